What follows belongs to an exercise in optimizing a design on an open flow for small area; a production flow would make more cautious choices.
RTL that was checked went through simulation tests only; none was proved equivalent to the original.
Runs are listed by start time; runs that overlapped did not see each other's results, and the first one shown may already differ from the original design.
Some runs may be left out. An edit can pass the tests and still lose a function that they never use.
The RTL of runs 2 and 3 was laid out without a check of its function.
The clock cells of runs 8 and 10 to 21 come from the design's own scripts or RTL, not from TritonCTS.
The clock input has no modelled driver; a real chip could not lean on it and would need a root buffer or a full tree.

==> flow/design.v <==
module ufa_top (
  input             clk,
  input             rst,
  input             in_valid,
  output            in_ready,
  input      [1:0]  in_op,
  input      [7:0]  in_data,
  input      [31:0] in_now,
  output            out_valid,
  input             out_ready,
  output     [1:0]  out_kind,
  output     [31:0] out_data
);
  localparam [5:0]  RX_CAP  = 6'd40;
  localparam [31:0] T_FRAME = 32'd10;
  localparam [31:0] T_POLL  = 32'd1800000;
  localparam [1:0] OP_FEED = 2'd0, OP_TICK = 2'd1, OP_LOCK = 2'd2;
  localparam [1:0] K_WAKE = 2'd0, K_TX = 2'd1, K_EVENT = 2'd2, K_DIAG = 2'd3;
  localparam [3:0] D_OVERFLOW = 4'd1, D_TOO_SHORT = 4'd2, D_CHECKSUM = 4'd3,
                   D_SIZE = 4'd4, D_SOURCE = 4'd5, D_UNK_CMD = 4'd6,
                   D_UNK_SUB = 4'd7, D_CONFIG = 4'd8;
  localparam [3:0] E_STATUS = 4'd1, E_LOCK = 4'd2, E_LOW_BAT = 4'd3,
                   E_DISCOVERY = 4'd4, E_SETTING = 4'd5, E_UNKNOWN = 4'd6;
  localparam [2:0] LS_PIN = 3'd0, LS_NFC = 3'd1, LS_USER = 3'd2, LS_SELF = 3'd3,
                   LS_TIMEOUT = 3'd4, LS_JAM = 3'd5;
  localparam [1:0] R_NONE = 2'd0, R_ACK = 2'd1, R_DISC = 2'd2;
  localparam [2:0] S_IDLE = 3'd0, S_SUM = 3'd1, S_CHECK = 3'd2, S_DIAG = 3'd3,
                   S_EVENT = 3'd4, S_TX = 3'd5, S_SCHED = 3'd6, S_OVF = 3'd7;
  reg [7:0]  rx_buf [0:RX_CAP-1];
  reg [5:0]  rx_len;
  reg [31:0] last_byte_time;
  reg        discovered;
  reg [31:0] last_poll;
  reg        poll_force;
  reg [2:0]  state;
  reg [31:0] now_r;         
  reg [5:0]  fr_len;        
  reg [5:0]  idx;
  reg [7:0]  xsum;          
  reg [7:0]  fr_last;       
  reg        diag_v, evt_v;
  reg [31:0] diag_w, evt_w;
  reg [1:0]  reply;
  reg [7:0]  tx_cmd, tx_src, tx_seq, tx_pay;
  reg        tx_has_pay;
  reg [3:0]  tx_idx;        
  reg        tx_to_sched;   
  wire [7:0] f_cmd = rx_buf[0];
  wire [7:0] f_src = rx_buf[1];
  wire [7:0] f_seq = rx_buf[2];
  wire [7:0] f_pl  = rx_buf[3];
  wire [7:0] f_p0  = rx_buf[4];
  wire [7:0] f_p1  = rx_buf[5];
  wire       chk_short  = fr_len < 6'd5;
  wire       chk_sum    = xsum != fr_last;
  wire       chk_size   = {3'd0, fr_len} != ({1'b0, f_pl} + 9'd5);
  wire       chk_src_ok = (f_src == 8'hB0) || (f_src == 8'hB1 && f_cmd == 8'h11);
  wire       frame_ok   = !chk_short && !chk_sum && !chk_size && chk_src_ok;
  reg        c_diag_v, c_evt_v, c_force;
  reg [31:0] c_diag_w, c_evt_w;
  reg [1:0]  c_reply;
  always @(*) begin
    c_diag_v = 1'b0;
    c_diag_w = 32'd0;
    c_evt_v  = 1'b0;
    c_evt_w  = 32'd0;
    c_reply  = R_NONE;
    c_force  = 1'b0;
    if (chk_short) begin
      c_diag_v = 1'b1;
      c_diag_w = {16'd0, 2'd0, fr_len, 4'd0, D_TOO_SHORT};
    end else if (chk_sum) begin
      c_diag_v = 1'b1;
      c_diag_w = {8'd0, fr_last, xsum, 4'd0, D_CHECKSUM};
    end else if (chk_size) begin
      c_diag_v = 1'b1;
      c_diag_w = {8'd0, f_pl, 2'd0, fr_len, 4'd0, D_SIZE};
    end else if (!chk_src_ok) begin
      c_diag_v = 1'b1;
      c_diag_w = {8'd0, f_cmd, f_src, 4'd0, D_SOURCE};
    end else begin
      case (f_cmd)
        8'h11: begin
          if (f_pl != 8'd0 && f_p0 == 8'hFF) begin
            c_evt_v = 1'b1;
            c_evt_w = {27'd0, 1'b1, E_STATUS};
          end else if (f_pl != 8'd0 && f_p0 == 8'h00) begin
            c_evt_v = 1'b1;
            c_evt_w = {27'd0, 1'b0, E_STATUS};
          end
        end
        8'h30: begin
          c_evt_v = 1'b1;
          if (f_pl == 8'd0) begin
            c_diag_v = 1'b1;
            c_diag_w = {28'd0, D_UNK_SUB};
            c_evt_w  = {f_pl, f_seq, f_cmd, 4'd0, E_UNKNOWN};
          end else begin
            case (f_p0)
              8'h09: c_evt_w = {14'd0, 1'b0, 1'b0, 8'd0, 1'b0, LS_JAM, E_LOCK};
              8'h13: c_evt_w = {14'd0, 1'b0, 1'b1, (f_pl >= 8'd2) ? f_p1 : 8'd0,
                                (f_pl >= 8'd2), LS_PIN, E_LOCK};
              8'h15: c_evt_w = {14'd0, 1'b1, 1'b1, 8'd0, 1'b0, LS_USER, E_LOCK};
              8'h18: c_evt_w = {14'd0, 1'b1, 1'b1, 8'd0, 1'b0, LS_SELF, E_LOCK};
              8'h19: c_evt_w = {14'd0, 1'b0, 1'b1, 8'd0, 1'b0, LS_SELF, E_LOCK};
              8'h1B: c_evt_w = {14'd0, 1'b1, 1'b1, 8'd0, 1'b0, LS_TIMEOUT, E_LOCK};
              8'h90: c_evt_w = {14'd0, 1'b0, 1'b1, (f_pl >= 8'd2) ? f_p1 : 8'd0,
                                (f_pl >= 8'd2), LS_NFC, E_LOCK};
              8'hA7: c_evt_w = {28'd0, E_LOW_BAT};
              default: begin
                c_diag_v = 1'b1;
                c_diag_w = {16'd0, f_p0, 3'd0, 1'b1, D_UNK_SUB};
                c_evt_w  = {f_pl, f_seq, f_cmd, 4'd0, E_UNKNOWN};
              end
            endcase
          end
        end
        8'h33: begin
          c_evt_v = 1'b1;
          c_evt_w = {28'd0, E_SETTING};
          c_reply = R_ACK;
        end
        8'h37: begin
          c_diag_v = 1'b1;
          c_diag_w = {28'd0, D_CONFIG};
        end
        8'h44: begin
          c_evt_v = 1'b1;
          c_evt_w = {28'd0, E_DISCOVERY};
          c_reply = R_DISC;
          c_force = 1'b1;
        end
        default: begin
          c_diag_v = 1'b1;
          c_diag_w = {f_pl, f_seq, f_cmd, 4'd0, D_UNK_CMD};
          c_evt_v  = 1'b1;
          c_evt_w  = {f_pl, f_seq, f_cmd, 4'd0, E_UNKNOWN};
        end
      endcase
    end
  end
  wire poll_due = discovered && (poll_force || ((now_r - last_poll) > T_POLL));
  wire frame_due = (rx_len != 6'd0) && ((in_now - last_byte_time) > T_FRAME);
  wire [7:0] tx_len_byte = tx_has_pay ? 8'd1 : 8'd0;
  wire [7:0] tx_xsum     = tx_cmd ^ tx_src ^ tx_seq ^ tx_len_byte ^
                           (tx_has_pay ? tx_pay : 8'd0);
  wire [3:0] tx_last_idx = tx_has_pay ? 4'd7 : 4'd6;
  reg  [7:0] tx_byte;
  always @(*) begin
    case (tx_idx)
      4'd2:    tx_byte = tx_cmd;
      4'd3:    tx_byte = tx_src;
      4'd4:    tx_byte = tx_seq;
      4'd5:    tx_byte = tx_len_byte;
      4'd6:    tx_byte = tx_has_pay ? tx_pay : tx_xsum;
      default: tx_byte = tx_xsum;
    endcase
  end
  reg        o_valid;
  reg [1:0]  o_kind;
  reg [31:0] o_data;
  always @(*) begin
    o_valid = 1'b0;
    o_kind  = K_WAKE;
    o_data  = 32'd0;
    case (state)
      S_OVF: begin
        o_valid = 1'b1;
        o_kind  = K_DIAG;
        o_data  = diag_w;
      end
      S_DIAG: begin
        o_valid = diag_v;
        o_kind  = K_DIAG;
        o_data  = diag_w;
      end
      S_EVENT: begin
        o_valid = evt_v;
        o_kind  = K_EVENT;
        o_data  = evt_w;
      end
      S_TX: begin
        o_valid = 1'b1;
        if (tx_idx < 4'd2) begin
          o_kind = K_WAKE;
          o_data = {31'd0, (tx_idx == 4'd0)};
        end else begin
          o_kind = K_TX;
          o_data = {24'd0, tx_byte};
        end
      end
      default: ;
    endcase
  end
  assign out_valid = o_valid;
  assign out_kind  = o_kind;
  assign out_data  = o_data;
  assign in_ready  = (state == S_IDLE);
  wire out_fire = out_valid && out_ready;
  always @(posedge clk) begin
    if (rst) begin
      state          <= S_IDLE;
      rx_len         <= 6'd0;
      last_byte_time <= 32'd0;
      discovered     <= 1'b0;
      last_poll      <= 32'd0;
      poll_force     <= 1'b0;
      now_r          <= 32'd0;
      fr_len         <= 6'd0;
      idx            <= 6'd0;
      xsum           <= 8'd0;
      fr_last        <= 8'd0;
      diag_v         <= 1'b0;
      evt_v          <= 1'b0;
      diag_w         <= 32'd0;
      evt_w          <= 32'd0;
      reply          <= R_NONE;
      tx_cmd         <= 8'd0;
      tx_src         <= 8'd0;
      tx_seq         <= 8'd0;
      tx_pay         <= 8'd0;
      tx_has_pay     <= 1'b0;
      tx_idx         <= 4'd0;
      tx_to_sched    <= 1'b0;
    end else begin
      case (state)
        S_IDLE: if (in_valid) begin
          case (in_op)
            OP_FEED: begin
              rx_buf[rx_len] <= in_data;
              last_byte_time <= in_now;
              if (rx_len == RX_CAP - 6'd1) begin
                rx_len <= 6'd0;
                diag_w <= {16'd0, 2'd0, RX_CAP, 4'd0, D_OVERFLOW};
                state  <= S_OVF;
              end else begin
                rx_len <= rx_len + 6'd1;
              end
            end
            OP_TICK: begin
              now_r <= in_now;
              if (frame_due) begin
                fr_len <= rx_len;
                rx_len <= 6'd0;
                idx    <= 6'd0;
                xsum   <= 8'd0;
                state  <= S_SUM;
              end else begin
                state  <= S_SCHED;
              end
            end
            OP_LOCK: begin
              tx_cmd      <= 8'h10;
              tx_src      <= 8'hA0;
              tx_seq      <= 8'h00;
              tx_pay      <= in_data[0] ? 8'hFF : 8'h00;
              tx_has_pay  <= 1'b1;
              tx_idx      <= 4'd0;
              tx_to_sched <= 1'b0;
              state       <= S_TX;
            end
            default: ;
          endcase
        end
        S_SUM: begin
          if (idx == fr_len - 6'd1) begin
            fr_last <= rx_buf[idx];
            state   <= S_CHECK;
          end else begin
            xsum <= xsum ^ rx_buf[idx];
            idx  <= idx + 6'd1;
          end
        end
        S_CHECK: begin
          diag_v <= c_diag_v;
          diag_w <= c_diag_w;
          evt_v  <= c_evt_v;
          evt_w  <= c_evt_w;
          reply  <= c_reply;
          if (frame_ok) begin
            discovered <= 1'b1;
            if (c_force)
              poll_force <= 1'b1;
          end
          state <= S_DIAG;
        end
        S_DIAG: begin
          if (!diag_v)
            state <= S_EVENT;
          else if (out_fire)
            state <= S_EVENT;
        end
        S_EVENT: begin
          if (!evt_v || out_fire) begin
            if (reply != R_NONE) begin
              tx_cmd      <= (reply == R_ACK) ? 8'h33 : 8'h44;
              tx_src      <= 8'hA1;
              tx_seq      <= rx_buf[2];
              tx_pay      <= 8'h00;
              tx_has_pay  <= (reply == R_DISC);
              tx_idx      <= 4'd0;
              tx_to_sched <= 1'b1;
              state       <= S_TX;
            end else begin
              state <= S_SCHED;
            end
          end
        end
        S_TX: if (out_fire) begin
          if (tx_idx == tx_last_idx)
            state <= tx_to_sched ? S_SCHED : S_IDLE;
          else
            tx_idx <= tx_idx + 4'd1;
        end
        S_SCHED: begin
          if (poll_due) begin
            tx_cmd      <= 8'h11;
            tx_src      <= 8'hA0;
            tx_seq      <= 8'h00;
            tx_pay      <= 8'h00;
            tx_has_pay  <= 1'b0;
            tx_idx      <= 4'd0;
            tx_to_sched <= 1'b0;
            last_poll   <= now_r;
            poll_force  <= 1'b0;
            state       <= S_TX;
          end else begin
            state <= S_IDLE;
          end
        end
        S_OVF: if (out_fire) state <= S_IDLE;
        default: state <= S_IDLE;
      endcase
    end
  end
endmodule
==> flow/run.sh <==
#!/bin/bash
# synth_recipe.tcl (not shown) runs the flow's synth.tcl, then flattens the netlist and writes it again
# the make line also repeats each setting of config.mk as NAME=value (left out here)
make -C /OpenROAD-flow-scripts/flow DESIGN_CONFIG=/design/flow/config.mk WORK_HOME=/design/flow/orfs CLKGATE_MAP_FILE= SYNTH_SCRIPT=/design/flow/synth_recipe.tcl finish
==> flow/config.mk <==
export PLATFORM = sky130hd
export DESIGN_NAME = ufa_top
export DESIGN_NICKNAME = ufa_top
export VERILOG_FILES = /design/flow/design.v
export SDC_FILE = /design/flow/constraint.sdc
export NUM_CORES = 4
export LEC_CHECK = 0
export CAP_MARGIN = 20
export CORE_MARGIN = 2
export CORE_UTILIZATION = 40
export SLEW_MARGIN = 20
==> flow/constraint.sdc <==
create_clock -name core_clock -period 10.0 [get_ports {clk}]
set_input_delay 2.0000 -clock core_clock [delete_from_list [all_inputs] [get_ports {clk}]]
set_output_delay 2.0000 -clock core_clock [all_outputs]
set_load 0.01 [all_outputs]
==> notes.md, run 1 <==
CTS buffer count=59; Final Instance Area=31300 um2; sequential area share after synthesis=50.9%; mean post-synth cell area=10.7 um2; Post-CTS Setup Inserts=0; TNS Setup=0 ps; Cell Area, Placed=29300 um2; Starting Density=40.4%; Yosys cell types=93; DIE AREA=71500 um2; Total GRT Usage=21.3%; RSZ-0062 raised after global routing=false; DR vias/cell=5.80; cell family with most CP delay=simple AND/OR/NAND/NOR gates; ys async rst share=0%; initial antenna violation count=1; number of global-route vias before repair=20000; DR vias=20800; hold crit path type=register to register; Slew headroom=25.8%; Final Skew=59.6 ps; max-slew violations=0; Worst setup startpoint=in_now[1]; Clock transition at path regs=60 ps; commonest non-fill, non-tap cells in the layout=edfxtp_1 (320), nand2_1 (284), nor2_1 (250); CTS max path bufs=3; core box area=68600 um2; Compound-Gate Fraction of Synth Area=14.6%; Nets=2737; htree depth=2; #FFs+latches synth=545; Hold Startpoint=last_byte_time[2]$_SDFFE_PP0P_; ant diodes=0; commonest non-fill, non-tap cell in the layout=edfxtp_1; area grow syn2layout=13.0%; Top Usage Layer GRT=met2; final hold viol count=0; DRC=0; Routed Antenna Nets=0; min Tclk post-route=6070 ps; CP startpoint kind=input pin; Synth Warn #=1; max incr delay on CP=750 ps; GR Layer Usage met1=30.1%; Adder-Cell Fraction of Synth Area=3.57%; max_cap viols=0; post-cts hold buffer count=0; total gr overflow=0; cts repair resizes=0; global routing usage on met2=34.2%; FP Rows=96; Clock Root Buffer=clkbuf_16; io pins=82; reg-to-reg startpoint=last_poll[8]$_SDFFE_PP0P_; total clock sinks=545; critical path required time=10490 ps; mux contribution to synthesized area=11.1%; WL/cell=21.4 um; overall routed net length=76700 um; ys flop type=edfxtp_1; first-pass GRT wire length=119000 um; Max stage delay cell, worst path=nor3_4; crit-path cells=clkdlybuf4s50_1, ha_1, nor2b_1, o2111ai_1, a211oi_1, o21ai_0, and4_1, o32ai_1, nor4_4, and3_4, nor3_4, or2_1, a21oi_1; CP Data Arrival Time=6560 ps; Chip Width=267 um; CTS tree=done; pin count of the biggest net entering global routing=97; Syn Inst Count=2600; Worst-Skew Late Latency=660 ps; Cell Area, Synth=27700 um2; Die Y=267 um; Worst Tran Pin Value=1110 ps; maximum clock rate=0.165 GHz; Fillers=6261; fin crit share=60.7%; fraction of the mapped netlist area in simple logic gates=14.2%; fraction of layout cells with a size suffix above 1=9.66%; Post-synth EDFFs=320; GP Congestion=0.930; outcome=finished clean; router iterations before antenna repair=6; # port buffers=81; Worst Setup End Kind=register; critical path type=input pin to register; 1st-iter DRT viols=2092; met3 global-route usage=2.99%; worst path bufs/invs=1; largest family of logic cells by synthesized area=compound AO/OA/AOI/OAI gates; Finish-stage setup viols=0; xor/xnor share of the synthesized area=1.83%; crit-path max FO=27; dpl hpwl=53300 um
[synth_stat cells (all sizes together), types with 7 or more instances]
cell type	instances	area (um2)
o21a	18	135
nor2	250	938
o2111ai	9	78.8
inv	106	398
dfxtp	225	4500
o211ai	12	90.1
mux4	97	2180
nand2b	8	50.1
nand4	23	144
nor3	55	298
or4	8	60.1
a21oi	246	1240
o21ai	87	435
nor3b	11	87.6
a22oi	52	390
nor2b	26	163
o31ai	12	90.1
mux2	7	78.8
a211oi	32	245
edfxtp	320	9610
xnor2	28	245
a21o	25	188
mux2i	82	821
clkbuf	130	489
nor4	21	153
a221oi	9	78.8
a22o	28	245
nand3	53	270
a31oi	16	100
or3	23	149
or2	8	50.1
ha	76	951
and3	21	136
buf	30	160
nand3b	13	97.6
and2	18	113
nand2	284	1070
xor2	30	263
[metrics by stage]
step / std cells / util (%) / hold WS [ps] / setup slack [ps]
after CTS: 3591 / 45.7 / 456 / 4010
final: 3592 / 45.7 / 456 / 3930
after global placement: 3482 / 42.7 / 443 / 3550
after global routing: 3592 / 45.7 / 468 / 3480
after detailed placement: 3482 / 42.7 / 449 / 3340
after floorplan: 2600 / - / 432 / 4770
[layout make-up]
cell class / instances / area [um2] / area share (%)
flip-flops and latches: 545 / 14100 / 45.1
multi-input cells: 1788 / 12600 / 40.2
clock buffers: 78 / 1650 / 5.27
well taps: 931 / 1160 / 3.72
repair buffers: 112 / 1040 / 3.33
inverters: 107 / 402 / 1.28
clock inverters: 31 / 362 / 1.15
[cell families after synthesis]
| kind of cell | count (synthesis) |
|---|---|
| flip-flops | 545 |
| AO/OA/AOI/OAI | 626 |
| AND/OR/NAND/NOR | 840 |
| buffers and inverters | 267 |
| multiplexers | 186 |
| adder cells (fa/ha/maj) | 78 |
| XOR/XNOR | 58 |
[registers in the layout, indices dropped and copies added, names as in the netlist, 2 cells and up, named ones only]
register / flops
rx_buf: 320
last_byte_time: 32
last_poll: 32
now_r: 32
evt_w: 31
diag_w: 29
fr_last: 8
tx_seq: 8
xsum: 8
fr_len: 6
idx: 6
rx_len: 6
tx_cmd: 4
tx_idx: 4
state: 3
reply: 2
tx_src: 2
[per-layer routing]
layer / part of all wire [%] / wire (um)
met5: 0 / 0
met4: 2.6 / 1970
met3: 5.8 / 4460
met2: 47 / 35700
met1: 45 / 34500
[worst reg2reg max path: cells and delay by family (launching register included)]
| family | cells | cell delay, ps |
|---|---|---|
| AOI/OAI and AO/OA | 5 | 1250 |
| and+or+nand+nor | 4 | 1220 |
| muxes | 2 | 700 |
| buffers and inverters | 2 | 550 |
| adders and majority gates | 1 | 410 |
| DFF | 1 | 320 |
[final timing paths]
| path | endpoint | slack [ps] | depth (start not counted) |
|---|---|---|---|
| setup / recovery | register | 3930 | 13 |
| hold / removal | last_byte_time[2]$_SDFFE_PP0P_ | 460 | 2 |
| setup reg to reg | last_poll[1]$_SDFFE_PP0P_ | 5390 | 14 |
| hold reg to reg | last_byte_time[2]$_SDFFE_PP0P_ | 460 | 2 |
Power of run 1 is not shown: the default activity estimate is doubtful for this run.
==> inputs of run 2 (changes only) <==
==> flow/design.v (replaced) <==
module ufa_top (
  input             clk,
  input             rst,
  input             in_valid,
  output            in_ready,
  input      [1:0]  in_op,
  input      [7:0]  in_data,
  input      [31:0] in_now,
  output            out_valid,
  input             out_ready,
  output     [1:0]  out_kind,
  output     [31:0] out_data
);
  localparam [1:0] OP_FEED = 2'd0, OP_TICK = 2'd1, OP_LOCK = 2'd2;
  localparam [1:0] K_WAKE = 2'd0, K_TX = 2'd1, K_EVENT = 2'd2, K_DIAG = 2'd3;
  localparam [3:0] D_OVERFLOW = 4'd1, D_TOO_SHORT = 4'd2, D_CHECKSUM = 4'd3,
                   D_SIZE = 4'd4, D_SOURCE = 4'd5, D_UNK_CMD = 4'd6,
                   D_UNK_SUB = 4'd7, D_CONFIG = 4'd8;
  localparam [3:0] E_STATUS = 4'd1, E_LOCK = 4'd2, E_LOW_BAT = 4'd3,
                   E_DISCOVERY = 4'd4, E_SETTING = 4'd5, E_UNKNOWN = 4'd6;
  localparam [2:0] LS_PIN = 3'd0, LS_NFC = 3'd1, LS_USER = 3'd2, LS_SELF = 3'd3,
                   LS_TIMEOUT = 3'd4, LS_JAM = 3'd5;
  localparam [1:0] S_IDLE = 2'd0, S_DIAG = 2'd1, S_EVT = 2'd2, S_TX = 2'd3;
  localparam [1:0] F_LOCK = 2'd0, F_ACK = 2'd1, F_DISC = 2'd2, F_POLL = 2'd3;
  localparam [31:0] T_FRAME = 32'd10;
  localparam [31:0] T_POLL  = 32'd1800000;
  reg [5:0]  rx_len;
  reg [7:0]  h_cmd, h_src, h_seq, h_len, h_p0, h_p1;
  reg [7:0]  x_prev;         
  reg [7:0]  b_last;         
  reg [31:0] lbt;            
  reg [31:0] lp;             
  reg        lp_zero;        
  reg        discovered;
  reg [3:0]  ph;             
  reg        armed;          
  reg        ba, ga, bb, gb;   
  reg [1:0]  st;
  reg [1:0]  ftype;
  reg        tt;             
  reg [2:0]  k;              
  reg        poll_pend;
  reg [1:0] nb;
  always @(*) nb = in_now[{ph, 1'b0} +: 2];
  wire [1:0] ka = T_FRAME[{ph, 1'b0} +: 2];
  wire [1:0] kb = T_POLL[{ph, 1'b0} +: 2];
  wire       first = (ph == 4'd0);
  wire [1:0] ra = lbt[1:0];
  wire [1:0] rb = lp[1:0] & {2{~lp_zero}};
  wire [2:0] da = {1'b0, nb} - {1'b0, ra} - {2'b0, ba & ~first};
  wire [2:0] db = {1'b0, nb} - {1'b0, rb} - {2'b0, bb & ~first};
  wire ga0 = (da[0] != ka[0]) ? da[0] : (ga & ~first);
  wire ga1 = (da[1] != ka[1]) ? da[1] : ga0;
  wire gb0 = (db[0] != kb[0]) ? db[0] : (gb & ~first);
  wire gb1 = (db[1] != kb[1]) ? db[1] : gb0;
  wire [5:0] n = rx_len;
  wire chk_short  = n < 6'd5;
  wire chk_sum    = x_prev != b_last;
  wire chk_size   = {3'd0, n} != ({1'b0, h_len} + 9'd5);
  wire chk_src_ok = (h_src == 8'hB0) || (h_src == 8'hB1 && h_cmd == 8'h11);
  wire frame_ok   = !chk_short && !chk_sum && !chk_size && chk_src_ok;
  reg        c_diag_v, c_evt_v;
  reg [31:0] c_diag_w, c_evt_w;
  reg [1:0]  c_reply;        
  always @(*) begin
    c_diag_v = 1'b0;
    c_diag_w = 32'd0;
    c_evt_v  = 1'b0;
    c_evt_w  = 32'd0;
    c_reply  = 2'd0;
    if (chk_short) begin
      c_diag_v = 1'b1;
      c_diag_w = {16'd0, 2'd0, n, 4'd0, D_TOO_SHORT};
    end else if (chk_sum) begin
      c_diag_v = 1'b1;
      c_diag_w = {8'd0, b_last, x_prev, 4'd0, D_CHECKSUM};
    end else if (chk_size) begin
      c_diag_v = 1'b1;
      c_diag_w = {8'd0, h_len, 2'd0, n, 4'd0, D_SIZE};
    end else if (!chk_src_ok) begin
      c_diag_v = 1'b1;
      c_diag_w = {8'd0, h_cmd, h_src, 4'd0, D_SOURCE};
    end else begin
      case (h_cmd)
        8'h11: begin
          if (h_len != 8'd0 && h_p0 == 8'hFF) begin
            c_evt_v = 1'b1;
            c_evt_w = {27'd0, 1'b1, E_STATUS};
          end else if (h_len != 8'd0 && h_p0 == 8'h00) begin
            c_evt_v = 1'b1;
            c_evt_w = {27'd0, 1'b0, E_STATUS};
          end
        end
        8'h30: begin
          c_evt_v = 1'b1;
          if (h_len == 8'd0) begin
            c_diag_v = 1'b1;
            c_diag_w = {28'd0, D_UNK_SUB};
            c_evt_w  = {h_len, h_seq, h_cmd, 4'd0, E_UNKNOWN};
          end else begin
            case (h_p0)
              8'h09: c_evt_w = {14'd0, 1'b0, 1'b0, 8'd0, 1'b0, LS_JAM, E_LOCK};
              8'h13: c_evt_w = {14'd0, 1'b0, 1'b1, (h_len >= 8'd2) ? h_p1 : 8'd0,
                                (h_len >= 8'd2), LS_PIN, E_LOCK};
              8'h15: c_evt_w = {14'd0, 1'b1, 1'b1, 8'd0, 1'b0, LS_USER, E_LOCK};
              8'h18: c_evt_w = {14'd0, 1'b1, 1'b1, 8'd0, 1'b0, LS_SELF, E_LOCK};
              8'h19: c_evt_w = {14'd0, 1'b0, 1'b1, 8'd0, 1'b0, LS_SELF, E_LOCK};
              8'h1B: c_evt_w = {14'd0, 1'b1, 1'b1, 8'd0, 1'b0, LS_TIMEOUT, E_LOCK};
              8'h90: c_evt_w = {14'd0, 1'b0, 1'b1, (h_len >= 8'd2) ? h_p1 : 8'd0,
                                (h_len >= 8'd2), LS_NFC, E_LOCK};
              8'hA7: c_evt_w = {28'd0, E_LOW_BAT};
              default: begin
                c_diag_v = 1'b1;
                c_diag_w = {16'd0, h_p0, 3'd0, 1'b1, D_UNK_SUB};
                c_evt_w  = {h_len, h_seq, h_cmd, 4'd0, E_UNKNOWN};
              end
            endcase
          end
        end
        8'h33: begin
          c_evt_v = 1'b1;
          c_evt_w = {28'd0, E_SETTING};
          c_reply = F_ACK;
        end
        8'h37: begin
          c_diag_v = 1'b1;
          c_diag_w = {28'd0, D_CONFIG};
        end
        8'h44: begin
          c_evt_v = 1'b1;
          c_evt_w = {28'd0, E_DISCOVERY};
          c_reply = F_DISC;
        end
        default: begin
          c_diag_v = 1'b1;
          c_diag_w = {h_len, h_seq, h_cmd, 4'd0, D_UNK_CMD};
          c_evt_v  = 1'b1;
          c_evt_w  = {h_len, h_seq, h_cmd, 4'd0, E_UNKNOWN};
        end
      endcase
    end
  end
  reg [7:0] tx_byte;
  reg       tx_last;
  always @(*) begin
    tx_byte = 8'h00;
    case (k)
      3'd2: case (ftype)
              F_LOCK: tx_byte = 8'h10;
              F_ACK:  tx_byte = 8'h33;
              F_DISC: tx_byte = 8'h44;
              F_POLL: tx_byte = 8'h11;
            endcase
      3'd3: tx_byte = (ftype == F_ACK || ftype == F_DISC) ? 8'hA1 : 8'hA0;
      3'd4: tx_byte = (ftype == F_ACK || ftype == F_DISC) ? h_seq : 8'h00;
      3'd5: tx_byte = (ftype == F_LOCK || ftype == F_DISC) ? 8'h01 : 8'h00;
      3'd6: case (ftype)
              F_LOCK: tx_byte = {8{tt}};
              F_ACK:  tx_byte = h_seq ^ 8'h92;
              F_DISC: tx_byte = 8'h00;
              F_POLL: tx_byte = 8'hB1;
            endcase
      3'd7: tx_byte = (ftype == F_LOCK) ? (tt ? 8'h4E : 8'hB1) : (h_seq ^ 8'hE4);
      default: tx_byte = 8'h00;
    endcase
    tx_last = (ftype == F_LOCK || ftype == F_DISC) ? (k == 3'd7) : (k == 3'd6);
  end
  reg        o_valid;
  reg [1:0]  o_kind;
  reg [31:0] o_data;
  always @(*) begin
    o_valid = 1'b0;
    o_kind  = K_DIAG;
    o_data  = 32'd0;
    case (st)
      S_DIAG: begin
        o_kind  = K_DIAG;
        o_valid = (n == 6'd0) | c_diag_v;
        o_data  = (n == 6'd0) ? {16'd0, 8'd40, 4'd0, D_OVERFLOW} : c_diag_w;
      end
      S_EVT: begin
        o_kind  = K_EVENT;
        o_valid = c_evt_v;
        o_data  = c_evt_w;
      end
      S_TX: begin
        o_valid = 1'b1;
        if (k[2:1] == 2'd0) begin
          o_kind = K_WAKE;
          o_data = {31'd0, ~k[0]};
        end else begin
          o_kind = K_TX;
          o_data = {24'd0, tx_byte};
        end
      end
      default: ;
    endcase
  end
  assign out_valid = o_valid;
  assign out_kind  = o_kind;
  assign out_data  = o_data;
  wire out_fire = o_valid & out_ready;
  wire idle     = (st == S_IDLE);
  wire last_ph  = (ph == 4'd15);
  assign in_ready = idle & last_ph & (armed | (in_op != OP_TICK));
  wire acc = in_valid & in_ready;
  wire fd       = (n != 6'd0) & ga1;
  wire fvalid   = fd & frame_ok;
  wire disc_new = discovered | fvalid;
  wire pf       = disc_new & ((fvalid & (h_cmd == 8'h44)) | gb1);
  wire acc_feed = acc & (in_op == OP_FEED);
  wire acc_tick = acc & (in_op == OP_TICK);
  wire acc_lock = acc & (in_op == OP_LOCK);
  always @(posedge clk) begin
    lbt <= acc_feed ? in_now : {lbt[1:0], lbt[31:2]};
    lp  <= (acc_tick & pf) ? in_now : {lp[1:0], lp[31:2]};
    ba <= da[2];
    bb <= db[2];
    ga <= ga1;
    gb <= gb1;
    if (first) armed <= in_valid;
    if (acc_feed) begin
      case (rx_len)
        6'd0: h_cmd <= in_data;
        6'd1: h_src <= in_data;
        6'd2: h_seq <= in_data;
        6'd3: h_len <= in_data;
        6'd4: h_p0  <= in_data;
        6'd5: h_p1  <= in_data;
        default: ;
      endcase
      b_last <= in_data;
      x_prev <= (rx_len == 6'd0) ? 8'd0 : (x_prev ^ b_last);
    end
    if (acc_lock) tt <= in_data[0];
    if (acc_lock) poll_pend <= 1'b0;
    if (acc_tick) poll_pend <= pf;
  end
  always @(posedge clk) begin
    if (rst) begin
      ph         <= 4'd0;
      st         <= S_IDLE;
      rx_len     <= 6'd0;
      discovered <= 1'b0;
      lp_zero    <= 1'b1;
    end else begin
      ph <= ph + 4'd1;
      case (st)
        S_IDLE: begin
          if (acc_feed) begin
            if (rx_len == 6'd39) begin
              rx_len <= 6'd0;
              st     <= S_DIAG;
            end else begin
              rx_len <= rx_len + 6'd1;
            end
          end
          if (acc_lock) begin
            ftype <= F_LOCK;
            k     <= 3'd0;
            st    <= S_TX;
          end
          if (acc_tick) begin
            discovered <= disc_new;
            if (pf) lp_zero <= 1'b0;
            if (fd) begin
              st <= S_DIAG;
            end else if (pf) begin
              ftype <= F_POLL;
              k     <= 3'd0;
              st    <= S_TX;
            end
          end
        end
        S_DIAG: begin
          if (!o_valid || out_ready)
            st <= (n == 6'd0) ? S_IDLE : S_EVT;
        end
        S_EVT: begin
          if (!o_valid || out_ready) begin
            rx_len <= 6'd0;
            k      <= 3'd0;
            if (c_reply != 2'd0) begin
              ftype <= c_reply;
              st    <= S_TX;
            end else if (poll_pend) begin
              ftype <= F_POLL;
              st    <= S_TX;
            end else begin
              st <= S_IDLE;
            end
          end
        end
        S_TX: begin
          if (out_ready) begin
            k <= k + 3'd1;
            if (tx_last) begin
              k <= 3'd0;
              if (ftype != F_POLL && poll_pend) begin
                ftype <= F_POLL;
              end else begin
                st <= S_IDLE;
              end
            end
          end
        end
      endcase
    end
  end
endmodule
--- a/flow/config.mk
+++ b/flow/config.mk
@@ -7,2 +7,3 @@
 export LEC_CHECK = 0
+export ABC_AREA = 1
 export CAP_MARGIN = 20
==> run 2 against run 1 <==
Still clean. Design area down 66%. Flip-flop and latch count decreased by 391. Synthesized area down 68%. Synthesized cell count shrank 53%. Die area fell by 67%. Non-clock buffer count down 26. Clock-buffer cell count shrank 59. Final cell count decreased by 56%. First-iteration DRC count is 58% lower. Register-to-register slack got worse by 580 ps. Via count decreased by 60%. Clock skew fell by 49 ps. Highest routed layer unchanged.
==> notes.md, run 2 <==
critical path required time=8000 ps (-2490 ps); area of the multi-input gates=4260 um2 (-66%); core box area=21900 um2 (-68%); dpl hpwl=21000 um (-61%); Synth top cells by count=nand2_1 (325), inv_1 (178), o21ai_0 (110); max-slew violations=0 (unchanged); Yosys cell types=51 (-45%); total gr overflow=0 (unchanged); Clock transition at path regs=60 ps (about the same); crit-path max FO=12 (-56%); Post-synth EDFFs=72 (-78%); io pins=82 (unchanged); GR Layer Usage met1=33.5% (+3.4 points); #FFs+latches synth=154 (-72%); maximum clock rate=0.159 GHz (-3.7%); TNS Setup=0 ps (unchanged); Synth Warn #=1 (unchanged); critical path type=register to primary output; DR vias=8435 (-60%); fin crit share=63.0% (+2.3 points); Worst Tran Pin Value=1050 ps (-59.2 ps); router iterations before antenna repair=8 (+2); commonest non-fill, non-tap cells in the layout=nand2_1 (325), inv_1 (178), o21ai_0 (110); initial antenna violation count=0 (-1); Total GRT Usage=23.5% (+2.2 points); Finish-stage setup viols=0 (unchanged); max incr delay on CP=560 ps (-190 ps); CTS tree=done; final hold viol count=0 (unchanged); Chip Width=154 um (-43%); DIE AREA=23600 um2 (-67%); Synth top area share=24.2% (-10 points); Clock Root Buffer=clkbuf_16; DRC=0 (unchanged); CP Data Arrival Time=4300 ps (-2260 ps); Core Util, Final=48.0% (+2.3 points); met3 global-route usage=5.05% (+2.1 points); Slew headroom=29.4% (+3.7 points); register area=3800 um2 (-73%); Final Skew=10.9 ps (-48.8 ps); cts repair resizes=0 (unchanged); DR vias/cell=5.32 (-8.3%); 1st-iter DRT viols=872 (-58%); CTS buffer count=17 (-71%); hold crit path type=register to register; Worst R2R Setup Slack=4810 ps (-580 ps); crit-path cells=inv_1, ha_1, nor2_1, nor2_1, nand2_2, inv_2, nand2_1, nor2_1, inv_1, nand2_1, nor2_1, inv_1, a21oi_1, o21ai_0, a21oi_1, clkdlybuf4s50_1; mean post-synth cell area=7.27 um2 (-32%); Cell Area, Synth=8940 um2 (-68%); post-cts hold buffer count=0 (unchanged); Syn Inst Count=1230 (-53%); area grow syn2layout=17.5%; outcome=finished clean; Starting Density=40.9% (+0.43 points); dominant cells by area after synthesis=edfxtp_1 (24%), dfxtp_1 (18%), nand2_1 (14%); CTS max path bufs=2 (-1); pin count of the biggest net entering global routing=64 (-34%); most common cell in the netlist=nand2_1; fraction of layout cells with a size suffix above 1=5.13% (-4.5 points); htree depth=4 (+2); Max stage delay cell, worst path=clkdlybuf4s50_1; Fillers=2265 (-64%); CP startpoint kind=register; Post-CTS Setup Inserts=0 (unchanged); R2R depth=20 (+6); total clock sinks=154 (-72%); ant diodes=0 (unchanged); Setup WS post-layout=3700 ps (-232 ps); commonest non-fill, non-tap cell in the layout=nand2_1; sequential area share after synthesis=42.5% (-8.4 points); first-pass GRT wire length=43300 um (-64%); Worst Setup End Kind=primary output; pre-CTS setup slack=3880 ps (+540 ps); # port buffers=80 (-1.2%); number of global-route vias before repair=7819 (-61%); ys flop type=dfxtp_1; post-synth top area cell=edfxtp_1; min Tclk post-route=6300 ps (+232 ps); worst hold path depth=2 (unchanged); global routing usage on met2=35.6% (+1.5 points); RSZ-0062 raised after global routing=false; max_cap viols=0 (unchanged); Die Y=154 um (-43%); ys async rst share=0% (unchanged); WL/cell=17.6 um (-18%); overall routed net length=27900 um (-64%); GP Congestion=0.969 (+4.3%); Crit path top cell by count=nor2_1; Top Usage Layer GRT=met2; FP Rows=54 (-44%); Top Registers=lbt x32, lp x32; Worst-Skew Late Latency=430 ps (-230 ps); Nets=1373 (-50%); Routed Antenna Nets=0 (unchanged)
-- run 2: area by class of cell --
cell class                      instances  share of cell area, %
Clock inverter                         11                  0.810
Tap cell                              280                   3.33
Clock buffer                           19                   4.32
Multi-Input combinational cell        848                   40.6
Inverter                              188                   6.73
Timing Repair Buffer                   86                   8.05
Sequential cell                       154                   36.2
-- run 2: cells by family (layout without fill, tap and decap cells) --
| kind of cell | Yosys count | after routing | share of synthesized area [%] |
|---|---|---|---|
| AO/OA/AOI/OAI | 279 | 279 | 17.5 |
| XOR/XNOR | 4 | 4 | 0.392 |
| adder cells (fa/ha/maj) | 32 | 32 | 4.81 |
| flip-flops | 154 | 154 | 42.5 |
| buffers and inverters | 228 | 304 | 9.86 |
| other | 1 | 1 | 0.0419 |
| AND/OR/NAND/NOR | 532 | 532 | 24.9 |
-- run 2: routing by layer --
layer / share of wire, % / up-vias / wire length [um]
met4: 2.2 / 0 / 622
met2: 43 / 341 / 12000
met5: 0 / - / 0
met3: 8.5 / 41 / 2360
li1: - / 4171 / -
met1: 46 / 3882 / 12800
-- run 2: worst max-delay path: cells and delay by family, from the launching register on --
kind	cells	cell delay, ps
buf+inv	5	1360
simple gates	7	1230
compound gates	3	530
flops	1	520
fa+ha+maj	1	240
-- run 2: path summary, 6_finish.rpt --
path	start	endpoint
worst max-delay path	rx_len[0]$_SDFFE_PP0P_	out_data[17]
worst min-delay path	lbt[9]$_DFF_P_	lbt[7]$_DFF_P_
worst max register to register	ph[0]$_SDFF_PP0_	st[1]$_SDFFE_PP0P_
worst min register to register	lbt[9]$_DFF_P_	lbt[7]$_DFF_P_
-- run 2: stage by stage --
stage / hold WS, ps / std cells / cell area (um2)
finish: 427 / 1586 / 10500
global route: 457 / 1586 / 10500
floorplan: 406 / 1230 / 8940
detailed placement: 417 / 1556 / 9970
CTS: 432 / 1586 / 10500
global placement: 412 / 1556 / 9970
Power of run 2 is not shown: the default activity estimate is doubtful for this run.
==> inputs of run 3 (changes only) <==
--- a/flow/config.mk
+++ b/flow/config.mk
@@ -7,3 +7,2 @@
 export LEC_CHECK = 0
-export ABC_AREA = 1
 export CAP_MARGIN = 20
==> run 3 against run 2 <==
Routed wire length shrank 2.1%. First-iteration DRC count down 5.5%. Clock skew is 7.6 ps higher. Critical path depth down 8. Global-route usage rose by 0.83 points. Synthesized area decreased by 3.7%. Maximum frequency down 1.4%. Still clean on timing, DRC and antenna. Hold slack lost 3.0 ps. Register-to-register slack improved by 520 ps. Core utilization grew 0.69 points.
==> notes.md, run 3 <==
Post-synth EDFFs=72 (unchanged); instance count on the critical path=8 (-8); # port buffers=80 (unchanged); Top Usage Layer GRT=met2; DR vias=7516 (-11%); crit-path max FO=14 (+2); Cell Area, Synth=8610 um2 (-3.7%); Nets=1054 (-23%); GR Layer Usage met1=35.1% (+1.7 points); TNS Setup=0 ps (unchanged); CTS max path bufs=2 (unchanged); register area=3800 um2 (unchanged); commonest non-fill, non-tap cells in the layout=nand2_1 (170), dfxtp_1 (82), clkdlybuf4s50_1 (80); RSZ-0062 raised after global routing=false; min Tclk post-route=6390 ps (+86.6 ps); Starting Density=40.9% (about the same); total gr overflow=0 (unchanged); reg-to-reg startpoint=ph[0]$_SDFF_PP0_; Synth top cells by count=nand2_1 (170), dfxtp_1 (82), edfxtp_1 (72); post-cts hold buffer count=0 (unchanged); Worst-Skew Late Latency=440 ps (about the same); post-synth top area cell=edfxtp_1; Synth Warn #=1 (unchanged); Post-CTS Setup Inserts=0 (unchanged); worst path bufs/invs=1 (-4); most common cell in the netlist=nand2_1; commonest non-fill, non-tap cell in the layout=nand2_1; final hold viol count=0 (unchanged); sequential area share after synthesis=44.2% (+1.6 points); Total GRT Usage=24.3% (+0.83 points); max_cap viols=0 (unchanged); CP Data Arrival Time=4390 ps (+90 ps); Worst Tran Pin Value=1020 ps (-28.9 ps); io pins=82 (unchanged); Top Registers=lbt x32, lp x32; DIE AREA=22700 um2 (-3.6%); Yosys cell types=84 (+65%); Clock Root Buffer=clkbuf_16; Routed Antenna Nets=0 (unchanged); Syn Inst Count=916 (-26%); Die Y=151 um (-1.8%); crit path capture=out_data[28]; first-pass GRT wire length=41400 um (-4.5%); ys flop type=dfxtp_1; cts repair resizes=0 (unchanged); Final Skew=18.5 ps (+7.61 ps); Fillers=2009 (-11%); Hold Startpoint=lbt[6]$_DFF_P_; pre-CTS setup slack=3830 ps (-53.9 ps); met3 global-route usage=5.18% (+0.14 points); 1st-iter DRT viols=824 (-5.5%); global routing usage on met2=35.9% (+0.22 points); pin count of the biggest net entering global routing=54 (-16%); number of global-route vias before repair=7033 (-10%); core box area=21100 um2 (-3.7%); #FFs+latches synth=154 (unchanged); Crit path top cell by count=and2_1; ys async rst share=0% (unchanged); Worst Setup End Kind=primary output; CP startpoint kind=register; DRC=0 (unchanged); htree depth=4 (unchanged); Worst R2R Setup Slack=5330 ps (+520 ps); dpl hpwl=19700 um (-6.1%); router iterations before antenna repair=6 (-2); FP Rows=53 (-1.9%); hold crit path type=register to register; R2R depth=10 (-50%); CTS buffer count=17 (unchanged); initial antenna violation count=0 (unchanged); total clock sinks=154 (unchanged); Clock transition at path regs=70 ps (about the same); Slew headroom=31.9% (+2.5 points); CTS tree=done; Setup WS post-layout=3610 ps (-86.6 ps); WL/cell=21.6 um (+23%); GP Congestion=0.969 (about the same); fin crit share=63.9% (+0.87 points); area grow syn2layout=19.2%; mean post-synth cell area=9.40 um2 (+29%); area of the multi-input gates=4480 um2 (+5.0%); FF-to-FF End=lp[4]$_DFF_P_; fraction of layout cells with a size suffix above 1=11.3% (+6.2 points); DR vias/cell=5.95 (+12%); critical path required time=8000 ps (about the same); cell family with most CP delay=simple AND/OR/NAND/NOR gates; Worst setup startpoint=h_cmd[7]$_DFFE_PP_; max-slew violations=0 (unchanged); dominant cells by area after synthesis=edfxtp_1 (25%), dfxtp_1 (19%), nand2_1 (7.4%); Chip Width=151 um (-1.8%); critical path type=register to primary output; max incr delay on CP=580 ps (+20 ps); Synth top area share=25.1% (+0.93 points); Max stage delay cell, worst path=nor2_1; crit-path cells=nor4bb_1, nand3_1, nor2_1, and2_1, o21ai_0, a21oi_1, and2_1, clkdlybuf4s50_1; Finish-stage setup viols=0 (unchanged); overall routed net length=27300 um (-2.1%); maximum clock rate=0.157 GHz (-1.4%); ant diodes=0 (unchanged); outcome=finished clean
[run 3: area by class of cell]
cell class | instances | share of cell area [%]
timing repair buffer | 89 | 8.46
clock inverter | 15 | 1.86
multi-input combinational | 672 | 43.6
sequential | 154 | 37.0
inverter | 42 | 1.54
tap | 275 | 3.35
clock buffer | 17 | 4.14
[run 3: cell families after synthesis]
logic type,share of synthesized area (%)
adders and majority gates,5.11
xor gates and xnor gates,1.83
AOI/OAI and AO/OA,16.6
DFF,44.2
muxes,7.49
buffers and inverters,4.07
other,0.0435
and+or+nand+nor,20.7
[run 3: worst min path at each step]
| stage | end | slack, ps | depth (start not counted) |
|---|---|---|---|
| floorplan | lbt[0]$_DFF_P_ | 400 | 2 |
| global placement | lbt[15]$_DFF_P_ | 400 | 2 |
| detailed placement | lbt[6]$_DFF_P_ | 410 | 2 |
| CTS | lbt[8]$_DFF_P_ | 430 | 2 |
| global route | lbt[10]$_DFF_P_ | 440 | 2 |
| finish | lbt[4]$_DFF_P_ | 420 | 2 |
[run 3: stage by stage]
| stage | cells | instance area (um2) | utilization, % | hold WS [ps] |
|---|---|---|---|---|
| 6_report | 1264 | 10300 | 48.7 | 425 |
| 5_1_grt | 1264 | 10300 | 48.7 | 436 |
| 4_1_cts | 1264 | 10300 | 48.7 | 427 |
| 3_5_place_dp | 1232 | 9650 | 45.7 | 408 |
| 3_3_place_gp | 1232 | 9650 | 45.7 | 402 |
| 2_1_floorplan | 916 | 8610 | - | 399 |
[run 3: worst reg2reg max path: cells and delay by family, from the launching register on]
| family | cells | cell delay, ps |
|---|---|---|
| flip-flops | 1 | 830 |
| adder cells (fa/ha/maj) | 2 | 920 |
| buffers and inverters | 1 | 420 |
| multiplexers | 3 | 1620 |
| AO/OA/AOI/OAI | 2 | 330 |
| AND/OR/NAND/NOR | 2 | 460 |
[run 3: metal layers]
layer | up-vias | share of wire [%]
met1 | 3652 | 46
li1 | 3468 | -
met2 | 354 | 44
met5 | - | 0
met3 | 42 | 8.3
met4 | 0 | 2.3
Power of run 3 is not shown: the default activity estimate is doubtful for this run.
==> inputs of run 4 (changes only) <==
--- a/flow/design.v
+++ b/flow/design.v
@@ -27,3 +27,5 @@
   reg [5:0]  rx_len;
-  reg [7:0]  h_cmd, h_src, h_seq, h_len, h_p0, h_p1;
+  reg [7:0]  h_cmd, h_src, h_seq, h_len;
+  reg [7:0]  h_p;            
+  reg        p_ov, p_90;     
   reg [7:0]  x_prev;         
@@ -36,2 +38,3 @@
   reg        armed;          
+  reg        lpl;            
   reg        ba, ga, bb, gb;   
@@ -56,2 +59,3 @@
   wire [5:0] n = rx_len;
+  wire ovf        = (n == 6'd0);           
   wire chk_short  = n < 6'd5;
@@ -59,85 +63,41 @@
   wire chk_size   = {3'd0, n} != ({1'b0, h_len} + 9'd5);
-  wire chk_src_ok = (h_src == 8'hB0) || (h_src == 8'hB1 && h_cmd == 8'h11);
+  wire c11 = (h_cmd == 8'h11);
+  wire c30 = (h_cmd == 8'h30);
+  wire c33 = (h_cmd == 8'h33);
+  wire c37 = (h_cmd == 8'h37);
+  wire c44 = (h_cmd == 8'h44);
+  wire cot = ~(c11 | c30 | c33 | c37 | c44);
+  wire chk_src_ok = (h_src == 8'hB0) || (h_src == 8'hB1 && c11);
   wire frame_ok   = !chk_short && !chk_sum && !chk_size && chk_src_ok;
-  reg        c_diag_v, c_evt_v;
-  reg [31:0] c_diag_w, c_evt_w;
-  reg [1:0]  c_reply;        
-  always @(*) begin
-    c_diag_v = 1'b0;
-    c_diag_w = 32'd0;
-    c_evt_v  = 1'b0;
-    c_evt_w  = 32'd0;
-    c_reply  = 2'd0;
-    if (chk_short) begin
-      c_diag_v = 1'b1;
-      c_diag_w = {16'd0, 2'd0, n, 4'd0, D_TOO_SHORT};
-    end else if (chk_sum) begin
-      c_diag_v = 1'b1;
-      c_diag_w = {8'd0, b_last, x_prev, 4'd0, D_CHECKSUM};
-    end else if (chk_size) begin
-      c_diag_v = 1'b1;
-      c_diag_w = {8'd0, h_len, 2'd0, n, 4'd0, D_SIZE};
-    end else if (!chk_src_ok) begin
-      c_diag_v = 1'b1;
-      c_diag_w = {8'd0, h_cmd, h_src, 4'd0, D_SOURCE};
-    end else begin
-      case (h_cmd)
-        8'h11: begin
-          if (h_len != 8'd0 && h_p0 == 8'hFF) begin
-            c_evt_v = 1'b1;
-            c_evt_w = {27'd0, 1'b1, E_STATUS};
-          end else if (h_len != 8'd0 && h_p0 == 8'h00) begin
-            c_evt_v = 1'b1;
-            c_evt_w = {27'd0, 1'b0, E_STATUS};
-          end
-        end
-        8'h30: begin
-          c_evt_v = 1'b1;
-          if (h_len == 8'd0) begin
-            c_diag_v = 1'b1;
-            c_diag_w = {28'd0, D_UNK_SUB};
-            c_evt_w  = {h_len, h_seq, h_cmd, 4'd0, E_UNKNOWN};
-          end else begin
-            case (h_p0)
-              8'h09: c_evt_w = {14'd0, 1'b0, 1'b0, 8'd0, 1'b0, LS_JAM, E_LOCK};
-              8'h13: c_evt_w = {14'd0, 1'b0, 1'b1, (h_len >= 8'd2) ? h_p1 : 8'd0,
-                                (h_len >= 8'd2), LS_PIN, E_LOCK};
-              8'h15: c_evt_w = {14'd0, 1'b1, 1'b1, 8'd0, 1'b0, LS_USER, E_LOCK};
-              8'h18: c_evt_w = {14'd0, 1'b1, 1'b1, 8'd0, 1'b0, LS_SELF, E_LOCK};
-              8'h19: c_evt_w = {14'd0, 1'b0, 1'b1, 8'd0, 1'b0, LS_SELF, E_LOCK};
-              8'h1B: c_evt_w = {14'd0, 1'b1, 1'b1, 8'd0, 1'b0, LS_TIMEOUT, E_LOCK};
-              8'h90: c_evt_w = {14'd0, 1'b0, 1'b1, (h_len >= 8'd2) ? h_p1 : 8'd0,
-                                (h_len >= 8'd2), LS_NFC, E_LOCK};
-              8'hA7: c_evt_w = {28'd0, E_LOW_BAT};
-              default: begin
-                c_diag_v = 1'b1;
-                c_diag_w = {16'd0, h_p0, 3'd0, 1'b1, D_UNK_SUB};
-                c_evt_w  = {h_len, h_seq, h_cmd, 4'd0, E_UNKNOWN};
-              end
-            endcase
-          end
-        end
-        8'h33: begin
-          c_evt_v = 1'b1;
-          c_evt_w = {28'd0, E_SETTING};
-          c_reply = F_ACK;
-        end
-        8'h37: begin
-          c_diag_v = 1'b1;
-          c_diag_w = {28'd0, D_CONFIG};
-        end
-        8'h44: begin
-          c_evt_v = 1'b1;
-          c_evt_w = {28'd0, E_DISCOVERY};
-          c_reply = F_DISC;
-        end
-        default: begin
-          c_diag_v = 1'b1;
-          c_diag_w = {h_len, h_seq, h_cmd, 4'd0, D_UNK_CMD};
-          c_evt_v  = 1'b1;
-          c_evt_w  = {h_len, h_seq, h_cmd, 4'd0, E_UNKNOWN};
-        end
-      endcase
-    end
-  end
+  wire t_short = chk_short;
+  wire t_sum   = ~chk_short & chk_sum;
+  wire t_size  = ~chk_short & ~chk_sum & chk_size;
+  wire t_src   = ~chk_short & ~chk_sum & ~chk_size & ~chk_src_ok;
+  wire len0 = (h_len == 8'd0);
+  wire len2 = (h_len[7:1] != 7'd0);
+  wire q09 = ~p_ov & (h_p == 8'h09);
+  wire q15 = ~p_ov & (h_p == 8'h15);
+  wire q18 = ~p_ov & (h_p == 8'h18);
+  wire q19 = ~p_ov & (h_p == 8'h19);
+  wire q1B = ~p_ov & (h_p == 8'h1B);
+  wire qA7 = ~p_ov & (h_p == 8'hA7);
+  wire qFF = ~p_ov & (h_p == 8'hFF);
+  wire q00 = ~p_ov & (h_p == 8'h00);
+  wire qpin = p_ov & ~p_90;
+  wire qnfc = p_ov & p_90;
+  wire qlock = q09 | q15 | q18 | q19 | q1B | qpin | qnfc;
+  wire qknown = qlock | qA7;
+  wire v30 = frame_ok & c30;
+  wire t_unksub = v30 & (len0 | ~qknown);
+  wire t_cfg    = frame_ok & c37;
+  wire t_unkcmd = frame_ok & cot;
+  wire d_v = ovf | t_short | t_sum | t_size | t_src | t_unksub | t_cfg | t_unkcmd;
+  wire e_status = frame_ok & c11 & ~len0 & (qFF | q00);
+  wire e_lock   = v30 & ~len0 & qlock;
+  wire e_bat    = v30 & ~len0 & qA7;
+  wire e_disc   = frame_ok & c44;
+  wire e_set    = frame_ok & c33;
+  wire e_unk    = t_unkcmd | t_unksub;
+  wire e_v = e_status | e_lock | e_bat | e_disc | e_set | e_unk;
+  wire [1:0] c_reply = e_set ? F_ACK : (e_disc ? F_DISC : 2'd0);
   reg [7:0] tx_byte;
@@ -167,33 +127,53 @@
   end
-  reg        o_valid;
-  reg [1:0]  o_kind;
+  wire sd = (st == S_DIAG);
+  wire se = (st == S_EVT);
+  wire sx = (st == S_TX);
+  wire wake = sx & (k[2:1] == 2'd0);
+  wire o_ovf   = sd & ovf;
+  wire o_short = sd & ~ovf & t_short;
+  wire o_sum   = sd & t_sum;
+  wire o_size  = sd & t_size;
+  wire o_src   = sd & t_src;
+  wire o_usub  = sd & t_unksub;
+  wire o_cfg   = sd & t_cfg;
+  wire o_ucmd  = sd & t_unkcmd;
+  wire o_stat  = se & e_status;
+  wire o_lock  = se & e_lock;
+  wire o_bat   = se & e_bat;
+  wire o_disc  = se & e_disc;
+  wire o_set   = se & e_set;
+  wire o_unk   = se & e_unk;
+  wire o_unkany = o_ucmd | o_unk;
+  wire o_tx    = sx & ~wake;
+  wire o_slot  = o_lock & p_ov & len2;
   reg [31:0] o_data;
   always @(*) begin
-    o_valid = 1'b0;
-    o_kind  = K_DIAG;
-    o_data  = 32'd0;
-    case (st)
-      S_DIAG: begin
-        o_kind  = K_DIAG;
-        o_valid = (n == 6'd0) | c_diag_v;
-        o_data  = (n == 6'd0) ? {16'd0, 8'd40, 4'd0, D_OVERFLOW} : c_diag_w;
-      end
-      S_EVT: begin
-        o_kind  = K_EVENT;
-        o_valid = c_evt_v;
-        o_data  = c_evt_w;
-      end
-      S_TX: begin
-        o_valid = 1'b1;
-        if (k[2:1] == 2'd0) begin
-          o_kind = K_WAKE;
-          o_data = {31'd0, ~k[0]};
-        end else begin
-          o_kind = K_TX;
-          o_data = {24'd0, tx_byte};
-        end
-      end
-      default: ;
-    endcase
+    o_data = 32'd0;
+    o_data[0] = o_ovf | o_sum | o_src | o_usub | o_stat | o_bat | o_set;
+    o_data[1] = o_short | o_sum | o_ucmd | o_usub | o_lock | o_bat | o_unk;
+    o_data[2] = o_size | o_src | o_ucmd | o_usub | o_disc | o_set | o_unk;
+    o_data[3] = o_cfg;
+    if (wake) o_data[0] = ~k[0];
+    o_data[4] = (o_usub & ~len0) | (o_stat & qFF) | (o_lock & (qnfc | q18 | q19 | q09));
+    o_data[5] = o_lock & (q15 | q18 | q19);
+    o_data[6] = o_lock & (q1B | q09);
+    o_data[7] = o_slot;
+    o_data[15:8]  = ({8{o_ovf}} & 8'd40)
+                  | ({8{o_short | o_size}} & {2'd0, n})
+                  | ({8{o_sum}} & x_prev)
+                  | ({8{o_src}} & h_src)
+                  | ({8{o_usub & ~len0 | o_slot}} & h_p)
+                  | ({8{o_unkany}} & h_cmd);
+    o_data[16] = o_lock & (q15 | q18 | q19 | q1B | qpin | qnfc);
+    o_data[17] = o_lock & (q15 | q18 | q1B);
+    o_data[23:16] = o_data[23:16]
+                  | ({8{o_sum}} & b_last)
+                  | ({8{o_size}} & h_len)
+                  | ({8{o_src}} & h_cmd)
+                  | ({8{o_unkany}} & h_seq);
+    o_data[31:24] = {8{o_unkany}} & h_len;
+    if (o_tx) o_data[7:0] = tx_byte;
   end
+  wire       o_valid = (sd & d_v) | (se & e_v) | sx;
+  wire [1:0] o_kind  = sd ? K_DIAG : se ? K_EVENT : (wake ? K_WAKE : K_TX);
   assign out_valid = o_valid;
@@ -204,3 +184,5 @@
   wire last_ph  = (ph == 4'd15);
-  assign in_ready = idle & last_ph & (armed | (in_op != OP_TICK));
+  wire vnow = first ? in_valid : armed;
+  wire tick_wait = (in_op == OP_TICK) & pf & ~lpl;
+  assign in_ready = idle & last_ph & armed & ~tick_wait;
   wire acc = in_valid & in_ready;
@@ -214,4 +196,4 @@
   always @(posedge clk) begin
-    lbt <= acc_feed ? in_now : {lbt[1:0], lbt[31:2]};
-    lp  <= (acc_tick & pf) ? in_now : {lp[1:0], lp[31:2]};
+    lbt <= {(vnow & (in_op == OP_FEED)) ? nb : lbt[1:0], lbt[31:2]};
+    lp  <= {lpl ? nb : lp[1:0], lp[31:2]};
     ba <= da[2];
@@ -227,4 +209,11 @@
         6'd3: h_len <= in_data;
-        6'd4: h_p0  <= in_data;
-        6'd5: h_p1  <= in_data;
+        6'd4: begin
+          h_p  <= in_data;
+          p_ov <= 1'b0;
+        end
+        6'd5: if (h_p == 8'h13 || h_p == 8'h90) begin
+          h_p  <= in_data;
+          p_ov <= 1'b1;
+          p_90 <= h_p[7];
+        end
         default: ;
@@ -245,4 +234,6 @@
       lp_zero    <= 1'b1;
+      lpl        <= 1'b0;
     end else begin
       ph <= ph + 4'd1;
+      if (last_ph) lpl <= idle & armed & in_valid & tick_wait;
       case (st)
@@ -276,3 +267,3 @@
           if (!o_valid || out_ready)
-            st <= (n == 6'd0) ? S_IDLE : S_EVT;
+            st <= ovf ? S_IDLE : S_EVT;
         end
--- a/flow/config.mk
+++ b/flow/config.mk
@@ -10,2 +10,5 @@
 export CORE_UTILIZATION = 40
+export CTS_BUF_LIST = sky130_fd_sc_hd__clkbuf_8
+export CTS_CLUSTER_DIAMETER = 200
+export CTS_CLUSTER_SIZE = 60
 export SLEW_MARGIN = 20
==> run 4 against run 3 <==
Still clean. Final cell count down 17%. Clock-buffer cell count unchanged. Flip-flop and latch count down 5. Via count down 20%. First-iteration DRC count down 38%. Register-to-register slack worse by 190 ps. Non-clock buffer count down 8. Worst setup slack worse by 1900 ps. Clock skew down 1.6 ps. Synthesized cell count down 19%. Critical path depth up 5. Highest routed layer unchanged.
==> notes.md, run 4 <==
outcome=finished clean; 1st-iter DRT viols=508 (-38%); Die Y=140 um (-6.9%); Routed Antenna Nets=0 (unchanged); fraction of layout cells with a size suffix above 1=8.31% (-3.0 points); Hold WS=332 ps (-92.5 ps); dominant cells by area after synthesis=edfxtp_1 (26%), dfxtp_1 (23%), ha_1 (4.2%); Top Registers=lbt x32, lp x32; WL/cell=19.8 um (-8.2%); commonest non-fill, non-tap cells in the layout=dfxtp_1 (84), clkdlybuf4s50_1 (80), nand2_1 (79); overall routed net length=20700 um (-24%); Syn Inst Count=738 (-19%); commonest non-fill, non-tap cell in the layout=dfxtp_1; DR vias/cell=5.77 (-3.0%); Adder-Cell Fraction of Synth Area=5.41% (+0.30 points); Chip Width=140 um (-6.9%); cts repair resizes=0 (unchanged); DRC=0 (unchanged); CTS max path bufs=2 (unchanged); ys async rst share=0% (unchanged); Post-CTS Setup Inserts=0 (unchanged); final hold viol count=0 (unchanged); Final Skew=16.9 ps (-1.60 ps); FP Rows=49 (-7.5%); DR vias=6042 (-20%); CTS tree=done; Worst Setup End Kind=primary output; Synth top cells by count=dfxtp_1 (84), nand2_1 (79), edfxtp_1 (65); crit-path max FO=5 (-9); largest family of logic cells by synthesized area=simple AND/OR/NAND/NOR gates; pin count of the biggest net entering global routing=25 (-54%); fin cells=1047 (-17%); most common cell in the netlist=dfxtp_1; Worst Tran Pin Value=936 ps (-85.8 ps); #FFs+latches synth=149 (-3.2%); Fillers=1669 (-17%); total gr overflow=0 (unchanged); first-pass GRT wire length=32600 um (-21%); placed cells=1015 (-18%); number of global-route vias before repair=5891 (-16%); Clock transition at path regs=100 ps (+30 ps); CTS buffer count=17 (unchanged); Compound-Gate Fraction of Synth Area=16.3% (-0.27 points); CP startpoint kind=input pin; critical path required time=8000 ps (about the same); Post-synth EDFFs=65 (-9.7%); ys flop type=dfxtp_1; total clock sinks=149 (-3.2%); mean post-synth cell area=10.1 um2 (+7.2%); mux contribution to synthesized area=3.78% (-3.7 points); max-slew violations=0 (unchanged); post-synth top area cell=edfxtp_1; Starting Density=41.2% (+0.30 points); ant diodes=0 (unchanged); initial antenna violation count=0 (unchanged); Slew headroom=37.4% (+5.5 points); dpl hpwl=15600 um (-21%); Clock Root Buffer=clkbuf_8; core box area=18100 um2 (-14%); hold crit path type=register to register; Nets=880 (-17%); Yosys cell types=86 (+2.4%); xor/xnor share of the synthesized area=2.00% (+0.17 points); GP Congestion=0.909 (-6.1%); post-cts hold buffer count=0 (unchanged); Total GRT Usage=21.3% (-3.0 points); area grow syn2layout=18.5%; Cell Area, Synth=7440 um2 (-14%); TNS Setup=0 ps (unchanged); Worst-Skew Late Latency=460 ps (+20 ps); fraction of the mapped netlist area in simple logic gates=19.4% (-1.3 points); io pins=82 (unchanged); critical path type=input pin to primary output; maximum clock rate=0.121 GHz (-23%); fin crit share=82.6% (+19 points); min Tclk post-route=8260 ps (+1870 ps); htree depth=4 (unchanged); # port buffers=80 (unchanged); Synth Warn #=1 (unchanged); Synth top area share=26.2% (+1.1 points); max_cap viols=0 (unchanged); router iterations before antenna repair=5 (-1); sequential area share after synthesis=48.8% (+4.7 points); DIE AREA=19700 um2 (-13%); Finish-stage setup viols=0 (unchanged); CP Data Arrival Time=6260 ps (+1870 ps); RSZ-0062 raised after global routing=false
-- run 4: path summary, 6_finish.rpt --
check	slack, ps	endpoint	cells past startpoint	start
worst max-delay path	1740	in_ready	13	in_now[30]
worst min-delay path	330	lbt[14]$_DFF_P_	0	lbt[16]$_DFF_P_
worst max register to register	5140	st[1]$_SDFFE_PP0P_	13	ph[0]$_SDFF_PP0_
worst min register to register	330	lbt[14]$_DFF_P_	0	lbt[16]$_DFF_P_
-- run 4: per-stage QoR --
step	utilization [%]	setup WS [ps]	area, um2
2_1_floorplan	-	2960	7440
3_3_place_gp	46.4	1880	8380
3_5_place_dp	46.4	1760	8390
4_1_cts	48.8	1770	8820
5_1_grt	48.8	1450	8820
6_report	48.8	1740	8820
-- run 4: layer usage --
layer / vias to the layer above / wire length [um] / GRT usage, %
li1: 2846 / - / -
met1: 2927 / 9160 / 29.2
met2: 237 / 9710 / 33.8
met3: 32 / 1440 / 4.34
met4: 0 / 427 / 7.28
met5: - / 0 / 0
-- run 4: area by class of cell --
cell class | instances | area (um2) | area share [%]
Tap cell | 229 | 287 | 3.25
Clock buffer | 17 | 234 | 2.65
Inverter | 42 | 158 | 1.79
Timing Repair Buffer | 81 | 808 | 9.16
Multi-Input combinational cell | 514 | 3500 | 39.7
Clock inverter | 15 | 199 | 2.25
Sequential cell | 149 | 3630 | 41.2
-- run 4: cells by family after synthesis --
logic type	Yosys count
AOI/OAI and AO/OA	175
adders and majority gates	30
other	1
and+or+nand+nor	276
muxes	15
xor gates and xnor gates	17
DFF	149
buffers and inverters	75
-- run 4: worst max-delay path, cell delays in order --
cell             delay (ps)
clkdlybuf4s50_1         400
mux4_2                  460
mux4_2                  560
fa_1                    380
inv_1                    70
fa_1                    450
nor4b_1                 190
a211oi_1                230
a21boi_0                500
a31oi_1                 250
nor2_1                  180
a31oi_1                 110
clkdlybuf4s50_1         480
Power of run 4 is not shown: the default activity estimate is doubtful for this run.
==> inputs of run 5 (changes only) <==
==> flow/flow/run.sh (new file) <==
#!/bin/bash
# Standard ORFS layout (standard.sh), with two changes:
#  - ports are buffered with the smallest buffer instead of clkdlybuf4s50_1;
#  - CTS uses clkbuf_8 without dummy loads.
set -euo pipefail
bash standard.sh \
  "BUFFER_PORTS_ARGS=-buffer_cell sky130_fd_sc_hd__buf_1" \
  "CTS_ARGS=-sink_clustering_enable -repair_clock_nets -buf_list sky130_fd_sc_hd__clkbuf_8 -dont_use_dummy_load" \
  finish > standard_sh.log 2>&1
==> flow/standard.sh (new file) <==
#!/bin/bash
# synth_recipe.tcl (not shown) runs the flow's synth.tcl, then flattens the netlist and writes it again
# the make line also repeats each setting of config.mk as NAME=value (left out here)
make -C /OpenROAD-flow-scripts/flow DESIGN_CONFIG=/design/flow/config.mk WORK_HOME=/design/flow/orfs CLKGATE_MAP_FILE= SYNTH_SCRIPT=/design/flow/synth_recipe.tcl "${@:-finish}"
--- a/flow/config.mk
+++ b/flow/config.mk
@@ -10,5 +10,2 @@
 export CORE_UTILIZATION = 40
-export CTS_BUF_LIST = sky130_fd_sc_hd__clkbuf_8
-export CTS_CLUSTER_DIAMETER = 200
-export CTS_CLUSTER_SIZE = 60
 export SLEW_MARGIN = 20
removed: flow/run.sh
==> run 5 against run 4 <==
Final cell count down 1.1%. Hold slack worse by 24 ps. Critical path depth unchanged. Synthesized cell count unchanged. Critical endpoint unchanged. Largest cell class unchanged.
==> notes.md, run 5 <==
Total GRT Usage=20.2% (-1.1 points); maximum clock rate=0.133 GHz (+9.8%); FP Rows=49 (unchanged); Chip Width=140 um (unchanged); TNS Setup=0 ps (unchanged); Worst Tran Pin Value=868 ps (-67.3 ps); commonest non-fill, non-tap cell in the layout=dfxtp_1; Synth top area share=26.2% (unchanged); crit-path cells=buf_1, mux4_2, mux4_2, fa_1, inv_1, fa_1, nor4b_1, a211oi_1, a21boi_0, a31oi_1, nor2_1, a31oi_1, buf_1; Routed Antenna Nets=0 (unchanged); dominant cells by area after synthesis=edfxtp_1 (26%), dfxtp_1 (23%), ha_1 (4.2%); crit-path max FO=5 (unchanged); Clock transition at path regs=100 ps (about the same); final hold viol count=0 (unchanged); CTS buffer count=17 (unchanged); Die Y=140 um (unchanged); CP Data Arrival Time=5530 ps (-730 ps); Starting Density=41.2% (unchanged); post-synth top area cell=edfxtp_1; hold crit path type=register to register; GP Congestion=0.881 (-3.1%); DR vias/cell=5.70 (-1.2%); Top Registers=lbt x32, lp x32; outcome=finished clean; Slew headroom=41.4% (+4.0 points); router iterations before antenna repair=5 (unchanged); max incr delay on CP=550 ps (about the same); core box area=18100 um2 (unchanged); first-pass GRT wire length=30900 um (-5.1%); RSZ-0062 raised after global routing=false; Worst-Skew Late Latency=470 ps (about the same); DRC=0 (unchanged); Worst Setup End Kind=primary output; post-cts hold buffer count=0 (unchanged); max_cap viols=0 (unchanged); # port buffers=80 (unchanged); Nets=883 (+0.34%); DIE AREA=19700 um2 (unchanged); number of global-route vias before repair=5572 (-5.4%); R2R depth=13 (unchanged); dpl hpwl=14600 um (-6.9%); htree depth=4 (unchanged); max-slew violations=0 (unchanged); Syn Inst Count=738 (unchanged); Post-CTS Setup Inserts=0 (unchanged); area grow syn2layout=9.35%; DR vias=5904 (-2.3%); worst hold path depth=0 (unchanged); CP startpoint kind=input pin; Synth top cells by count=dfxtp_1 (84), nand2_1 (79), edfxtp_1 (65); mean post-synth cell area=10.1 um2 (unchanged); Fillers=1758 (+5.3%); pin count of the biggest net entering global routing=24 (-4.0%); Synth Warn #=1 (unchanged); Finish-stage setup viols=0 (unchanged); commonest non-fill, non-tap cells in the layout=dfxtp_1 (84), buf_1 (80), nand2_1 (79); Final Skew=31.6 ps (+14.7 ps); cts repair resizes=0 (unchanged); total gr overflow=0 (unchanged); critical path type=input pin to primary output; 1st-iter DRT viols=411 (-19%); fin crit share=75.3% (-7.4 points); CTS max path bufs=2 (unchanged); most common cell in the netlist=dfxtp_1; initial antenna violation count=0 (unchanged); CTS tree=done; #FFs+latches synth=149 (unchanged); io pins=82 (unchanged); overall routed net length=19600 um (-5.3%); Max stage delay cell, worst path=mux4_2; ant diodes=0 (unchanged); Cell Area, Synth=7440 um2 (unchanged); total clock sinks=149 (unchanged); critical path required time=8000 ps (about the same); sequential area share after synthesis=48.8% (unchanged); Clock Root Buffer=clkbuf_8; ys flop type=dfxtp_1; Yosys cell types=86 (unchanged); min Tclk post-route=7530 ps (-736 ps); ys async rst share=0% (unchanged); Post-synth EDFFs=65 (unchanged); WL/cell=19.0 um (-4.2%); fraction of layout cells with a size suffix above 1=6.70% (-1.6 points)
## run 5: changes by cell type in the layout (fill, tap and decap cells not counted), sizes merged
cell,change
buf,+83
clkdlybuf4s50,-80
inv,-9
clkinv,-6
## run 5: final timing paths
| kind | start | to | slack (ps) |
|---|---|---|---|
| worst min-delay path | lbt[16]$_DFF_P_ | lbt[14]$_DFF_P_ | 310 |
| worst max register to register | ph[0]$_SDFF_PP0_ | st[1]$_SDFFE_PP0P_ | 5230 |
| worst min register to register | lbt[16]$_DFF_P_ | lbt[14]$_DFF_P_ | 310 |
| worst max-delay path | in_now[22] | in_ready | 2470 |
## run 5: metrics by stage
| step | utilization [%] | cell area (um2) | hold WS, ps | std cells | setup WS, ps |
|---|---|---|---|---|---|
| 6_report | 45.0 | 8140 | 308 | 1035 | 2470 |
| 5_1_grt | 45.0 | 8140 | 319 | 1035 | 2190 |
| 4_1_cts | 45.0 | 8140 | 311 | 1035 | 2460 |
| 3_5_place_dp | 43.7 | 7910 | 312 | 1018 | 2470 |
| 3_3_place_gp | 43.7 | 7910 | 310 | 1018 | 2560 |
| 2_1_floorplan | - | 7440 | 310 | 738 | 2960 |
## run 5: metal layers
layer / global-route usage, % / routed length, um
met4: 6.59 / 351
met2: 30.3 / 8970
met3: 4.48 / 1320
met5: 0 / 0
met1: 28.9 / 9000
## run 5: cell type report
class                           instances  area (um2)  share of cell area, %
Sequential cell                       149        3630                   44.6
Multi-Input combinational cell        514        3500                   43.0
Tap cell                              229         287                   3.52
Inverter                               42         158                   1.94
Timing Repair Buffer                   84         330                   4.06
Clock buffer                           17         234                   2.87
## run 5: worst max-delay path: cells and delay by family
family	cells	cell delay [ps]
adders and majority gates	2	840
buffers and inverters	3	310
AOI/OAI and AO/OA	4	1010
and+or+nand+nor	2	350
muxes	2	1020
## run 5: cells by family after synthesis
family	after synthesis	share of synthesized area, %
AOI/OAI and AO/OA	175	16.3
xor gates and xnor gates	17	2.00
adders and majority gates	30	5.41
buffers and inverters	75	4.20
DFF	149	48.8
muxes	15	3.78
other	1	0.0504
and+or+nand+nor	276	19.4
Power of run 5 is not shown: the default activity estimate is doubtful for this run.
==> inputs of run 6 (changes only) <==
--- a/flow/design.v
+++ b/flow/design.v
@@ -102,27 +102,27 @@
   wire [1:0] c_reply = e_set ? F_ACK : (e_disc ? F_DISC : 2'd0);
-  reg [7:0] tx_byte;
-  reg       tx_last;
+  reg [7:0] tx_c;
   always @(*) begin
-    tx_byte = 8'h00;
-    case (k)
-      3'd2: case (ftype)
-              F_LOCK: tx_byte = 8'h10;
-              F_ACK:  tx_byte = 8'h33;
-              F_DISC: tx_byte = 8'h44;
-              F_POLL: tx_byte = 8'h11;
-            endcase
-      3'd3: tx_byte = (ftype == F_ACK || ftype == F_DISC) ? 8'hA1 : 8'hA0;
-      3'd4: tx_byte = (ftype == F_ACK || ftype == F_DISC) ? h_seq : 8'h00;
-      3'd5: tx_byte = (ftype == F_LOCK || ftype == F_DISC) ? 8'h01 : 8'h00;
-      3'd6: case (ftype)
-              F_LOCK: tx_byte = {8{tt}};
-              F_ACK:  tx_byte = h_seq ^ 8'h92;
-              F_DISC: tx_byte = 8'h00;
-              F_POLL: tx_byte = 8'hB1;
-            endcase
-      3'd7: tx_byte = (ftype == F_LOCK) ? (tt ? 8'h4E : 8'hB1) : (h_seq ^ 8'hE4);
-      default: tx_byte = 8'h00;
+    case ({ftype, k})
+      {F_LOCK, 3'd2}: tx_c = 8'h10;
+      {F_LOCK, 3'd3}: tx_c = 8'hA0;
+      {F_LOCK, 3'd5}: tx_c = 8'h01;
+      {F_LOCK, 3'd7}: tx_c = 8'hB1;
+      {F_ACK,  3'd2}: tx_c = 8'h33;
+      {F_ACK,  3'd3}: tx_c = 8'hA1;
+      {F_ACK,  3'd6}: tx_c = 8'h92;
+      {F_DISC, 3'd2}: tx_c = 8'h44;
+      {F_DISC, 3'd3}: tx_c = 8'hA1;
+      {F_DISC, 3'd5}: tx_c = 8'h01;
+      {F_DISC, 3'd7}: tx_c = 8'hE4;
+      {F_POLL, 3'd2}: tx_c = 8'h11;
+      {F_POLL, 3'd3}: tx_c = 8'hA0;
+      {F_POLL, 3'd6}: tx_c = 8'hB1;
+      default:        tx_c = 8'h00;
     endcase
-    tx_last = (ftype == F_LOCK || ftype == F_DISC) ? (k == 3'd7) : (k == 3'd6);
-  end
+  end
+  wire m_tt  = tt & (ftype == F_LOCK) & (k[2:1] == 2'b11);
+  wire m_seq = (ftype == F_ACK  & (k == 3'd4 | k == 3'd6)) |
+               (ftype == F_DISC & (k == 3'd4 | k == 3'd7));
+  wire [7:0] tx_byte = tx_c ^ {8{m_tt}} ^ ({8{m_seq}} & h_seq);
+  wire tx_last = (ftype == F_LOCK || ftype == F_DISC) ? (k == 3'd7) : (k == 3'd6);
   wire sd = (st == S_DIAG);
@@ -231,2 +231,3 @@
       st         <= S_IDLE;
+      k          <= 3'd0;
       rx_len     <= 6'd0;
@@ -250,3 +251,2 @@
             ftype <= F_LOCK;
-            k     <= 3'd0;
             st    <= S_TX;
@@ -260,3 +260,2 @@
               ftype <= F_POLL;
-              k     <= 3'd0;
               st    <= S_TX;
@@ -266,3 +265,3 @@
         S_DIAG: begin
-          if (!o_valid || out_ready)
+          if (out_ready)
             st <= ovf ? S_IDLE : S_EVT;
@@ -270,14 +269,6 @@
         S_EVT: begin
-          if (!o_valid || out_ready) begin
+          if (out_ready) begin
             rx_len <= 6'd0;
-            k      <= 3'd0;
-            if (c_reply != 2'd0) begin
-              ftype <= c_reply;
-              st    <= S_TX;
-            end else if (poll_pend) begin
-              ftype <= F_POLL;
-              st    <= S_TX;
-            end else begin
-              st <= S_IDLE;
-            end
+            ftype  <= (c_reply != 2'd0) ? c_reply : F_POLL;
+            st     <= ((c_reply != 2'd0) | poll_pend) ? S_TX : S_IDLE;
           end
@@ -288,8 +279,6 @@
             if (tx_last) begin
-              k <= 3'd0;
-              if (ftype != F_POLL && poll_pend) begin
-                ftype <= F_POLL;
-              end else begin
+              k     <= 3'd0;
+              ftype <= F_POLL;
+              if (ftype == F_POLL || !poll_pend)
                 st <= S_IDLE;
-              end
             end
==> flow/flow/run.sh (replaced) <==
#!/bin/bash
# Own layout flow: the standard flow (standard.sh) with
#  1. the standard synthesis, then its combinational logic re-mapped by ABC with
#     an area-oriented script (every register cell, name and type is kept:
#     the registers are blackboxes to ABC);
#  2. ports buffered with buf_1 (still one buffer per port);
#  3. CTS with clkbuf_8 and no dummy loads.
# Each tool writes its full output to a log of its own in this folder.
set -euo pipefail
HERE=$(pwd)
PLAT=$FLOW_HOME/platforms/$FLOW_PLATFORM
LIB=$PLAT/lib/sky130_fd_sc_hd__tt_025C_1v80.lib
RES=$HERE/orfs/results/$FLOW_PLATFORM/ufa_top/base
VARS=("BUFFER_PORTS_ARGS=-buffer_cell sky130_fd_sc_hd__buf_1"
      "CTS_ARGS=-sink_clustering_enable -repair_clock_nets -buf_list sky130_fd_sc_hd__clkbuf_8 -dont_use_dummy_load")

# 1. standard synthesis up to the Yosys netlist
bash standard.sh "${VARS[@]}" "$RES/1_2_yosys.v" > log_1_synth.log 2>&1

# 2. re-map the combinational logic
python3 flow/genmodels.py "$LIB" cells_models.v > log_2_models.log 2>&1
DU=$(sed -n '/DONT_USE_CELLS/,/^$/p' $PLAT/config.mk | grep -o 'sky130_fd_sc_hd__[a-z0-9_]*' | sed 's/^/-dont_use /' | tr '\n' ' ')
cp "$RES/1_2_yosys.v" 1_2_yosys_standard.v
cat > resyn.ys <<EOS
read_verilog cells_models.v
read_verilog 1_2_yosys_standard.v
hierarchy -top $FLOW_TOP
flatten
techmap
opt -fast
opt_clean
abc -script $HERE/flow/area.abc -liberty $LIB $DU
opt_clean -purge
splitnets
hilomap -singleton -hicell sky130_fd_sc_hd__conb_1 HI -locell sky130_fd_sc_hd__conb_1 LO
insbuf -buf sky130_fd_sc_hd__buf_4 A X
opt_clean -purge
rename -hide w:*.*
write_verilog -noattr -nohex -nodec 1_2_yosys_resyn.v
tee -o resyn_stat.txt stat -liberty $LIB
EOS
yosys -s resyn.ys > log_2_resyn.log 2>&1
cp 1_2_yosys_resyn.v "$RES/1_2_yosys.v"
rm -f "$RES/1_synth.odb" "$RES/1_synth.sdc"

# 3. the rest of the standard flow
bash standard.sh "${VARS[@]}" finish > log_3_layout.log 2>&1
==> flow/flow/area.abc (new file) <==
strash
ifraig
dc2
&get -n
&st
&synch2
&if -a -K 6
&mfs
&st
&dch -f
&nf -a -R 1000
&put
topo
==> flow/flow/genmodels.py (new file) <==
#!/usr/bin/env python3
"""Write Verilog models of the combinational cells of a liberty file (sequential
cells become blackboxes), so that Yosys can flatten a mapped netlist into plain
logic while leaving every register cell untouched.
usage: genmodels.py LIB OUT"""
import re, sys
lib = open(sys.argv[1]).read()
out = []
for p in re.split(r'\n\s*cell \("', lib)[1:]:
    name = p[:p.index('"')]
    seq = ('ff (' in p) or ('latch (' in p) or ('statetable' in p)
    ins, outs = [], []
    for pn, pb in re.findall(r'pin \("(\w+)"\)\s*\{(.*?)\n\s{8}\}', p, re.S):
        d = re.search(r'direction : "?(\w+)"?', pb)
        if not d:
            continue
        if d.group(1) == 'input':
            ins.append(pn)
        elif d.group(1) == 'output':
            f = re.search(r'function : "(.*?)"', pb)
            outs.append((pn, f.group(1) if f else None))
    ins = list(dict.fromkeys(ins))
    outs = list({o: (o, f) for o, f in outs}.values())
    ports = ', '.join(ins + [o for o, _ in outs])
    decl = ''.join(f' input {i};\n' for i in ins)
    if seq or not outs or any(f is None for _, f in outs):
        out.append(f'(* blackbox *) module {name}({ports});\n{decl}'
                   + ''.join(f' output {o};\n' for o, _ in outs) + 'endmodule\n')
        continue
    body = ''
    for o, f in outs:
        g = f.replace('!', '~')
        g = re.sub(r"(\w+)'", r'~\1', g)
        g = re.sub(r'(\w|\))\s+(?=[\w(~])', r'\1 & ', g)
        body += f' output {o};\n assign {o} = {g};\n'
    out.append(f'module {name}({ports});\n{decl}{body}endmodule\n')
open(sys.argv[2], 'w').write('\n'.join(out))
==> run 6 against run 5 <==
Largest cell class unchanged. First-iteration DRC count up 65%. Synthesized cell count down 14%. Final cell count down 8.4%. Still clean on timing, DRC and antenna. Sequential share of layout area up 5.2 points. Clock-buffer cell count unchanged. Non-clock buffer count down 1. Register-to-register slack better by 310 ps. Critical path depth up 3. Routed wire length down 9.5%.
==> notes.md, run 6 <==
Starting Density=40.5% (-0.61 points); mean post-synth cell area=10.1 um2 (+0.15%); cts repair resizes=0 (unchanged); Clock Root Buffer=clkbuf_8; Finish-stage setup viols=0 (unchanged); DR vias=5524 (-6.4%); Core Util, Final=45.8% (+0.82 points); final hold viol count=0 (unchanged); fin cells=948 (-8.4%); Top Registers=lbt x32, lp x32; Worst Setup End Kind=primary output; worst hold path depth=0 (unchanged); router iterations before antenna repair=6 (+1); Worst R2R Setup Slack=5540 ps (+310 ps); WL/cell=18.8 um (-1.1%); Nets=780 (-12%); Post-CTS Setup Inserts=0 (unchanged); outcome=finished clean; total gr overflow=0 (unchanged); Met3 Wirelength=1510 um (+15%); number of global-route vias before repair=5053 (-9.3%); Slew headroom=30.9% (-11 points); first-pass GRT wire length=27500 um (-11%); total clock sinks=149 (unchanged); Total GRT Usage=21.2% (+1.0 points); R2R depth=16 (+3); GP Congestion=0.905 (+2.8%); Clock transition at path regs=80 ps (-20 ps); core box area=15800 um2 (-13%); pin count of the biggest net entering global routing=20 (-17%); CTS max path bufs=2 (unchanged); met2 wire len=7760 um (-13%); Fillers=1520 (-14%); 1st-iter DRT viols=680 (+65%); max incr delay on CP=500 ps (-50 ps); Chip Width=130 um (-7.1%); Crit path top cell by count=o21ai_0; Syn Inst Count=633 (-14%); Cell Area, Placed=6990 um2 (-12%); min Tclk post-route=7310 ps (-213 ps); area grow syn2layout=13.0%; # port buffers=79 (-1.3%); fraction of layout cells with a size suffix above 1=3.28% (-3.4 points); max_cap viols=0 (unchanged); RSZ-0062 raised after global routing=false; hold crit path type=register to register; initial antenna violation count=0 (unchanged); placed cells=931 (-8.5%); htree depth=4 (unchanged); DR vias/cell=5.83 (+2.2%); CP Data Arrival Time=5310 ps (-220 ps); critical path required time=8000 ps (about the same); Die Y=130 um (-7.1%); commonest non-fill, non-tap cells in the layout=dfxtp_1 (87), buf_1 (79), nor2_1 (69); CTS tree=done; Met1 Routed Length=8140 um (-9.6%); DIE AREA=17000 um2 (-14%); TNS Setup=0 ps (unchanged); Routed Antenna Nets=0 (unchanged); CTS buffer count=17 (unchanged); FP Rows=46 (-6.1%); ant diodes=0 (unchanged); maximum clock rate=0.137 GHz (+2.9%); critical path type=input pin to primary output; crit-path cells=buf_1, o22ai_1, or4_1, o211ai_1, o21ai_0, maj3_1, xnor2_1, o21ai_0, o31ai_1, or2_0, nor3b_1, o21ai_0, o21ai_0, nand2b_1, and4_1, buf_1; cell family with most CP delay=simple AND/OR/NAND/NOR gates; commonest non-fill, non-tap cell in the layout=dfxtp_1; Final Instance Area=7230 um2 (-11%); io pins=82 (unchanged); Cell Area, Synth=6390 um2 (-14%); crit-path max FO=6 (+1); Final Skew=39.9 ps (+8.26 ps); Hold Startpoint=lp[5]$_DFF_P_; Synth Warn #=1 (unchanged); Worst Hold End=lp[3]$_DFF_P_; max-slew violations=0 (unchanged); fin crit share=73.1% (-2.1 points); dpl hpwl=12900 um (-11%); overall routed net length=17800 um (-9.5%); DRC=0 (unchanged); Worst Tran Pin Value=1030 ps (+158 ps); Max stage delay cell, worst path=maj3_1; CP startpoint kind=input pin; worst path bufs/invs=2 (-1); reg-to-reg startpoint=ph[0]$_SDFF_PP0_; uppermost layer routed=met4; FF-to-FF End=poll_pend$_SDFFCE_PP0P_; post-cts hold buffer count=0 (unchanged); Worst-Skew Late Latency=450 ps (-20 ps)
run 6: changes by cell type in the layout (fill, tap and decap cells not counted), moves of 10 or more:
cell and change:
a21oi_1 +17, nor2_1 +18, ha_1 -25, o22ai_1 +15, and2_1 -15, clkinv_1 +14, mux4_2 -10, nand2_1 -23
xnor2_1 +11, inv_1 -41, nand3_1 -12
run 6: worst max path at each step:
stage / start / endpoint / slack, ps / depth (start not counted)
global placement: in_now[8] / in_ready / 2900 / 16
global route: in_now[8] / in_ready / 2360 / 16
detailed placement: in_now[14] / in_ready / 2720 / 16
finish: in_now[14] / in_ready / 2690 / 16
floorplan: in_now[14] / in_ready / 3330 / 14
CTS: in_now[14] / in_ready / 2720 / 16
run 6: worst register-to-register path, stage by stage (launching register included):
cell and delay [ps]:
dfxtp_1 530, or2_0 530, nor2_1 90, or4_1 510, o211ai_1 90, o21ai_0 340, maj3_1 500, xnor2_1 160
o21ai_0 180, o31ai_1 110, or2_0 270, nor3b_1 270, o21ai_0 130, o21ai_0 120, nand2b_1 150, nand2_1 120
o21ai_0 90
run 6: per-stage QoR:
step	hold slack [ps]	setup slack [ps]
6_report	309	2690
2_1_floorplan	310	3330
3_5_place_dp	312	2720
3_3_place_gp	310	2900
5_1_grt	318	2360
4_1_cts	312	2720
run 6: layout make-up:
| class | count | area (um2) | share of cell area (%) |
|---|---|---|---|
| Multi-Input combinational cell | 469 | 2740 | 37.9 |
| Sequential cell | 149 | 3600 | 49.9 |
| Tap cell | 216 | 270 | 3.74 |
| Timing Repair Buffer | 83 | 327 | 4.52 |
| Clock buffer | 17 | 234 | 3.24 |
| Inverter | 14 | 52.6 | 0.727 |
run 6: layer usage:
layer | up-vias | global-route usage (%)
met5 | - | 0
met4 | 0 | 6.51
met2 | 277 | 31.6
met1 | 2648 | 31.3
li1 | 2563 | -
met3 | 36 | 4.23
Power of run 6 is not shown: the default activity estimate is doubtful for this run.
==> inputs of run 7 (changes only) <==
--- a/flow/design.v
+++ b/flow/design.v
@@ -15,9 +15,2 @@
   localparam [1:0] K_WAKE = 2'd0, K_TX = 2'd1, K_EVENT = 2'd2, K_DIAG = 2'd3;
-  localparam [3:0] D_OVERFLOW = 4'd1, D_TOO_SHORT = 4'd2, D_CHECKSUM = 4'd3,
-                   D_SIZE = 4'd4, D_SOURCE = 4'd5, D_UNK_CMD = 4'd6,
-                   D_UNK_SUB = 4'd7, D_CONFIG = 4'd8;
-  localparam [3:0] E_STATUS = 4'd1, E_LOCK = 4'd2, E_LOW_BAT = 4'd3,
-                   E_DISCOVERY = 4'd4, E_SETTING = 4'd5, E_UNKNOWN = 4'd6;
-  localparam [2:0] LS_PIN = 3'd0, LS_NFC = 3'd1, LS_USER = 3'd2, LS_SELF = 3'd3,
-                   LS_TIMEOUT = 3'd4, LS_JAM = 3'd5;
   localparam [1:0] S_IDLE = 2'd0, S_DIAG = 2'd1, S_EVT = 2'd2, S_TX = 2'd3;
@@ -37,5 +30,6 @@
   reg [3:0]  ph;             
-  reg        armed;          
+  reg        go;             
   reg        lpl;            
   reg        ba, ga, bb, gb;   
+  reg        v_ok, v_44;     
   reg [1:0]  st;
@@ -45,7 +39,10 @@
   reg        poll_pend;
-  reg [1:0] nb;
-  always @(*) nb = in_now[{ph, 1'b0} +: 2];
+  wire first   = (ph == 4'd0);
+  wire last_ph = (ph == 4'd15);
+  wire can     = (ph[2:0] == 3'd0);    
+  wire idle    = (st == S_IDLE);
+  wire vnow = first ? (in_valid & idle) : go;
+  wire [1:0] nb = in_now[{ph, 1'b0} +: 2];
   wire [1:0] ka = T_FRAME[{ph, 1'b0} +: 2];
   wire [1:0] kb = T_POLL[{ph, 1'b0} +: 2];
-  wire       first = (ph == 4'd0);
   wire [1:0] ra = lbt[1:0];
@@ -77,2 +74,4 @@
   wire len2 = (h_len[7:1] != 7'd0);
+  wire r13 = (h_p == 8'h13);
+  wire r90 = (h_p == 8'h90);
   wire q09 = ~p_ov & (h_p == 8'h09);
@@ -85,5 +84,5 @@
   wire q00 = ~p_ov & (h_p == 8'h00);
-  wire qpin = p_ov & ~p_90;
-  wire qnfc = p_ov & p_90;
-  wire qlock = q09 | q15 | q18 | q19 | q1B | qpin | qnfc;
+  wire q90 = p_ov & p_90;
+  wire qslot = p_ov;
+  wire qlock = q09 | q15 | q18 | q19 | q1B | qslot;
   wire qknown = qlock | qA7;
@@ -147,3 +146,3 @@
   wire o_tx    = sx & ~wake;
-  wire o_slot  = o_lock & p_ov & len2;
+  wire o_slot  = o_lock & qslot & len2;
   reg [31:0] o_data;
@@ -156,3 +155,3 @@
     if (wake) o_data[0] = ~k[0];
-    o_data[4] = (o_usub & ~len0) | (o_stat & qFF) | (o_lock & (qnfc | q18 | q19 | q09));
+    o_data[4] = (o_usub & ~len0) | (o_stat & qFF) | (o_lock & (q90 | q18 | q19 | q09));
     o_data[5] = o_lock & (q15 | q18 | q19);
@@ -164,5 +163,5 @@
                   | ({8{o_src}} & h_src)
-                  | ({8{o_usub & ~len0 | o_slot}} & h_p)
+                  | ({8{(o_usub & ~len0) | o_slot}} & h_p)
                   | ({8{o_unkany}} & h_cmd);
-    o_data[16] = o_lock & (q15 | q18 | q19 | q1B | qpin | qnfc);
+    o_data[16] = o_lock & ~q09;
     o_data[17] = o_lock & (q15 | q18 | q1B);
@@ -176,18 +175,14 @@
   end
-  wire       o_valid = (sd & d_v) | (se & e_v) | sx;
-  wire [1:0] o_kind  = sd ? K_DIAG : se ? K_EVENT : (wake ? K_WAKE : K_TX);
-  assign out_valid = o_valid;
-  assign out_kind  = o_kind;
+  wire o_want = (sd & d_v) | (se & e_v) | sx;
+  wire adv    = can & out_ready;            
+  assign out_valid = adv & o_want;
+  assign out_kind  = sd ? K_DIAG : se ? K_EVENT : (wake ? K_WAKE : K_TX);
   assign out_data  = o_data;
-  wire out_fire = o_valid & out_ready;
-  wire idle     = (st == S_IDLE);
-  wire last_ph  = (ph == 4'd15);
-  wire vnow = first ? in_valid : armed;
+  wire fd        = (n != 6'd0) & ga1;
+  wire fvalid    = fd & v_ok;
+  wire disc_new  = discovered | fvalid;
+  wire pf        = disc_new & ((fvalid & v_44) | gb1);
   wire tick_wait = (in_op == OP_TICK) & pf & ~lpl;
-  assign in_ready = idle & last_ph & armed & ~tick_wait;
+  assign in_ready = last_ph & go & ~tick_wait;
   wire acc = in_valid & in_ready;
-  wire fd       = (n != 6'd0) & ga1;
-  wire fvalid   = fd & frame_ok;
-  wire disc_new = discovered | fvalid;
-  wire pf       = disc_new & ((fvalid & (h_cmd == 8'h44)) | gb1);
   wire acc_feed = acc & (in_op == OP_FEED);
@@ -195,2 +190,11 @@
   wire acc_lock = acc & (in_op == OP_LOCK);
+  wire feed_ld = go & ph[3] & (in_op == OP_FEED);
+  wire ib      = in_data[ph[2:0]];
+  wire ld0 = feed_ld & (rx_len == 6'd0);
+  wire ld1 = feed_ld & (rx_len == 6'd1);
+  wire ld2 = feed_ld & (rx_len == 6'd2);
+  wire ld3 = feed_ld & (rx_len == 6'd3);
+  wire ld4 = feed_ld & (rx_len == 6'd4);
+  wire ld5 = feed_ld & (rx_len == 6'd5);
+  wire p_sel = (ph == 4'd8) ? (r13 | r90) : p_ov;
   always @(posedge clk) begin
@@ -198,2 +202,15 @@
     lp  <= {lpl ? nb : lp[1:0], lp[31:2]};
+    h_cmd  <= {ld0 ? ib : h_cmd[0], h_cmd[7:1]};
+    h_src  <= {ld1 ? ib : h_src[0], h_src[7:1]};
+    h_seq  <= {ld2 ? ib : h_seq[0], h_seq[7:1]};
+    h_len  <= {ld3 ? ib : h_len[0], h_len[7:1]};
+    h_p    <= {(ld4 | (ld5 & p_sel)) ? ib : h_p[0], h_p[7:1]};
+    if (ph == 4'd8 && ld4) p_ov <= 1'b0;
+    if (ph == 4'd8 && ld5) begin
+      p_ov <= r13 | r90;
+      p_90 <= r90;
+    end
+    b_last <= {feed_ld ? ib : b_last[0], b_last[7:1]};
+    x_prev <= {feed_ld ? (x_prev[0] ^ b_last[0]) & (rx_len != 6'd0) : x_prev[0],
+               x_prev[7:1]};
     ba <= da[2];
@@ -202,22 +219,6 @@
     gb <= gb1;
-    if (first) armed <= in_valid;
-    if (acc_feed) begin
-      case (rx_len)
-        6'd0: h_cmd <= in_data;
-        6'd1: h_src <= in_data;
-        6'd2: h_seq <= in_data;
-        6'd3: h_len <= in_data;
-        6'd4: begin
-          h_p  <= in_data;
-          p_ov <= 1'b0;
-        end
-        6'd5: if (h_p == 8'h13 || h_p == 8'h90) begin
-          h_p  <= in_data;
-          p_ov <= 1'b1;
-          p_90 <= h_p[7];
-        end
-        default: ;
-      endcase
-      b_last <= in_data;
-      x_prev <= (rx_len == 6'd0) ? 8'd0 : (x_prev ^ b_last);
+    if (first) go <= in_valid & idle;
+    if (ph == 4'd8) begin
+      v_ok <= frame_ok;
+      v_44 <= frame_ok & c44;
     end
@@ -238,3 +239,3 @@
       ph <= ph + 4'd1;
-      if (last_ph) lpl <= idle & armed & in_valid & tick_wait;
+      if (last_ph) lpl <= go & in_valid & tick_wait;
       case (st)
@@ -265,3 +266,3 @@
         S_DIAG: begin
-          if (out_ready)
+          if (adv)
             st <= ovf ? S_IDLE : S_EVT;
@@ -269,3 +270,3 @@
         S_EVT: begin
-          if (out_ready) begin
+          if (adv) begin
             rx_len <= 6'd0;
@@ -276,3 +277,3 @@
         S_TX: begin
-          if (out_ready) begin
+          if (adv) begin
             k <= k + 3'd1;
==> run 7 against run 6 <==
Synthesized cell count increased by 3.5%. Clock skew decreased by 17 ps. Design area decreased by 6.7%. Core utilization increased by 0.55 points. Critical path depth unchanged.
==> notes.md, run 7 <==
outcome=finished clean; maximum clock rate=0.145 GHz (+6.1%); Routed Antenna Nets=0 (unchanged); fraction of layout cells with a size suffix above 1=3.05% (-0.22 points); post-cts hold buffer count=0 (unchanged); final hold viol count=0 (unchanged); Final Instance Area=6740 um2 (-6.7%); placed cells=920 (-1.2%); core box area=14500 um2 (-7.8%); Top Registers=lbt x32, lp x32; fin cells=937 (-1.2%); Slew headroom=47.8% (+17 points); DRC=0 (unchanged); CTS max path bufs=2 (unchanged); cts repair resizes=0 (unchanged); Worst Setup End Kind=primary output; CP Data Arrival Time=4890 ps (-420 ps); Starting Density=41.0% (+0.50 points); pin count of the biggest net entering global routing=23 (+15%); CTS tree=done; Clock Root Buffer=clkbuf_8; crit-path cells=buf_1, o22ai_1, nor2_1, nor3_1, or3_1, and2_0, nor2_1, nor2_1, xnor2_1, o31a_1, a2111oi_0, a211oi_1, a22oi_1, nor4_1, nor2_1, buf_1; Synth Warn #=1 (unchanged); Max stage delay cell, worst path=nor4_1; Worst Tran Pin Value=783 ps (-243 ps); Fillers=1425 (-6.3%); Chip Width=126 um (-3.3%); Nets=801 (+2.7%); first-pass GRT wire length=26300 um (-4.1%); htree depth=4 (unchanged); number of global-route vias before repair=5106 (+1.0%); overall routed net length=16100 um (-9.2%); Crit path top cell by count=nor2_1; DIE AREA=15900 um2 (-6.5%); io pins=82 (unchanged); commonest non-fill, non-tap cell in the layout=dfxtp_1; hold crit path type=register to register; DR vias/cell=5.66 (-2.9%); max incr delay on CP=510 ps (about the same); GP Congestion=0.892 (-1.4%); CP startpoint kind=input pin; Clock transition at path regs=70 ps (about the same); max_cap viols=0 (unchanged); Finish-stage setup viols=0 (unchanged); register area=3100 um2 (-14%); RSZ-0062 raised after global routing=false; area grow syn2layout=13.0% (about the same); Worst-Skew Late Latency=440 ps (about the same); total clock sinks=151 (+1.3%); WL/cell=17.2 um (-8.1%); max-slew violations=0 (unchanged); DR vias=5303 (-4.0%); initial antenna violation count=0 (unchanged); CTS buffer count=17 (unchanged); Die Y=126 um (-3.3%); Core Util, Final=46.4% (+0.55 points); crit-path max FO=6 (unchanged); Final Skew=22.9 ps (-17.0 ps); Total GRT Usage=20.8% (-0.35 points); critical path type=input pin to primary output; fin crit share=68.9% (-4.2 points); TNS Setup=0 ps (unchanged); Syn Inst Count=655 (+3.5%); dpl hpwl=11800 um (-8.8%); Cell Area, Synth=5970 um2 (-6.7%); total gr overflow=0 (unchanged); Post-CTS Setup Inserts=0 (unchanged); mean post-synth cell area=9.11 um2 (-9.8%); ant diodes=0 (unchanged); min Tclk post-route=6890 ps (-422 ps); FP Rows=44 (-4.3%); critical path required time=8000 ps (about the same); router iterations before antenna repair=6 (unchanged); Cell Area, Placed=6500 um2 (-6.9%); 1st-iter DRT viols=508 (-25%); # port buffers=79 (unchanged); area of the multi-input gates=2820 um2 (+2.9%); commonest non-fill, non-tap cells in the layout=dfxtp_1 (143), nand2_1 (88), nor2_1 (87)
run 7: final cells by class:
class / count / share of cell area, %
timing repair buffer: 82 / 4.73
clock buffer: 17 / 3.47
sequential: 151 / 46.0
multi-input combinational: 494 / 41.8
inverter: 9 / 0.501
tap: 184 / 3.42
run 7: routing by layer:
metal / track usage, % / share of wire, % / vias to the layer above
met4: 8.14 / 2.4 / 0
li1: - / - / 2570
met1: 26.9 / 45 / 2526
met2: 33.0 / 47 / 181
met3: 6.16 / 5.9 / 26
met5: 0 / 0 / -
run 7: stage by stage:
step	setup WS (ps)	hold slack [ps]
CTS	3120	327
floorplan	3670	310
global route	2730	335
global placement	3240	312
finish	3110	329
detailed placement	3150	313
run 7: worst paths after layout:
path / slack (ps) / start / depth (start not counted) / end
max: 3110 / in_now[6] / 16 / in_ready
min: 330 / lbt[8]$_DFF_P_ / 0 / lbt[6]$_DFF_P_
max reg2reg: 5540 / ph[0]$_SDFF_PP0_ / 16 / discovered$_SDFFE_PP0P_
min reg2reg: 330 / lbt[8]$_DFF_P_ / 0 / lbt[6]$_DFF_P_
run 7: worst max-delay path: cells and delay by family:
family	cells	cell delay, ps
simple gates	8	1680
compound gates	5	800
buf+inv	2	240
xor+xnor	1	180
Power of run 7 is not shown: the default activity estimate is doubtful for this run.
==> inputs of run 8 (changes only) <==
--- a/flow/design.v
+++ b/flow/design.v
@@ -33,3 +33,2 @@
   reg        ba, ga, bb, gb;   
-  reg        v_ok, v_44;     
   reg [1:0]  st;
@@ -41,3 +40,3 @@
   wire last_ph = (ph == 4'd15);
-  wire can     = (ph[2:0] == 3'd0);    
+  wire can     = (ph[2:0] == 3'd7);    
   wire idle    = (st == S_IDLE);
@@ -181,5 +180,5 @@
   wire fd        = (n != 6'd0) & ga1;
-  wire fvalid    = fd & v_ok;
+  wire fvalid    = fd & frame_ok;
   wire disc_new  = discovered | fvalid;
-  wire pf        = disc_new & ((fvalid & v_44) | gb1);
+  wire pf        = disc_new & ((fvalid & c44) | gb1);
   wire tick_wait = (in_op == OP_TICK) & pf & ~lpl;
@@ -190,4 +189,6 @@
   wire acc_lock = acc & (in_op == OP_LOCK);
-  wire feed_ld = go & ph[3] & (in_op == OP_FEED);
-  wire ib      = in_data[ph[2:0]];
+  wire ph_ld   = (ph[3] ^ (ph[2:0] == 3'd7)) & ~last_ph;
+  wire feed_ld = go & ph_ld & (in_op == OP_FEED);
+  wire [2:0] bi = ph[2:0] + 3'd1;
+  wire ib      = in_data[bi];
   wire ld0 = feed_ld & (rx_len == 6'd0);
@@ -198,3 +199,3 @@
   wire ld5 = feed_ld & (rx_len == 6'd5);
-  wire p_sel = (ph == 4'd8) ? (r13 | r90) : p_ov;
+  wire p_sel = (ph == 4'd7) ? (r13 | r90) : p_ov;
   always @(posedge clk) begin
@@ -207,4 +208,4 @@
     h_p    <= {(ld4 | (ld5 & p_sel)) ? ib : h_p[0], h_p[7:1]};
-    if (ph == 4'd8 && ld4) p_ov <= 1'b0;
-    if (ph == 4'd8 && ld5) begin
+    if (ph == 4'd7 && ld4) p_ov <= 1'b0;
+    if (ph == 4'd7 && ld5) begin
       p_ov <= r13 | r90;
@@ -220,6 +221,2 @@
     if (first) go <= in_valid & idle;
-    if (ph == 4'd8) begin
-      v_ok <= frame_ok;
-      v_44 <= frame_ok & c44;
-    end
     if (acc_lock) tt <= in_data[0];
--- a/flow/flow/run.sh
+++ b/flow/flow/run.sh
@@ -6,3 +6,4 @@
 #  2. ports buffered with buf_1 (still one buffer per port);
-#  3. CTS with clkbuf_8 and no dummy loads.
+#  3. a hand-built two-level clock tree (flow/manual_cts.tcl) instead of
+#     TritonCTS.
 # Each tool writes its full output to a log of its own in this folder.
@@ -14,3 +15,3 @@
 VARS=("BUFFER_PORTS_ARGS=-buffer_cell sky130_fd_sc_hd__buf_1"
-      "CTS_ARGS=-sink_clustering_enable -repair_clock_nets -buf_list sky130_fd_sc_hd__clkbuf_8 -dont_use_dummy_load")
+      "PRE_CTS_TCL=$HERE/flow/manual_cts.tcl")
 
==> flow/flow/area.abc (replaced) <==
strash
ifraig
dc2
&get -n
&st
&deepsyn -T 120
&dch -f
&nf -a -R 1000
&put
topo
==> flow/flow/manual_cts.tcl (new file) <==
# manual clock tree: clk port -> one root buffer -> NL leaf buffers -> registers
proc manual_cts {root_master leaf_master nleaf} {
  set block [ord::get_db_block]
  set db [ord::get_db]
  set clknet [$block findNet clk]
  set sinks {}
  foreach it [$clknet getITerms] { lappend sinks $it }
  # sort sinks by x, split into nleaf groups of sorted-by-y columns
  set pts {}
  foreach it $sinks {
    set inst [$it getInst]
    set loc [$inst getLocation]
    lappend pts [list [lindex $loc 0] [lindex $loc 1] $it]
  }
  set pts [lsort -integer -index 0 $pts]
  set n [llength $pts]
  set groups {}
  set ncol [lindex $nleaf 0]; set nrow [lindex $nleaf 1]
  set percol [expr {int(ceil(double($n)/$ncol))}]
  for {set c 0} {$c < $ncol} {incr c} {
    set col [lrange $pts [expr {$c*$percol}] [expr {min($n,($c+1)*$percol)-1}]]
    set col [lsort -integer -index 1 $col]
    set m [llength $col]
    set per [expr {int(ceil(double($m)/$nrow))}]
    for {set r 0} {$r < $nrow} {incr r} {
      lappend groups [lrange $col [expr {$r*$per}] [expr {min($m,($r+1)*$per)-1}]]
    }
  }
  set rm [$db findMaster $root_master]
  set lm [$db findMaster $leaf_master]
  set sx 0; set sy 0
  foreach p $pts { incr sx [lindex $p 0]; incr sy [lindex $p 1] }
  set root [odb::dbInst_create $block $rm clkroot]
  $root setLocation [expr {$sx/$n}] [expr {$sy/$n}]
  $root setPlacementStatus PLACED
  [$root findITerm A] connect $clknet
  set rnet [odb::dbNet_create $block clknet_root]
  $rnet setSigType CLOCK
  [$root findITerm X] connect $rnet
  set gi 0
  foreach grp $groups {
    if {[llength $grp] == 0} continue
    set gx 0; set gy 0
    foreach p $grp { incr gx [lindex $p 0]; incr gy [lindex $p 1] }
    set k [llength $grp]
    set lb [odb::dbInst_create $block $lm clkleaf_$gi]
    $lb setLocation [expr {$gx/$k}] [expr {$gy/$k}]
    $lb setPlacementStatus PLACED
    [$lb findITerm A] connect $rnet
    set lnet [odb::dbNet_create $block clknet_leaf_$gi]
    $lnet setSigType CLOCK
    [$lb findITerm X] connect $lnet
    foreach p $grp { set it [lindex $p 2]; $it disconnect; $it connect $lnet }
    incr gi
  }
}

# Build the clock tree by hand: clk -> one clkbuf_16 -> six clkbuf_16, each
# driving the registers of one region (3 columns x 2 rows, equal counts).
manual_cts sky130_fd_sc_hd__clkbuf_16 sky130_fd_sc_hd__clkbuf_16 {3 2}
set_propagated_clock [all_clocks]
# the tree is in place: the flow's TritonCTS call becomes a no-op
rename clock_tree_synthesis __tritoncts_not_used
proc clock_tree_synthesis {args} {
  puts "clock tree built by the PRE_CTS_TCL hook; TritonCTS not run"
}
==> run 8 against run 7 <==
Global-route usage shrank 0.54 points. Design area shrank 5.5%. Hold slack lost 12 ps. Still clean. Core utilization shrank 0.29 points. Die area shrank 5.0%.
==> notes.md, run 8 <==
outcome=finished clean; critical path required time=8000 ps (about the same); first-pass GRT wire length=24700 um (-6.1%); Die Y=123 um (-2.6%); commonest non-fill, non-tap cell in the layout=dfxtp_1; DR vias/cell=5.69 (+0.50%); Core Util, Final=46.1% (-0.29 points); Nets=745 (-7.0%); Routed Antenna Nets=0 (unchanged); Starting Density=40.9% (-0.15 points); max-slew violations=0 (unchanged); Crit path top cell by count=a21oi_1; Worst Setup End Kind=primary output; WL/cell=17.6 um (+2.4%); worst path bufs/invs=2 (unchanged); Synth Warn #=1 (unchanged); TNS Setup=0 ps (unchanged); CP startpoint kind=input pin; crit-path cells=buf_1, o22ai_1, nor2_1, or4_1, a21oi_1, xnor2_1, a21oi_1, o21bai_1, nand2_1, a21oi_1, o21ai_0, a21oi_1, a21oi_1, buf_1; cell family with most CP delay=compound AO/OA/AOI/OAI gates; FP Rows=43 (-2.3%); Final Skew=20.8 ps (-2.08 ps); critical path type=input pin to primary output; Hold WS=317 ps (-11.8 ps); max incr delay on CP=650 ps (+140 ps); final hold viol count=0 (unchanged); Top Registers=lbt x32, lp x32; crit-path max FO=6 (unchanged); overall routed net length=15500 um (-4.1%); cts repair resizes=0 (unchanged); Syn Inst Count=610 (-6.9%); dpl hpwl=11500 um (-2.2%); maximum clock rate=0.147 GHz (+1.3%); Max stage delay cell, worst path=or4_1; RSZ-0062 raised after global routing=false; total gr overflow=0 (unchanged); Slew headroom=31.7% (-16 points); Finish-stage setup viols=0 (unchanged); DIE AREA=15100 um2 (-5.0%); Chip Width=123 um (-2.6%); CP Data Arrival Time=4800 ps (-90 ps); Total GRT Usage=20.3% (-0.54 points); ant diodes=0 (unchanged); number of global-route vias before repair=4630 (-9.3%); fin crit share=68.0% (-0.89 points); DR vias=4988 (-5.9%); Cell Area, Synth=5660 um2 (-5.2%); min Tclk post-route=6800 ps (-89.2 ps); GP Congestion=0.940 (+5.4%); 1st-iter DRT viols=591 (+16%); DRC=0 (unchanged); post-cts hold buffer count=0 (unchanged); pin count of the biggest net entering global routing=26 (+13%); area grow syn2layout=12.7%; max_cap viols=0 (unchanged); router iterations before antenna repair=7 (+1); core box area=13800 um2 (-4.9%); fraction of layout cells with a size suffix above 1=1.58% (-1.5 points); io pins=82 (unchanged); initial antenna violation count=0 (unchanged); Post-CTS Setup Inserts=0 (unchanged); Worst Tran Pin Value=1020 ps (+233 ps); hold crit path type=register to register; Clock transition at path regs=100 ps (+30 ps); Worst-Skew Late Latency=360 ps (-80 ps); commonest non-fill, non-tap cells in the layout=dfxtp_1 (143), nand2_1 (89), buf_1 (79); # port buffers=79 (unchanged); mean post-synth cell area=9.27 um2 (+1.8%)
-- run 8: routing by layer --
layer / GRT usage [%] / routed length (um) / vias up
li1: - / - / 2404
met1: 29.7 / 7110 / 2377
met2: 32.8 / 6950 / 190
met3: 2.68 / 1210 / 17
met4: 2.80 / 201 / 0
met5: 0 / 0 / -
-- run 8: layout make-up --
cell class | instances | area (um2)
buffer | 7 | 175
inverter | 12 | 45.0
tap | 180 | 225
sequential | 149 | 3040
timing repair buffer | 81 | 312
fill | 1341 | 7450
multi-input combinational | 448 | 2570
-- run 8: worst paths after layout --
| path | start | end | slack, ps | cells after the start |
|---|---|---|---|---|
| hold reg to reg | lp[4]$_DFF_P_ | lp[2]$_DFF_P_ | 320 | 0 |
| setup reg to reg | ph[0]$_SDFF_PP0_ | st[1]$_SDFFE_PP0P_ | 5930 | 18 |
| setup / recovery | in_now[2] | in_ready | 3200 | 14 |
| hold / removal | lp[4]$_DFF_P_ | lp[2]$_DFF_P_ | 320 | 0 |
-- run 8: stage by stage --
| step | area (um2) | worst slack [ps] | instances |
|---|---|---|---|
| detailed placement | 6190 | 3230 | 870 |
| global placement | 6190 | 3330 | 870 |
| CTS | 6360 | 3230 | 877 |
| floorplan | 5660 | 3760 | 611 |
| global route | 6370 | 2950 | 877 |
| finish | 6370 | 3200 | 877 |
-- run 8: worst reg2reg max path: cells and delay by family, from the launching register on --
family | cells | cell delay, ps
AOI/OAI and AO/OA | 11 | 1960
DFF | 1 | 430
and+or+nand+nor | 6 | 1460
xor gates and xnor gates | 1 | 150
Power of run 8 is not shown: the default activity estimate is doubtful for this run.
==> inputs of run 9 (changes only) <==
--- a/flow/flow/run.sh
+++ b/flow/flow/run.sh
@@ -6,4 +6,3 @@
 #  2. ports buffered with buf_1 (still one buffer per port);
-#  3. a hand-built two-level clock tree (flow/manual_cts.tcl) instead of
-#     TritonCTS.
+#  3. CTS with clkbuf_8 and no dummy loads.
 # Each tool writes its full output to a log of its own in this folder.
@@ -15,3 +14,3 @@
 VARS=("BUFFER_PORTS_ARGS=-buffer_cell sky130_fd_sc_hd__buf_1"
-      "PRE_CTS_TCL=$HERE/flow/manual_cts.tcl")
+      "CTS_ARGS=-sink_clustering_enable -repair_clock_nets -buf_list sky130_fd_sc_hd__clkbuf_8 -dont_use_dummy_load")
 
removed: flow/flow/manual_cts.tcl
==> run 9 against run 8 <==
Still clean on timing, DRC and antenna. Routed wire length grew 0.99%. Critical path depth stayed put. Final cell count rose by 1.1%. Maximum frequency increased by 0.14%. Synthesized area unchanged. First-iteration DRC count is 8.0% higher. Core utilization up 0.43 points. Hold slack improved by 4.7 ps. Sequential share of layout area down 0.44 points. Critical path type unchanged. Critical endpoint unchanged. Highest routed layer unchanged.
==> notes.md, run 9 <==
htree depth=4; GP Congestion=0.940 (unchanged); Routed Antenna Nets=0 (unchanged); TNS Setup=0 ps (unchanged); final hold viol count=0 (unchanged); # port buffers=79 (unchanged); pin count of the biggest net entering global routing=26 (unchanged); dpl hpwl=11500 um (unchanged); R2R depth=18 (unchanged); crit-path max FO=6 (unchanged); core box area=13800 um2 (unchanged); total gr overflow=0 (unchanged); Crit path top cell by count=a21oi_1; outcome=finished clean; Chip Width=123 um (unchanged); max_cap viols=0 (unchanged); Post-CTS Setup Inserts=0 (unchanged); first-pass GRT wire length=25000 um (+1.1%); DR vias=5040 (+1.0%); CP Data Arrival Time=4790 ps (about the same); Final Skew=39.5 ps (+18.7 ps); total clock sinks=149; CTS tree=done; Core Util, Final=46.5% (+0.43 points); maximum clock rate=0.147 GHz (+0.14%); Slew headroom=31.9% (+0.18 points); Worst R2R Setup Slack=5930 ps (about the same); Worst setup startpoint=in_now[2]; Top Registers=lbt x32, lp x32; max incr delay on CP=650 ps (about the same); number of global-route vias before repair=4753 (+2.7%); Clock Root Buffer=clkbuf_8; worst hold path depth=0 (unchanged); fraction of layout cells with a size suffix above 1=2.97% (+1.4 points); Cell Area, Synth=5660 um2 (unchanged); pre-CTS setup slack=3230 ps (unchanged); Max stage delay cell, worst path=or4_1; Clock transition at path regs=70 ps (-30 ps); FP Rows=43 (unchanged); post-cts hold buffer count=0 (unchanged); critical path type=input pin to primary output; RSZ-0062 raised after global routing=false; reg-to-reg startpoint=ph[0]$_SDFF_PP0_; crit-path cells=buf_1, o22ai_1, nor2_1, or4_1, a21oi_1, xnor2_1, a21oi_1, o21bai_1, nand2_1, a21oi_1, o21ai_0, a21oi_1, a21oi_1, buf_1; Synth Warn #=1 (unchanged); FF-to-FF End=st[1]$_SDFFE_PP0P_; critical path required time=8000 ps (about the same); max-slew violations=0 (unchanged); Finish-stage setup viols=0 (unchanged); DR vias/cell=5.68 (about the same); fin crit share=67.9% (-0.096 points); Fillers=1341 (unchanged); overall routed net length=15600 um (+0.99%); Worst Hold End=lp[1]$_DFF_P_; initial antenna violation count=0 (unchanged); Setup WS post-layout=3210 ps (+9.57 ps); Worst Setup End Kind=primary output; cts repair resizes=0 (unchanged); Worst-Skew Late Latency=460 ps (+100 ps); CTS buffer count=17; Syn Inst Count=610 (unchanged); mean post-synth cell area=9.27 um2 (unchanged); commonest non-fill, non-tap cells in the layout=dfxtp_1 (143), nand2_1 (89), buf_1 (79); Nets=755 (+1.3%); Die Y=123 um (unchanged); CP startpoint kind=input pin; Starting Density=40.9% (unchanged); ant diodes=0 (unchanged); Hold Startpoint=lp[3]$_DFF_P_; 1st-iter DRT viols=638 (+8.0%); Total GRT Usage=21.6% (+1.3 points); hold crit path type=register to register; DRC=0 (unchanged); commonest non-fill, non-tap cell in the layout=dfxtp_1; WL/cell=17.6 um (-0.15%); Hold WS=322 ps (+4.70 ps); router iterations before antenna repair=7 (unchanged); CTS max path bufs=2; Worst Tran Pin Value=1010 ps (-2.67 ps); area grow syn2layout=13.7%; min Tclk post-route=6790 ps (-9.57 ps); io pins=82 (unchanged); DIE AREA=15100 um2 (unchanged)
==> run 9: critical path: cells and delay by family <==
family | cells | cell delay (ps)
compound gates | 8 | 1530
xor+xnor | 1 | 150
buf+inv | 2 | 270
simple gates | 3 | 850
==> run 9: how the worst max path moves through the flow <==
stage,endpoint,cells past startpoint
after global routing,in_ready,14
final,in_ready,14
after floorplan,in_ready,12
after CTS,in_ready,14
after global placement,in_ready,14
after detailed placement,in_ready,14
==> run 9: cell type report <==
| class | instances | area, um2 | area share [%] |
|---|---|---|---|
| Timing Repair Buffer | 81 | 312 | 4.84 |
| Clock buffer | 17 | 234 | 3.64 |
| Multi-Input combinational cell | 448 | 2570 | 40.0 |
| Inverter | 12 | 45.0 | 0.700 |
| Tap cell | 180 | 225 | 3.50 |
| Sequential cell | 149 | 3040 | 47.3 |
==> run 9: layer usage <==
| metal | share of wire (%) | routed length, um | track usage, % |
|---|---|---|---|
| met1 | 46 | 7180 | 29.9 |
| met2 | 45 | 7020 | 33.2 |
| met3 | 7.4 | 1150 | 5.35 |
| met4 | 1.8 | 286 | 7.11 |
| met5 | 0 | 0 | 0 |
==> run 9: metrics by stage <==
stage,area [um2],instances
after floorplan,5660,611
after global routing,6430,887
after CTS,6420,887
final,6430,887
after detailed placement,6190,870
after global placement,6190,870
Power of run 9 is not shown: the default activity estimate is doubtful for this run.
==> inputs of run 10 (changes only) <==
--- a/flow/design.v
+++ b/flow/design.v
@@ -35,5 +35,5 @@
   reg [1:0]  ftype;
-  reg        tt;             
   reg [2:0]  k;              
   reg        poll_pend;
+  reg        f_sum;          
   wire first   = (ph == 4'd0);
@@ -57,3 +57,3 @@
   wire chk_short  = n < 6'd5;
-  wire chk_sum    = x_prev != b_last;
+  wire chk_sum    = f_sum;
   wire chk_size   = {3'd0, n} != ({1'b0, h_len} + 9'd5);
@@ -120,3 +120,3 @@
   end
-  wire m_tt  = tt & (ftype == F_LOCK) & (k[2:1] == 2'b11);
+  wire m_tt  = poll_pend & (ftype == F_LOCK) & (k[2:1] == 2'b11);
   wire m_seq = (ftype == F_ACK  & (k == 3'd4 | k == 3'd6)) |
@@ -221,5 +221,5 @@
     if (first) go <= in_valid & idle;
-    if (acc_lock) tt <= in_data[0];
-    if (acc_lock) poll_pend <= 1'b0;
+    if (acc_lock) poll_pend <= in_data[0];
     if (acc_tick) poll_pend <= pf;
+    if (ph_ld) f_sum <= ((ph == 4'd7) ? 1'b0 : f_sum) | (x_prev[0] ^ b_last[0]);
   end
@@ -279,3 +279,3 @@
               ftype <= F_POLL;
-              if (ftype == F_POLL || !poll_pend)
+              if (ftype == F_POLL || ftype == F_LOCK || !poll_pend)
                 st <= S_IDLE;
--- a/flow/flow/run.sh
+++ b/flow/flow/run.sh
@@ -6,3 +6,4 @@
 #  2. ports buffered with buf_1 (still one buffer per port);
-#  3. CTS with clkbuf_8 and no dummy loads.
+#  3. a hand-built two-level clock tree (flow/manual_cts.tcl) instead of
+#     TritonCTS.
 # Each tool writes its full output to a log of its own in this folder.
@@ -14,3 +15,3 @@
 VARS=("BUFFER_PORTS_ARGS=-buffer_cell sky130_fd_sc_hd__buf_1"
-      "CTS_ARGS=-sink_clustering_enable -repair_clock_nets -buf_list sky130_fd_sc_hd__clkbuf_8 -dont_use_dummy_load")
+      "PRE_CTS_TCL=$HERE/flow/manual_cts.tcl")
 
==> flow/flow/manual_cts.tcl (new file) <==
# manual clock tree: clk port -> one root buffer -> NL leaf buffers -> registers
proc manual_cts {root_master leaf_master nleaf} {
  set block [ord::get_db_block]
  set db [ord::get_db]
  set clknet [$block findNet clk]
  set sinks {}
  foreach it [$clknet getITerms] { lappend sinks $it }
  # sort sinks by x, split into nleaf groups of sorted-by-y columns
  set pts {}
  foreach it $sinks {
    set inst [$it getInst]
    set loc [$inst getLocation]
    lappend pts [list [lindex $loc 0] [lindex $loc 1] $it]
  }
  set pts [lsort -integer -index 0 $pts]
  set n [llength $pts]
  set groups {}
  set ncol [lindex $nleaf 0]; set nrow [lindex $nleaf 1]
  set percol [expr {int(ceil(double($n)/$ncol))}]
  for {set c 0} {$c < $ncol} {incr c} {
    set col [lrange $pts [expr {$c*$percol}] [expr {min($n,($c+1)*$percol)-1}]]
    set col [lsort -integer -index 1 $col]
    set m [llength $col]
    set per [expr {int(ceil(double($m)/$nrow))}]
    for {set r 0} {$r < $nrow} {incr r} {
      lappend groups [lrange $col [expr {$r*$per}] [expr {min($m,($r+1)*$per)-1}]]
    }
  }
  set rm [$db findMaster $root_master]
  set lm [$db findMaster $leaf_master]
  set sx 0; set sy 0
  foreach p $pts { incr sx [lindex $p 0]; incr sy [lindex $p 1] }
  set root [odb::dbInst_create $block $rm clkroot]
  $root setLocation [expr {$sx/$n}] [expr {$sy/$n}]
  $root setPlacementStatus PLACED
  [$root findITerm A] connect $clknet
  set rnet [odb::dbNet_create $block clknet_root]
  $rnet setSigType CLOCK
  [$root findITerm X] connect $rnet
  set gi 0
  foreach grp $groups {
    if {[llength $grp] == 0} continue
    set gx 0; set gy 0
    foreach p $grp { incr gx [lindex $p 0]; incr gy [lindex $p 1] }
    set k [llength $grp]
    set lb [odb::dbInst_create $block $lm clkleaf_$gi]
    $lb setLocation [expr {$gx/$k}] [expr {$gy/$k}]
    $lb setPlacementStatus PLACED
    [$lb findITerm A] connect $rnet
    set lnet [odb::dbNet_create $block clknet_leaf_$gi]
    $lnet setSigType CLOCK
    [$lb findITerm X] connect $lnet
    foreach p $grp { set it [lindex $p 2]; $it disconnect; $it connect $lnet }
    incr gi
  }
}

# Build the clock tree by hand: clk -> one clkbuf_8 -> nine clkbuf_8, each
# driving the registers of one region (3 columns x 3 rows, equal counts).
manual_cts sky130_fd_sc_hd__clkbuf_8 sky130_fd_sc_hd__clkbuf_8 {3 3}
set_propagated_clock [all_clocks]
# the tree is in place: the flow's TritonCTS call becomes a no-op
rename clock_tree_synthesis __tritoncts_not_used
proc clock_tree_synthesis {args} {
  puts "clock tree built by the PRE_CTS_TCL hook; TritonCTS not run"
}
==> run 10 against run 9 <==
Core utilization fell by 0.59 points. Via count rose by 1.7%. Synthesized cell count rose by 5.6%.
==> notes.md, run 10 <==
cts repair resizes=0 (unchanged); Core Util, Final=45.9% (-0.59 points); Worst Hold End=lp[4]$_DFF_P_; router iterations before antenna repair=5 (-2); Finish-stage setup viols=0 (unchanged); min Tclk post-route=6950 ps (+154 ps); Worst-Skew Late Latency=420 ps (-40 ps); maximum clock rate=0.144 GHz (-2.2%); crit-path cells=buf_1, a221oi_1, nor4_1, or3_1, maj3_1, xor2_1, xnor2_1, maj3_1, clkinv_1, nor2_1, a31o_1, and2_0, a31oi_1, buf_1; Slew headroom=39.4% (+7.6 points); Worst R2R Setup Slack=5870 ps (-60 ps); final hold viol count=0 (unchanged); fin crit share=69.5% (+1.5 points); DR vias=5127 (+1.7%); initial antenna violation count=0 (unchanged); Routed Antenna Nets=0 (unchanged); crit-path max FO=6 (unchanged); CP startpoint kind=input pin; core box area=13900 um2 (+0.78%); overall routed net length=15500 um (-0.93%); Syn Inst Count=644 (+5.6%); Chip Width=124 um (+0.74%); Worst Setup End Kind=primary output; Cell Area, Synth=5740 um2 (+1.5%); io pins=82 (unchanged); # port buffers=79 (unchanged); Clock transition at path regs=100 ps (+30 ps); critical path required time=8000 ps (about the same); DR vias/cell=5.62 (-1.2%); Met1 Routed Length=7220 um (+0.61%); Die Y=124 um (+0.74%); max_cap viols=0 (unchanged); first-pass GRT wire length=24700 um (-1.3%); dpl hpwl=11800 um (+2.1%); Cell Area, Placed=6260 um2 (+1.2%); Nets=781 (+3.4%); fraction of layout cells with a size suffix above 1=1.50% (-1.5 points); mean post-synth cell area=8.92 um2 (-3.8%); DIE AREA=15300 um2 (+1.5%); R2R depth=16 (-2); WL/cell=17.0 um (-3.7%); outcome=finished clean; cell family with most CP delay=simple AND/OR/NAND/NOR gates; RSZ-0062 raised after global routing=false; max-slew violations=0 (unchanged); area grow syn2layout=11.4%; number of global-route vias before repair=4861 (+2.3%); TNS Setup=0 ps (unchanged); post-cts hold buffer count=0 (unchanged); Max stage delay cell, worst path=or3_1; FP Rows=43 (unchanged); DRC=0 (unchanged); 1st-iter DRT viols=316 (-50%); Final Instance Area=6400 um2 (-0.51%); met2 wire len=7000 um (-0.24%); Top Registers=lbt x32, lp x32; CP Data Arrival Time=4950 ps (+160 ps); ant diodes=0 (unchanged); hold crit path type=register to register; Synth Warn #=1 (unchanged); commonest non-fill, non-tap cell in the layout=dfxtp_1; Hold Startpoint=lp[6]$_DFF_P_; Post-CTS Setup Inserts=0 (unchanged); Met3 Wirelength=817 um (-29%); uppermost layer routed=met4; pin count of the biggest net entering global routing=18 (-31%); reg-to-reg startpoint=ph[3]$_SDFF_PP0_; Final Skew=20.1 ps (-19.4 ps); critical path type=input pin to primary output; Fillers=1388 (+3.5%); worst path bufs/invs=3 (+1); max incr delay on CP=490 ps (-160 ps); worst hold path depth=0 (unchanged); Total GRT Usage=20.1% (-1.6 points); commonest non-fill, non-tap cells in the layout=dfxtp_1 (143), nand2_1 (90), buf_1 (79); total gr overflow=0 (unchanged); Starting Density=41.2% (+0.31 points); GP Congestion=0.931 (-0.95%); FF-to-FF End=lp_zero$_SDFFE_PP1P_; Worst Tran Pin Value=905 ps (-108 ps)
run 10: routing by layer:
layer	GRT usage, %	up-vias
met5	0	-
met2	32.0	147
met1	28.6	2443
met3	2.15	36
li1	-	2501
met4	6.32	0
run 10: worst max-delay path by stage:
stage                    start       end  slack [ps]  cells past startpoint
floorplan            in_now[8]  in_ready        3430                     12
global placement    in_now[14]  in_ready        3140                     14
detailed placement  in_now[20]  in_ready        3070                     14
CTS                 in_now[20]  in_ready        3070                     14
global route        in_now[12]  in_ready        2800                     14
finish              in_now[20]  in_ready        3050                     14
run 10: stage by stage:
stage | setup WS, ps | std cells | hold slack (ps)
6_report | 3050 | 913 | 313
5_1_grt | 2800 | 913 | 327
4_1_cts | 3070 | 913 | 322
3_5_place_dp | 3070 | 903 | 312
3_3_place_gp | 3140 | 903 | 313
2_1_floorplan | 3430 | 645 | 310
run 10: cell type report:
class | count | area [um2] | area share, %
buffer | 10 | 138 | 2.15
multi-input combinational | 476 | 2620 | 41.0
tap | 180 | 225 | 3.52
sequential | 149 | 3040 | 47.6
timing repair buffer | 80 | 304 | 4.75
inverter | 18 | 67.6 | 1.06
Power of run 10 is not shown: the default activity estimate is doubtful for this run.
==> inputs of run 11 (changes only) <==
--- a/flow/flow/run.sh
+++ b/flow/flow/run.sh
@@ -3,4 +3,5 @@
 #  1. the standard synthesis, then its combinational logic re-mapped by ABC with
-#     an area-oriented script (every register cell, name and type is kept:
-#     the registers are blackboxes to ABC);
+#     area-oriented scripts (every register cell, name and type is kept: the
+#     registers are blackboxes to ABC); several seeds of ABC's &deepsyn run in
+#     parallel, in two rounds, and the smallest netlist is kept;
 #  2. ports buffered with buf_1 (still one buffer per port);
@@ -23,6 +24,11 @@
 DU=$(sed -n '/DONT_USE_CELLS/,/^$/p' $PLAT/config.mk | grep -o 'sky130_fd_sc_hd__[a-z0-9_]*' | sed 's/^/-dont_use /' | tr '\n' ' ')
-cp "$RES/1_2_yosys.v" 1_2_yosys_standard.v
-cat > resyn.ys <<EOS
+cp "$RES/1_2_yosys.v" resyn_r0.v
+
+# resyn IN OUT TAG ABC-LINES...: one ABC run on the combinational logic of IN
+resyn() {
+  local in=$1 out=$2 tag=$3; shift 3
+  printf '%s\n' "$@" > "abc_$tag.script"
+  cat > "resyn_$tag.ys" <<EOS
 read_verilog cells_models.v
-read_verilog 1_2_yosys_standard.v
+read_verilog $in
 hierarchy -top $FLOW_TOP
@@ -32,3 +38,3 @@
 opt_clean
-abc -script $HERE/flow/area.abc -liberty $LIB $DU
+abc -script $HERE/abc_$tag.script -liberty $LIB $DU
 opt_clean -purge
@@ -36,9 +42,34 @@
 hilomap -singleton -hicell sky130_fd_sc_hd__conb_1 HI -locell sky130_fd_sc_hd__conb_1 LO
-insbuf -buf sky130_fd_sc_hd__buf_4 A X
+insbuf -buf sky130_fd_sc_hd__buf_1 A X
 opt_clean -purge
 rename -hide w:*.*
-write_verilog -noattr -nohex -nodec 1_2_yosys_resyn.v
-tee -o resyn_stat.txt stat -liberty $LIB
+write_verilog -noattr -nohex -nodec $out
+tee -q -o stat_$tag.txt stat -liberty $LIB
 EOS
-yosys -s resyn.ys > log_2_resyn.log 2>&1
+  yosys -s "resyn_$tag.ys" > "log_2_resyn_$tag.log" 2>&1 || true
+}
+area_of() { grep -h 'Chip area' "stat_$1.txt" 2>/dev/null | awk '{print $NF}' || true; }
+
+best_in=resyn_r0.v
+for round in 1 2; do
+  tags=()
+  for seed in 1 2 3 4; do
+    tag=r${round}s$seed
+    tags+=($tag)
+    resyn $best_in resyn_$tag.v $tag strash ifraig dc2 '&get -n' '&st' \
+      "&deepsyn -T 120 -S $seed" '&dch -f' '&nf -a -R 1000' '&put' topo &
+  done
+  wait
+  best=""; best_a=""
+  for tag in "${tags[@]}"; do
+    a=$(area_of $tag)
+    [[ -n "$a" && -s resyn_$tag.v ]] || continue
+    if [[ -z "$best_a" ]] || awk -v a="$a" -v b="$best_a" 'BEGIN{exit !(a < b)}'; then
+      best=$tag; best_a=$a
+    fi
+  done
+  echo "round $round: best $best ($best_a)" >> resyn_choice.log
+  [[ -n "$best" ]] && best_in=resyn_$best.v
+done
+cp $best_in 1_2_yosys_resyn.v
 cp 1_2_yosys_resyn.v "$RES/1_2_yosys.v"
removed: flow/flow/area.abc
==> run 11 against run 10 <==
Flip-flop and latch count did not move. Critical endpoint unchanged. Synthesized cell count fell by 5.9%. Core utilization fell by 0.38 points. Register-to-register slack got worse by 290 ps. Critical path depth rose by 4. Die area fell by 2.5%. Highest routed layer unchanged. Still clean on timing, DRC and antenna. Routed wire length fell by 2.0%. Global-route usage fell by 0.76 points. Design area fell by 2.0%. Via count fell by 2.8%.
==> notes.md, run 11 <==
outcome=finished clean; min Tclk post-route=7120 ps (+173 ps); overall routed net length=15200 um (-2.0%); Synth Warn #=1 (unchanged); GP Congestion=0.939 (+0.85%); R2R depth=18 (+2); ant diodes=0 (unchanged); Worst setup startpoint=in_now[6]; critical path type=input pin to primary output; mean post-synth cell area=9.23 um2 (+3.5%); final hold viol count=0 (unchanged); Post-CTS Setup Inserts=0 (unchanged); number of global-route vias before repair=4471 (-8.0%); area grow syn2layout=12.1%; max_cap viols=0 (unchanged); Clock transition at path regs=100 ps (about the same); initial antenna violation count=0 (unchanged); max-slew violations=0 (unchanged); reg-to-reg startpoint=ph[0]$_SDFF_PP0_; Die Y=122 um (-1.3%); DRC=0 (unchanged); Hold Startpoint=lbt[7]$_DFF_P_; uppermost layer routed=met4; io pins=82 (unchanged); Met1 Routed Length=6600 um (-8.6%); Final Skew=17.3 ps (-2.75 ps); Cell Area, Synth=5600 um2 (-2.6%); Met3 Wirelength=1060 um (+30%); Worst Setup End Kind=primary output; Nets=744 (-4.7%); core box area=13800 um2 (-1.2%); DR vias=4985 (-2.8%); crit path capture=in_ready; hold crit path type=register to register; critical path required time=8000 ps (about the same); Syn Inst Count=606 (-5.9%); Max stage delay cell, worst path=maj3_1; 1st-iter DRT viols=489 (+55%); CP startpoint kind=input pin; Top Registers=lbt x32, lp x32; Starting Density=40.6% (-0.59 points); max incr delay on CP=380 ps (-110 ps); TNS Setup=0 ps (unchanged); FF-to-FF End=lp_zero$_SDFFE_PP1P_; Finish-stage setup viols=0 (unchanged); # port buffers=79 (unchanged); total gr overflow=0 (unchanged); Routed Antenna Nets=0 (unchanged); crit-path cells=buf_1, a222oi_1, and3_1, a21oi_1, and3_1, xnor2_1, nand2_1, o21ai_0, xnor2_1, maj3_1, nand2_1, nor2_1, o21a_1, nor2_1, nor2_1, a31oi_1, and2_0, buf_1; Total GRT Usage=19.3% (-0.76 points); Final Instance Area=6270 um2 (-2.0%); fin crit share=71.2% (+1.7 points); post-cts hold buffer count=0 (unchanged); commonest non-fill, non-tap cell in the layout=dfxtp_1; DIE AREA=15000 um2 (-2.5%); maximum clock rate=0.140 GHz (-2.4%); Cell Area, Placed=6130 um2 (-2.0%); RSZ-0062 raised after global routing=false; router iterations before antenna repair=5 (unchanged); Worst R2R Setup Slack=5580 ps (-290 ps); Slew headroom=39.6% (+0.13 points); Worst Tran Pin Value=898 ps (-6.86 ps); commonest non-fill, non-tap cells in the layout=dfxtp_1 (143), nand2_1 (81), buf_1 (79); cts repair resizes=0 (unchanged); fraction of layout cells with a size suffix above 1=1.87% (+0.37 points); dpl hpwl=11400 um (-3.3%); pin count of the biggest net entering global routing=22 (+4); WL/cell=17.3 um (+2.1%); met2 wire len=7080 um (+1.2%); Crit path top cell by count=nor2_1; FP Rows=43 (unchanged); crit-path max FO=5 (-1); DR vias/cell=5.69 (+1.3%); CP Data Arrival Time=5120 ps (+170 ps); first-pass GRT wire length=23300 um (-5.7%); Chip Width=122 um (-1.3%); Worst-Skew Late Latency=410 ps (about the same)
## run 11: layout make-up
class | count | area [um2]
tap | 180 | 225
sequential | 149 | 3040
buffer | 10 | 138
timing repair buffer | 81 | 312
multi-input combinational | 440 | 2490
fill | 1413 | 7500
inverter | 16 | 60.1
## run 11: worst min-delay path by stage
stage,slack [ps],to,cells after the start
4_1_cts,330,lp[12]$_DFF_P_,0
3_5_place_dp,310,lbt[18]$_DFF_P_,0
6_report,320,lbt[5]$_DFF_P_,0
3_3_place_gp,310,lbt[0]$_DFF_P_,0
2_1_floorplan,310,lbt[0]$_DFF_P_,0
5_1_grt,340,lbt[2]$_DFF_P_,0
## run 11: per-stage QoR
stage / std cells / setup WS, ps / utilization (%) / hold WS, ps
floorplan: 607 / 3500 / - / 310
global placement: 866 / 3110 / 44.5 / 312
detailed placement: 866 / 2970 / 44.5 / 312
CTS: 876 / 2960 / 45.5 / 328
global route: 876 / 2680 / 45.5 / 336
finish: 876 / 2880 / 45.5 / 322
## run 11: routing by layer
| metal | vias to the layer above | GRT usage [%] |
|---|---|---|
| met5 | - | 0 |
| met4 | 0 | 5.68 |
| met3 | 27 | 2.09 |
| met2 | 209 | 31.8 |
| met1 | 2367 | 26.8 |
| li1 | 2382 | - |
## run 11: critical path: cells and delay by family
family | cells | cell delay [ps]
xor+xnor | 2 | 350
compound gates | 5 | 920
buf+inv | 2 | 240
simple gates | 8 | 1250
fa+ha+maj | 1 | 380
Power of run 11 is not shown: the default activity estimate is doubtful for this run.
==> inputs of run 12 (changes only) <==
--- a/flow/design.v
+++ b/flow/design.v
@@ -160,6 +160,3 @@
                   | ({8{o_short | o_size}} & {2'd0, n})
-                  | ({8{o_sum}} & x_prev)
-                  | ({8{o_src}} & h_src)
-                  | ({8{(o_usub & ~len0) | o_slot}} & h_p)
-                  | ({8{o_unkany}} & h_cmd);
+                  | ({8{o_sum | o_src | o_unkany | (o_usub & ~len0) | o_slot}} & x_prev);
     o_data[16] = o_lock & ~q09;
@@ -167,6 +164,3 @@
     o_data[23:16] = o_data[23:16]
-                  | ({8{o_sum}} & b_last)
-                  | ({8{o_size}} & h_len)
-                  | ({8{o_src}} & h_cmd)
-                  | ({8{o_unkany}} & h_seq);
+                  | ({8{o_sum | o_size | o_src | o_unkany}} & b_last);
     o_data[31:24] = {8{o_unkany}} & h_len;
@@ -174,5 +168,10 @@
   end
+  wire       k0      = k[0];
+  wire [1:0] mv_now  = {o_src | o_ucmd | o_unk, o_size | o_usub | o_slot | o_ucmd | o_unk};
+  wire       mv_on   = (sd | se) & (k0 | can);
+  wire [1:0] mv_code = k0 ? k[2:1] : mv_now;
   wire o_want = (sd & d_v) | (se & e_v) | sx;
   wire adv    = can & out_ready;            
-  assign out_valid = adv & o_want;
+  wire tok    = adv & (sx | k0);            
+  assign out_valid = tok & o_want;
   assign out_kind  = sd ? K_DIAG : se ? K_EVENT : (wake ? K_WAKE : K_TX);
@@ -213,5 +212,10 @@
     end
-    b_last <= {feed_ld ? ib : b_last[0], b_last[7:1]};
-    x_prev <= {feed_ld ? (x_prev[0] ^ b_last[0]) & (rx_len != 6'd0) : x_prev[0],
-               x_prev[7:1]};
+    b_last <= {feed_ld ? ib :
+               (mv_on & mv_code == 2'd1) ? h_len[0] :
+               (mv_on & mv_code == 2'd2) ? h_cmd[0] :
+               (mv_on & mv_code == 2'd3) ? h_seq[0] : b_last[0], b_last[7:1]};
+    x_prev <= {feed_ld ? (x_prev[0] ^ b_last[0]) & (rx_len != 6'd0) :
+               (mv_on & mv_code == 2'd1) ? h_p[0] :
+               (mv_on & mv_code == 2'd2) ? h_src[0] :
+               (mv_on & mv_code == 2'd3) ? h_cmd[0] : x_prev[0], x_prev[7:1]};
     ba <= da[2];
@@ -223,3 +227,3 @@
     if (acc_tick) poll_pend <= pf;
-    if (ph_ld) f_sum <= ((ph == 4'd7) ? 1'b0 : f_sum) | (x_prev[0] ^ b_last[0]);
+    if (ph_ld & idle) f_sum <= ((ph == 4'd7) ? 1'b0 : f_sum) | (x_prev[0] ^ b_last[0]);
   end
@@ -263,7 +267,14 @@
         S_DIAG: begin
-          if (adv)
+          if (can & ~k0)
+            k <= {mv_now, 1'b1};
+          else if (tok) begin
+            k  <= 3'd0;
             st <= ovf ? S_IDLE : S_EVT;
+          end
         end
         S_EVT: begin
-          if (adv) begin
+          if (can & ~k0)
+            k <= {mv_now, 1'b1};
+          else if (tok) begin
+            k      <= 3'd0;
             rx_len <= 6'd0;
==> run 12 against run 11 <==
Synthesized area is 1.6% lower. Flip-flop and latch count is the same. Critical endpoint unchanged. Global-route usage fell by 0.96 points. Register-to-register slack improved by 60 ps. Routed wire length is 9.2% lower. Via count decreased by 6.2%.
==> notes.md, run 12 <==
mean post-synth cell area=9.27 um2 (+0.42%); core box area=13300 um2 (-3.1%); Hold WS=318 ps (-3.50 ps); Slew headroom=30.8% (-8.8 points); DR vias/cell=5.44 (-4.4%); maximum clock rate=0.138 GHz (-1.5%); DIE AREA=14700 um2 (-1.5%); # port buffers=79 (unchanged); CP Data Arrival Time=5230 ps (+110 ps); fin crit share=72.3% (+1.1 points); area grow syn2layout=12.1% (about the same); CP startpoint kind=input pin; FP Rows=42 (-2.3%); Final Skew=20.0 ps (+2.70 ps); TNS Setup=0 ps (unchanged); final hold viol count=0 (unchanged); io pins=82 (unchanged); post-cts hold buffer count=0 (unchanged); Nets=732 (-1.6%); Top Registers=lbt x32, lp x32; Clock transition at path regs=100 ps (about the same); dpl hpwl=10200 um (-11%); commonest non-fill, non-tap cell in the layout=dfxtp_1; crit-path max FO=4 (-1); fraction of layout cells with a size suffix above 1=1.75% (-0.11 points); area of the multi-input gates=2400 um2 (-3.8%); Worst Tran Pin Value=1030 ps (+132 ps); RSZ-0062 raised after global routing=false; critical path type=input pin to primary output; Die Y=121 um (-0.76%); Worst-Skew Late Latency=410 ps (about the same); commonest non-fill, non-tap cells in the layout=dfxtp_1 (143), nor2_1 (81), buf_1 (79); Fillers=1329 (-5.9%); min Tclk post-route=7230 ps (+111 ps); Routed Antenna Nets=0 (unchanged); WL/cell=16.0 um (-7.5%); Cell Area, Placed=6040 um2 (-1.6%); outcome=finished clean; ant diodes=0 (unchanged); critical path required time=8000 ps (about the same); register area=3040 um2 (unchanged); Syn Inst Count=594 (-2.0%); hold crit path type=register to register; pin count of the biggest net entering global routing=18 (-18%); Synth Warn #=1 (unchanged); overall routed net length=13800 um (-9.2%); GP Congestion=0.864 (-8.0%); Worst Setup End Kind=primary output; 1st-iter DRT viols=363 (-26%); number of global-route vias before repair=4529 (+1.3%); Cell Area, Synth=5510 um2 (-1.6%); DR vias=4677 (-6.2%); router iterations before antenna repair=5 (unchanged); Post-CTS Setup Inserts=0 (unchanged); cts repair resizes=0 (unchanged); Chip Width=121 um (-0.76%); first-pass GRT wire length=22300 um (-4.0%); max-slew violations=0 (unchanged); Finish-stage setup viols=0 (unchanged); Total GRT Usage=18.4% (-0.96 points); Starting Density=41.3% (+0.64 points); max_cap viols=0 (unchanged); initial antenna violation count=0 (unchanged); Final Instance Area=6170 um2 (-1.6%); total gr overflow=0 (unchanged); DRC=0 (unchanged)
==> run 12: layout make-up <==
class | count | share of cell area (%)
tap | 176 | 3.57
timing repair buffer | 81 | 5.05
buffer | 10 | 2.23
sequential | 149 | 49.3
multi-input combinational | 428 | 38.9
inverter | 16 | 0.973
==> run 12: per-layer routing <==
metal  track usage [%]  up-vias  routed length, um
li1                  -     2299                  -
met1              25.0     2230               6330
met2              31.7      125               6490
met3              2.02       23                652
met4              3.52        0                298
met5                 0        -                  0
==> run 12: critical path, cell delays in order <==
cell	delay, ps
buf_1	70
o211ai_1	160
nor3_1	80
or4_1	610
xor2_1	230
nor2_1	90
a21o_1	190
xnor2_1	130
maj3_1	390
nor2b_1	170
o21ai_0	90
a21boi_0	410
nor2_1	140
a21boi_0	280
buf_1	200
==> run 12: final timing paths <==
kind / from / endpoint / slack, ps / cells past startpoint
worst min register to register: lbt[2]$_DFF_P_ / lbt[0]$_DFF_P_ / 320 / 0
worst max-delay path: in_now[26] / in_ready / 2770 / 15
worst max register to register: ph[0]$_SDFF_PP0_ / st[1]$_SDFFE_PP0P_ / 5640 / 17
worst min-delay path: lbt[2]$_DFF_P_ / lbt[0]$_DFF_P_ / 320 / 0
==> run 12: stage by stage <==
stage	util, %	setup slack, ps	std cells
final	46.3	2770	860
after global routing	46.3	2540	860
after CTS	46.3	2800	860
after detailed placement	45.2	2820	850
after global placement	45.2	2930	850
after floorplan	-	3310	595
Power of run 12 is not shown: the default activity estimate is doubtful for this run.
==> inputs of run 13 (changes only) <==
--- a/flow/flow/run.sh
+++ b/flow/flow/run.sh
@@ -4,3 +4,3 @@
 #     area-oriented scripts (every register cell, name and type is kept: the
-#     registers are blackboxes to ABC); several seeds of ABC's &deepsyn run in
+#     registers are blackboxes to ABC); several runs of ABC's &deepsyn run in
 #     parallel, in two rounds, and the smallest netlist is kept;
@@ -52,13 +52,18 @@
 
-best_in=resyn_r0.v
+# two rounds of four &deepsyn runs (two seeds, with and without two-input
+# LUTs); each round starts from the smallest netlist so far, which is kept
+best_in=resyn_r0.v; best_a=""
 for round in 1 2; do
   tags=()
-  for seed in 1 2 3 4; do
-    tag=r${round}s$seed
-    tags+=($tag)
-    resyn $best_in resyn_$tag.v $tag strash ifraig dc2 '&get -n' '&st' \
-      "&deepsyn -T 120 -S $seed" '&dch -f' '&nf -a -R 1000' '&put' topo &
+  for seed in 1 2; do
+    for lut in n t; do
+      s=$(( (round - 1) * 2 + seed ))
+      tag=r${round}s${s}$lut
+      tags+=($tag)
+      opt=""; [[ $lut == t ]] && opt="-t"
+      resyn $best_in resyn_$tag.v $tag strash ifraig dc2 '&get -n' '&st' \
+        "&deepsyn -T 120 -S $s $opt" '&dch -f' '&nf -a -R 1000' '&put' topo &
+    done
   done
   wait
-  best=""; best_a=""
   for tag in "${tags[@]}"; do
@@ -67,7 +72,6 @@
     if [[ -z "$best_a" ]] || awk -v a="$a" -v b="$best_a" 'BEGIN{exit !(a < b)}'; then
-      best=$tag; best_a=$a
+      best_in=resyn_$tag.v; best_a=$a
     fi
   done
-  echo "round $round: best $best ($best_a)" >> resyn_choice.log
-  [[ -n "$best" ]] && best_in=resyn_$best.v
+  echo "after round $round: $best_in ($best_a)" >> resyn_choice.log
 done
==> run 13 against run 12 <==
Routed wire length decreased by 1.9%. Flip-flop and latch count unchanged. Synthesized cell count decreased by 0.84%. Final cell count fell by 0.70%. Core utilization down 0.14 points. Still clean. Global-route usage fell by 0.45 points. First-iteration DRC count fell by 11%.
==> notes.md, run 13 <==
RSZ-0062 raised after global routing=false; Synth Warn #=1 (unchanged); Finish-stage setup viols=0 (unchanged); core box area=13300 um2 (unchanged); cts repair resizes=0 (unchanged); Worst Setup End Kind=primary output; Worst Tran Pin Value=1030 ps (-0.982 ps); Max stage delay cell, worst path=nor4_2; commonest non-fill, non-tap cell in the layout=dfxtp_1; Chip Width=121 um (-0.16%); final hold viol count=0 (unchanged); DRC=0 (unchanged); dpl hpwl=10300 um (+1.5%); mean post-synth cell area=9.32 um2 (+0.53%); Fillers=1315 (-1.1%); first-pass GRT wire length=21500 um (-3.5%); fraction of layout cells with a size suffix above 1=1.77% (+0.016 points); Total GRT Usage=17.9% (-0.45 points); Worst setup startpoint=in_now[9]; Starting Density=41.1% (-0.13 points); router iterations before antenna repair=5 (unchanged); WL/cell=15.8 um (-1.3%); Worst-Skew Late Latency=420 ps (about the same); commonest non-fill, non-tap cells in the layout=dfxtp_1 (143), buf_1 (79), nor2_1 (72); fin crit share=68.5% (-3.8 points); initial antenna violation count=0 (unchanged); GP Congestion=0.877 (+1.5%); critical path type=input pin to primary output; pin count of the biggest net entering global routing=18 (unchanged); crit-path cells=buf_1, o22a_1, o21ai_0, nor3_1, nor4_2, xnor2_1, or2_0, a31oi_1, a21oi_1, o21ba_1, a31oi_1, a32oi_1, nor2_1, a31oi_1, buf_1; reg-to-reg startpoint=rx_len[1]$_SDFFE_PP0P_; crit-path max FO=6 (+2); Hold Startpoint=h_src[1]$_DFF_P_; Die Y=121 um (-0.16%); hold crit path type=register to register; Cell Area, Synth=5490 um2 (-0.32%); Slew headroom=30.8% (-0.039 points); Post-CTS Setup Inserts=0 (unchanged); Hold WS=325 ps (+6.20 ps); min Tclk post-route=6850 ps (-379 ps); max-slew violations=0 (unchanged); Setup WS post-layout=3150 ps (+379 ps); area grow syn2layout=12.1% (about the same); post-cts hold buffer count=0 (unchanged); DR vias/cell=5.42 (-0.33%); Top Registers=lbt x32, lp x32; pre-CTS setup slack=2870 ps (+49.0 ps); ant diodes=0 (unchanged); Routed Antenna Nets=0 (unchanged); maximum clock rate=0.146 GHz (+5.5%); fin cells=854 (-0.70%); CP Data Arrival Time=4850 ps (-380 ps); Syn Inst Count=589 (-0.84%); critical path required time=8000 ps (about the same); placed cells=844 (-0.71%); max_cap viols=0 (unchanged); CP startpoint kind=input pin; DR vias=4629 (-1.0%); Final Skew=30.7 ps (+10.7 ps); Clock transition at path regs=120 ps (+20 ps); total gr overflow=0 (unchanged); TNS Setup=0 ps (unchanged); number of global-route vias before repair=4309 (-4.9%); outcome=finished clean; # port buffers=79 (unchanged); DIE AREA=14700 um2 (-0.31%); 1st-iter DRT viols=324 (-11%); FP Rows=42 (unchanged); max incr delay on CP=600 ps (about the same); Crit path top cell by count=a31oi_1; Nets=726 (-0.82%); io pins=82 (unchanged); overall routed net length=13500 um (-1.9%)
[run 13: worst paths after layout]
check	to	slack (ps)	cells after the start
worst min register to register	h_src[0]$_DFF_P_	320	0
worst max register to register	x_prev[7]$_DFF_P_	5530	17
worst min-delay path	h_src[0]$_DFF_P_	320	0
worst max-delay path	in_ready	3150	15
[run 13: final cells by class]
class | count | area [um2] | share of cell area [%]
Buffer | 10 | 138 | 2.24
Inverter | 12 | 45.0 | 0.732
Multi-Input combinational cell | 427 | 2400 | 39.1
Sequential cell | 149 | 3040 | 49.4
Tap cell | 176 | 220 | 3.58
Timing Repair Buffer | 80 | 304 | 4.94
[run 13: metrics by stage]
| stage | utilization (%) | instance area, um2 |
|---|---|---|
| floorplan | - | 5490 |
| detailed placement | 45.0 | 6010 |
| global placement | 45.0 | 6010 |
| finish | 46.1 | 6150 |
| CTS | 46.1 | 6150 |
| global route | 46.1 | 6150 |
[run 13: per-layer routing]
layer / share of wire (%) / up-vias / global-route usage [%]
met1: 48 / 2166 / 26.3
met3: 5.7 / 23 / 1.93
met2: 45 / 141 / 28.8
li1: - / 2299 / -
met5: 0 / - / 0
met4: 2.0 / 0 / 3.30
[run 13: worst max-delay path, delay by kind of cell]
kind | cells | cell delay [ps]
AOI/OAI and AO/OA | 8 | 1400
xor gates and xnor gates | 1 | 150
buffers and inverters | 2 | 270
and+or+nand+nor | 4 | 1060
Power of run 13 is not shown: the default activity estimate is doubtful for this run.
==> inputs of run 14 (changes only) <==
--- a/flow/flow/run.sh
+++ b/flow/flow/run.sh
@@ -5,3 +5,3 @@
 #     registers are blackboxes to ABC); several runs of ABC's &deepsyn run in
-#     parallel, in two rounds, and the smallest netlist is kept;
+#     parallel, in four rounds, and the smallest netlist is kept;
 #  2. ports buffered with buf_1 (still one buffer per port);
@@ -52,6 +52,6 @@
 
-# two rounds of four &deepsyn runs (two seeds, with and without two-input
+# four rounds of four &deepsyn runs (two seeds, with and without two-input
 # LUTs); each round starts from the smallest netlist so far, which is kept
 best_in=resyn_r0.v; best_a=""
-for round in 1 2; do
+for round in 1 2 3 4; do
   tags=()
@@ -64,3 +64,3 @@
       resyn $best_in resyn_$tag.v $tag strash ifraig dc2 '&get -n' '&st' \
-        "&deepsyn -T 120 -S $s $opt" '&dch -f' '&nf -a -R 1000' '&put' topo &
+        "&deepsyn -T 60 -S $s $opt" '&dch -f' '&nf -a -R 1000' '&put' topo &
     done
==> run 14 against run 13 <==
Still clean. Final cell count is 0.59% lower. Design area grew 0.43%. Maximum frequency up 1.9%. Synthesized cell count fell by 1.0%. Sequential share of layout area is 0.21 points lower. Hold slack improved by 1.1 ps. Global-route usage about the same. Clock skew down 4.1 ps. Flip-flop and latch count unchanged. Die area increased by 0.45%. Worst setup slack better by 130 ps. Largest cell class unchanged.
==> notes.md, run 14 <==
outcome=finished clean; Max stage delay cell, worst path=o41ai_1; Clock transition at path regs=100 ps (-20 ps); Worst-Skew Late Latency=420 ps (about the same); Final Instance Area=6180 um2 (+0.43%); R2R depth=17 (unchanged); CP Data Arrival Time=4730 ps (-120 ps); worst path bufs/invs=3 (+1); Cell Area, Synth=5520 um2 (+0.46%); Routed Antenna Nets=0 (unchanged); Crit path top cell by count=nor2_1; fraction of layout cells with a size suffix above 1=1.78% (+0.013 points); Worst Tran Pin Value=713 ps (-316 ps); DR vias/cell=5.37 (-1.0%); TNS Setup=0 ps (unchanged); fin crit share=67.3% (-1.3 points); total gr overflow=0 (unchanged); Worst setup startpoint=in_now[14]; crit-path cells=buf_1, nor2_1, nor4_1, nor2_1, o311ai_0, buf_4, xnor2_1, o21ai_0, o21a_1, o41ai_1, nor2_1, a22oi_1, nor2_1, a31oi_1, buf_1; maximum clock rate=0.149 GHz (+1.9%); FP Rows=42 (unchanged); RSZ-0062 raised after global routing=false; FF-to-FF End=x_prev[7]$_DFF_P_; Synth Warn #=1 (unchanged); post-cts hold buffer count=0 (unchanged); area of the multi-input gates=2380 um2 (-0.94%); router iterations before antenna repair=5 (unchanged); crit-path max FO=6 (unchanged); Starting Density=41.3% (+0.19 points); instance count on the critical path=15 (unchanged); number of global-route vias before repair=4362 (+1.2%); commonest non-fill, non-tap cells in the layout=dfxtp_1 (143), buf_1 (79), nor2_1 (63); register area=3040 um2 (unchanged); core box area=13300 um2 (unchanged); Top Registers=lbt x32, lp x32; Total GRT Usage=17.9% (about the same); Syn Inst Count=583 (-1.0%); Chip Width=121 um (+0.22%); cell family with most CP delay=compound AO/OA/AOI/OAI gates; critical path type=input pin to primary output; Core Util, Final=46.3% (+0.20 points); max-slew violations=0 (unchanged); initial antenna violation count=0 (unchanged); io pins=82 (unchanged); Hold WS=326 ps (+1.07 ps); overall routed net length=13200 um (-2.2%); Cell Area, Placed=6040 um2 (+0.54%); Worst Setup End Kind=primary output; critical path required time=8000 ps (about the same); Finish-stage setup viols=0 (unchanged); commonest non-fill, non-tap cell in the layout=dfxtp_1; Final Skew=26.6 ps (-4.11 ps); dpl hpwl=9860 um (-4.3%); Die Y=121 um (+0.22%); GP Congestion=0.902 (+2.9%); final hold viol count=0 (unchanged); pin count of the biggest net entering global routing=18 (unchanged); max incr delay on CP=430 ps (-170 ps); cts repair resizes=0 (unchanged); DRC=0 (unchanged); min Tclk post-route=6730 ps (-126 ps); crit path capture=in_ready; 1st-iter DRT viols=407 (+26%); reg-to-reg startpoint=h_cmd[6]$_DFF_P_; Worst R2R Setup Slack=5420 ps (-110 ps); first-pass GRT wire length=21800 um (+1.3%); Nets=721 (-0.69%); DIE AREA=14700 um2 (+0.45%); area grow syn2layout=12.1% (about the same); mean post-synth cell area=9.46 um2 (+1.5%); Post-CTS Setup Inserts=0 (unchanged); CP startpoint kind=input pin; # port buffers=79 (unchanged); hold crit path type=register to register; Fillers=1290 (-1.9%); Slew headroom=52.5% (+22 points); WL/cell=15.6 um (-1.7%); DR vias=4555 (-1.6%); ant diodes=0 (unchanged); max_cap viols=0 (unchanged)
## run 14: area by class of cell
| cell class | count | area share, % |
|---|---|---|
| inverters | 23 | 1.40 |
| plain buffers | 10 | 2.23 |
| well taps | 176 | 3.56 |
| flip-flops and latches | 149 | 49.2 |
| repair buffers | 81 | 5.04 |
| multi-input cells | 410 | 38.5 |
## run 14: worst min-delay path by stage
stage / to / cells after the start / startpoint
4_1_cts: lp[5]$_DFF_P_ / 0 / lp[7]$_DFF_P_
5_1_grt: lp[2]$_DFF_P_ / 0 / lp[4]$_DFF_P_
2_1_floorplan: lbt[0]$_DFF_P_ / 0 / lbt[2]$_DFF_P_
6_report: lp[5]$_DFF_P_ / 0 / lp[7]$_DFF_P_
3_3_place_gp: lbt[23]$_DFF_P_ / 0 / lbt[25]$_DFF_P_
3_5_place_dp: lbt[11]$_DFF_P_ / 0 / lbt[13]$_DFF_P_
## run 14: metal layers
metal	track usage, %	vias to the layer above	routed length (um)
met4	3.30	0	226
met5	0	-	0
met1	25.9	2141	6380
met3	1.93	16	746
met2	29.2	134	5850
li1	-	2264	-
## run 14: metrics by stage
step | std cells | setup slack (ps)
6_report | 849 | 3270
5_1_grt | 849 | 2950
3_3_place_gp | 839 | 3450
3_5_place_dp | 839 | 3320
2_1_floorplan | 584 | 3530
4_1_cts | 849 | 3290
Power of run 14 is not shown: the default activity estimate is doubtful for this run.
==> inputs of run 15 (changes only) <==
--- a/flow/flow/run.sh
+++ b/flow/flow/run.sh
@@ -5,3 +5,3 @@
 #     registers are blackboxes to ABC); several runs of ABC's &deepsyn run in
-#     parallel, in four rounds, and the smallest netlist is kept;
+#     parallel, in three rounds, and the smallest netlist is kept;
 #  2. ports buffered with buf_1 (still one buffer per port);
@@ -52,6 +52,9 @@
 
-# four rounds of four &deepsyn runs (two seeds, with and without two-input
-# LUTs); each round starts from the smallest netlist so far, which is kept
+# three rounds of four &deepsyn runs (two seeds, with and without two-input
+# LUTs): rounds 1 and 2 start from the standard netlist, round 3 from the
+# smallest netlist so far; the smallest netlist of all is kept
 best_in=resyn_r0.v; best_a=""
-for round in 1 2 3 4; do
+for round in 1 2 3; do
+  start=resyn_r0.v
+  [[ $round == 3 ]] && start=$best_in
   tags=()
@@ -63,3 +66,3 @@
       opt=""; [[ $lut == t ]] && opt="-t"
-      resyn $best_in resyn_$tag.v $tag strash ifraig dc2 '&get -n' '&st' \
+      resyn $start resyn_$tag.v $tag strash ifraig dc2 '&get -n' '&st' \
         "&deepsyn -T 60 -S $s $opt" '&dch -f' '&nf -a -R 1000' '&put' topo &
--- a/flow/flow/manual_cts.tcl
+++ b/flow/flow/manual_cts.tcl
@@ -57,5 +57,5 @@
 
-# Build the clock tree by hand: clk -> one clkbuf_8 -> nine clkbuf_8, each
-# driving the registers of one region (3 columns x 3 rows, equal counts).
-manual_cts sky130_fd_sc_hd__clkbuf_8 sky130_fd_sc_hd__clkbuf_8 {3 3}
+# Build the clock tree by hand: clk -> one clkbuf_8 -> ten clkbuf_8, each
+# driving the registers of one region (5 columns x 2 rows, equal counts).
+manual_cts sky130_fd_sc_hd__clkbuf_8 sky130_fd_sc_hd__clkbuf_8 {5 2}
 set_propagated_clock [all_clocks]
==> run 15 against run 14 <==
Via count is 1.5% higher. Highest routed layer unchanged. Hold slack worse by 6.8 ps. Design area is 0.40% higher.
==> notes.md, run 15 <==
crit-path max FO=7 (+1); Worst Hold End=lbt[0]$_DFF_P_; Top Registers=lbt x32, lp x32; Post-CTS Setup Inserts=0 (unchanged); max-slew violations=0 (unchanged); mean post-synth cell area=9.49 um2 (+0.34%); area grow syn2layout=12.1% (about the same); number of global-route vias before repair=4375 (+0.30%); total gr overflow=0 (unchanged); R2R depth=12 (-5); # port buffers=79 (unchanged); critical path type=input pin to primary output; Clock transition at path regs=100 ps (about the same); reg-to-reg startpoint=h_cmd[6]$_DFF_P_; Final Skew=20.5 ps (-6.15 ps); cts repair resizes=0 (unchanged); Worst Tran Pin Value=881 ps (+168 ps); commonest non-fill, non-tap cells in the layout=dfxtp_1 (143), buf_1 (79), nand2_1 (64); Routed Antenna Nets=0 (unchanged); overall routed net length=13400 um (+1.4%); initial antenna violation count=0 (unchanged); final hold viol count=0 (unchanged); GP Congestion=0.926 (+2.7%); Nets=721 (unchanged); maximum clock rate=0.142 GHz (-4.5%); max incr delay on CP=670 ps (+240 ps); Max stage delay cell, worst path=nor3_1; DR vias=4623 (+1.5%); fraction of layout cells with a size suffix above 1=1.78% (unchanged); Cell Area, Synth=5530 um2 (+0.34%); outcome=finished clean; FP Rows=42 (unchanged); DR vias/cell=5.45 (+1.5%); dpl hpwl=10100 um (+2.2%); WL/cell=15.8 um (+1.4%); worst hold path depth=0 (unchanged); Worst Setup End Kind=primary output; Slew headroom=40.8% (-12 points); first-pass GRT wire length=21800 um (-0.12%); commonest non-fill, non-tap cell in the layout=dfxtp_1; fin crit share=70.4% (+3.2 points); RSZ-0062 raised after global routing=false; Die Y=122 um (+0.16%); io pins=82 (unchanged); DIE AREA=14800 um2 (+0.32%); Finish-stage setup viols=0 (unchanged); cell family with most CP delay=compound AO/OA/AOI/OAI gates; ant diodes=0 (unchanged); Total GRT Usage=17.9% (about the same); Starting Density=41.3% (about the same); Worst-Skew Late Latency=420 ps (about the same); pin count of the biggest net entering global routing=16 (-2); min Tclk post-route=7040 ps (+318 ps); CP startpoint kind=input pin; crit-path cells=buf_1, o22ai_1, nor3_1, o21ai_0, o41ai_1, nor3_1, xor2_1, nor2b_1, o21bai_1, a21oi_1, nand2_1, o21ai_0, a21oi_1, and2_0, buf_1; worst path bufs/invs=2 (-1); Chip Width=122 um (+0.16%); router iterations before antenna repair=5 (unchanged); TNS Setup=0 ps (unchanged); Syn Inst Count=583 (unchanged); critical path required time=8000 ps (about the same); max_cap viols=0 (unchanged); CP Data Arrival Time=5040 ps (+310 ps); post-cts hold buffer count=0 (unchanged); 1st-iter DRT viols=327 (-20%); core box area=13400 um2 (+0.39%); FF-to-FF End=x_prev[7]$_DFF_P_; Hold Startpoint=lbt[2]$_DFF_P_; Synth Warn #=1 (unchanged); DRC=0 (unchanged); Worst R2R Setup Slack=5540 ps (+120 ps); hold crit path type=register to register
[run 15: metrics by stage]
step	cell area [um2]	worst slack (ps)	hold slack (ps)	utilization, %	cells
after CTS	6210	3020	315	46.3	849
after global placement	6050	3180	311	45.2	838
after floorplan	5540	3700	310	-	584
after detailed placement	6050	3020	312	45.2	838
after global routing	6210	2630	322	46.3	849
final	6210	2960	319	46.3	849
[run 15: layer usage]
metal | vias up | wire length [um] | track usage [%]
li1 | 2278 | - | -
met3 | 20 | 720 | 2.15
met4 | 0 | 296 | 3.38
met5 | - | 0 | 0
met1 | 2182 | 6360 | 25.2
met2 | 143 | 6020 | 30.0
[run 15: final cells by class]
class,count,area (um2)
inverter,8,30.0
fill,1329,7190
multi-input combinational,425,2460
tap,176,220
sequential,149,3040
buffer,11,151
timing repair buffer,80,304
[run 15: worst max-delay path by stage]
stage               endpoint  slack [ps]  startpoint  cells after the start
detailed placement  in_ready        3020  in_now[24]                     15
CTS                 in_ready        3020  in_now[24]                     15
finish              in_ready        2960  in_now[24]                     15
global placement    in_ready        3180  in_now[24]                     15
floorplan           in_ready        3700  in_now[24]                     13
global route        in_ready        2630  in_now[24]                     15
[run 15: worst reg2reg max path, stage by stage, from the launching register on]
cell,delay (ps)
dfxtp_1,330
nor4b_1,440
nand3_1,300
o21ai_0,280
nand4_1,200
nor3_1,770
nand3_1,500
and2_0,330
or2_0,260
a32oi_1,320
mux2i_1,130
a211o_1,310
o41ai_1,110
Power of run 15 is not shown: the default activity estimate is doubtful for this run.
==> inputs of run 16 (changes only) <==
--- a/flow/design.v
+++ b/flow/design.v
@@ -20,3 +20,5 @@
   reg [5:0]  rx_len;
-  reg [7:0]  h_cmd, h_src, h_seq, h_len;
+  reg [7:0]  h_cmd, h_len;
+  reg [7:0]  h_ss;
+  reg        bad_src;        
   reg [7:0]  h_p;            
@@ -65,3 +67,4 @@
   wire cot = ~(c11 | c30 | c33 | c37 | c44);
-  wire chk_src_ok = (h_src == 8'hB0) || (h_src == 8'hB1 && c11);
+  wire src_ok_now = (h_ss == 8'hB0) || (h_ss == 8'hB1 && c11);   
+  wire chk_src_ok = ~bad_src;
   wire frame_ok   = !chk_short && !chk_sum && !chk_size && chk_src_ok;
@@ -123,3 +126,3 @@
                (ftype == F_DISC & (k == 3'd4 | k == 3'd7));
-  wire [7:0] tx_byte = tx_c ^ {8{m_tt}} ^ ({8{m_seq}} & h_seq);
+  wire [7:0] tx_byte = tx_c ^ {8{m_tt}} ^ ({8{m_seq}} & h_ss);
   wire tx_last = (ftype == F_LOCK || ftype == F_DISC) ? (k == 3'd7) : (k == 3'd6);
@@ -190,4 +193,4 @@
   wire feed_ld = go & ph_ld & (in_op == OP_FEED);
-  wire [2:0] bi = ph[2:0] + 3'd1;
-  wire ib      = in_data[bi];
+  wire [7:0] in_rot = {in_data[0], in_data[7:1]};
+  wire ib      = in_rot[ph[2:0]];
   wire ld0 = feed_ld & (rx_len == 6'd0);
@@ -195,2 +198,3 @@
   wire ld2 = feed_ld & (rx_len == 6'd2);
+  wire ss_sel = (ph == 4'd7) ? src_ok_now : ~bad_src;
   wire ld3 = feed_ld & (rx_len == 6'd3);
@@ -203,4 +207,4 @@
     h_cmd  <= {ld0 ? ib : h_cmd[0], h_cmd[7:1]};
-    h_src  <= {ld1 ? ib : h_src[0], h_src[7:1]};
-    h_seq  <= {ld2 ? ib : h_seq[0], h_seq[7:1]};
+    h_ss   <= {(ld1 | (ld2 & ss_sel)) ? ib : h_ss[0], h_ss[7:1]};
+    if (ph == 4'd7 && ld2) bad_src <= ~src_ok_now;
     h_len  <= {ld3 ? ib : h_len[0], h_len[7:1]};
@@ -215,6 +219,6 @@
                (mv_on & mv_code == 2'd2) ? h_cmd[0] :
-               (mv_on & mv_code == 2'd3) ? h_seq[0] : b_last[0], b_last[7:1]};
+               (mv_on & mv_code == 2'd3) ? h_ss[0] : b_last[0], b_last[7:1]};
     x_prev <= {feed_ld ? (x_prev[0] ^ b_last[0]) & (rx_len != 6'd0) :
                (mv_on & mv_code == 2'd1) ? h_p[0] :
-               (mv_on & mv_code == 2'd2) ? h_src[0] :
+               (mv_on & mv_code == 2'd2) ? h_ss[0] :
                (mv_on & mv_code == 2'd3) ? h_cmd[0] : x_prev[0], x_prev[7:1]};
==> run 16 against run 15 <==
Still clean. Critical path depth increased by 1. Clock skew decreased by 1.8 ps. Design area decreased by 2.1%. Routed wire length decreased by 1.8%. Global-route usage decreased by 0.15 points. Sequential share of layout area decreased by 1.1 points. Register-to-register slack got worse by 30 ps. First-iteration DRC count decreased by 1.2%. Via count increased by 0.93%. Core utilization decreased by 0.44 points. Synthesized area decreased by 2.2%. Flip-flop and latch count decreased by 7.
==> notes.md, run 16 <==
outcome=finished clean; DR vias/cell=5.43 (-0.24%); max incr delay on CP=330 ps (-340 ps); Worst-Skew Late Latency=410 ps (about the same); Crit path top cell by count=xnor2_1; Clock transition at path regs=100 ps (about the same); placed cells=848 (+1.2%); Die Y=120 um (-1.1%); core box area=13200 um2 (-1.2%); final hold viol count=0 (unchanged); Chip Width=120 um (-1.1%); cell family with most CP delay=simple AND/OR/NAND/NOR gates; Starting Density=40.9% (-0.44 points); reg-to-reg startpoint=h_len[4]$_DFF_P_; worst hold path depth=0 (unchanged); total gr overflow=0 (unchanged); cts repair resizes=0 (unchanged); Worst Tran Pin Value=829 ps (-51.3 ps); commonest non-fill, non-tap cells in the layout=dfxtp_1 (135), buf_1 (79), nor2_1 (68); overall routed net length=13200 um (-1.8%); dpl hpwl=9900 um (-1.8%); Finish-stage setup viols=0 (unchanged); DRC=0 (unchanged); fraction of layout cells with a size suffix above 1=1.61% (-0.17 points); critical path type=input pin to primary output; worst path bufs/invs=2 (unchanged); io pins=82 (unchanged); hold crit path type=register to register; Synth Warn #=1 (unchanged); WL/cell=15.3 um (-2.9%); DR vias=4666 (+0.93%); maximum clock rate=0.146 GHz (+2.8%); Slew headroom=44.7% (+3.9 points); 1st-iter DRT viols=323 (-1.2%); Nets=731 (+1.4%); fin cells=859 (+1.2%); Worst Hold End=lp[5]$_DFF_P_; FF-to-FF End=x_prev[7]$_DFF_P_; Total GRT Usage=17.8% (-0.15 points); max-slew violations=0 (unchanged); RSZ-0062 raised after global routing=false; TNS Setup=0 ps (unchanged); initial antenna violation count=0 (unchanged); Post-CTS Setup Inserts=0 (unchanged); Syn Inst Count=594 (+1.9%); Max stage delay cell, worst path=a222oi_1; Core Util, Final=45.9% (-0.44 points); Top Registers=lbt x32, lp x32; router iterations before antenna repair=5 (unchanged); Hold Startpoint=lp[7]$_DFF_P_; mean post-synth cell area=9.11 um2 (-4.0%); crit-path max FO=4 (-3); DIE AREA=14500 um2 (-2.2%); post-cts hold buffer count=0 (unchanged); Cell Area, Synth=5410 um2 (-2.2%); area grow syn2layout=12.3%; Fillers=1308 (-1.6%); ant diodes=0 (unchanged); number of global-route vias before repair=4405 (+0.69%); Final Skew=18.7 ps (-1.77 ps); GP Congestion=0.888 (-4.1%); FP Rows=42 (unchanged); CP startpoint kind=input pin; fin crit share=68.6% (-1.9 points); first-pass GRT wire length=21600 um (-0.95%); pin count of the biggest net entering global routing=18 (+2); Routed Antenna Nets=0 (unchanged); commonest non-fill, non-tap cell in the layout=dfxtp_1; max_cap viols=0 (unchanged); Cell Area, Placed=5920 um2 (-2.2%); crit-path cells=buf_1, a222oi_1, nand4_1, and4_1, xnor2_1, nand2_1, o21ai_0, xnor2_1, xnor2_1, a21oi_1, o21bai_1, and2_0, a21oi_1, nor3_1, nor3b_1, buf_1; Worst Setup End Kind=primary output; R2R depth=17 (+5); min Tclk post-route=6860 ps (-189 ps); critical path required time=8000 ps (about the same); CP Data Arrival Time=4860 ps (-180 ps); Final Instance Area=6070 um2 (-2.1%); # port buffers=79 (unchanged); Worst R2R Setup Slack=5510 ps (-30 ps)
run 16: worst max path at each step:
stage / start / to / depth (start not counted)
final: in_now[30] / in_ready / 16
after global routing: in_now[30] / in_ready / 16
after CTS: in_now[30] / in_ready / 16
after detailed placement: in_now[30] / in_ready / 16
after global placement: in_now[30] / in_ready / 16
after floorplan: in_now[30] / in_ready / 14
run 16: routing by layer:
| layer | global-route usage, % | part of all wire, % |
|---|---|---|
| met5 | 0 | 0 |
| met4 | 3.05 | 1.6 |
| met3 | 2.74 | 5.0 |
| met2 | 31.3 | 49 |
| met1 | 23.4 | 45 |
run 16: through the flow:
step | setup WS, ps | hold WS (ps)
after floorplan | 3670 | 310
after global placement | 3280 | 312
after detailed placement | 3150 | 312
after CTS | 3140 | 314
after global routing | 2730 | 329
final | 3140 | 314
run 16: final cells by class:
class	count	area (um2)	share of cell area [%]
Sequential cell	142	2910	48.0
Multi-Input combinational cell	430	2410	39.8
Timing Repair Buffer	79	297	4.88
Tap cell	176	220	3.63
Buffer	11	151	2.49
Inverter	21	78.8	1.30
Power of run 16 is not shown: the default activity estimate is doubtful for this run.
==> inputs of run 17 (changes only) <==
--- a/flow/design.v
+++ b/flow/design.v
@@ -74,4 +74,4 @@
   wire t_src   = ~chk_short & ~chk_sum & ~chk_size & ~chk_src_ok;
-  wire len0 = (h_len == 8'd0);
-  wire len2 = (h_len[7:1] != 7'd0);
+  wire len0 = (n == 6'd5);
+  wire len2 = (n >= 6'd7);
   wire r13 = (h_p == 8'h13);
==> run 17 against run 16 <==
Critical endpoint unchanged. First-iteration DRC count is 19% lower. Core utilization is 0.18 points higher. Die area is 0.36% lower. Critical path type unchanged. Synthesized cell count is 1.2% lower. Sequential share of layout area stayed put. Synthesized area is 0.37% lower. Via count is 0.24% lower.
==> notes.md, run 17 <==
io pins=82 (unchanged); CP Data Arrival Time=4700 ps (-160 ps); min Tclk post-route=6700 ps (-152 ps); met3 global-route usage=1.71% (-1.0 points); Fillers=1322 (+1.1%); Slew headroom=41.8% (-2.9 points); Starting Density=40.9% (about the same); Hold Startpoint=lp[14]$_DFF_P_; Top Registers=lbt x32, lp x32; RSZ-0062 raised after global routing=false; Final Instance Area=6070 um2 (unchanged); cell family with most CP delay=simple AND/OR/NAND/NOR gates; DRC=0 (unchanged); max_cap viols=0 (unchanged); Nets=726 (-0.68%); first-pass GRT wire length=22100 um (+2.6%); overall routed net length=13700 um (+4.2%); Cell Area, Synth=5390 um2 (-0.37%); CP startpoint kind=input pin; 1st-iter DRT viols=263 (-19%); outcome=finished clean; Total GRT Usage=18.7% (+0.88 points); commonest non-fill, non-tap cell in the layout=dfxtp_1; Worst-Skew Late Latency=420 ps (about the same); TNS Setup=0 ps (unchanged); worst path bufs/invs=2 (unchanged); Worst Setup End Kind=primary output; FP Rows=42 (unchanged); crit-path cells=buf_1, mux4_2, nand2_1, o21ai_0, nor2_1, xnor2_1, xnor2_1, a21oi_1, o21bai_1, and2_0, a32oi_1, nor2_1, nand3b_1, and3_1, buf_1; core box area=13200 um2 (-0.40%); GP Congestion=0.910 (+2.5%); register area=2910 um2 (unchanged); Cell Area, Placed=5920 um2 (about the same); Worst Hold End=lp[12]$_DFF_P_; initial antenna violation count=0 (unchanged); crit-path max FO=7 (+3); cts repair resizes=0 (unchanged); pin count of the biggest net entering global routing=17 (-1); R2R depth=15 (-2); fraction of layout cells with a size suffix above 1=2.36% (+0.75 points); Clock transition at path regs=110 ps (about the same); worst hold path depth=0 (unchanged); post-cts hold buffer count=0 (unchanged); maximum clock rate=0.149 GHz (+2.3%); Max stage delay cell, worst path=mux4_2; Routed Antenna Nets=0 (unchanged); commonest non-fill, non-tap cells in the layout=dfxtp_1 (135), buf_1 (79), nor2_1 (76); Finish-stage setup viols=0 (unchanged); Synth Warn #=1 (unchanged); Chip Width=120 um (-0.18%); max-slew violations=0 (unchanged); number of global-route vias before repair=4456 (+1.2%); total gr overflow=0 (unchanged); Final Skew=30.2 ps (+11.5 ps); Top Usage Layer GRT=met2; final hold viol count=0 (unchanged); global routing usage on met2=31.0% (-0.21 points); ant diodes=0 (unchanged); critical path type=input pin to primary output; DR vias=4655 (-0.24%); DR vias/cell=5.45 (+0.35%); critical path required time=8000 ps (about the same); WL/cell=16.1 um (+4.9%); Die Y=120 um (-0.18%); DIE AREA=14400 um2 (-0.36%); reg-to-reg startpoint=rx_len[0]$_SDFFE_PP0P_; # port buffers=79 (unchanged); mean post-synth cell area=9.18 um2 (+0.82%); area grow syn2layout=12.7%; area of the multi-input gates=2430 um2 (+0.78%); Worst R2R Setup Slack=5520 ps (about the same); Worst Tran Pin Value=864 ps (+34.2 ps); Syn Inst Count=587 (-1.2%); FF-to-FF End=b_last[7]$_DFF_P_; router iterations before antenna repair=5 (unchanged); dpl hpwl=10300 um (+4.5%); max incr delay on CP=450 ps (+120 ps); Post-CTS Setup Inserts=0 (unchanged); GR Layer Usage met1=26.0% (+2.6 points); fin crit share=67.0% (-1.5 points); hold crit path type=register to register
==> run 17: how the worst max path moves through the flow <==
stage	from	endpoint	depth (start not counted)
detailed placement	in_now[29]	in_ready	14
global placement	in_now[25]	in_ready	15
global route	in_now[25]	in_ready	15
floorplan	in_now[25]	in_ready	13
finish	in_now[25]	in_ready	15
CTS	in_now[25]	in_ready	15
==> run 17: layer usage <==
metal	routed length [um]	part of all wire, %
met3	836	6.1
met2	6300	46
met5	0	0
met1	6190	45
met4	393	2.9
==> run 17: stage by stage <==
| step | worst slack (ps) | utilization (%) | hold WS (ps) | cells |
|---|---|---|---|---|
| 6_report | 3300 | 46.1 | 305 | 854 |
| 5_1_grt | 2990 | 46.1 | 320 | 854 |
| 4_1_cts | 3290 | 46.0 | 309 | 854 |
| 3_5_place_dp | 3290 | 44.9 | 312 | 843 |
| 3_3_place_gp | 3360 | 44.9 | 312 | 843 |
| 2_1_floorplan | 3720 | - | 310 | 588 |
==> run 17: area by class of cell <==
cell class / count / share of cell area [%]
Buffer: 11 / 2.49
Sequential cell: 142 / 48.0
Timing Repair Buffer: 81 / 5.13
Multi-Input combinational cell: 432 / 40.1
Tap cell: 176 / 3.63
Inverter: 12 / 0.742
==> run 17: worst reg2reg max path: stages, from the launching register on <==
cell      delay (ps)
dfxtp_1          610
nand2_1          220
o21ai_0          200
o31ai_1          100
o41ai_1           60
nand4_1          240
nor3_1           190
buf_4            190
nand3b_1         180
nor3_1           680
o211ai_1         330
a21oi_1          380
nor2_1           140
nor2b_1          160
a211oi_1          70
o41ai_1          540
Power of run 17 is not shown: the default activity estimate is doubtful for this run.
==> inputs of run 18 (changes only) <==
--- a/flow/design.v
+++ b/flow/design.v
@@ -15,2 +15,9 @@
   localparam [1:0] K_WAKE = 2'd0, K_TX = 2'd1, K_EVENT = 2'd2, K_DIAG = 2'd3;
+  localparam [3:0] D_OVERFLOW = 4'd1, D_TOO_SHORT = 4'd2, D_CHECKSUM = 4'd3,
+                   D_SIZE = 4'd4, D_SOURCE = 4'd5, D_UNK_CMD = 4'd6,
+                   D_UNK_SUB = 4'd7, D_CONFIG = 4'd8;
+  localparam [3:0] E_STATUS = 4'd1, E_LOCK = 4'd2, E_LOW_BAT = 4'd3,
+                   E_DISCOVERY = 4'd4, E_SETTING = 4'd5, E_UNKNOWN = 4'd6;
+  localparam [2:0] LS_PIN = 3'd0, LS_NFC = 3'd1, LS_USER = 3'd2, LS_SELF = 3'd3,
+                   LS_TIMEOUT = 3'd4, LS_JAM = 3'd5;
   localparam [1:0] S_IDLE = 2'd0, S_DIAG = 2'd1, S_EVT = 2'd2, S_TX = 2'd3;
@@ -32,3 +39,3 @@
   reg [3:0]  ph;             
-  reg        go;             
+  reg        armed;          
   reg        lpl;            
@@ -39,11 +46,7 @@
   reg        poll_pend;
-  reg        f_sum;          
-  wire first   = (ph == 4'd0);
-  wire last_ph = (ph == 4'd15);
-  wire can     = (ph[2:0] == 3'd7);    
-  wire idle    = (st == S_IDLE);
-  wire vnow = first ? (in_valid & idle) : go;
-  wire [1:0] nb = in_now[{ph, 1'b0} +: 2];
+  reg [1:0] nb;
+  always @(*) nb = in_now[{ph, 1'b0} +: 2];
   wire [1:0] ka = T_FRAME[{ph, 1'b0} +: 2];
   wire [1:0] kb = T_POLL[{ph, 1'b0} +: 2];
+  wire       first = (ph == 4'd0);
   wire [1:0] ra = lbt[1:0];
@@ -59,3 +62,3 @@
   wire chk_short  = n < 6'd5;
-  wire chk_sum    = f_sum;
+  wire chk_sum    = x_prev != b_last;
   wire chk_size   = {3'd0, n} != ({1'b0, h_len} + 9'd5);
@@ -76,4 +79,2 @@
   wire len2 = (n >= 6'd7);
-  wire r13 = (h_p == 8'h13);
-  wire r90 = (h_p == 8'h90);
   wire q09 = ~p_ov & (h_p == 8'h09);
@@ -86,5 +87,5 @@
   wire q00 = ~p_ov & (h_p == 8'h00);
-  wire q90 = p_ov & p_90;
-  wire qslot = p_ov;
-  wire qlock = q09 | q15 | q18 | q19 | q1B | qslot;
+  wire qpin = p_ov & ~p_90;
+  wire qnfc = p_ov & p_90;
+  wire qlock = q09 | q15 | q18 | q19 | q1B | qpin | qnfc;
   wire qknown = qlock | qA7;
@@ -148,3 +149,3 @@
   wire o_tx    = sx & ~wake;
-  wire o_slot  = o_lock & qslot & len2;
+  wire o_slot  = o_lock & p_ov & len2;
   reg [31:0] o_data;
@@ -157,3 +158,3 @@
     if (wake) o_data[0] = ~k[0];
-    o_data[4] = (o_usub & ~len0) | (o_stat & qFF) | (o_lock & (q90 | q18 | q19 | q09));
+    o_data[4] = (o_usub & ~len0) | (o_stat & qFF) | (o_lock & (qnfc | q18 | q19 | q09));
     o_data[5] = o_lock & (q15 | q18 | q19);
@@ -163,7 +164,13 @@
                   | ({8{o_short | o_size}} & {2'd0, n})
-                  | ({8{o_sum | o_src | o_unkany | (o_usub & ~len0) | o_slot}} & x_prev);
-    o_data[16] = o_lock & ~q09;
+                  | ({8{o_sum}} & x_prev)
+                  | ({8{o_src}} & h_ss)
+                  | ({8{o_usub & ~len0 | o_slot}} & h_p)
+                  | ({8{o_unkany}} & h_cmd);
+    o_data[16] = o_lock & (q15 | q18 | q19 | q1B | qpin | qnfc);
     o_data[17] = o_lock & (q15 | q18 | q1B);
     o_data[23:16] = o_data[23:16]
-                  | ({8{o_sum | o_size | o_src | o_unkany}} & b_last);
+                  | ({8{o_sum}} & b_last)
+                  | ({8{o_size}} & h_len)
+                  | ({8{o_src}} & h_cmd)
+                  | ({8{o_unkany}} & h_ss);
     o_data[31:24] = {8{o_unkany}} & h_len;
@@ -171,19 +178,18 @@
   end
-  wire       k0      = k[0];
-  wire [1:0] mv_now  = {o_src | o_ucmd | o_unk, o_size | o_usub | o_slot | o_ucmd | o_unk};
-  wire       mv_on   = (sd | se) & (k0 | can);
-  wire [1:0] mv_code = k0 ? k[2:1] : mv_now;
-  wire o_want = (sd & d_v) | (se & e_v) | sx;
-  wire adv    = can & out_ready;            
-  wire tok    = adv & (sx | k0);            
-  assign out_valid = tok & o_want;
-  assign out_kind  = sd ? K_DIAG : se ? K_EVENT : (wake ? K_WAKE : K_TX);
+  wire       o_valid = (sd & d_v) | (se & e_v) | sx;
+  wire [1:0] o_kind  = sd ? K_DIAG : se ? K_EVENT : (wake ? K_WAKE : K_TX);
+  assign out_valid = o_valid;
+  assign out_kind  = o_kind;
   assign out_data  = o_data;
-  wire fd        = (n != 6'd0) & ga1;
-  wire fvalid    = fd & frame_ok;
-  wire disc_new  = discovered | fvalid;
-  wire pf        = disc_new & ((fvalid & c44) | gb1);
+  wire out_fire = o_valid & out_ready;
+  wire idle     = (st == S_IDLE);
+  wire last_ph  = (ph == 4'd15);
+  wire vnow = first ? in_valid : armed;
   wire tick_wait = (in_op == OP_TICK) & pf & ~lpl;
-  assign in_ready = last_ph & go & ~tick_wait;
+  assign in_ready = idle & last_ph & armed & ~tick_wait;
   wire acc = in_valid & in_ready;
+  wire fd       = (n != 6'd0) & ga1;
+  wire fvalid   = fd & frame_ok;
+  wire disc_new = discovered | fvalid;
+  wire pf       = disc_new & ((fvalid & (h_cmd == 8'h44)) | gb1);
   wire acc_feed = acc & (in_op == OP_FEED);
@@ -191,14 +197,2 @@
   wire acc_lock = acc & (in_op == OP_LOCK);
-  wire ph_ld   = (ph[3] ^ (ph[2:0] == 3'd7)) & ~last_ph;
-  wire feed_ld = go & ph_ld & (in_op == OP_FEED);
-  wire [7:0] in_rot = {in_data[0], in_data[7:1]};
-  wire ib      = in_rot[ph[2:0]];
-  wire ld0 = feed_ld & (rx_len == 6'd0);
-  wire ld1 = feed_ld & (rx_len == 6'd1);
-  wire ld2 = feed_ld & (rx_len == 6'd2);
-  wire ss_sel = (ph == 4'd7) ? src_ok_now : ~bad_src;
-  wire ld3 = feed_ld & (rx_len == 6'd3);
-  wire ld4 = feed_ld & (rx_len == 6'd4);
-  wire ld5 = feed_ld & (rx_len == 6'd5);
-  wire p_sel = (ph == 4'd7) ? (r13 | r90) : p_ov;
   always @(posedge clk) begin
@@ -206,20 +200,2 @@
     lp  <= {lpl ? nb : lp[1:0], lp[31:2]};
-    h_cmd  <= {ld0 ? ib : h_cmd[0], h_cmd[7:1]};
-    h_ss   <= {(ld1 | (ld2 & ss_sel)) ? ib : h_ss[0], h_ss[7:1]};
-    if (ph == 4'd7 && ld2) bad_src <= ~src_ok_now;
-    h_len  <= {ld3 ? ib : h_len[0], h_len[7:1]};
-    h_p    <= {(ld4 | (ld5 & p_sel)) ? ib : h_p[0], h_p[7:1]};
-    if (ph == 4'd7 && ld4) p_ov <= 1'b0;
-    if (ph == 4'd7 && ld5) begin
-      p_ov <= r13 | r90;
-      p_90 <= r90;
-    end
-    b_last <= {feed_ld ? ib :
-               (mv_on & mv_code == 2'd1) ? h_len[0] :
-               (mv_on & mv_code == 2'd2) ? h_cmd[0] :
-               (mv_on & mv_code == 2'd3) ? h_ss[0] : b_last[0], b_last[7:1]};
-    x_prev <= {feed_ld ? (x_prev[0] ^ b_last[0]) & (rx_len != 6'd0) :
-               (mv_on & mv_code == 2'd1) ? h_p[0] :
-               (mv_on & mv_code == 2'd2) ? h_ss[0] :
-               (mv_on & mv_code == 2'd3) ? h_cmd[0] : x_prev[0], x_prev[7:1]};
     ba <= da[2];
@@ -228,6 +204,28 @@
     gb <= gb1;
-    if (first) go <= in_valid & idle;
+    if (first) armed <= in_valid;
+    if (acc_feed) begin
+      case (rx_len)
+        6'd0: h_cmd <= in_data;
+        6'd1: h_ss <= in_data;
+        6'd2: begin
+          bad_src <= ~src_ok_now;
+          if (src_ok_now) h_ss <= in_data;
+        end
+        6'd3: h_len <= in_data;
+        6'd4: begin
+          h_p  <= in_data;
+          p_ov <= 1'b0;
+        end
+        6'd5: if (h_p == 8'h13 || h_p == 8'h90) begin
+          h_p  <= in_data;
+          p_ov <= 1'b1;
+          p_90 <= h_p[7];
+        end
+        default: ;
+      endcase
+      b_last <= in_data;
+      x_prev <= (rx_len == 6'd0) ? 8'd0 : (x_prev ^ b_last);
+    end
     if (acc_lock) poll_pend <= in_data[0];
     if (acc_tick) poll_pend <= pf;
-    if (ph_ld & idle) f_sum <= ((ph == 4'd7) ? 1'b0 : f_sum) | (x_prev[0] ^ b_last[0]);
   end
@@ -244,3 +242,3 @@
       ph <= ph + 4'd1;
-      if (last_ph) lpl <= go & in_valid & tick_wait;
+      if (last_ph) lpl <= idle & armed & in_valid & tick_wait;
       case (st)
@@ -271,14 +269,7 @@
         S_DIAG: begin
-          if (can & ~k0)
-            k <= {mv_now, 1'b1};
-          else if (tok) begin
-            k  <= 3'd0;
+          if (out_ready)
             st <= ovf ? S_IDLE : S_EVT;
-          end
         end
         S_EVT: begin
-          if (can & ~k0)
-            k <= {mv_now, 1'b1};
-          else if (tok) begin
-            k      <= 3'd0;
+          if (out_ready) begin
             rx_len <= 6'd0;
@@ -289,3 +280,3 @@
         S_TX: begin
-          if (adv) begin
+          if (out_ready) begin
             k <= k + 3'd1;
==> run 18 against run 17 <==
Still clean. Register-to-register slack gained 280 ps. Sequential share of layout area rose by 3.5 points. Die area grew 7.7%. Maximum frequency shrank 6.4%. Synthesized cell count fell by 0.34%. Via count grew 4.1%. Routed wire length increased by 8.8%. Hold slack better by 18 ps. Synthesized area up 7.9%. Design area is 7.6% higher. Final cell count rose by 1.1%. First-iteration DRC count rose by 72%. Critical path type unchanged. Critical endpoint unchanged.
==> notes.md, run 18 <==
number of global-route vias before repair=4790 (+7.5%); mean post-synth cell area=9.95 um2 (+8.3%); ant diodes=0 (unchanged); Post-CTS Setup Inserts=0 (unchanged); RSZ-0062 raised after global routing=false; max-slew violations=0 (unchanged); Starting Density=40.5% (-0.37 points); Syn Inst Count=585 (-0.34%); Routed Antenna Nets=0 (unchanged); FP Rows=44 (+4.8%); min Tclk post-route=7160 ps (+457 ps); maximum clock rate=0.140 GHz (-6.4%); critical path required time=8000 ps (about the same); GP Congestion=0.897 (-1.4%); DIE AREA=15500 um2 (+7.7%); 1st-iter DRT viols=453 (+72%); Hold WS=323 ps (+18.0 ps); max_cap viols=0 (unchanged); pin count of the biggest net entering global routing=24 (+7); Finish-stage setup viols=0 (unchanged); post-cts hold buffer count=0 (unchanged); Worst setup startpoint=in_now[25]; Fillers=1385 (+4.8%); cell family with most CP delay=simple AND/OR/NAND/NOR gates; router iterations before antenna repair=6 (+1); critical path type=input pin to primary output; Worst-Skew Late Latency=400 ps (-20 ps); DR vias=4844 (+4.1%); Die Y=125 um (+3.8%); hold crit path type=register to register; core box area=14400 um2 (+8.9%); final hold viol count=0 (unchanged); fraction of layout cells with a size suffix above 1=2.65% (+0.29 points); worst path bufs/invs=3 (+1); Worst Setup End Kind=primary output; Final Skew=20.2 ps (-10.0 ps); io pins=82 (unchanged); first-pass GRT wire length=24200 um (+9.3%); CP startpoint kind=input pin; Synth Warn #=1 (unchanged); CP Data Arrival Time=5160 ps (+460 ps); WL/cell=17.3 um (+7.7%); # port buffers=79 (unchanged); Chip Width=125 um (+3.8%); fin crit share=71.6% (+4.6 points); TNS Setup=0 ps (unchanged); Clock transition at path regs=100 ps (about the same); Worst Tran Pin Value=981 ps (+117 ps); Nets=727 (+0.14%); commonest non-fill, non-tap cells in the layout=dfxtp_1 (87), nand2_1 (80), buf_1 (79); area grow syn2layout=12.4%; outcome=finished clean; crit path capture=in_ready; max incr delay on CP=830 ps (+380 ps); reg-to-reg startpoint=ph[0]$_SDFF_PP0_; instance count on the critical path=16 (+1); R2R depth=16 (+1); Top Registers=lbt x32, lp x32; commonest non-fill, non-tap cell in the layout=dfxtp_1; crit-path cells=buf_1, o211ai_1, nor3_1, nor4_1, xnor2_1, xor2_1, a21oi_1, o21bai_1, nor2b_1, clkinv_1, nor3_1, o21ai_0, and2_0, nor2_1, a31oi_1, buf_1; FF-to-FF End=poll_pend$_DFFE_PP_; Core Util, Final=45.5% (-0.56 points); Slew headroom=34.0% (-7.8 points); total gr overflow=0 (unchanged); cts repair resizes=0 (unchanged); DR vias/cell=5.61 (+3.0%); Cell Area, Synth=5820 um2 (+7.9%); Worst R2R Setup Slack=5800 ps (+280 ps); initial antenna violation count=1 (+1); DRC=0 (unchanged); crit-path max FO=6 (-1); Max stage delay cell, worst path=nor4_1; dpl hpwl=11000 um (+6.7%); Total GRT Usage=18.6% (about the same); overall routed net length=14900 um (+8.8%)
-- run 18: changes by cell type in the layout (fill, tap and decap cells not counted), moves of 4 or more --
cell and change:
or3_1 -4, edfxtp_1 +47, a222oi_1 +9, and3_1 +6, nand2_1 +6, and2_0 -11, o31ai_1 -4, a21oi_1 +6
o41ai_1 -4, nor2_1 -8, xor2_1 +10, dfxtp_1 -48
-- run 18: layout make-up --
cell class / count / area [um2] / share of cell area, %
multi-input cells: 431 / 2410 / 36.9
plain buffers: 11 / 151 / 2.32
repair buffers: 84 / 334 / 5.11
flip-flops and latches: 141 / 3360 / 51.4
well taps: 184 / 230 / 3.52
inverters: 12 / 45.0 / 0.689
-- run 18: stage by stage --
stage,cells,instance area (um2),worst slack [ps]
6_report,863,6540,2840
5_1_grt,863,6540,2420
4_1_cts,863,6540,2850
3_5_place_dp,852,6380,2860
3_3_place_gp,852,6380,2960
2_1_floorplan,586,5820,3460
-- run 18: how the worst min path moves through the flow --
stage | startpoint | end | slack (ps) | depth (start not counted)
global route | lbt[28]$_DFF_P_ | lbt[26]$_DFF_P_ | 340 | 0
finish | lp[10]$_DFF_P_ | lp[8]$_DFF_P_ | 320 | 0
floorplan | lbt[2]$_DFF_P_ | lbt[0]$_DFF_P_ | 310 | 0
CTS | lbt[3]$_DFF_P_ | lbt[1]$_DFF_P_ | 330 | 0
detailed placement | lbt[30]$_DFF_P_ | lbt[28]$_DFF_P_ | 310 | 0
global placement | lbt[5]$_DFF_P_ | lbt[3]$_DFF_P_ | 310 | 0
-- run 18: metal layers --
layer / up-vias / share of wire, % / global-route usage (%)
met3: 28 / 7.6 / 2.15
met2: 199 / 45 / 30.6
li1: 2327 / - / -
met5: - / 0 / 0
met4: 0 / 1.9 / 3.57
met1: 2290 / 45 / 26.9
Power of run 18 is not shown: the default activity estimate is doubtful for this run.
==> inputs of run 19 (changes only) <==
--- a/flow/design.v
+++ b/flow/design.v
@@ -46,2 +46,3 @@
   reg        poll_pend;
+  reg        f_sum;          
   reg [1:0] nb;
@@ -62,3 +63,3 @@
   wire chk_short  = n < 6'd5;
-  wire chk_sum    = x_prev != b_last;
+  wire chk_sum    = f_sum;
   wire chk_size   = {3'd0, n} != ({1'b0, h_len} + 9'd5);
@@ -164,4 +165,3 @@
                   | ({8{o_short | o_size}} & {2'd0, n})
-                  | ({8{o_sum}} & x_prev)
-                  | ({8{o_src}} & h_ss)
+                  | ({8{o_sum | o_src}} & h_ss)
                   | ({8{o_usub & ~len0 | o_slot}} & h_p)
@@ -171,5 +171,4 @@
     o_data[23:16] = o_data[23:16]
-                  | ({8{o_sum}} & b_last)
                   | ({8{o_size}} & h_len)
-                  | ({8{o_src}} & h_cmd)
+                  | ({8{o_sum | o_src}} & h_cmd)
                   | ({8{o_unkany}} & h_ss);
@@ -178,3 +177,3 @@
   end
-  wire       o_valid = (sd & d_v) | (se & e_v) | sx;
+  wire       o_valid = (sd & k[0] & d_v) | (se & e_v) | sx;
   wire [1:0] o_kind  = sd ? K_DIAG : se ? K_EVENT : (wake ? K_WAKE : K_TX);
@@ -186,3 +185,8 @@
   wire last_ph  = (ph == 4'd15);
-  wire vnow = first ? in_valid : armed;
+  wire vnow = first ? (in_valid & idle) : armed;
+  wire can     = (ph[2:0] == 3'd7);    
+  wire ph_ld   = (ph[3] ^ (ph[2:0] == 3'd7)) & ~last_ph;
+  wire feed_ld = armed & ph_ld & (in_op == OP_FEED);
+  wire [7:0] in_rot = {in_data[0], in_data[7:1]};    
+  wire ib      = in_rot[ph[2:0]];
   wire tick_wait = (in_op == OP_TICK) & pf & ~lpl;
@@ -204,3 +208,11 @@
     gb <= gb1;
-    if (first) armed <= in_valid;
+    if (first) armed <= in_valid & idle;
+    b_last <= {feed_ld ? ib : b_last[0], b_last[7:1]};
+    x_prev <= {feed_ld ? (x_prev[0] ^ b_last[0]) & (rx_len != 6'd0) : x_prev[0],
+               x_prev[7:1]};
+    if (ph_ld & idle) f_sum <= ((ph == 4'd7) ? 1'b0 : f_sum) | (x_prev[0] ^ b_last[0]);
+    if (sd & ~k[0] & can & ~chk_short & chk_sum) begin
+      h_ss  <= x_prev;
+      h_cmd <= b_last;
+    end
     if (acc_feed) begin
@@ -225,4 +237,2 @@
       endcase
-      b_last <= in_data;
-      x_prev <= (rx_len == 6'd0) ? 8'd0 : (x_prev ^ b_last);
     end
@@ -269,4 +279,8 @@
         S_DIAG: begin
-          if (out_ready)
+          if (~k[0]) begin
+            if (can) k <= 3'd1;
+          end else if (out_ready) begin
+            k  <= 3'd0;
             st <= ovf ? S_IDLE : S_EVT;
+          end
         end
==> run 19 against run 18 <==
Synthesized area shrank 1.2%. Core utilization is 0.76 points higher. Routed wire length increased by 5.5%. Hold slack got worse by 19 ps.
==> notes.md, run 19 <==
outcome=finished clean; ant diodes=0 (unchanged); Worst-Skew Late Latency=410 ps (about the same); Cell Area, Synth=5750 um2 (-1.2%); initial antenna violation count=0 (-1); Die Y=124 um (-0.59%); R2R depth=16 (unchanged); Worst Tran Pin Value=960 ps (-20.4 ps); Met1 Routed Length=7250 um (+7.3%); Max stage delay cell, worst path=o21ai_0; io pins=82 (unchanged); router iterations before antenna repair=7 (+1); crit-path max FO=7 (+1); FP Rows=43 (-2.3%); core box area=13900 um2 (-3.0%); cts repair resizes=0 (unchanged); Top Registers=lbt x32, lp x32; Finish-stage setup viols=0 (unchanged); first-pass GRT wire length=24700 um (+2.2%); critical path type=input pin to primary output; max_cap viols=0 (unchanged); WL/cell=17.4 um (+0.56%); max-slew violations=0 (unchanged); number of global-route vias before repair=4689 (-2.1%); DIE AREA=15300 um2 (-1.2%); uppermost layer routed=met4; max incr delay on CP=690 ps (-140 ps); fin crit share=71.0% (-0.60 points); Crit path top cell by count=nor2_1; CP startpoint kind=input pin; Starting Density=41.2% (+0.76 points); Clock transition at path regs=100 ps (about the same); fraction of layout cells with a size suffix above 1=2.07% (-0.58 points); maximum clock rate=0.141 GHz (+0.85%); Synth Warn #=1 (unchanged); worst hold path depth=0 (unchanged); min Tclk post-route=7100 ps (-60.0 ps); Total GRT Usage=20.2% (+1.6 points); DR vias/cell=5.73 (+2.1%); Final Skew=23.5 ps (+3.28 ps); commonest non-fill, non-tap cells in the layout=dfxtp_1 (119), nor2_1 (96), buf_1 (79); dpl hpwl=11600 um (+5.2%); crit-path cells=buf_1, o22ai_1, nor3_1, nor2_1, o21ai_0, nor2_1, a31oi_1, xnor2_1, clkinv_1, maj3_1, a31oi_1, or2_0, o21ai_0, nor2_1, buf_1; final hold viol count=0 (unchanged); pin count of the biggest net entering global routing=19 (-21%); met2 wire len=7000 um (+3.7%); commonest non-fill, non-tap cell in the layout=dfxtp_1; Slew headroom=35.9% (+1.9 points); 1st-iter DRT viols=579 (+28%); Chip Width=124 um (-0.59%); Routed Antenna Nets=0 (unchanged); Fillers=1384 (-0.072%); CP Data Arrival Time=5100 ps (-60 ps); # port buffers=79 (unchanged); RSZ-0062 raised after global routing=false; Syn Inst Count=633 (+8.2%); GP Congestion=0.953 (+6.3%); area grow syn2layout=12.1%; mean post-synth cell area=9.08 um2 (-8.7%); Post-CTS Setup Inserts=0 (unchanged); critical path required time=8000 ps (about the same); post-cts hold buffer count=0 (unchanged); Worst Setup End Kind=primary output; DR vias=5186 (+7.1%); TNS Setup=0 ps (unchanged); overall routed net length=15700 um (+5.5%); total gr overflow=0 (unchanged); hold crit path type=register to register; DRC=0 (unchanged); Nets=773 (+6.3%); Met3 Wirelength=1090 um (-4.6%)
-- run 19: metrics by stage --
| stage | area [um2] | hold WS [ps] | utilization, % | instances | setup WS, ps |
|---|---|---|---|---|---|
| 3_5_place_dp | 6290 | 312 | 45.2 | 894 | 2890 |
| 4_1_cts | 6450 | 312 | 46.3 | 905 | 2880 |
| 3_3_place_gp | 6290 | 310 | 45.2 | 894 | 3000 |
| 5_1_grt | 6450 | 325 | 46.3 | 905 | 2620 |
| 6_report | 6450 | 304 | 46.3 | 905 | 2900 |
| 2_1_floorplan | 5750 | 310 | - | 634 | 3610 |
-- run 19: final cells by class --
| type | instances | area [um2] | share of cell area [%] |
|---|---|---|---|
| flip-flops and latches | 142 | 3070 | 47.7 |
| multi-input cells | 471 | 2610 | 40.4 |
| inverters | 19 | 71.3 | 1.11 |
| repair buffers | 82 | 319 | 4.95 |
| plain buffers | 11 | 151 | 2.35 |
| well taps | 180 | 225 | 3.49 |
-- run 19: final timing paths --
kind / from / to / slack [ps]
worst max-delay path: in_now[6] / in_ready / 2900
worst min-delay path: lp[5]$_DFF_P_ / lp[3]$_DFF_P_ / 300
worst min register to register: lp[5]$_DFF_P_ / lp[3]$_DFF_P_ / 300
worst max register to register: ph[0]$_SDFF_PP0_ / st[0]$_SDFFE_PP0P_ / 5610
-- run 19: layer usage --
| metal | vias to the layer above | track usage [%] |
|---|---|---|
| li1 | 2486 | - |
| met1 | 2450 | 29.4 |
| met2 | 214 | 32.1 |
| met3 | 36 | 2.20 |
| met4 | 0 | 5.11 |
| met5 | - | 0 |
-- run 19: worst max-delay path, delay by kind of cell --
family | cells | cell delay [ps]
buf+inv | 3 | 320
xor+xnor | 1 | 160
fa+ha+maj | 1 | 400
compound gates | 5 | 1460
simple gates | 5 | 750
Power of run 19 is not shown: the default activity estimate is doubtful for this run.
==> inputs of run 20 (changes only) <==
--- a/flow/config.mk
+++ b/flow/config.mk
@@ -7,5 +7,6 @@
 export LEC_CHECK = 0
-export CAP_MARGIN = 20
+export CAP_MARGIN = 0
 export CORE_MARGIN = 2
 export CORE_UTILIZATION = 40
-export SLEW_MARGIN = 20
+export GPL_TIMING_DRIVEN = 0
+export SLEW_MARGIN = 0
==> run 20 against run 19 <==
Largest cell class unchanged. Synthesized cell count unchanged. Hold slack improved by 0.87 ps. Worst setup slack got worse by 130 ps. Sequential share of layout area about the same. Core utilization about the same. First-iteration DRC count decreased by 38%. Maximum frequency decreased by 1.8%. Still clean. Flip-flop and latch count unchanged. Routed wire length decreased by 1.4%.
==> notes.md, run 20 <==
CP startpoint kind=input pin; total gr overflow=0 (unchanged); Top Registers=lbt x32, lp x32; outcome=finished clean; Worst Setup End Kind=primary output; max_cap viols=0 (unchanged); Slew headroom=26.5% (-9.4 points); DR vias=5144 (-0.81%); dpl hpwl=11600 um (-0.23%); Worst-Skew Late Latency=410 ps (about the same); hold crit path type=register to register; pre-CTS setup slack=2790 ps (-99.9 ps); # port buffers=79 (unchanged); Setup WS post-layout=2770 ps (-127 ps); maximum clock rate=0.138 GHz (-1.8%); Syn Inst Count=633 (unchanged); final hold viol count=0 (unchanged); io pins=82 (unchanged); Synth Warn #=1 (unchanged); initial antenna violation count=0 (unchanged); Total GRT Usage=20.0% (-0.26 points); Post-CTS Setup Inserts=0 (unchanged); cts repair resizes=0 (unchanged); Worst Tran Pin Value=1100 ps (+135 ps); number of global-route vias before repair=4752 (+1.3%); TNS Setup=0 ps (unchanged); Starting Density=41.2% (unchanged); Chip Width=124 um (unchanged); critical path required time=8000 ps (about the same); WL/cell=17.1 um (-1.4%); commonest non-fill, non-tap cells in the layout=dfxtp_1 (119), nor2_1 (96), buf_1 (81); GP Congestion=0.972 (+1.9%); FP Rows=43 (unchanged); 1st-iter DRT viols=357 (-38%); area grow syn2layout=12.1% (about the same); first-pass GRT wire length=24500 um (-1.1%); Die Y=124 um (unchanged); DIE AREA=15300 um2 (unchanged); Cell Area, Synth=5750 um2 (unchanged); Final Skew=23.4 ps (-0.0661 ps); core box area=13900 um2 (unchanged); CP Data Arrival Time=5230 ps (+130 ps); Finish-stage setup viols=0 (unchanged); DR vias/cell=5.68 (-0.81%); commonest non-fill, non-tap cell in the layout=dfxtp_1; critical path type=input pin to primary output; post-cts hold buffer count=0 (unchanged); fraction of layout cells with a size suffix above 1=1.93% (-0.14 points); min Tclk post-route=7230 ps (+127 ps); pin count of the biggest net entering global routing=19 (unchanged); ant diodes=0 (unchanged); Clock transition at path regs=100 ps (about the same); mean post-synth cell area=9.08 um2 (unchanged); max-slew violations=0 (unchanged); overall routed net length=15500 um (-1.4%); crit-path max FO=7 (unchanged); Routed Antenna Nets=0 (unchanged); RSZ-0062 raised after global routing=false; DRC=0 (unchanged); router iterations before antenna repair=5 (-2); Nets=773 (unchanged); fin crit share=72.3% (+1.3 points)
run 20: area by class of cell:
type	count	area (um2)
inverters	19	71.3
flip-flops and latches	142	3070
well taps	180	225
fillers	1386	7490
plain buffers	13	159
multi-input cells	471	2610
repair buffers	80	302
run 20: final timing paths:
kind         cells past startpoint  slack [ps]                 end              from
max                             15        2770            in_ready         in_now[6]
min                              0         310       lp[9]$_DFF_P_    lp[11]$_DFF_P_
max reg2reg                     16        5490  st[0]$_SDFFE_PP0P_  ph[0]$_SDFF_PP0_
min reg2reg                      0         310       lp[9]$_DFF_P_    lp[11]$_DFF_P_
run 20: per-layer routing:
layer / GRT usage, % / wire length (um)
met1: 29.5 / 7110
met2: 32.1 / 7060
met3: 1.92 / 1090
met4: 3.69 / 259
met5: 0 / 0
run 20: through the flow:
step	util, %	instance area, um2	hold WS (ps)	std cells
after floorplan	-	5750	310	634
after global placement	45.0	6270	312	893
after detailed placement	45.1	6290	312	894
after CTS	46.2	6440	310	905
after global routing	46.2	6440	316	905
final	46.2	6440	305	905
run 20: critical path, cell delays in order:
cell,delay (ps)
buf_1,70
o22ai_1,80
nor3_1,190
nor2_1,70
o21ai_0,760
nor2_1,150
a31oi_1,280
xnor2_1,160
clkinv_1,100
maj3_1,420
a31oi_1,330
or2_0,210
o21ai_0,110
nor2_1,150
buf_1,170
Power of run 20 is not shown: the default activity estimate is doubtful for this run.
==> inputs of run 21 (changes only) <==
--- a/flow/design.v
+++ b/flow/design.v
@@ -27,3 +27,5 @@
   reg [5:0]  rx_len;
-  reg [7:0]  h_cmd, h_len;
+  reg [7:0]  h_cmd;
+  reg [7:0]  h_len;          
+  reg        f_size;         
   reg [7:0]  h_ss;
@@ -64,3 +66,4 @@
   wire chk_sum    = f_sum;
-  wire chk_size   = {3'd0, n} != ({1'b0, h_len} + 9'd5);
+  wire chk_size   = f_size;
+  wire [5:0] n5   = n - 6'd5;      
   wire c11 = (h_cmd == 8'h11);
@@ -171,6 +174,5 @@
     o_data[23:16] = o_data[23:16]
-                  | ({8{o_size}} & h_len)
-                  | ({8{o_sum | o_src}} & h_cmd)
+                  | ({8{o_sum | o_src | o_size}} & h_cmd)
                   | ({8{o_unkany}} & h_ss);
-    o_data[31:24] = {8{o_unkany}} & h_len;
+    o_data[31:24] = {2'd0, {6{o_unkany}} & n5};
     if (o_tx) o_data[7:0] = tx_byte;
@@ -191,2 +193,3 @@
   wire ib      = in_rot[ph[2:0]];
+  wire [7:0] n5_rot = {n5[0], 2'd0, n5[5:1]};        
   wire tick_wait = (in_op == OP_TICK) & pf & ~lpl;
@@ -217,2 +220,6 @@
     end
+    if (sd & ~k[0] & can & ~chk_short & ~chk_sum & chk_size)
+      h_cmd <= h_len;
+    h_len <= {(feed_ld & (rx_len == 6'd3)) ? ib : h_len[0], h_len[7:1]};
+    if (ph_ld & idle) f_size <= ((ph == 4'd7) ? 1'b0 : f_size) | (h_len[0] ^ n5_rot[ph[2:0]]);
     if (acc_feed) begin
@@ -225,3 +232,2 @@
         end
-        6'd3: h_len <= in_data;
         6'd4: begin
--- a/flow/config.mk
+++ b/flow/config.mk
@@ -7,6 +7,5 @@
 export LEC_CHECK = 0
-export CAP_MARGIN = 0
+export CAP_MARGIN = 20
 export CORE_MARGIN = 2
 export CORE_UTILIZATION = 40
-export GPL_TIMING_DRIVEN = 0
-export SLEW_MARGIN = 0
+export SLEW_MARGIN = 20
==> run 21 against run 20 <==
Maximum frequency up 4.0%. Core utilization down 0.63 points. Sequential share of layout area up 0.24 points. Critical path depth up 2. Clock skew down 5.3 ps. Critical endpoint unchanged.
==> notes.md, run 21 <==
DRC=0 (unchanged); worst path bufs/invs=2 (-1); core box area=13800 um2 (-0.77%); Chip Width=123 um (-1.0%); Final Skew=18.1 ps (-5.25 ps); commonest non-fill, non-tap cell in the layout=dfxtp_1; Post-CTS Setup Inserts=0 (unchanged); cts repair resizes=0 (unchanged); max_cap viols=0 (unchanged); crit-path max FO=6 (-1); CP startpoint kind=input pin; WL/cell=17.9 um (+4.2%); Worst-Skew Late Latency=400 ps (about the same); Fillers=1373 (-0.94%); mean post-synth cell area=9.27 um2 (+2.1%); DR vias=5017 (-2.5%); maximum clock rate=0.144 GHz (+4.0%); Worst setup startpoint=in_now[6]; final hold viol count=0 (unchanged); Synth Warn #=1 (unchanged); # port buffers=79 (unchanged); Starting Density=40.7% (-0.55 points); instance count on the critical path=17 (+2); critical path type=input pin to primary output; overall routed net length=15700 um (+0.97%); RSZ-0062 raised after global routing=false; Worst R2R Setup Slack=5800 ps (+310 ps); Syn Inst Count=607 (-4.1%); reg-to-reg startpoint=ph[0]$_SDFF_PP0_; DR vias/cell=5.72 (+0.64%); Max stage delay cell, worst path=maj3_1; Finish-stage setup viols=0 (unchanged); pin count of the biggest net entering global routing=18 (-1); CP Data Arrival Time=4950 ps (-280 ps); cell family with most CP delay=compound AO/OA/AOI/OAI gates; max incr delay on CP=380 ps (-380 ps); commonest non-fill, non-tap cells in the layout=dfxtp_1 (127), nand2_1 (84), buf_1 (79); Nets=745 (-3.6%); Slew headroom=34.9% (+8.4 points); Cell Area, Synth=5630 um2 (-2.1%); R2R depth=18 (+2); hold crit path type=register to register; Total GRT Usage=21.0% (+1.1 points); number of global-route vias before repair=4654 (-2.1%); DIE AREA=15000 um2 (-2.0%); FP Rows=43 (unchanged); post-cts hold buffer count=0 (unchanged); min Tclk post-route=6950 ps (-276 ps); Clock transition at path regs=80 ps (-20 ps); critical path required time=8000 ps (about the same); crit-path cells=buf_1, a222oi_1, nand2_1, and4_1, xor2_1, nand2_1, a21oi_1, nand2b_1, and3_1, nor2_1, maj3_1, nand2_1, o21ai_0, o21ai_0, nor2_1, a311oi_1, buf_1; outcome=finished clean; FF-to-FF End=st[1]$_SDFFE_PP0P_; crit path capture=in_ready; Worst Tran Pin Value=968 ps (-127 ps); io pins=82 (unchanged); router iterations before antenna repair=8 (+3); 1st-iter DRT viols=503 (+41%); max-slew violations=0 (unchanged); Die Y=123 um (-1.0%); TNS Setup=0 ps (unchanged); dpl hpwl=11800 um (+1.6%); GP Congestion=0.931 (-4.1%); fin crit share=69.5% (-2.8 points); Crit path top cell by count=nand2_1; total gr overflow=0 (unchanged); first-pass GRT wire length=25300 um (+3.3%); Worst Setup End Kind=primary output; initial antenna violation count=0 (unchanged); fraction of layout cells with a size suffix above 1=1.72% (-0.21 points); Routed Antenna Nets=0 (unchanged); area grow syn2layout=12.0% (about the same); ant diodes=0 (unchanged); Top Registers=lbt x32, lp x32; Hold Startpoint=lbt[29]$_DFF_P_
[run 21: worst register-to-register path, stage by stage, from the launching register on]
cell and delay [ps]:
dfxtp_1 530, and2_0 530, a222oi_1 230, nand2_1 100
and4_1 330, xor2_1 220, nand2_1 110, a21oi_1 210
nand2b_1 150, and3_1 150, nor2_1 40, maj3_1 380
nand2_1 100, o21ai_0 80, o21ai_0 150, o21ai_0 220
or3_1 370, o21ai_0 90, a21oi_1 80
[run 21: layer usage]
metal	vias up	share of wire, %	global-route usage (%)
met1	2388	47	31.6
li1	2409	-	-
met5	-	0	0
met2	202	44	33.3
met4	0	1.5	3.81
met3	18	7.9	1.77
[run 21: worst min path at each step]
stage | endpoint | cells past startpoint | slack, ps
after floorplan | lbt[0]$_DFF_P_ | 0 | 310
after global placement | lp[25]$_DFF_P_ | 0 | 310
after detailed placement | lp[13]$_DFF_P_ | 0 | 310
after CTS | lp[15]$_DFF_P_ | 0 | 330
after global routing | lbt[27]$_DFF_P_ | 0 | 330
final | lbt[27]$_DFF_P_ | 0 | 330
[run 21: per-stage QoR]
stage | util, % | std cells | worst slack [ps] | hold WS, ps | area, um2
5_1_grt | 45.6 | 877 | 2700 | 333 | 6300
2_1_floorplan | - | 608 | 3510 | 310 | 5630
4_1_cts | 45.6 | 877 | 3070 | 329 | 6300
6_report | 45.6 | 877 | 3050 | 326 | 6300
3_5_place_dp | 44.5 | 866 | 3070 | 312 | 6150
3_3_place_gp | 44.5 | 866 | 3200 | 310 | 6150
[run 21: area by class of cell]
type / instances / area, um2 / share of cell area (%)
Buffer: 11 / 151 / 2.40
Inverter: 14 / 52.6 / 0.833
Multi-Input combinational cell: 449 / 2550 / 40.4
Sequential cell: 143 / 3020 / 47.9
Tap cell: 180 / 225 / 3.57
Timing Repair Buffer: 80 / 304 / 4.82
Power of run 21 is not shown: the default activity estimate is doubtful for this run.

port drivers added, routing unchanged:
Ports are ideal in the flow. The routed layouts listed here were re-timed in OpenROAD. Step 1: set_driving_cell puts a clkbuf_16 on clk and a buf_2 on each other input, an assumption about the parent block. Step 2, shift: input delay + t, output delay - t, t = (earliest + latest rising clock arrival at the registers) / 2. This alone moves slack from input paths to output paths. Slacks: ideal / step 1 / step 2; pairs: ideal / step 1.
run	shift t [ns]	setup WS [ns]	cell pins on the clock port's net
run 1	0.698	3.930 / 3.971 / 3.273	1
run 2	0.470	3.698 / 3.653 / 3.829	1
run 3	0.476	3.612 / 3.564 / 3.812	1
run 4	0.489	1.738 / 1.710 / 1.710	1
run 5	0.487	2.474 / 2.452 / 2.452	1
run 6	0.464	2.687 / 2.659 / 2.659	1
run 7	0.466	3.109 / 3.083 / 3.083	1
run 8	0.389	3.198 / 3.175 / 3.175	1
run 9	0.477	3.208 / 3.184 / 3.184	1
run 10	0.436	3.053 / 3.034 / 3.034	1
run 11	0.429	2.880 / 2.858 / 2.858	1
run 12	0.433	2.769 / 2.746 / 2.746	1
run 13	0.432	3.147 / 3.126 / 3.126	1
run 14	0.435	3.274 / 3.250 / 3.250	1
run 15	0.439	2.956 / 2.925 / 2.925	1
run 16	0.433	3.145 / 3.124 / 3.124	1
run 17	0.443	3.297 / 3.275 / 3.275	1
run 18	0.426	2.840 / 2.818 / 2.818	1
run 19	0.432	2.900 / 2.878 / 2.878	1
run 20	0.431	2.773 / 2.749 / 2.749	1
run 21	0.429	3.049 / 3.027 / 3.027	1
After both steps setup and hold are still met in every run listed. The setup slack of run 1, which loses most, moves by +0.041 ns with the drivers and by -0.657 ns with both steps.
